From an optimization exercise on the open Yosys and OpenROAD flow, aimed at small area; shortcuts taken in it are not production practice.
RTL that was checked went through simulation tests only; none was proved equivalent to the original.
Order is by start time. A run may have started before the one above it ended, and the first run may already hold edits.
The series may have gaps, and a smaller design here may also do less where the tests do not look.
Only the layout flow was run in runs 6 to 13; the RTL was not checked for function there.
The clock port is modelled as an ideal driver; clocking choices that lean on that would not hold on a real chip.

[flow/run.sh]
#!/bin/bash
# synth_recipe.tcl (not shown) runs the flow's synth.tcl, then flattens the netlist and writes it again
# the make line also repeats each setting of config.mk as NAME=value (left out here)
make -C /OpenROAD-flow-scripts/flow DESIGN_CONFIG=/design/flow/config.mk WORK_HOME=/design/flow/orfs CLKGATE_MAP_FILE= SYNTH_SCRIPT=/design/flow/synth_recipe.tcl finish
[flow/config.mk]
export PLATFORM = sky130hd
export DESIGN_NAME = dxl2_rx
export DESIGN_NICKNAME = dxl2_rx
export VERILOG_FILES = /design/flow/design.v
export SDC_FILE = /design/flow/constraint.sdc
export NUM_CORES = 4
export LEC_CHECK = 0
export CAP_MARGIN = 20
export CORE_MARGIN = 2
export CORE_UTILIZATION = 40
export SLEW_MARGIN = 20
[flow/constraint.sdc]
create_clock -name core_clock -period 7.0 [get_ports {clk}]
set_input_delay 1.4000 -clock core_clock [delete_from_list [all_inputs] [get_ports {clk}]]
set_output_delay 1.4000 -clock core_clock [all_outputs]
set_load 0.01 [all_outputs]
[flow/design.v]
module dxl2_crc_table (
  input  wire [7:0]  idx,
  output reg  [15:0] val
);
  always @(*) begin
    case (idx)
      8'h00: val = 16'h0000;
      8'h01: val = 16'h8005;
      8'h02: val = 16'h800F;
      8'h03: val = 16'h000A;
      8'h04: val = 16'h801B;
      8'h05: val = 16'h001E;
      8'h06: val = 16'h0014;
      8'h07: val = 16'h8011;
      8'h08: val = 16'h8033;
      8'h09: val = 16'h0036;
      8'h0A: val = 16'h003C;
      8'h0B: val = 16'h8039;
      8'h0C: val = 16'h0028;
      8'h0D: val = 16'h802D;
      8'h0E: val = 16'h8027;
      8'h0F: val = 16'h0022;
      8'h10: val = 16'h8063;
      8'h11: val = 16'h0066;
      8'h12: val = 16'h006C;
      8'h13: val = 16'h8069;
      8'h14: val = 16'h0078;
      8'h15: val = 16'h807D;
      8'h16: val = 16'h8077;
      8'h17: val = 16'h0072;
      8'h18: val = 16'h0050;
      8'h19: val = 16'h8055;
      8'h1A: val = 16'h805F;
      8'h1B: val = 16'h005A;
      8'h1C: val = 16'h804B;
      8'h1D: val = 16'h004E;
      8'h1E: val = 16'h0044;
      8'h1F: val = 16'h8041;
      8'h20: val = 16'h80C3;
      8'h21: val = 16'h00C6;
      8'h22: val = 16'h00CC;
      8'h23: val = 16'h80C9;
      8'h24: val = 16'h00D8;
      8'h25: val = 16'h80DD;
      8'h26: val = 16'h80D7;
      8'h27: val = 16'h00D2;
      8'h28: val = 16'h00F0;
      8'h29: val = 16'h80F5;
      8'h2A: val = 16'h80FF;
      8'h2B: val = 16'h00FA;
      8'h2C: val = 16'h80EB;
      8'h2D: val = 16'h00EE;
      8'h2E: val = 16'h00E4;
      8'h2F: val = 16'h80E1;
      8'h30: val = 16'h00A0;
      8'h31: val = 16'h80A5;
      8'h32: val = 16'h80AF;
      8'h33: val = 16'h00AA;
      8'h34: val = 16'h80BB;
      8'h35: val = 16'h00BE;
      8'h36: val = 16'h00B4;
      8'h37: val = 16'h80B1;
      8'h38: val = 16'h8093;
      8'h39: val = 16'h0096;
      8'h3A: val = 16'h009C;
      8'h3B: val = 16'h8099;
      8'h3C: val = 16'h0088;
      8'h3D: val = 16'h808D;
      8'h3E: val = 16'h8087;
      8'h3F: val = 16'h0082;
      8'h40: val = 16'h8183;
      8'h41: val = 16'h0186;
      8'h42: val = 16'h018C;
      8'h43: val = 16'h8189;
      8'h44: val = 16'h0198;
      8'h45: val = 16'h819D;
      8'h46: val = 16'h8197;
      8'h47: val = 16'h0192;
      8'h48: val = 16'h01B0;
      8'h49: val = 16'h81B5;
      8'h4A: val = 16'h81BF;
      8'h4B: val = 16'h01BA;
      8'h4C: val = 16'h81AB;
      8'h4D: val = 16'h01AE;
      8'h4E: val = 16'h01A4;
      8'h4F: val = 16'h81A1;
      8'h50: val = 16'h01E0;
      8'h51: val = 16'h81E5;
      8'h52: val = 16'h81EF;
      8'h53: val = 16'h01EA;
      8'h54: val = 16'h81FB;
      8'h55: val = 16'h01FE;
      8'h56: val = 16'h01F4;
      8'h57: val = 16'h81F1;
      8'h58: val = 16'h81D3;
      8'h59: val = 16'h01D6;
      8'h5A: val = 16'h01DC;
      8'h5B: val = 16'h81D9;
      8'h5C: val = 16'h01C8;
      8'h5D: val = 16'h81CD;
      8'h5E: val = 16'h81C7;
      8'h5F: val = 16'h01C2;
      8'h60: val = 16'h0140;
      8'h61: val = 16'h8145;
      8'h62: val = 16'h814F;
      8'h63: val = 16'h014A;
      8'h64: val = 16'h815B;
      8'h65: val = 16'h015E;
      8'h66: val = 16'h0154;
      8'h67: val = 16'h8151;
      8'h68: val = 16'h8173;
      8'h69: val = 16'h0176;
      8'h6A: val = 16'h017C;
      8'h6B: val = 16'h8179;
      8'h6C: val = 16'h0168;
      8'h6D: val = 16'h816D;
      8'h6E: val = 16'h8167;
      8'h6F: val = 16'h0162;
      8'h70: val = 16'h8123;
      8'h71: val = 16'h0126;
      8'h72: val = 16'h012C;
      8'h73: val = 16'h8129;
      8'h74: val = 16'h0138;
      8'h75: val = 16'h813D;
      8'h76: val = 16'h8137;
      8'h77: val = 16'h0132;
      8'h78: val = 16'h0110;
      8'h79: val = 16'h8115;
      8'h7A: val = 16'h811F;
      8'h7B: val = 16'h011A;
      8'h7C: val = 16'h810B;
      8'h7D: val = 16'h010E;
      8'h7E: val = 16'h0104;
      8'h7F: val = 16'h8101;
      8'h80: val = 16'h8303;
      8'h81: val = 16'h0306;
      8'h82: val = 16'h030C;
      8'h83: val = 16'h8309;
      8'h84: val = 16'h0318;
      8'h85: val = 16'h831D;
      8'h86: val = 16'h8317;
      8'h87: val = 16'h0312;
      8'h88: val = 16'h0330;
      8'h89: val = 16'h8335;
      8'h8A: val = 16'h833F;
      8'h8B: val = 16'h033A;
      8'h8C: val = 16'h832B;
      8'h8D: val = 16'h032E;
      8'h8E: val = 16'h0324;
      8'h8F: val = 16'h8321;
      8'h90: val = 16'h0360;
      8'h91: val = 16'h8365;
      8'h92: val = 16'h836F;
      8'h93: val = 16'h036A;
      8'h94: val = 16'h837B;
      8'h95: val = 16'h037E;
      8'h96: val = 16'h0374;
      8'h97: val = 16'h8371;
      8'h98: val = 16'h8353;
      8'h99: val = 16'h0356;
      8'h9A: val = 16'h035C;
      8'h9B: val = 16'h8359;
      8'h9C: val = 16'h0348;
      8'h9D: val = 16'h834D;
      8'h9E: val = 16'h8347;
      8'h9F: val = 16'h0342;
      8'hA0: val = 16'h03C0;
      8'hA1: val = 16'h83C5;
      8'hA2: val = 16'h83CF;
      8'hA3: val = 16'h03CA;
      8'hA4: val = 16'h83DB;
      8'hA5: val = 16'h03DE;
      8'hA6: val = 16'h03D4;
      8'hA7: val = 16'h83D1;
      8'hA8: val = 16'h83F3;
      8'hA9: val = 16'h03F6;
      8'hAA: val = 16'h03FC;
      8'hAB: val = 16'h83F9;
      8'hAC: val = 16'h03E8;
      8'hAD: val = 16'h83ED;
      8'hAE: val = 16'h83E7;
      8'hAF: val = 16'h03E2;
      8'hB0: val = 16'h83A3;
      8'hB1: val = 16'h03A6;
      8'hB2: val = 16'h03AC;
      8'hB3: val = 16'h83A9;
      8'hB4: val = 16'h03B8;
      8'hB5: val = 16'h83BD;
      8'hB6: val = 16'h83B7;
      8'hB7: val = 16'h03B2;
      8'hB8: val = 16'h0390;
      8'hB9: val = 16'h8395;
      8'hBA: val = 16'h839F;
      8'hBB: val = 16'h039A;
      8'hBC: val = 16'h838B;
      8'hBD: val = 16'h038E;
      8'hBE: val = 16'h0384;
      8'hBF: val = 16'h8381;
      8'hC0: val = 16'h0280;
      8'hC1: val = 16'h8285;
      8'hC2: val = 16'h828F;
      8'hC3: val = 16'h028A;
      8'hC4: val = 16'h829B;
      8'hC5: val = 16'h029E;
      8'hC6: val = 16'h0294;
      8'hC7: val = 16'h8291;
      8'hC8: val = 16'h82B3;
      8'hC9: val = 16'h02B6;
      8'hCA: val = 16'h02BC;
      8'hCB: val = 16'h82B9;
      8'hCC: val = 16'h02A8;
      8'hCD: val = 16'h82AD;
      8'hCE: val = 16'h82A7;
      8'hCF: val = 16'h02A2;
      8'hD0: val = 16'h82E3;
      8'hD1: val = 16'h02E6;
      8'hD2: val = 16'h02EC;
      8'hD3: val = 16'h82E9;
      8'hD4: val = 16'h02F8;
      8'hD5: val = 16'h82FD;
      8'hD6: val = 16'h82F7;
      8'hD7: val = 16'h02F2;
      8'hD8: val = 16'h02D0;
      8'hD9: val = 16'h82D5;
      8'hDA: val = 16'h82DF;
      8'hDB: val = 16'h02DA;
      8'hDC: val = 16'h82CB;
      8'hDD: val = 16'h02CE;
      8'hDE: val = 16'h02C4;
      8'hDF: val = 16'h82C1;
      8'hE0: val = 16'h8243;
      8'hE1: val = 16'h0246;
      8'hE2: val = 16'h024C;
      8'hE3: val = 16'h8249;
      8'hE4: val = 16'h0258;
      8'hE5: val = 16'h825D;
      8'hE6: val = 16'h8257;
      8'hE7: val = 16'h0252;
      8'hE8: val = 16'h0270;
      8'hE9: val = 16'h8275;
      8'hEA: val = 16'h827F;
      8'hEB: val = 16'h027A;
      8'hEC: val = 16'h826B;
      8'hED: val = 16'h026E;
      8'hEE: val = 16'h0264;
      8'hEF: val = 16'h8261;
      8'hF0: val = 16'h0220;
      8'hF1: val = 16'h8225;
      8'hF2: val = 16'h822F;
      8'hF3: val = 16'h022A;
      8'hF4: val = 16'h823B;
      8'hF5: val = 16'h023E;
      8'hF6: val = 16'h0234;
      8'hF7: val = 16'h8231;
      8'hF8: val = 16'h8213;
      8'hF9: val = 16'h0216;
      8'hFA: val = 16'h021C;
      8'hFB: val = 16'h8219;
      8'hFC: val = 16'h0208;
      8'hFD: val = 16'h820D;
      8'hFE: val = 16'h8207;
      8'hFF: val = 16'h0202;
      default: val = 16'h0000;
    endcase
  end
endmodule
module dxl2_rx (
  input  wire        clk,
  input  wire        rst,         
  input  wire        in_valid,
  input  wire [7:0]  in_byte,
  output reg         p_valid,     
  output reg  [7:0]  p_data,
  output reg         f_valid,     
  output reg  [2:0]  f_err,       
  output reg  [7:0]  f_id,
  output reg  [7:0]  f_inst,
  output reg  [15:0] f_len,
  output reg  [15:0] f_crc,       
  output reg         f_crc_ok     
);
  localparam [2:0] ERR_NONE   = 3'd0;
  localparam [2:0] ERR_SHORT  = 3'd1;
  localparam [2:0] ERR_ID     = 3'd4;
  localparam [2:0] ERR_CRC    = 3'd5;
  localparam [2:0] ERR_ESCAPE = 3'd6;
  localparam [1:0] S_IDLE = 2'd0;
  localparam [1:0] S_FF1  = 2'd1;
  localparam [1:0] S_FF2  = 2'd2;
  localparam [1:0] S_BODY = 2'd3;
  reg  [1:0]  state;
  reg  [16:0] cnt;         
  reg  [7:0]  id_r;
  reg  [7:0]  len_lo;
  reg  [15:0] len_r;
  reg  [7:0]  inst_r;
  reg  [7:0]  crc_lo;      
  reg  [15:0] crc;         
  reg  [1:0]  win;         
  reg         pend;        
  reg         esc;         
  wire [15:0] tab_val;
  dxl2_crc_table u_table (
    .idx (crc[15:8] ^ in_byte),
    .val (tab_val)
  );
  wire [15:0] crc_next = {crc[7:0], 8'h00} ^ tab_val;
  localparam [15:0] CRC_FF = 16'h0202;
  wire [15:0] len_cur   = (cnt == 17'd6) ? {in_byte, len_lo} : len_r;
  wire [16:0] total     = {1'b0, len_cur} + 17'd7;      
  wire [16:0] cnt_inc   = cnt + 17'd1;
  wire        body_done = (cnt >= 17'd6) && (cnt_inc == total);
  wire [16:0] crc_pos   = {1'b0, len_r} + 17'd5;        
  wire        in_param  = (cnt >= 17'd8) && (cnt < crc_pos);
  wire        feed_crc  = (cnt < 17'd8) || (cnt < crc_pos);
  reg  [1:0]  win_next;
  reg         win_match;
  always @(*) begin
    win_match = 1'b0;
    case (win)
      2'd0:    win_next = (in_byte == 8'hFF) ? 2'd1 : 2'd0;
      2'd1:    win_next = (in_byte == 8'hFF) ? 2'd2 : 2'd0;
      default: begin
        if (in_byte == 8'hFD) begin
          win_next  = 2'd0;
          win_match = 1'b1;
        end else if (in_byte == 8'hFF) begin
          win_next = 2'd2;
        end else begin
          win_next = 2'd0;
        end
      end
    endcase
  end
  wire [15:0] rx_crc  = {in_byte, crc_lo};
  wire        crc_ok  = (rx_crc == crc);
  wire        id_bad  = (id_r == 8'hFD) || (id_r == 8'hFF);
  reg  [2:0]  err;
  always @(*) begin
    if (len_cur < 16'd3)
      err = ERR_SHORT;
    else if (id_bad)
      err = ERR_ID;
    else if (!crc_ok)
      err = ERR_CRC;
    else if (esc || pend)
      err = ERR_ESCAPE;
    else
      err = ERR_NONE;
  end
  always @(posedge clk) begin
    if (rst) begin
      state   <= S_IDLE;
      cnt     <= 17'd0;
      crc     <= 16'h0000;
      p_valid <= 1'b0;
      f_valid <= 1'b0;
    end else begin
      p_valid <= 1'b0;
      f_valid <= 1'b0;
      if (in_valid) begin
        case (state)
          S_IDLE: begin
            if (in_byte == 8'hFF) begin
              state <= S_FF1;
              crc   <= CRC_FF;
            end else begin
              crc   <= 16'h0000;
            end
          end
          S_FF1: begin
            if (in_byte == 8'hFF) begin
              state <= S_FF2;
              crc   <= crc_next;
            end else begin
              state <= S_IDLE;
              crc   <= 16'h0000;
            end
          end
          S_FF2: begin
            if (in_byte == 8'hFD) begin
              state <= S_BODY;
              cnt   <= 17'd3;
              crc   <= crc_next;
            end else if (in_byte == 8'hFF) begin
              state <= S_FF1;
              crc   <= CRC_FF;
            end else begin
              state <= S_IDLE;
              crc   <= 16'h0000;
            end
          end
          default: begin  
            cnt <= cnt_inc;
            if (feed_crc)
              crc <= crc_next;
            case (cnt)
              17'd4: id_r   <= in_byte;
              17'd5: len_lo <= in_byte;
              17'd6: len_r  <= {in_byte, len_lo};
              17'd7: begin
                inst_r <= in_byte;
                win    <= (in_byte == 8'hFF) ? 2'd1 : 2'd0;
                pend   <= 1'b0;
                esc    <= 1'b0;
              end
              default: ;
            endcase
            if (cnt >= 17'd8 && cnt == crc_pos)
              crc_lo <= in_byte;
            if (in_param) begin
              if (pend && in_byte == 8'hFD) begin
                pend <= 1'b0;
                win  <= 2'd0;
              end else begin
                if (pend)
                  esc <= 1'b1;
                p_valid <= 1'b1;
                p_data  <= in_byte;
                if (win_match) begin
                  pend <= 1'b1;
                  win  <= 2'd0;
                end else begin
                  pend <= 1'b0;
                  win  <= win_next;
                end
              end
            end
            if (cnt == 17'd3 && in_byte != 8'h00) begin
              if (in_byte == 8'hFF) begin
                state <= S_FF1;
                crc   <= CRC_FF;
              end else begin
                state <= S_IDLE;
                crc   <= 16'h0000;
              end
            end else if (body_done) begin
              state    <= S_IDLE;
              crc      <= 16'h0000;
              f_valid  <= 1'b1;
              f_err    <= err;
              f_id     <= id_r;
              f_inst   <= inst_r;
              f_len    <= len_cur;
              f_crc    <= rx_crc;
              f_crc_ok <= crc_ok;
            end
          end
        endcase
      end
    end
  end
endmodule
==> impl_metrics.tcl, run 1 <==
set metrics [dict create \
    run_status "timing/DRC/antenna clean" \
    start_kind "register" \
    cts.path.max_buffers 2 \
    vias_per_cell 5.81 \
    setup-tns-final_ns 0 \
    syn_inst 654 \
    start_util 0.410 \
    timing.final.max_slew_violations 0 \
    ys_ff_latch 149 \
    post_layout_nonfiller_instances 972 \
    hold_path.class "register to register" \
    synth_area_per_cell_sq_um 11.8 \
    period_minus_slack_ns 5.24 \
    drtAntennaViolNets 0 \
    htree_num_levels 4 \
    total_gr_overflow 0 \
    cts_setup_buffers 0 \
    maximum_number_of_pins_on_one_net_before_global_route_repair 53 \
    share_of_post_route_cells_with_drive_strength_above_1 0.0840 \
    chipWidth_um 143 \
    core.rowCount 50 \
    register_area_share_after_synthesis 0.534 \
    synth_adder_area_share 0.0504 \
    synth-compound-area-share 0.105 \
    number_of_antenna_violations_at_the_first_check_in_global_routing 0 \
    synthTopCellsByCount "edfxtp_1, xnor2_1, nor2_1" \
    critPathCaptureType "register" \
    critical_path.max_fanout 52 \
    root_buffer "clkbuf_16" \
    synth_largest_area_cell "edfxtp_1" \
    synthesis.area_sq_um 7690 \
    synth_enable_flop_cells 112 \
    place_congestion 1.03 \
    area_of_the_die_sq_um 20300 \
    clk_transition_reported_paths_ns 0.07 \
    layout_worst_path_cycle_share 0.749 \
    drv.max_cap_violation_count 0 \
    synth_largest_type_area_fraction 0.437 \
    rsz0062_at_grt "no" \
    nFillCells 1670 \
    grt_usage 0.215 \
    drt-initial-drc-count 459 \
    synthXorXnorAreaFrac 0.0830 \
    cts_tree "built" \
    synth_area_leaders "edfxtp_1, dfxtp_1, xnor2_1, ha_1, mux2i_1" \
    setup.reg_to_reg.worst_slack_ns 1.76 \
    totalWireLength_mm 21.2 \
    multiInputGateArea_sq_um 3310 \
    setup_viol 0 \
    fin_nets 767 \
    first_global_vias 5476 \
    detail_route.drc_violations 0 \
    ys.flop_type "edfxtp_1" \
    hpwl_mm 15.5 \
    maxSlewHeadroom 0.385 \
    finalClockSkew_ns 0.0103 \
    synthDistinctLibCells 64 \
    dr.pass1.iters 5 \
    data_arrival_time_of_the_critical_path_ns 5.31 \
    hold_buffers 0 \
    clock-sinks 149 \
    floorplan.die.height_um 143 \
    cts.repair.resized 0 \
    dpl.cell_count 940 \
    timing_worst_setup_path_type "register to register" \
    core_area_sq_um 18800 \
    vias 5650 \
    synth_most_common_cell "edfxtp_1" \
    seq_area_sq_um 4100 \
    synth_mux_area_frac 0.0448 \
    io_pins 73 \
    required_ns 7.06 \
    clk_lat_worst_skew_ns 0.44 \
    hold_viol 0 \
    grt_first_pass_wirelength_mm 32.5 \
    drt-wirelength-per-cell_um 21.8 \
    yosysWarningCount 2 \
    portBuffers 72 \
    antennaDiodeCount 0 \
    asyncSetResetFlopFracSynth 0 \
    largest_family_of_logic_cells_by_synthesized_area "simple AND/OR/NAND/NOR gates" \
    maxClockFrequency_ghz 0.191 \
    cts_made_buffers 17 \
    tightestPinTransition_ns 0.919 \
    area.growth.synth_to_final_pct 19.4 \
    synth_simple_gate_area_share 0.146 \
]
sequential cells by signal, summed over array words and instances, names as in the netlist, 16 cells and up:
register / count
cnt: 17
len_r: 16
crc: 16
f_len: 16
f_crc: 16
through the flow:
| step | instance area (sq um) | utilization | hold slack [ns] | setup slack (ns) |
|---|---|---|---|---|
| 2_1_floorplan | 7690 | - | 0.400 | 1.04 |
| 3_3_place_gp | 8580 | 0.457 | 0.400 | 1.79 |
| 3_5_place_dp | 8580 | 0.457 | 0.405 | 1.64 |
| 4_1_cts | 9180 | 0.489 | 0.421 | 1.87 |
| 5_1_grt | 9180 | 0.489 | 0.425 | 1.45 |
| 6_report | 9180 | 0.489 | 0.421 | 1.76 |
logic make-up after synthesis:
group / Yosys count
xor gates and xnor gates: 72
muxes: 31
AOI/OAI and AO/OA: 113
adders and majority gates: 31
and+or+nand+nor: 203
buffers and inverters: 55
DFF: 149
routing by layer:
metal  part of all wire  up-vias  track usage  routed length (um)
met5                  0        -            0                   0
met4              0.024        0       0.0756                 499
met3              0.053       35       0.0312                1130
met2               0.46      226        0.336                9670
met1               0.47     2774        0.306                9880
li1                   -     2615            -                   -
final timing paths:
check	startpoint	cells past startpoint	to
setup / recovery	cnt[0]	17	f_len[14]
hold / removal	inst_r[6]	0	f_inst[6]
setup reg to reg	cnt[0]	17	f_len[14]
hold reg to reg	inst_r[6]	0	f_inst[6]
cell type report:
cell class,count,area share
Clock buffer,17,0.0463
Clock inverter,15,0.0192
Inverter,28,0.0114
Multi-Input combinational cell,450,0.360
Sequential cell,149,0.447
Tap cell,234,0.0319
Timing Repair Buffer,79,0.0842
layout by cell type (no fill, tap or decap), types with 5 or more instances in the layout:
cell,n
o21ai_0,23
xnor2_1,47
clkinv_8,5
nand4_1,23
nand3_1,31
inv_1,28
nor2b_1,6
a21o_1,5
a32o_1,15
nand2_1,36
buf_4,7
dfxtp_1,37
xor2_1,24
and3_1,10
a21oi_1,27
o31ai_1,5
nor4_1,17
clkbuf_16,17
ha_1,31
mux2i_1,24
edfxtp_1,112
nor3_1,11
a31oi_1,6
clkdlybuf4s50_1,72
nor2_1,41
worst max-delay path, stage by stage, from the launching register on:
cell      delay (ns)
dfxtp_1         0.36
inv_1           0.20
ha_1            0.26
nor4bb_4        0.35
nand4_1         0.13
buf_4           0.25
mux2i_1         0.51
ha_1            0.33
nor2b_1         0.24
nor4_1          0.09
mux2i_2         0.32
a21oi_1         0.12
nor2_1          0.10
a311oi_1        0.08
nor4_1          0.48
nand3_2         0.30
nor2_4          0.14
buf_4           0.55
Power of run 1 is not shown: the default activity estimate is doubtful for this run.
==> run 2: changes to the inputs <==
==> flow/design.v (replaced) <==
module dxl2_crc_table (
  input  wire [15:0] crc,
  input  wire [7:0]  b,
  output wire [7:0]  idx,
  output wire [15:0] nxt
);
  wire [7:0] i = crc[15:8] ^ b;
  wire       q = ^i[7:1];             
  wire       p = q ^ i[0];            
  assign idx = i;
  assign nxt = {crc[7] ^ p,
                crc[6:2],
                crc[1] ^ i[7],
                crc[0] ^ i[6] ^ i[7],
                i[5] ^ i[6],
                i[4] ^ i[5],
                i[3] ^ i[4],
                i[2] ^ i[3],
                i[1] ^ i[2],
                i[0] ^ i[1],
                q,
                p};
endmodule
module dxl2_rx (
  input  wire        clk,
  input  wire        rst,         
  input  wire        in_valid,
  input  wire [7:0]  in_byte,
  output wire        p_valid,     
  output wire [7:0]  p_data,
  output wire        f_valid,     
  output wire [2:0]  f_err,       
  output wire [7:0]  f_id,
  output wire [7:0]  f_inst,
  output wire [15:0] f_len,
  output wire [15:0] f_crc,       
  output wire        f_crc_ok     
);
  localparam [3:0] S_IDLE = 4'd0;
  localparam [3:0] S_FF1  = 4'd1;
  localparam [3:0] S_FF2  = 4'd2;
  localparam [3:0] S_H3   = 4'd3;    
  localparam [3:0] S_H4   = 4'd4;    
  localparam [3:0] S_H5   = 4'd5;    
  localparam [3:0] S_H6   = 4'd6;    
  localparam [3:0] S_H7   = 4'd7;    
  localparam [3:0] S_CRCH = 4'd8;    
  localparam [3:0] S_BW0  = 4'd12;
  localparam [3:0] S_BW1  = 4'd13;
  localparam [3:0] S_BW2  = 4'd14;
  localparam [3:0] S_BP   = 4'd15;
  localparam [15:0] CRC_HDR = 16'h0C0E;
  reg  [7:0]  b;           
  reg         v;           
  reg  [3:0]  st;
  reg         esc;         
  reg  [15:0] crc;         
  reg  [15:0] rem;         
  reg  [15:0] len_r;
  reg  [7:0]  id_r;
  reg  [7:0]  inst_r;
  wire [7:0]  idx;
  wire [15:0] crc_next;
  dxl2_crc_table u_crc (.crc(crc), .b(b), .idx(idx), .nxt(crc_next));
  wire b_ff   = (b == 8'hFF);
  wire b_fd   = (b == 8'hFD);
  wire b_00   = (b == 8'h00);
  wire body   = (st[3:2] == 2'b11);
  wire in_len = (st == S_H7) || body;           
  wire rem_hi0 = (rem[15:2] == 14'd0);
  wire rem1   = rem_hi0 && (rem[1:0] == 2'd1);
  wire rem2   = rem_hi0 && (rem[1:0] == 2'd2);
  wire len0   = (b == 8'h00) && (len_r[7:0] == 8'h00);
  wire last   = ((st == S_H6) && len0) || (in_len && rem1) || (st == S_CRCH);
  wire crc_l  = in_len && rem2;                 
  wire param  = body && !rem2 && !((st == S_BP) && b_fd);
  assign p_valid = v && param;
  assign p_data  = b;
  assign f_valid = v && last;
  wire short  = (len_r[15:2] == 14'd0) && !(len_r[1] && len_r[0]);
  wire id_bad = (id_r[7:2] == 6'h3F) && id_r[0];
  wire crc_ok = (idx == 8'h00) && (crc[7:0] == rem[15:8]);
  assign f_err    = short  ? 3'd1 :
                    id_bad ? 3'd4 :
                    !crc_ok ? 3'd5 :
                    esc    ? 3'd6 : 3'd0;
  assign f_id     = id_r;
  assign f_inst   = inst_r;
  assign f_len    = len_r;
  assign f_crc    = {b, rem[15:8]};
  assign f_crc_ok = crc_ok;
  reg [3:0] st_n;
  always @(*) begin
    case (st)
      S_IDLE: st_n = b_ff ? S_FF1 : S_IDLE;
      S_FF1:  st_n = b_ff ? S_FF2 : S_IDLE;
      S_FF2:  st_n = b_fd ? S_H3 : b_ff ? S_FF1 : S_IDLE;
      S_H3:   st_n = b_00 ? S_H4 : b_ff ? S_FF1 : S_IDLE;
      S_H4:   st_n = S_H5;
      S_H5:   st_n = S_H6;
      S_H6:   st_n = len0 ? S_IDLE : S_H7;
      S_H7:   st_n = rem1 ? S_IDLE : rem2 ? S_CRCH : (b_ff ? S_BW1 : S_BW0);
      S_BW0:  st_n = rem2 ? S_CRCH : (b_ff ? S_BW1 : S_BW0);
      S_BW1:  st_n = rem2 ? S_CRCH : (b_ff ? S_BW2 : S_BW0);
      S_BW2:  st_n = rem2 ? S_CRCH : (b_fd ? S_BP : b_ff ? S_BW2 : S_BW0);
      S_BP:   st_n = rem2 ? S_CRCH : (b_ff ? S_BW1 : S_BW0);
      default: st_n = S_IDLE;
    endcase
  end
  always @(posedge clk) begin
    b <= in_byte;
    v <= in_valid && !rst;
    if (rst) begin
      st <= S_IDLE;
    end else if (v) begin
      st <= st_n;
      if (st == S_H7)
        esc <= 1'b0;
      else if (st == S_BP && (rem2 || !b_fd))
        esc <= 1'b1;
      if (st[3:2] == 2'b00 && st != S_H3)
        crc <= CRC_HDR;
      else if (!crc_l)
        crc <= crc_next;
      if (st == S_H6 || crc_l)
        rem <= {b, len_r[7:0]};
      else
        rem <= rem - 16'd1;
      if (st == S_H4)
        id_r <= b;
      if (st == S_H5)
        len_r[7:0] <= b;
      if (st == S_H5 || st == S_H6)
        len_r[15:8] <= b;
      if (st == S_H7)
        inst_r <= b;
    end
  end
endmodule
==> run 2 against run 1 <==
Effect of this change:
- sequential share of layout area grew 1.0 points
- synthesized cell count fell by 52%
- non-clock buffer count shrank 5
- core utilization rose by 1.3 points
- fmax increased by 16%
==> impl_metrics.tcl, run 2 <==
set metrics [dict create \
    critPathCaptureType "output port" \
    drt-initial-drc-count 276 \
    cts_tree "built" \
    start_kind "register" \
    yosysWarningCount 1 \
    layout_worst_path_cycle_share 0.647 \
    grt_use_met2 0.284 \
    timing.final.max_slew_violations 0 \
    dr.pass1.iters 4 \
    timing_worst_setup_path_type "register to output port" \
    start_util 0.408 \
    required_ns 5.60 \
    maxClockFrequency_ghz 0.221 \
    core.rowCount 36 \
    cts_made_buffers 9 \
    synthTopCellsByCount "edfxtp_1, nor2_1, xnor2_1" \
    synth_mux_area_frac 0.0541 \
    place_congestion 0.828 \
    cts_setup_buffers 0 \
    synthXorXnorAreaFrac 0.0954 \
    synth_largest_type_area_fraction 0.496 \
    synth_simple_gate_area_share 0.156 \
    post_layout_nonfiller_instances 508 \
    rsz0062_at_grt "no" \
    tightestPinTransition_ns 0.954 \
    synth_area_leaders "edfxtp_1, dfxtp_1, xnor2_1, xor2_1, mux2_4" \
    globalRouteMet1Util 0.272 \
    setup-tns-final_ns 0 \
    synth_largest_area_cell "edfxtp_1" \
    detail_route.drc_violations 0 \
    register_area_share_after_synthesis 0.562 \
    portBuffers 72 \
    layout_common_cells "clkdlybuf4s50_1, edfxtp_1, nor2_1" \
    first_global_vias 2665 \
    antennaDiodeCount 0 \
    ys.flop_type "edfxtp_1" \
    synth_most_common_cell "edfxtp_1" \
    drtAntennaViolNets 0 \
    hold_viol 0 \
    asyncSetResetFlopFracSynth 0 \
    vias_per_cell 5.16 \
    io_pins 73 \
    htree_num_levels 3 \
    ys_ff_latch 78 \
    chipWidth_um 103 \
    area.growth.synth_to_final_pct 23.0 \
    leading_registers_by_flop_count "crc: 16 flops, len_r: 16 flops, rem: 16 flops" \
    hold_path.class "register to register" \
    period_minus_slack_ns 4.53 \
    most_common_library_cell_in_the_layout_ignoring_fill_and_taps "clkdlybuf4s50_1" \
    area_of_the_die_sq_um 10600 \
    cts.path.max_buffers 2 \
    total_gr_overflow 0 \
    share_of_post_route_cells_with_drive_strength_above_1 0.125 \
    syn_inst 311 \
    largest_family_of_logic_cells_by_synthesized_area "simple AND/OR/NAND/NOR gates" \
    totalWireLength_mm 9.45 \
    clk_lat_worst_skew_ns 0.34 \
    synthDistinctLibCells 54 \
    grt_util_met3 0.0591 \
    clock-sinks 78 \
    hold_buffers 0 \
    vias 2622 \
    grt_usage 0.190 \
    cts.repair.resized 0 \
    floorplan.die.height_um 103 \
    hpwl_mm 6.65 \
    clk_transition_reported_paths_ns 0.08 \
    finalClockSkew_ns 0.00674 \
    number_of_antenna_violations_at_the_first_check_in_global_routing 0 \
    synth_adder_area_share 0.0191 \
    maximum_number_of_pins_on_one_net_before_global_route_repair 18 \
    grt_first_pass_wirelength_mm 14.8 \
    core_area_sq_um 9640 \
    fin_util 0.502 \
    dpl.cell_count 492 \
    synthesis.area_sq_um 3940 \
    fin_nets 387 \
    grt_most_used_layer "met2" \
    drv.max_cap_violation_count 0 \
    root_buffer "clkbuf_8" \
    drt-wirelength-per-cell_um 18.6 \
    maxSlewHeadroom 0.361 \
    data_arrival_time_of_the_critical_path_ns 3.13 \
    synth_enable_flop_cells 65 \
    run_status "timing/DRC/antenna clean" \
    synth_area_per_cell_sq_um 12.7 \
    critical_path.max_fanout 7 \
    synth-compound-area-share 0.0579 \
    setup_viol 0 \
]
-- run 2: cell count changes after synthesis, moves of 22 or more --
| cell | change |
|---|---|
| dfxtp_1 | -24 |
| edfxtp_1 | -47 |
| ha_1 | -25 |
| mux2i_1 | -23 |
| nand2_1 | -22 |
| nand3_1 | -27 |
| nor2_1 | -22 |
| xnor2_1 | -28 |
-- run 2: path summary, 6_finish.rpt --
check        depth (start not counted)  slack, ns  startpoint      end
max                                  6       2.47     rem[10]  f_valid
min                                  2       0.60           v    st[3]
max reg2reg                          5       4.35     rem[10]   rem[8]
min reg2reg                          2       0.60           v    st[3]
-- run 2: metrics by stage --
stage / area, sq um / worst slack [ns] / hold slack [ns]
after detailed placement: 4650 / 2.77 / 0.581
after global placement: 4650 / 2.81 / 0.573
after global routing: 4840 / 2.23 / 0.605
after floorplan: 3940 / 3.60 / 0.533
after CTS: 4840 / 2.39 / 0.598
final: 4840 / 2.47 / 0.596
-- run 2: layer usage --
layer,vias to the layer above,routed length (um)
met5,-,0
met4,0,90
met3,7,749
met2,97,4130
met1,1272,4480
li1,1246,-
-- run 2: cells by family (layout without fill, tap and decap cells) --
group / after synthesis / in the layout
AOI/OAI and AO/OA: 32 / 32
xor gates and xnor gates: 38 / 38
adders and majority gates: 6 / 6
buffers and inverters: 33 / 97
DFF: 78 / 78
muxes: 16 / 16
and+or+nand+nor: 108 / 108
-- run 2: cell type report --
type,count,area [sq um]
fillers,876,4800
flip-flops and latches,78,2210
multi-input cells,200,1510
repair buffers,74,736
well taps,133,166
clock buffers,10,128
clock inverters,6,62.6
inverters,7,26.3
-- run 2: worst max-delay path: stages, from the launching register on --
cell	delay, ns
edfxtp_1	0.52
or4_4	0.61
nor4b_1	0.63
and3_1	0.25
o21ai_0	0.07
a21oi_1	0.17
clkdlybuf4s50_1	0.55
Power of run 2 is not shown: the default activity estimate is doubtful for this run.
==> run 3: changes to the inputs <==
==> flow/flow/run.sh (new file) <==
#!/bin/bash
# Standard ORFS layout with two changes:
#  - synthesis maps the logic with flow/abc_map.script (area-oriented ABC mapping)
#    in place of ORFS's abc_speed.script; everything else in synthesis is ORFS's,
#    run through standard.sh and synth_recipe.tcl;
#  - the port buffers are the smallest buffer cell (buf_1).
set -euo pipefail
here=$PWD
rm -rf "$here/scripts_abc"
cp -r "$FLOW_HOME/scripts" "$here/scripts_abc"
cp "$here/flow/abc_map.script" "$here/scripts_abc/abc_speed.script"
bash standard.sh SCRIPTS_DIR="$here/scripts_abc" synth > "$here/synth_make.log" 2>&1
bash standard.sh BUFFER_PORTS_ARGS="-buffer_cell sky130_fd_sc_hd__buf_1" finish > "$here/layout_make.log" 2>&1
==> flow/flow/abc_map.script (new file) <==
&get -n
&st
&syn2
&dch -f
&nf -R 1000 -p
&put
==> flow/standard.sh (new file) <==
#!/bin/bash
# synth_recipe.tcl (not shown) runs the flow's synth.tcl, then flattens the netlist and writes it again
# the make line also repeats each setting of config.mk as NAME=value (left out here)
make -C /OpenROAD-flow-scripts/flow DESIGN_CONFIG=/design/flow/config.mk WORK_HOME=/design/flow/orfs CLKGATE_MAP_FILE= SYNTH_SCRIPT=/design/flow/synth_recipe.tcl "${@:-finish}"
removed: flow/run.sh
==> run 3 against run 2 <==
Effect of this change:
- sequential cell count unchanged
- sequential share of layout area is 7.7 points higher
- via count decreased by 1.1%
- still clean on timing, DRC and antenna
- first-iteration DRC count fell by 40%
- non-clock buffer count grew 2
- die area fell by 7.8%
- routed wire length shrank 5.7%
- register-to-register slack lost 0.12 ns
- synthesized cell count shrank 1.9%
- synthesized area decreased by 8.1%
- fmax is 6.6% higher
==> impl_metrics.tcl, run 3 <==
set metrics [dict create \
    grt_first_pass_wirelength_mm 13.9 \
    routed_length_on_met3_um 526 \
    synth_area_leaders "edfxtp_1, dfxtp_1, xor2_1, nor2_1, xnor2_1" \
    required_ns 5.60 \
    synth_enable_flop_cells 65 \
    critical_path.n_buffers_inverters 1 \
    pre_cts_ws_ns 3.11 \
    maximum_number_of_pins_on_one_net_before_global_route_repair 33 \
    route.top_layer_used "met4" \
    synth_largest_type_area_fraction 0.540 \
    synthDistinctLibCells 35 \
    syn_inst 305 \
    chipWidth_um 99.1 \
    critical-path-top-cell-by-count "nor4_1" \
    cts_made_buffers 9 \
    synthTopCellsByCount "edfxtp_1, nor2_1, xor2_1" \
    dr.pass1.iters 4 \
    portBuffers 72 \
    ys_ff_latch 78 \
    hold_buffers 0 \
    setup_viol 0 \
    clk_lat_worst_skew_ns 0.36 \
    number_of_antenna_violations_at_the_first_check_in_global_routing 0 \
    htree_num_levels 3 \
    synthesis.area_sq_um 3620 \
    ys.flop_type "edfxtp_1" \
    timing.final.ws_setup_ns 2.75 \
    period_minus_slack_ns 4.25 \
    critPathCaptureType "output port" \
    drt-wirelength-per-cell_um 18.2 \
    timing.final.max_slew_violations 0 \
    register_area_share_after_synthesis 0.612 \
    core_area_sq_um 8760 \
    hold_path_depth 1 \
    clk_transition_reported_paths_ns 0.10 \
    layout_common_cells "buf_1, edfxtp_1, nor2_1" \
    run_status "timing/DRC/antenna clean" \
    cts_setup_buffers 0 \
    synth_most_common_cell "edfxtp_1" \
    detail_route.drc_violations 0 \
    start_util 0.413 \
    maxSlewHeadroom 0.483 \
    data_arrival_time_of_the_critical_path_ns 2.85 \
    tightestPinTransition_ns 0.775 \
    finalClockSkew_ns 0.0135 \
    vias 2594 \
    reg2reg_depth 7 \
    crit_slowest_cell "dfxtp_1" \
    floorplan.die.height_um 99.1 \
    met2_wirelength_mm 4.29 \
    synth_area_per_cell_sq_um 11.9 \
    critPathMaxStageDelay_ns 0.60 \
    fin_nets 393 \
    synth_largest_area_cell "edfxtp_1" \
    cts.repair.resized 0 \
    total_gr_overflow 0 \
    maxClockFrequency_ghz 0.236 \
    drt-initial-drc-count 165 \
    core.rowCount 34 \
    area.growth.synth_to_final_pct 14.6 \
    timing_worst_setup_path_type "register to output port" \
    rsz0062_at_grt "no" \
    cts_tree "built" \
    fin_util 0.473 \
    start_kind "register" \
    cp_cell_sequence "xnor2_1 -> ha_1 -> nand3_1 -> nor4_1 -> nand2_1 -> nor4_1 -> o21ai_0 -> o21a_1 -> buf_1" \
    hpwl_mm 6.37 \
    drv.max_cap_violation_count 0 \
    io_pins 73 \
    first_global_vias 2470 \
    most_common_library_cell_in_the_layout_ignoring_fill_and_taps "buf_1" \
    hold_viol 0 \
    cts.path.max_buffers 2 \
    drtAntennaViolNets 0 \
    share_of_post_route_cells_with_drive_strength_above_1 0.0551 \
    root_buffer "clkbuf_8" \
    worst-path-stages 9 \
    hold_path.class "register to register" \
    clock-sinks 78 \
    vias_per_cell 5.30 \
    area_of_the_die_sq_um 9820 \
    grt_usage 0.187 \
    layout_worst_path_cycle_share 0.607 \
    critical_path.max_fanout 10 \
    asyncSetResetFlopFracSynth 0 \
    antennaDiodeCount 0 \
    worst_path_dominant_cell_family "simple AND/OR/NAND/NOR gates" \
    totalWireLength_mm 8.91 \
    place_congestion 0.876 \
    setup-tns-final_ns 0 \
    yosysWarningCount 1 \
    leading_registers_by_flop_count "crc: 16 flops, len_r: 16 flops, rem: 16 flops" \
    routedLengthMet1_mm 4.01 \
]
## run 3: cells by family (layout without fill, tap and decap cells)
family / Yosys count / after routing / share of synthesized area
simple gates: 121 / 121 / 0.170
flops: 78 / 78 / 0.612
xor+xnor: 38 / 38 / 0.0920
compound gates: 37 / 37 / 0.0595
buf+inv: 23 / 99 / 0.0405
fa+ha+maj: 6 / 6 / 0.0208
mux: 2 / 2 / 0.00553
## run 3: path summary, 6_finish.rpt
check	to	start	slack [ns]
worst max-delay path	f_err[2]	b[5]	2.75
worst min-delay path	crc[11]	crc[3]	0.60
worst max register to register	rem[15]	rem[2]	4.23
worst min register to register	crc[11]	crc[3]	0.60
## run 3: cell type report
type	count	area [sq um]
Clock inverter	6	58.8
Multi-Input combinational cell	204	1260
Clock buffer	10	149
Sequential cell	78	2210
Tap cell	108	135
Timing Repair Buffer	76	300
Inverter	7	26.3
Fill cell	830	4620
## run 3: layer usage
metal	global-route usage	vias up
met5	0	-
met1	0.256	1263
met2	0.295	80
met3	0.0555	7
li1	-	1244
met4	0.0474	0
## run 3: worst register-to-register path, cell delays in order, from the launching register on
cell      delay (ns)
edfxtp_1        0.49
or4_1           0.61
nand2b_1        0.23
nor4_1          0.32
or3b_1          0.44
nor3_1          0.20
xnor2_1         0.15
a21oi_1         0.08
## run 3: stage by stage
step	instance area, sq um	cells	hold WS [ns]
finish	4140	489	0.599
global route	4140	489	0.628
CTS	4140	489	0.595
detailed placement	3940	473	0.568
global placement	3940	473	0.546
floorplan	3620	305	0.536
Power of run 3 is not shown: the default activity estimate is doubtful for this run.
==> run 4: changes to the inputs <==
--- a/flow/design.v
+++ b/flow/design.v
@@ -110,6 +110,10 @@
   always @(posedge clk) begin
     b <= in_byte;
     v <= in_valid && !rst;
+    if (v && (st == S_H6 || crc_l))
+      rem <= {b, len_r[7:0]};
+    else
+      rem <= rem - {15'd0, v};
     if (rst) begin
       st <= S_IDLE;
     end else if (v) begin
@@ -122,10 +126,6 @@
         crc <= CRC_HDR;
       else if (!crc_l)
         crc <= crc_next;
-      if (st == S_H6 || crc_l)
-        rem <= {b, len_r[7:0]};
-      else
-        rem <= rem - 16'd1;
       if (st == S_H4)
         id_r <= b;
       if (st == S_H5)
==> run 4 against run 3 <==
Effect of this change:
- critical path depth rose by 1
- via count fell by 2.0%
- design area fell by 5.2%
- die area fell by 4.3%
- largest cell class unchanged
- first-iteration DRC count rose by 15%
- highest routed layer unchanged
- non-clock buffer count fell by 2
- cell count rose by 0.41%
- worst setup slack got worse by 0.13 ns
- synthesized area fell by 4.5%
- routed wire length fell by 7.3%
- count of clock-buffer cells in the layout did not move
- critical endpoint unchanged
==> impl_metrics.tcl, run 4 <==
set metrics [dict create \
    run_status "timing/DRC/antenna clean" \
    reg2reg_depth 9 \
    pre_cts_ws_ns 3.05 \
    ys.flop_type "edfxtp_1" \
    dr.pass1.iters 4 \
    drt-initial-drc-count 190 \
    r2r_end "rem[13]" \
    clk_transition_reported_paths_ns 0.08 \
    maximum_number_of_pins_on_one_net_before_global_route_repair 33 \
    core_area_sq_um 8300 \
    synth_most_common_cell "edfxtp_1" \
    leading_registers_by_flop_count "crc: 16 flops, len_r: 16 flops, rem: 16 flops" \
    cts.repair.resized 0 \
    cp_cell_sequence "xor2_1 -> clkinv_1 -> ha_1 -> nand3_1 -> nor4_1 -> nand2_1 -> nor4_1 -> o21ai_0 -> o21a_1 -> buf_1" \
    maxClockFrequency_ghz 0.228 \
    timing_worst_setup_path_type "register to output port" \
    synth_largest_type_area_fraction 0.426 \
    vias 2541 \
    synth_enable_flop_cells 49 \
    chipWidth_um 97.0 \
    setup-tns-final_ns 0 \
    synth_area_leaders "edfxtp_1, dfxtp_1, xor2_1, xnor2_1, nor2_1" \
    first_global_vias 2506 \
    fin_nets 397 \
    totalWireLength_mm 8.26 \
    drtAntennaViolNets 0 \
    synthDistinctLibCells 32 \
    synth_largest_area_cell "edfxtp_1" \
    synth_area_per_cell_sq_um 11.1 \
    layout_worst_path_cycle_share 0.626 \
    htree_num_levels 3 \
    period_minus_slack_ns 4.38 \
    setup_viol 0 \
    clk_lat_worst_skew_ns 0.35 \
    tightestPinTransition_ns 0.872 \
    layout_common_cells "buf_1, edfxtp_1, nor2_1" \
    multiInputGateArea_sq_um 1260 \
    detail_route.drc_violations 0 \
    floorplan.die.height_um 97.0 \
    portBuffers 72 \
    critical_path.max_fanout 10 \
    number_of_antenna_violations_at_the_first_check_in_global_routing 0 \
    vias_per_cell 5.18 \
    cts.path.max_buffers 2 \
    most_common_library_cell_in_the_layout_ignoring_fill_and_taps "buf_1" \
    maxSlewHeadroom 0.414 \
    required_ns 5.60 \
    critical_path.endpoint "f_err[2]" \
    timing.final.max_slew_violations 0 \
    nFillCells 772 \
    rsz0062_at_grt "no" \
    yosysWarningCount 1 \
    timing.critical_path.from "b[3]" \
    synthTopCellsByCount "edfxtp_1, nor2_1, dfxtp_1" \
    data_arrival_time_of_the_critical_path_ns 2.98 \
    area_of_the_die_sq_um 9400 \
    cts_made_buffers 9 \
    clock-sinks 78 \
    share_of_post_route_cells_with_drive_strength_above_1 0.0440 \
    timing.final.ws_setup_ns 2.62 \
    grt_usage 0.179 \
    syn_inst 312 \
    crit_slowest_cell "dfxtp_1" \
    critical_path.reg2reg.startpoint "v" \
    drv.max_cap_violation_count 0 \
    place_congestion 0.946 \
    register_area_share_after_synthesis 0.594 \
    start_kind "register" \
    setup.reg_to_reg.worst_slack_ns 4.31 \
    finalClockSkew_ns 0.0112 \
    total_gr_overflow 0 \
    critPathCaptureType "output port" \
    grt_first_pass_wirelength_mm 13.0 \
    hpwl_mm 6.16 \
    critPathMaxStageDelay_ns 0.63 \
    synthesis.area_sq_um 3460 \
    start_util 0.416 \
    core.rowCount 33 \
    io_pins 73 \
    min-delay-start "rem[3]" \
    cts_tree "built" \
    hold_viol 0 \
    seq_area_sq_um 2050 \
    cts_setup_buffers 0 \
    worst_hold_slack_ns 0.491 \
    asyncSetResetFlopFracSynth 0 \
    drt-wirelength-per-cell_um 16.8 \
    ys_ff_latch 78 \
    antennaDiodeCount 0 \
    area.growth.synth_to_final_pct 13.7 \
    root_buffer "clkbuf_8" \
    hold_path.class "register to register" \
    hold_buffers 0 \
    critical-path-top-cell-by-count "nor4_1" \
]
run 4: cell count changes after synthesis, moves of 3 or more:
| cell | previous run | this run |
|---|---|---|
| edfxtp_1 | 65 | 49 |
| dfxtp_1 | 13 | 29 |
| nand4_1 | 8 | 5 |
| nand2b_1 | 4 | 8 |
| xor2_1 | 22 | 18 |
| nand2_1 | 17 | 21 |
| nor4_1 | 14 | 11 |
| and2_0 | 3 | 7 |
| nor2b_1 | 9 | 6 |
| o21ai_0 | 5 | 11 |
run 4: metal layers:
metal | share of wire | global-route usage | vias up
li1 | - | - | 1240
met1 | 0.42 | 0.218 | 1199
met2 | 0.50 | 0.294 | 83
met3 | 0.050 | 0.0441 | 19
met4 | 0.030 | 0.0899 | 0
met5 | 0 | 0 | -
run 4: worst min path at each step:
stage | endpoint | cells after the start
2_1_floorplan | rem[3] | 2
3_3_place_gp | rem[3] | 2
3_5_place_dp | rem[3] | 2
4_1_cts | rem[3] | 2
5_1_grt | rem[3] | 2
6_report | rem[3] | 2
run 4: through the flow:
step,utilization,cells,instance area (sq um)
2_1_floorplan,-,312,3460
3_3_place_gp,0.453,475,3760
3_5_place_dp,0.453,475,3760
4_1_cts,0.473,491,3930
5_1_grt,0.473,491,3930
6_report,0.473,491,3930
run 4: final cells by class:
type	count	share of cell area
Sequential cell	78	0.522
Tap cell	105	0.0334
Multi-Input combinational cell	211	0.321
Inverter	7	0.00669
Timing Repair Buffer	74	0.0726
Clock buffer	10	0.0325
Clock inverter	6	0.0115
run 4: worst max-delay path: cells and delay by family (launching register included):
kind | cells | cell delay (ns)
buffers and inverters | 2 | 0.20
adders and majority gates | 1 | 0.13
DFF | 1 | 0.63
AOI/OAI and AO/OA | 2 | 0.49
xor gates and xnor gates | 1 | 0.19
and+or+nand+nor | 4 | 1.00
run 4: cell families (layout without fill, tap and decap cells):
| group | count (synthesis) | in the layout | synth area share |
|---|---|---|---|
| xor gates and xnor gates | 35 | 35 | 0.0887 |
| AOI/OAI and AO/OA | 42 | 42 | 0.0681 |
| DFF | 78 | 78 | 0.594 |
| and+or+nand+nor | 128 | 128 | 0.186 |
| muxes | 1 | 1 | 0.00290 |
| adders and majority gates | 5 | 5 | 0.0181 |
| buffers and inverters | 23 | 97 | 0.0424 |
Power of run 4 is not shown: the default activity estimate is doubtful for this run.
==> run 5: changes to the inputs <==
==> flow/flow/run.sh (replaced) <==
#!/bin/bash
set -euo pipefail
here=$PWD
rm -rf "$here/scripts_abc"
cp -r "$FLOW_HOME/scripts" "$here/scripts_abc"
cp "$here/flow/abc_map.script" "$here/scripts_abc/abc_speed.script"
bash standard.sh SCRIPTS_DIR="$here/scripts_abc" synth > "$here/synth_make.log" 2>&1
bash standard.sh BUFFER_PORTS_ARGS="-buffer_cell sky130_fd_sc_hd__buf_1" \
  CTS_ARGS="-sink_clustering_enable -repair_clock_nets -dont_use_dummy_load -buf_list sky130_fd_sc_hd__clkbuf_16 -root_buf sky130_fd_sc_hd__clkbuf_16 -sink_clustering_size 80 -sink_clustering_max_diameter 400" \
  finish > "$here/layout_make.log" 2>&1
==> run 5 against run 4 <==
Effect of this change:
- register-to-register slack is essentially flat
- critical path type unchanged
- first-iteration DRC count shrank 14%
- worst hold slack lost 0.0043 ns
- clock skew grew 0.0051 ns
- fmax grew 1.1%
- via count shrank 1.2%
- die area is the same
==> impl_metrics.tcl, run 5 <==
set metrics [dict create \
    root_buffer "clkbuf_16" \
    critical-path-top-cell-by-count "nor4_1" \
    hold_viol 0 \
    fin_nets 397 \
    layout_worst_path_cycle_share 0.619 \
    synth_enable_flop_cells 49 \
    layout_common_cells "buf_1, edfxtp_1, nor2_1" \
    cp_cell_sequence "xnor2_1 -> ha_1 -> nand3_1 -> nor4_1 -> nand2_1 -> nor4_1 -> o21ai_0 -> o21a_1 -> buf_1" \
    synth_area_per_cell_sq_um 11.1 \
    hpwl_mm 6.16 \
    setup-tns-final_ns 0 \
    clk_lat_worst_skew_ns 0.33 \
    synth_most_common_cell "edfxtp_1" \
    data_arrival_time_of_the_critical_path_ns 2.93 \
    timing_worst_setup_path_type "register to output port" \
    drtAntennaViolNets 0 \
    total_gr_overflow 0 \
    place_congestion 0.946 \
    clock-sinks 78 \
    dr.pass1.iters 4 \
    rsz0062_at_grt "no" \
    leading_registers_by_flop_count "crc: 16 flops, len_r: 16 flops, rem: 16 flops" \
    core.rowCount 33 \
    finalClockSkew_ns 0.0162 \
    required_ns 5.60 \
    synth_largest_area_cell "edfxtp_1" \
    drv.max_cap_violation_count 0 \
    grt_usage 0.178 \
    period_minus_slack_ns 4.33 \
    synth_largest_type_area_fraction 0.426 \
    detail_route.drc_violations 0 \
    asyncSetResetFlopFracSynth 0 \
    vias_per_cell 5.19 \
    crit_slowest_cell "dfxtp_1" \
    portBuffers 72 \
    synthesis.area_sq_um 3460 \
    run_status "timing/DRC/antenna clean" \
    maximum_number_of_pins_on_one_net_before_global_route_repair 33 \
    final_cell_area_sq_um 3980 \
    maxSlewHeadroom 0.411 \
    tightestPinTransition_ns 0.877 \
    ys_ff_latch 78 \
    grt_first_pass_wirelength_mm 12.9 \
    register_area_share_after_synthesis 0.594 \
    drt-wirelength-per-cell_um 17.0 \
    cts_tree "built" \
    critPathCaptureType "output port" \
    totalWireLength_mm 8.22 \
    start_util 0.416 \
    antennaDiodeCount 0 \
    core_area_sq_um 8300 \
    drt-initial-drc-count 164 \
    cts.repair.resized 0 \
    synthDistinctLibCells 32 \
    share_of_post_route_cells_with_drive_strength_above_1 0.0317 \
    area.growth.synth_to_final_pct 15.2 \
    placement.cell_area_sq_um 3760 \
    floorplan.die.height_um 97.0 \
    clk_transition_reported_paths_ns 0.06 \
    ys.flop_type "edfxtp_1" \
    critPathMaxStageDelay_ns 0.59 \
    io_pins 73 \
    number_of_antenna_violations_at_the_first_check_in_global_routing 0 \
    maxClockFrequency_ghz 0.231 \
    cts_made_buffers 9 \
    fin_util 0.480 \
    synthTopCellsByCount "edfxtp_1, nor2_1, dfxtp_1" \
    hold_path.class "register to register" \
    syn_inst 312 \
    first_global_vias 2501 \
    timing.final.max_slew_violations 0 \
    cts_setup_buffers 0 \
    yosysWarningCount 1 \
    synth_area_leaders "edfxtp_1, dfxtp_1, xor2_1, xnor2_1, nor2_1" \
    critical_path.max_fanout 10 \
    nFillCells 763 \
    chipWidth_um 97.0 \
    most_common_library_cell_in_the_layout_ignoring_fill_and_taps "buf_1" \
    vias 2510 \
    htree_num_levels 3 \
    cts.path.max_buffers 2 \
    worst_hold_slack_ns 0.487 \
    setup_viol 0 \
    start_kind "register" \
    area_of_the_die_sq_um 9400 \
    hold_buffers 0 \
]
run 5: path summary, 6_finish.rpt:
path / start / to / slack, ns / depth (start not counted)
max: b[4] / f_err[2] / 2.67 / 9
min: rem[3] / rem[3] / 0.49 / 2
max reg2reg: v / rem[13] / 4.31 / 9
min reg2reg: rem[3] / rem[3] / 0.49 / 2
run 5: area by class of cell:
type / instances / area (sq um) / area share
Clock buffer: 9 / 225 / 0.0566
Inverter: 7 / 26.3 / 0.00660
Multi-Input combinational cell: 211 / 1260 / 0.317
Sequential cell: 78 / 2050 / 0.515
Tap cell: 105 / 131 / 0.0330
Timing Repair Buffer: 74 / 285 / 0.0717
run 5: per-layer routing:
metal / global-route usage / part of all wire / vias up
met5: 0 / 0 / -
met4: 0.0802 / 0.028 / 0
met3: 0.0585 / 0.058 / 19
met2: 0.291 / 0.50 / 82
met1: 0.215 / 0.42 / 1173
li1: - / - / 1236
run 5: metrics by stage:
step	setup slack, ns	instances
final	2.67	484
after detailed placement	3.05	475
after global routing	2.41	484
after floorplan	3.44	312
after global placement	3.17	475
after CTS	2.70	484
run 5: critical path: cells and delay by family, from the launching register on:
family | cells | cell delay, ns
XOR/XNOR | 1 | 0.21
buffers and inverters | 1 | 0.12
AND/OR/NAND/NOR | 4 | 1.01
AO/OA/AOI/OAI | 2 | 0.49
adder cells (fa/ha/maj) | 1 | 0.19
flip-flops | 1 | 0.59
run 5: logic make-up after synthesis:
group / share of synthesized area
adder cells (fa/ha/maj): 0.0181
XOR/XNOR: 0.0887
multiplexers: 0.00290
AND/OR/NAND/NOR: 0.186
flip-flops: 0.594
buffers and inverters: 0.0424
AO/OA/AOI/OAI: 0.0681
Power of run 5 is not shown: the default activity estimate is doubtful for this run.
==> run 6: changes to the inputs <==
--- a/flow/design.v
+++ b/flow/design.v
@@ -68,10 +68,10 @@
   wire body   = (st[3:2] == 2'b11);
   wire in_len = (st == S_H7) || body;           
   wire rem_hi0 = (rem[15:2] == 14'd0);
-  wire rem1   = rem_hi0 && (rem[1:0] == 2'd1);
   wire rem2   = rem_hi0 && (rem[1:0] == 2'd2);
-  wire len0   = (b == 8'h00) && (len_r[7:0] == 8'h00);
-  wire last   = ((st == S_H6) && len0) || (in_len && rem1) || (st == S_CRCH);
+  wire len01  = (b == 8'h00) && (len_r[7:1] == 7'd0);   
+  wire len0   = len01 && !len_r[0];
+  wire last   = ((st == S_H6) && len0) || (st == S_CRCH);
   wire crc_l  = in_len && rem2;                 
   wire param  = body && !rem2 && !((st == S_BP) && b_fd);
   assign p_valid = v && param;
@@ -98,8 +98,8 @@
       S_H3:   st_n = b_00 ? S_H4 : b_ff ? S_FF1 : S_IDLE;
       S_H4:   st_n = S_H5;
       S_H5:   st_n = S_H6;
-      S_H6:   st_n = len0 ? S_IDLE : S_H7;
-      S_H7:   st_n = rem1 ? S_IDLE : rem2 ? S_CRCH : (b_ff ? S_BW1 : S_BW0);
+      S_H6:   st_n = len01 ? (len_r[0] ? S_CRCH : S_IDLE) : S_H7;
+      S_H7:   st_n = rem2 ? S_CRCH : (b_ff ? S_BW1 : S_BW0);
       S_BW0:  st_n = rem2 ? S_CRCH : (b_ff ? S_BW1 : S_BW0);
       S_BW1:  st_n = rem2 ? S_CRCH : (b_ff ? S_BW2 : S_BW0);
       S_BW2:  st_n = rem2 ? S_CRCH : (b_fd ? S_BP : b_ff ? S_BW2 : S_BW0);
==> flow/flow/run.sh (replaced) <==
#!/bin/bash
set -euo pipefail
here=$PWD
rm -rf "$here/scripts_abc"
cp -r "$FLOW_HOME/scripts" "$here/scripts_abc"
cp "$here/flow/abc_map.script" "$here/scripts_abc/abc_speed.script"
bash standard.sh SCRIPTS_DIR="$here/scripts_abc" synth > "$here/synth_make.log" 2>&1
bash standard.sh BUFFER_PORTS_ARGS="-buffer_cell sky130_fd_sc_hd__buf_1" \
  CTS_ARGS="-sink_clustering_enable -repair_clock_nets -dont_use_dummy_load -root_buf sky130_fd_sc_hd__clkbuf_8 -buf_list sky130_fd_sc_hd__clkbuf_4" \
  finish > "$here/layout_make.log" 2>&1
==> run 6 against run 5 <==
Effect of this change:
- first-iteration DRC count is 11% lower
- routed wire length is 2.4% lower
- fmax is 2.8% lower
- non-clock buffer count up 1
- sequential share of layout area rose by 1.4 points
- critical path depth stayed put
- critical path type unchanged
==> impl_metrics.tcl, run 6 <==
set metrics [dict create \
    synth_area_per_cell_sq_um 11.2 \
    crit_slowest_cell "dfxtp_1" \
    floorplan.die.height_um 96.7 \
    final_cell_area_sq_um 3880 \
    critical-path-top-cell-by-count "nor4_1" \
    most_common_library_cell_in_the_layout_ignoring_fill_and_taps "buf_1" \
    finalClockSkew_ns 0.0188 \
    antennaDiodeCount 0 \
    total_gr_overflow 0 \
    core_area_sq_um 8260 \
    rsz0062_at_grt "no" \
    maximum_number_of_pins_on_one_net_before_global_route_repair 33 \
    grt_usage 0.176 \
    timing.final.max_slew_violations 0 \
    cts.repair.resized 0 \
    nFillCells 785 \
    synth_enable_flop_cells 49 \
    clk_transition_reported_paths_ns 0.07 \
    hold_viol 0 \
    placement.cell_area_sq_um 3750 \
    start_kind "register" \
    ys.flop_type "edfxtp_1" \
    synthDistinctLibCells 34 \
    timing_worst_setup_path_type "register to output port" \
    synth_most_common_cell "edfxtp_1" \
    hold_buffers 0 \
    seq_area_sq_um 2050 \
    critical_path.n_buffers_inverters 1 \
    dr.pass1.iters 4 \
    register_area_share_after_synthesis 0.597 \
    run_status "timing/DRC/antenna clean" \
    fin_nets 392 \
    drt-wirelength-per-cell_um 16.8 \
    data_arrival_time_of_the_critical_path_ns 3.06 \
    yosysWarningCount 1 \
    cts_tree "built" \
    drtAntennaViolNets 0 \
    place_congestion 0.862 \
    htree_num_levels 3 \
    cp_cell_sequence "xnor2_1 -> ha_1 -> nand3_1 -> nor4_1 -> nand2_1 -> nor4_1 -> o21ai_0 -> o21a_1 -> buf_1" \
    worst_hold_slack_ns 0.499 \
    grt_first_pass_wirelength_mm 12.8 \
    share_of_post_route_cells_with_drive_strength_above_1 0.0374 \
    drt-initial-drc-count 146 \
    critPathCaptureType "output port" \
    clk_lat_worst_skew_ns 0.34 \
    start_util 0.417 \
    maxSlewHeadroom 0.424 \
    critPathMaxStageDelay_ns 0.66 \
    area_of_the_die_sq_um 9360 \
    detail_route.drc_violations 0 \
    vias 2490 \
    setup-tns-final_ns 0 \
    synthesis.area_sq_um 3440 \
    period_minus_slack_ns 4.46 \
    root_buffer "clkbuf_8" \
    layout_worst_path_cycle_share 0.637 \
    ys_ff_latch 78 \
    cts_made_buffers 9 \
    tightestPinTransition_ns 0.864 \
    synth_area_leaders "edfxtp_1, dfxtp_1, xor2_1, nor2_1, xnor2_1" \
    core.rowCount 33 \
    hpwl_mm 5.85 \
    clock-sinks 78 \
    drv.max_cap_violation_count 0 \
    cts.path.max_buffers 2 \
    synthTopCellsByCount "edfxtp_1, nor2_1, dfxtp_1" \
    chipWidth_um 96.7 \
    maxClockFrequency_ghz 0.224 \
    io_pins 73 \
    syn_inst 306 \
    portBuffers 72 \
    hold_path.class "register to register" \
    cts_setup_buffers 0 \
    synth_largest_area_cell "edfxtp_1" \
    worst_path_dominant_cell_family "simple AND/OR/NAND/NOR gates" \
    totalWireLength_mm 8.03 \
    number_of_antenna_violations_at_the_first_check_in_global_routing 0 \
    asyncSetResetFlopFracSynth 0 \
    critical_path.max_fanout 14 \
    leading_registers_by_flop_count "crc: 16 flops, len_r: 16 flops, rem: 16 flops" \
    area.growth.synth_to_final_pct 12.7 \
    synth_largest_type_area_fraction 0.428 \
    first_global_vias 2333 \
    setup_viol 0 \
    multiInputGateArea_sq_um 1240 \
    required_ns 5.60 \
    layout_common_cells "buf_1, edfxtp_1, nor2_1" \
    vias_per_cell 5.20 \
]
-- run 6: worst min-delay path, stage by stage (launching register included) --
cell and delay, ns:
dfxtp_1 0.32, o31ai_1 0.06, a31oi_1 0.07
-- run 6: final timing paths --
check / slack, ns / endpoint / cells past startpoint / startpoint
worst min register to register: 0.50 / rem[5] / 2 / rem[5]
worst min-delay path: 0.50 / rem[5] / 2 / rem[5]
worst max-delay path: 2.54 / f_err[2] / 9 / b[1]
worst max register to register: 4.23 / rem[15] / 9 / rem[6]
-- run 6: cell type report --
class / instances / area share
well taps: 105 / 0.0339
flip-flops and latches: 78 / 0.529
repair buffers: 75 / 0.0755
inverters: 9 / 0.00872
clock buffers: 9 / 0.0320
multi-input cells: 203 / 0.321
-- run 6: kinds of logic after synthesis --
| kind of cell | count (synthesis) | share of synthesized area |
|---|---|---|
| simple gates | 116 | 0.166 |
| flops | 78 | 0.597 |
| compound gates | 41 | 0.0695 |
| xor+xnor | 38 | 0.0968 |
| buf+inv | 25 | 0.0447 |
| fa+ha+maj | 5 | 0.0182 |
| mux | 3 | 0.00873 |
-- run 6: metal layers --
layer	vias to the layer above	part of all wire	GRT usage
met5	-	0	0
li1	1210	-	-
met2	101	0.44	0.259
met4	0	0.015	0.0639
met1	1168	0.48	0.258
met3	11	0.058	0.0347
-- run 6: metrics by stage --
step                      instances  setup slack [ns]  utilization
after global routing            479              2.29        0.469
final                           479              2.54        0.469
after global placement          470              3.04        0.454
after floorplan                 306              3.40            -
after detailed placement        470              2.88        0.454
after CTS                       479              2.49        0.469
Power of run 6 is not shown: the default activity estimate is doubtful for this run.
==> run 7: changes to the inputs <==
==> flow/flow/run.sh (replaced) <==
#!/bin/bash
set -euo pipefail
here=$PWD
rm -rf "$here/scripts_abc"
cp -r "$FLOW_HOME/scripts" "$here/scripts_abc"
cp "$here/flow/abc_map.script" "$here/scripts_abc/abc_speed.script"
bash standard.sh SCRIPTS_DIR="$here/scripts_abc" synth > "$here/synth_make.log" 2>&1
bash standard.sh BUFFER_PORTS_ARGS="-buffer_cell sky130_fd_sc_hd__buf_1" \
  CTS_ARGS="-sink_clustering_enable -repair_clock_nets -dont_use_dummy_load -root_buf sky130_fd_sc_hd__clkbuf_8 -buf_list {sky130_fd_sc_hd__clkbuf_2 sky130_fd_sc_hd__clkbuf_4} -sink_clustering_size 8" \
  finish > "$here/layout_make.log" 2>&1
==> run 7 against run 6 <==
Effect of this change:
- non-clock buffer count unchanged
- first-iteration DRC count stayed put
- routed wire length did not move
- critical path depth unchanged
- sequential share of layout area unchanged
- worst hold slack is the same
==> impl_metrics.tcl, run 7 <==
set metrics [dict create \
    start_kind "register" \
    timing.final.max_slew_violations 0 \
    leading_registers_by_flop_count "crc: 16 flops, len_r: 16 flops, rem: 16 flops" \
    critical_path.max_fanout 14 \
    register_area_share_after_synthesis 0.597 \
    io_pins 73 \
    synthDistinctLibCells 34 \
    portBuffers 72 \
    detail_route.drc_violations 0 \
    cts_tree "built" \
    synth_largest_type_area_fraction 0.428 \
    htree_num_levels 3 \
    drv.max_cap_violation_count 0 \
    setup-tns-final_ns 0 \
    synth_most_common_cell "edfxtp_1" \
    area_of_the_die_sq_um 9360 \
    rsz0062_at_grt "no" \
    maximum_number_of_pins_on_one_net_before_global_route_repair 33 \
    placement.cell_area_sq_um 3750 \
    yosysWarningCount 1 \
    cts.repair.resized 0 \
    ys.flop_type "edfxtp_1" \
    run_status "timing/DRC/antenna clean" \
    cp_cell_sequence "xnor2_1 -> ha_1 -> nand3_1 -> nor4_1 -> nand2_1 -> nor4_1 -> o21ai_0 -> o21a_1 -> buf_1" \
    critPathCaptureType "output port" \
    hold_viol 0 \
    ys_ff_latch 78 \
    most_common_library_cell_in_the_layout_ignoring_fill_and_taps "buf_1" \
    synthTopCellsByCount "edfxtp_1, nor2_1, dfxtp_1" \
    critical-path-top-cell-by-count "nor4_1" \
    syn_inst 306 \
    asyncSetResetFlopFracSynth 0 \
    antennaDiodeCount 0 \
    hold_path.class "register to register" \
    final_cell_area_sq_um 3880 \
    cts.path.max_buffers 2 \
    required_ns 5.60 \
    synthesis.area_sq_um 3440 \
    grt_usage 0.176 \
    fin_nets 392 \
    worst_path_dominant_cell_family "simple AND/OR/NAND/NOR gates" \
    chipWidth_um 96.7 \
    floorplan.die.height_um 96.7 \
    critPathMaxStageDelay_ns 0.66 \
    critical_path.n_buffers_inverters 1 \
    maxSlewHeadroom 0.424 \
    setup_viol 0 \
    total_gr_overflow 0 \
    core.rowCount 33 \
    share_of_post_route_cells_with_drive_strength_above_1 0.0374 \
    timing_worst_setup_path_type "register to output port" \
    synth_area_leaders "edfxtp_1, dfxtp_1, xor2_1, nor2_1, xnor2_1" \
    crit_slowest_cell "dfxtp_1" \
    drtAntennaViolNets 0 \
    core_area_sq_um 8260 \
    period_minus_slack_ns 4.46 \
    cts_made_buffers 9 \
    hold_buffers 0 \
    layout_common_cells "buf_1, edfxtp_1, nor2_1" \
    synth_area_per_cell_sq_um 11.2 \
    vias_per_cell 5.20 \
    number_of_antenna_violations_at_the_first_check_in_global_routing 0 \
    root_buffer "clkbuf_8" \
    worst_hold_slack_ns 0.499 \
    hpwl_mm 5.85 \
    start_util 0.417 \
    clk_lat_worst_skew_ns 0.34 \
    finalClockSkew_ns 0.0188 \
    dr.pass1.iters 4 \
    totalWireLength_mm 8.03 \
    maxClockFrequency_ghz 0.224 \
    nFillCells 785 \
    vias 2490 \
    layout_worst_path_cycle_share 0.637 \
    drt-wirelength-per-cell_um 16.8 \
    first_global_vias 2333 \
    grt_first_pass_wirelength_mm 12.8 \
    place_congestion 0.862 \
    drt-initial-drc-count 146 \
    clk_transition_reported_paths_ns 0.07 \
    area.growth.synth_to_final_pct 12.7 \
    synth_enable_flop_cells 49 \
    synth_largest_area_cell "edfxtp_1" \
    tightestPinTransition_ns 0.864 \
    cts_setup_buffers 0 \
    clock-sinks 78 \
    data_arrival_time_of_the_critical_path_ns 3.06 \
]
-- run 7: cell counts after synthesis --
No cell type changed its count.
-- run 7: routing by layer --
metal  GRT usage  up-vias  wire length, um
met4      0.0639        0              121
met5           0        -                0
li1            -     1210                -
met3      0.0347       11              464
met1       0.258     1168             3870
met2       0.259      101             3570
-- run 7: cell type report --
class | count | area, sq um | area share
clock buffers | 9 | 124 | 0.0320
inverters | 9 | 33.8 | 0.00872
multi-input cells | 203 | 1240 | 0.321
flip-flops and latches | 78 | 2050 | 0.529
well taps | 105 | 131 | 0.0339
repair buffers | 75 | 293 | 0.0755
-- run 7: worst register-to-register path, cell delays in order, from the launching register on --
cell	delay (ns)
dfxtp_1	0.35
or4_1	0.63
nor4_1	0.33
nor2b_1	0.21
nand4_1	0.30
nor2_1	0.27
o21ai_2	0.07
buf_4	0.25
nor2_1	0.19
a21oi_1	0.05
-- run 7: logic make-up after synthesis --
logic type / share of synthesized area
mux: 0.00873
compound gates: 0.0695
fa+ha+maj: 0.0182
xor+xnor: 0.0968
flops: 0.597
simple gates: 0.166
buf+inv: 0.0447
-- run 7: per-stage QoR --
step                      worst slack [ns]  cells  utilization
after floorplan                       3.40    306            -
after global placement                3.04    470        0.454
after detailed placement              2.88    470        0.454
after CTS                             2.49    479        0.469
after global routing                  2.29    479        0.469
final                                 2.54    479        0.469
-- run 7: path summary, 6_finish.rpt --
check	startpoint	endpoint	slack [ns]	cells past startpoint
worst max-delay path	b[1]	f_err[2]	2.54	9
worst max register to register	rem[6]	rem[15]	4.23	9
worst min register to register	rem[5]	rem[5]	0.50	2
worst min-delay path	rem[5]	rem[5]	0.50	2
Power of run 7 is not shown: the default activity estimate is doubtful for this run.
==> run 8: changes to the inputs <==
==> flow/flow/run.sh (replaced) <==
#!/bin/bash
set -euo pipefail
here=$PWD
rm -rf "$here/scripts_abc"
cp -r "$FLOW_HOME/scripts" "$here/scripts_abc"
cp "$here/flow/abc_map.script" "$here/scripts_abc/abc_speed.script"
bash standard.sh SCRIPTS_DIR="$here/scripts_abc" synth > "$here/synth_make.log" 2>&1
bash standard.sh BUFFER_PORTS_ARGS="-buffer_cell sky130_fd_sc_hd__buf_1" \
  CTS_ARGS="-dont_use_dummy_load -sink_clustering_enable -root_buf sky130_fd_sc_hd__clkbuf_4 -buf_list sky130_fd_sc_hd__clkbuf_4" \
  finish > "$here/layout_make.log" 2>&1
==> run 8 against run 7 <==
Effect of this change:
- via count is the same
- critical path depth is 1 higher
- sequential share of layout area rose by 0.78 points
- sequential cell count unchanged
- first-iteration DRC count increased by 12%
- register-to-register slack about the same
- cell count stayed put
- non-clock buffer count did not move
- worst hold slack gained 0.0063 ns
- routed wire length barely moved
- core utilization fell by 0.68 points
- count of clock-buffer cells in the layout unchanged
==> impl_metrics.tcl, run 8 <==
set metrics [dict create \
    clk_transition_reported_paths_ns 0.12 \
    io_pins 73 \
    place_congestion 0.862 \
    cts.repair.resized 0 \
    run_status "timing/DRC/antenna clean" \
    total_gr_overflow 0 \
    grt_usage 0.176 \
    core_area_sq_um 8260 \
    required_ns 5.60 \
    register_area_share_after_synthesis 0.597 \
    synth_area_leaders "edfxtp_1, dfxtp_1, xor2_1, nor2_1, xnor2_1" \
    floorplan.die.height_um 96.7 \
    synth_area_per_cell_sq_um 11.2 \
    critPathCaptureType "output port" \
    synth_most_common_cell "edfxtp_1" \
    cts.path.max_buffers 2 \
    clock-sinks 78 \
    reg2reg_depth 9 \
    timing.final.max_slew_violations 0 \
    data_arrival_time_of_the_critical_path_ns 3.14 \
    critical_path.max_fanout 10 \
    finalClockSkew_ns 0.0301 \
    synthesis.area_sq_um 3440 \
    tightestPinTransition_ns 0.856 \
    setup_viol 0 \
    drv.max_cap_violation_count 0 \
    cts_tree "built" \
    leading_registers_by_flop_count "crc: 16 flops, len_r: 16 flops, rem: 16 flops" \
    antennaDiodeCount 0 \
    start_kind "register" \
    syn_inst 306 \
    synth_enable_flop_cells 49 \
    hold_viol 0 \
    synth_largest_type_area_fraction 0.428 \
    rsz0062_at_grt "no" \
    vias 2490 \
    first_global_vias 2305 \
    most_common_library_cell_in_the_layout_ignoring_fill_and_taps "buf_1" \
    cts_setup_buffers 0 \
    synthDistinctLibCells 34 \
    detail_route.drc_violations 0 \
    layout_worst_path_cycle_share 0.649 \
    ys_ff_latch 78 \
    yosysWarningCount 1 \
    hold_path.class "register to register" \
    timing.final.ws_setup_ns 2.46 \
    critical_path.endpoint "f_err[2]" \
    hold_buffers 0 \
    setup.reg_to_reg.worst_slack_ns 4.24 \
    synth_largest_area_cell "edfxtp_1" \
    layout_common_cells "buf_1, edfxtp_1, nor2_1" \
    drtAntennaViolNets 0 \
    root_buffer "clkbuf_4" \
    synthTopCellsByCount "edfxtp_1, nor2_1, dfxtp_1" \
    grt_first_pass_wirelength_mm 12.8 \
    fin_nets 392 \
    htree_num_levels 3 \
    maximum_number_of_pins_on_one_net_before_global_route_repair 33 \
    hpwl_mm 5.85 \
    vias_per_cell 5.20 \
    area_of_the_die_sq_um 9360 \
    ys.flop_type "edfxtp_1" \
    maxSlewHeadroom 0.426 \
    period_minus_slack_ns 4.54 \
    timing_worst_setup_path_type "register to output port" \
    core.rowCount 33 \
    pre_cts_ws_ns 2.88 \
    asyncSetResetFlopFracSynth 0 \
    maxClockFrequency_ghz 0.220 \
    start_util 0.417 \
    share_of_post_route_cells_with_drive_strength_above_1 0.0374 \
    setup-tns-final_ns 0 \
    number_of_antenna_violations_at_the_first_check_in_global_routing 0 \
    clk_lat_worst_skew_ns 0.41 \
    area.growth.synth_to_final_pct 11.1 \
    r2r_end "rem[15]" \
    drt-initial-drc-count 163 \
    cts_made_buffers 9 \
    critical_path.reg2reg.startpoint "rem[6]" \
    drt-wirelength-per-cell_um 16.8 \
    timing.critical_path.from "b[5]" \
    totalWireLength_mm 8.03 \
    portBuffers 72 \
    dr.pass1.iters 4 \
    chipWidth_um 96.7 \
]
run 8: cell counts after synthesis:
No cell type changed its count.
run 8: area by class of cell:
| class | count | area, sq um |
|---|---|---|
| Inverter | 9 | 33.8 |
| Clock buffer | 9 | 67.6 |
| Tap cell | 105 | 131 |
| Timing Repair Buffer | 75 | 293 |
| Fill cell | 791 | 4440 |
| Sequential cell | 78 | 2050 |
| Multi-Input combinational cell | 203 | 1240 |
run 8: per-stage QoR:
step / std cells / utilization / hold slack, ns / cell area, sq um
floorplan: 306 / - / 0.463 / 3440
global placement: 470 / 0.454 / 0.479 / 3750
detailed placement: 470 / 0.454 / 0.491 / 3750
CTS: 479 / 0.463 / 0.508 / 3820
global route: 479 / 0.463 / 0.527 / 3820
finish: 479 / 0.463 / 0.505 / 3820
run 8: critical path, stage by stage (launching register included):
cell and delay (ns):
dfxtp_1 0.62, xor2_1 0.22, clkinv_1 0.09, ha_1 0.15, nand3_1 0.08, nor4_1 0.31
nand2_1 0.09, nor4_1 0.57, o21ai_0 0.26, o21a_1 0.23, buf_1 0.12
run 8: how the worst min path moves through the flow:
stage | start | to | slack [ns] | cells past startpoint
after global routing | rem[5] | rem[5] | 0.53 | 2
after CTS | rem[5] | rem[5] | 0.51 | 2
after global placement | rem[5] | rem[5] | 0.48 | 2
after detailed placement | rem[5] | rem[5] | 0.49 | 2
after floorplan | rem[5] | rem[5] | 0.46 | 2
final | rem[5] | rem[5] | 0.50 | 2
run 8: kinds of logic after synthesis:
| group | after synthesis | share of synthesized area |
|---|---|---|
| XOR/XNOR | 38 | 0.0968 |
| flip-flops | 78 | 0.597 |
| AO/OA/AOI/OAI | 41 | 0.0695 |
| multiplexers | 3 | 0.00873 |
| adder cells (fa/ha/maj) | 5 | 0.0182 |
| buffers and inverters | 25 | 0.0447 |
| AND/OR/NAND/NOR | 116 | 0.166 |
run 8: metal layers:
metal  track usage  part of all wire  up-vias
met5             0                 0        -
met4        0.0585             0.011        0
met3        0.0354             0.056        9
met2         0.260              0.45       95
met1         0.260              0.49     1175
li1              -                 -     1211
Power of run 8 is not shown: the default activity estimate is doubtful for this run.
==> run 9: changes to the inputs <==
==> flow/flow/run.sh (replaced) <==
#!/bin/bash
set -euo pipefail
here=$PWD
rm -rf "$here/scripts_abc"
cp -r "$FLOW_HOME/scripts" "$here/scripts_abc"
cp "$here/flow/abc_map.script" "$here/scripts_abc/abc_speed.script"
bash standard.sh SCRIPTS_DIR="$here/scripts_abc" synth > "$here/synth_make.log" 2>&1
bash standard.sh BUFFER_PORTS_ARGS="-buffer_cell sky130_fd_sc_hd__buf_1" \
  CTS_ARGS="-dont_use_dummy_load -sink_clustering_enable -root_buf sky130_fd_sc_hd__clkbuf_8 -buf_list sky130_fd_sc_hd__clkbuf_2 -sink_clustering_size 6" \
  finish > "$here/layout_make.log" 2>&1
==> run 9 against run 8 <==
Effect of this change:
- still clean on timing, DRC and antenna
- non-clock buffer count unchanged
- global-route usage is essentially flat
- sequential share of layout area decreased by 0.78 points
- sequential cell count unchanged
- first-iteration DRC count decreased by 10%
- synthesized cell count did not move
- synthesized area did not move
- fmax increased by 2.0%
- routed wire length is essentially flat
- design area increased by 1.5%
- via count stayed put
==> impl_metrics.tcl, run 9 <==
set metrics [dict create \
    detail_route.drc_violations 0 \
    pre_cts_ws_ns 2.88 \
    synth_largest_type_area_fraction 0.428 \
    io_pins 73 \
    synth_most_common_cell "edfxtp_1" \
    layout_worst_path_cycle_share 0.637 \
    critPathCaptureType "output port" \
    ys_ff_latch 78 \
    antennaDiodeCount 0 \
    root_buffer "clkbuf_8" \
    yosysWarningCount 1 \
    grt_first_pass_wirelength_mm 12.8 \
    cts.path.max_buffers 2 \
    ys.flop_type "edfxtp_1" \
    hold_path.class "register to register" \
    post_layout_nonfiller_instances 479 \
    synth_area_leaders "edfxtp_1, dfxtp_1, xor2_1, nor2_1, xnor2_1" \
    floorplan.die.height_um 96.7 \
    asyncSetResetFlopFracSynth 0 \
    dpl.cell_count 470 \
    share_of_post_route_cells_with_drive_strength_above_1 0.0374 \
    seq_area_sq_um 2050 \
    start_util 0.417 \
    tightestPinTransition_ns 0.864 \
    timing_worst_setup_path_type "register to output port" \
    synth_largest_area_cell "edfxtp_1" \
    drt-wirelength-per-cell_um 16.8 \
    maxClockFrequency_ghz 0.224 \
    cts_setup_buffers 0 \
    maxSlewHeadroom 0.424 \
    fin_util 0.469 \
    totalWireLength_mm 8.03 \
    portBuffers 72 \
    timing.final.ws_setup_ns 2.54 \
    hold_viol 0 \
    core.rowCount 33 \
    place_congestion 0.862 \
    htree_num_levels 3 \
    multiInputGateArea_sq_um 1240 \
    cts_tree "built" \
    setup-tns-final_ns 0 \
    cts.repair.resized 0 \
    critical_path.max_fanout 14 \
    grt_usage 0.176 \
    synth_enable_flop_cells 49 \
    vias 2490 \
    synthTopCellsByCount "edfxtp_1, nor2_1, dfxtp_1" \
    drt-initial-drc-count 146 \
    clock-sinks 78 \
    drtAntennaViolNets 0 \
    timing.final.max_slew_violations 0 \
    required_ns 5.60 \
    leading_registers_by_flop_count "crc: 16 flops, len_r: 16 flops, rem: 16 flops" \
    area_of_the_die_sq_um 9360 \
    register_area_share_after_synthesis 0.597 \
    layout_common_cells "buf_1, edfxtp_1, nor2_1" \
    number_of_antenna_violations_at_the_first_check_in_global_routing 0 \
    run_status "timing/DRC/antenna clean" \
    nFillCells 785 \
    vias_per_cell 5.20 \
    finalClockSkew_ns 0.0188 \
    most_common_library_cell_in_the_layout_ignoring_fill_and_taps "buf_1" \
    synthesis.area_sq_um 3440 \
    clk_transition_reported_paths_ns 0.07 \
    fin_nets 392 \
    cts_made_buffers 9 \
    setup_viol 0 \
    syn_inst 306 \
    synthDistinctLibCells 34 \
    area.growth.synth_to_final_pct 12.7 \
    drv.max_cap_violation_count 0 \
    start_kind "register" \
    rsz0062_at_grt "no" \
    clk_lat_worst_skew_ns 0.34 \
    hpwl_mm 5.85 \
    period_minus_slack_ns 4.46 \
    data_arrival_time_of_the_critical_path_ns 3.06 \
    synth_area_per_cell_sq_um 11.2 \
    core_area_sq_um 8260 \
    first_global_vias 2333 \
    maximum_number_of_pins_on_one_net_before_global_route_repair 33 \
    hold_buffers 0 \
    dr.pass1.iters 4 \
    total_gr_overflow 0 \
    chipWidth_um 96.7 \
]
## run 9: worst max-delay path: stages, from the launching register on
cell and delay (ns):
dfxtp_1 0.66, xnor2_1 0.22, ha_1 0.19, nand3_1 0.06, nor4_1 0.31, nand2_1 0.09
nor4_1 0.57, o21ai_0 0.26, o21a_1 0.23, buf_1 0.12
## run 9: final timing paths
path	end	slack, ns	start	depth (start not counted)
worst min-delay path	rem[5]	0.50	rem[5]	2
worst max-delay path	f_err[2]	2.54	b[1]	9
worst min register to register	rem[5]	0.50	rem[5]	2
worst max register to register	rem[15]	4.23	rem[6]	9
## run 9: metrics by stage
stage               hold slack, ns  area [sq um]
global route                 0.520          3880
global placement             0.479          3750
detailed placement           0.491          3750
finish                       0.499          3880
CTS                          0.502          3880
floorplan                    0.463          3440
## run 9: area by class of cell
type | count | area share
flip-flops and latches | 78 | 0.529
well taps | 105 | 0.0339
repair buffers | 75 | 0.0755
multi-input cells | 203 | 0.321
inverters | 9 | 0.00872
clock buffers | 9 | 0.0320
## run 9: metal layers
layer / wire length (um) / global-route usage / part of all wire / vias to the layer above
met5: 0 / 0 / 0 / -
met4: 121 / 0.0639 / 0.015 / 0
met3: 464 / 0.0347 / 0.058 / 11
met2: 3570 / 0.259 / 0.44 / 101
met1: 3870 / 0.258 / 0.48 / 1168
li1: - / - / - / 1210
## run 9: cells by family (layout without fill, tap and decap cells)
group | after synthesis | in the layout | share of synthesized area
muxes | 3 | 3 | 0.00873
DFF | 78 | 78 | 0.597
xor gates and xnor gates | 38 | 38 | 0.0968
and+or+nand+nor | 116 | 116 | 0.166
adders and majority gates | 5 | 5 | 0.0182
AOI/OAI and AO/OA | 41 | 41 | 0.0695
buffers and inverters | 25 | 93 | 0.0447
Power of run 9 is not shown: the default activity estimate is doubtful for this run.
==> run 10: changes to the inputs <==
==> flow/flow/run.sh (replaced) <==
#!/bin/bash
set -euo pipefail
here=$PWD
rm -rf "$here/scripts_abc"
cp -r "$FLOW_HOME/scripts" "$here/scripts_abc"
cp "$here/flow/abc_map.script" "$here/scripts_abc/abc_speed.script"
bash standard.sh SCRIPTS_DIR="$here/scripts_abc" synth > "$here/synth_make.log" 2>&1
bash standard.sh BUFFER_PORTS_ARGS="-buffer_cell sky130_fd_sc_hd__buf_1" \
  CTS_ARGS="-dont_use_dummy_load -sink_clustering_enable -root_buf sky130_fd_sc_hd__clkbuf_8 -buf_list sky130_fd_sc_hd__clkbuf_4 -sink_clustering_size 10" \
  finish > "$here/layout_make.log" 2>&1
==> run 10 against run 9 <==
Effect of this change:
- routed wire length stayed put
- die area stayed put
- sequential share of layout area stayed put
- worst hold slack stayed put
- first-iteration DRC count stayed put
- count of clock-buffer cells in the layout stayed put
- register-to-register slack hardly changed
- global-route usage stayed put
- clock skew stayed put
- fmax stayed put
- highest routed layer unchanged
==> impl_metrics.tcl, run 10 <==
set metrics [dict create \
    drv.max_cap_violation_count 0 \
    critPathCaptureType "output port" \
    floorplan.die.height_um 96.7 \
    layout_common_cells "buf_1, edfxtp_1, nor2_1" \
    rsz0062_at_grt "no" \
    clk_transition_reported_paths_ns 0.07 \
    syn_inst 306 \
    hpwl_mm 5.85 \
    cts.path.max_buffers 2 \
    clk_lat_worst_skew_ns 0.34 \
    synth_largest_type_area_fraction 0.428 \
    area.growth.synth_to_final_pct 12.7 \
    synth_area_leaders "edfxtp_1, dfxtp_1, xor2_1, nor2_1, xnor2_1" \
    dr.pass1.iters 4 \
    synthesis.area_sq_um 3440 \
    drt-initial-drc-count 146 \
    layout_worst_path_cycle_share 0.637 \
    start_util 0.417 \
    maxSlewHeadroom 0.424 \
    grt_first_pass_wirelength_mm 12.8 \
    totalWireLength_mm 8.03 \
    area_of_the_die_sq_um 9360 \
    place_congestion 0.862 \
    ys.flop_type "edfxtp_1" \
    cts_tree "built" \
    maximum_number_of_pins_on_one_net_before_global_route_repair 33 \
    timing_worst_setup_path_type "register to output port" \
    run_status "timing/DRC/antenna clean" \
    synthDistinctLibCells 34 \
    root_buffer "clkbuf_8" \
    setup-tns-final_ns 0 \
    finalClockSkew_ns 0.0188 \
    data_arrival_time_of_the_critical_path_ns 3.06 \
    total_gr_overflow 0 \
    antennaDiodeCount 0 \
    synthTopCellsByCount "edfxtp_1, nor2_1, dfxtp_1" \
    asyncSetResetFlopFracSynth 0 \
    setup_viol 0 \
    cts_setup_buffers 0 \
    share_of_post_route_cells_with_drive_strength_above_1 0.0374 \
    synth_largest_area_cell "edfxtp_1" \
    core.rowCount 33 \
    synth_enable_flop_cells 49 \
    detail_route.drc_violations 0 \
    drtAntennaViolNets 0 \
    grt_usage 0.176 \
    register_area_share_after_synthesis 0.597 \
    timing.final.max_slew_violations 0 \
    hold_buffers 0 \
    chipWidth_um 96.7 \
    hold_viol 0 \
    most_common_library_cell_in_the_layout_ignoring_fill_and_taps "buf_1" \
    drt-wirelength-per-cell_um 16.8 \
    fin_nets 392 \
    tightestPinTransition_ns 0.864 \
    start_kind "register" \
    yosysWarningCount 1 \
    portBuffers 72 \
    maxClockFrequency_ghz 0.224 \
    number_of_antenna_violations_at_the_first_check_in_global_routing 0 \
    clock-sinks 78 \
    cts_made_buffers 9 \
    ys_ff_latch 78 \
    first_global_vias 2333 \
    hold_path.class "register to register" \
    vias 2490 \
    cts.repair.resized 0 \
    critical_path.max_fanout 14 \
    htree_num_levels 3 \
    synth_most_common_cell "edfxtp_1" \
    core_area_sq_um 8260 \
    synth_area_per_cell_sq_um 11.2 \
    io_pins 73 \
    leading_registers_by_flop_count "crc: 16 flops, len_r: 16 flops, rem: 16 flops" \
    vias_per_cell 5.20 \
    period_minus_slack_ns 4.46 \
    required_ns 5.60 \
]
## run 10: layout make-up
type / count / area (sq um)
Timing Repair Buffer: 75 / 293
Inverter: 9 / 33.8
Clock buffer: 9 / 124
Sequential cell: 78 / 2050
Multi-Input combinational cell: 203 / 1240
Fill cell: 785 / 4380
Tap cell: 105 / 131
## run 10: metrics by stage
step,util,instance area [sq um],hold WS [ns],instances,setup slack (ns)
2_1_floorplan,-,3440,0.463,306,3.40
3_3_place_gp,0.454,3750,0.479,470,3.04
3_5_place_dp,0.454,3750,0.491,470,2.88
4_1_cts,0.469,3880,0.502,479,2.49
5_1_grt,0.469,3880,0.520,479,2.29
6_report,0.469,3880,0.499,479,2.54
## run 10: worst paths after layout
| kind | endpoint | cells after the start | start | slack (ns) |
|---|---|---|---|---|
| setup / recovery | f_err[2] | 9 | b[1] | 2.54 |
| hold reg to reg | rem[5] | 2 | rem[5] | 0.50 |
| hold / removal | rem[5] | 2 | rem[5] | 0.50 |
| setup reg to reg | rem[15] | 9 | rem[6] | 4.23 |
## run 10: per-layer routing
metal,track usage,wire length (um)
met4,0.0639,121
met1,0.258,3870
met3,0.0347,464
met5,0,0
met2,0.259,3570
## run 10: cell families (layout without fill, tap and decap cells)
kind of cell | count (synthesis) | count (layout) | share of synthesized area
AND/OR/NAND/NOR | 116 | 116 | 0.166
flip-flops | 78 | 78 | 0.597
AO/OA/AOI/OAI | 41 | 41 | 0.0695
XOR/XNOR | 38 | 38 | 0.0968
buffers and inverters | 25 | 93 | 0.0447
adder cells (fa/ha/maj) | 5 | 5 | 0.0182
multiplexers | 3 | 3 | 0.00873
## run 10: critical path: stages, from the launching register on
cell and delay [ns]:
dfxtp_1 0.66, xnor2_1 0.22, ha_1 0.19, nand3_1 0.06
nor4_1 0.31, nand2_1 0.09, nor4_1 0.57, o21ai_0 0.26
o21a_1 0.23, buf_1 0.12
Power of run 10 is not shown: the default activity estimate is doubtful for this run.
==> run 11: changes to the inputs <==
==> flow/flow/run.sh (replaced) <==
#!/bin/bash
set -euo pipefail
here=$PWD
rm -rf "$here/scripts_abc"
cp -r "$FLOW_HOME/scripts" "$here/scripts_abc"
cp "$here/flow/abc_map.script" "$here/scripts_abc/abc_speed.script"
bash standard.sh SCRIPTS_DIR="$here/scripts_abc" synth > "$here/synth_make.log" 2>&1
bash standard.sh BUFFER_PORTS_ARGS="-buffer_cell sky130_fd_sc_hd__buf_1" \
  CTS_ARGS="-dont_use_dummy_load -sink_clustering_enable -root_buf sky130_fd_sc_hd__clkbuf_4 -buf_list sky130_fd_sc_hd__clkbuf_4 -sink_clustering_size 8" \
  finish > "$here/layout_make.log" 2>&1
==> run 11 against run 10 <==
Effect of this change:
- design area fell by 1.5%
- routed wire length hardly changed
- register-to-register slack hardly changed
- still clean
- die area did not move
- synthesized cell count stayed put
- global-route usage about the same
- count of clock-buffer cells in the layout unchanged
==> impl_metrics.tcl, run 11 <==
set metrics [dict create \
    htree_num_levels 3 \
    synthTopCellsByCount "edfxtp_1, nor2_1, dfxtp_1" \
    cts.repair.resized 0 \
    period_minus_slack_ns 4.54 \
    core.rowCount 33 \
    maxClockFrequency_ghz 0.220 \
    maximum_number_of_pins_on_one_net_before_global_route_repair 33 \
    cts.path.max_buffers 2 \
    floorplan.die.height_um 96.7 \
    setup-tns-final_ns 0 \
    cp_cell_sequence "xor2_1 -> clkinv_1 -> ha_1 -> nand3_1 -> nor4_1 -> nand2_1 -> nor4_1 -> o21ai_0 -> o21a_1 -> buf_1" \
    antennaDiodeCount 0 \
    clk_transition_reported_paths_ns 0.12 \
    totalWireLength_mm 8.03 \
    setup_viol 0 \
    number_of_antenna_violations_at_the_first_check_in_global_routing 0 \
    grt_first_pass_wirelength_mm 12.8 \
    root_buffer "clkbuf_4" \
    hold_buffers 0 \
    pre_cts_ws_ns 2.88 \
    yosysWarningCount 1 \
    start_util 0.417 \
    chipWidth_um 96.7 \
    register_area_share_after_synthesis 0.597 \
    synth_largest_type_area_fraction 0.428 \
    hold_path.class "register to register" \
    start_kind "register" \
    synthesis.area_sq_um 3440 \
    drt-initial-drc-count 163 \
    cts_made_buffers 9 \
    syn_inst 306 \
    synth_area_leaders "edfxtp_1, dfxtp_1, xor2_1, nor2_1, xnor2_1" \
    critical_path.max_fanout 10 \
    share_of_post_route_cells_with_drive_strength_above_1 0.0374 \
    synth_enable_flop_cells 49 \
    timing.final.ws_setup_ns 2.46 \
    fin_nets 392 \
    hold_viol 0 \
    clk_lat_worst_skew_ns 0.41 \
    portBuffers 72 \
    data_arrival_time_of_the_critical_path_ns 3.14 \
    drv.max_cap_violation_count 0 \
    area.growth.synth_to_final_pct 11.1 \
    grt_usage 0.176 \
    nFillCells 791 \
    vias 2490 \
    layout_worst_path_cycle_share 0.649 \
    ys.flop_type "edfxtp_1" \
    synth_most_common_cell "edfxtp_1" \
    timing.final.max_slew_violations 0 \
    total_gr_overflow 0 \
    detail_route.drc_violations 0 \
    critical_path.n_buffers_inverters 2 \
    critical-path-top-cell-by-count "nor4_1" \
    layout_common_cells "buf_1, edfxtp_1, nor2_1" \
    fin_util 0.463 \
    critPathMaxStageDelay_ns 0.62 \
    vias_per_cell 5.20 \
    drt-wirelength-per-cell_um 16.8 \
    synthDistinctLibCells 34 \
    required_ns 5.60 \
    run_status "timing/DRC/antenna clean" \
    synth_largest_area_cell "edfxtp_1" \
    maxSlewHeadroom 0.426 \
    core_area_sq_um 8260 \
    clock-sinks 78 \
    area_of_the_die_sq_um 9360 \
    most_common_library_cell_in_the_layout_ignoring_fill_and_taps "buf_1" \
    post_layout_nonfiller_instances 479 \
    leading_registers_by_flop_count "crc: 16 flops, len_r: 16 flops, rem: 16 flops" \
    crit_slowest_cell "dfxtp_1" \
    critPathCaptureType "output port" \
    place_congestion 0.862 \
    rsz0062_at_grt "no" \
    io_pins 73 \
    finalClockSkew_ns 0.0301 \
    first_global_vias 2305 \
    tightestPinTransition_ns 0.856 \
    drtAntennaViolNets 0 \
    cts_setup_buffers 0 \
    hpwl_mm 5.85 \
    worst_path_dominant_cell_family "simple AND/OR/NAND/NOR gates" \
    synth_area_per_cell_sq_um 11.2 \
    dpl.cell_count 470 \
    timing_worst_setup_path_type "register to output port" \
    cts_tree "built" \
    asyncSetResetFlopFracSynth 0 \
    dr.pass1.iters 4 \
    ys_ff_latch 78 \
]
[run 11: cell counts after synthesis]
No cell type changed its count.
[run 11: routing by layer]
layer,global-route usage,part of all wire
met2,0.260,0.45
met3,0.0354,0.056
met1,0.260,0.49
met5,0,0
met4,0.0585,0.011
[run 11: area by class of cell]
class                           count  area, sq um  area share
Clock buffer                        9         67.6      0.0177
Inverter                            9         33.8     0.00884
Multi-Input combinational cell    203         1240       0.325
Sequential cell                    78         2050       0.537
Tap cell                          105          131      0.0344
Timing Repair Buffer               75          293      0.0766
[run 11: kinds of logic (layout without fill, tap and decap cells)]
family / after synthesis / count (layout) / synth area share
compound gates: 41 / 41 / 0.0695
buf+inv: 25 / 93 / 0.0447
flops: 78 / 78 / 0.597
mux: 3 / 3 / 0.00873
simple gates: 116 / 116 / 0.166
xor+xnor: 38 / 38 / 0.0968
fa+ha+maj: 5 / 5 / 0.0182
[run 11: path summary, 6_finish.rpt]
path,from,to,slack (ns),cells past startpoint
setup / recovery,b[5],f_err[2],2.46,10
setup reg to reg,rem[6],rem[15],4.24,9
hold / removal,rem[5],rem[5],0.50,2
hold reg to reg,rem[5],rem[5],0.50,2
[run 11: metrics by stage]
step                area (sq um)  hold WS, ns
finish                      3820        0.505
global route                3820        0.527
CTS                         3820        0.508
detailed placement          3750        0.491
global placement            3750        0.479
floorplan                   3440        0.463
[run 11: worst register-to-register path, stage by stage (launching register included)]
cell	delay (ns)
dfxtp_1	0.36
or4_1	0.63
nor4_1	0.30
nor2b_1	0.20
nand4_1	0.31
nor2_1	0.27
o21ai_2	0.07
buf_4	0.25
nor2_1	0.20
a21oi_1	0.06
Power of run 11 is not shown: the default activity estimate is doubtful for this run.
==> run 12: changes to the inputs <==
==> flow/flow/run.sh (replaced) <==
#!/bin/bash
set -euo pipefail
here=$PWD
rm -rf "$here/scripts_abc"
cp -r "$FLOW_HOME/scripts" "$here/scripts_abc"
cp "$here/flow/abc_map.script" "$here/scripts_abc/abc_speed.script"
bash standard.sh SCRIPTS_DIR="$here/scripts_abc" synth > "$here/synth_make.log" 2>&1
bash standard.sh BUFFER_PORTS_ARGS="-buffer_cell sky130_fd_sc_hd__buf_1" \
  CTS_ARGS="-dont_use_dummy_load -sink_clustering_enable -root_buf sky130_fd_sc_hd__clkbuf_4 -buf_list sky130_fd_sc_hd__clkbuf_4 -sink_clustering_size 5 -sink_clustering_max_diameter 25" \
  finish > "$here/layout_make.log" 2>&1
==> run 12 against run 11 <==
Effect of this change:
- die area unchanged
- clock skew unchanged
- worst setup slack stayed put
- synthesized area unchanged
- non-clock buffer count did not move
- critical path type unchanged
- register-to-register slack hardly changed
- first-iteration DRC count did not move
- count of clock-buffer cells in the layout did not move
- sequential cell count unchanged
==> impl_metrics.tcl, run 12 <==
set metrics [dict create \
    run_status "timing/DRC/antenna clean" \
    post_layout_nonfiller_instances 479 \
    hold_path_depth 2 \
    multiInputGateArea_sq_um 1240 \
    finalClockSkew_ns 0.0301 \
    timing.critical_path.from "b[5]" \
    clock-sinks 78 \
    detail_route.drc_violations 0 \
    final_cell_area_sq_um 3820 \
    critPathMaxStageDelay_ns 0.62 \
    ys.flop_type "edfxtp_1" \
    grt_first_pass_wirelength_mm 12.8 \
    tightestPinTransition_ns 0.856 \
    timing.final.max_slew_violations 0 \
    min-delay-start "rem[5]" \
    antennaDiodeCount 0 \
    cp_cell_sequence "xor2_1 -> clkinv_1 -> ha_1 -> nand3_1 -> nor4_1 -> nand2_1 -> nor4_1 -> o21ai_0 -> o21a_1 -> buf_1" \
    placement.cell_area_sq_um 3750 \
    drtAntennaViolNets 0 \
    hold_path.class "register to register" \
    rsz0062_at_grt "no" \
    area.growth.synth_to_final_pct 11.1 \
    setup_viol 0 \
    seq_area_sq_um 2050 \
    portBuffers 72 \
    start_kind "register" \
    reg2reg_depth 9 \
    asyncSetResetFlopFracSynth 0 \
    cts_made_buffers 9 \
    timing_worst_setup_path_type "register to output port" \
    yosysWarningCount 1 \
    syn_inst 306 \
    chipWidth_um 96.7 \
    drt-wirelength-per-cell_um 16.8 \
    dpl.cell_count 470 \
    synth_enable_flop_cells 49 \
    fin_nets 392 \
    cts.path.max_buffers 2 \
    number_of_antenna_violations_at_the_first_check_in_global_routing 0 \
    start_util 0.417 \
    synthesis.area_sq_um 3440 \
    cts.repair.resized 0 \
    register_area_share_after_synthesis 0.597 \
    critical-path-top-cell-by-count "nor4_1" \
    area_of_the_die_sq_um 9360 \
    setup-tns-final_ns 0 \
    layout_common_cells "buf_1, edfxtp_1, nor2_1" \
    clk_lat_worst_skew_ns 0.41 \
    synthDistinctLibCells 34 \
    hpwl_mm 5.85 \
    share_of_post_route_cells_with_drive_strength_above_1 0.0374 \
    crit_slowest_cell "dfxtp_1" \
    hold_viol 0 \
    totalWireLength_mm 8.03 \
    root_buffer "clkbuf_4" \
    cts_setup_buffers 0 \
    total_gr_overflow 0 \
    r2r_end "rem[15]" \
    period_minus_slack_ns 4.54 \
    nFillCells 791 \
    synth_largest_area_cell "edfxtp_1" \
    critical_path.reg2reg.startpoint "rem[6]" \
    core_area_sq_um 8260 \
    first_global_vias 2305 \
    htree_num_levels 3 \
    drt-initial-drc-count 163 \
    synth_largest_type_area_fraction 0.428 \
    maxSlewHeadroom 0.426 \
    layout_worst_path_cycle_share 0.649 \
    vias_per_cell 5.20 \
    io_pins 73 \
    data_arrival_time_of_the_critical_path_ns 3.14 \
    drv.max_cap_violation_count 0 \
    leading_registers_by_flop_count "crc: 16 flops, len_r: 16 flops, rem: 16 flops" \
    required_ns 5.60 \
    worstHoldEndpoint "rem[5]" \
    synth_area_per_cell_sq_um 11.2 \
    most_common_library_cell_in_the_layout_ignoring_fill_and_taps "buf_1" \
    critical_path.max_fanout 10 \
    grt_usage 0.176 \
    ys_ff_latch 78 \
    place_congestion 0.862 \
    critical_path.n_buffers_inverters 2 \
    hold_buffers 0 \
    synth_most_common_cell "edfxtp_1" \
    maxClockFrequency_ghz 0.220 \
    worst_path_dominant_cell_family "simple AND/OR/NAND/NOR gates" \
    setup.reg_to_reg.worst_slack_ns 4.24 \
    synth_area_leaders "edfxtp_1, dfxtp_1, xor2_1, nor2_1, xnor2_1" \
    floorplan.die.height_um 96.7 \
    dr.pass1.iters 4 \
    cts_tree "built" \
    clk_transition_reported_paths_ns 0.12 \
    critPathCaptureType "output port" \
    synthTopCellsByCount "edfxtp_1, nor2_1, dfxtp_1" \
    vias 2490 \
    core.rowCount 33 \
    maximum_number_of_pins_on_one_net_before_global_route_repair 33 \
]
## run 12: final cells by class
type / count / share of cell area
timing repair buffer: 75 / 0.0766
multi-input combinational: 203 / 0.325
sequential: 78 / 0.537
inverter: 9 / 0.00884
clock buffer: 9 / 0.0177
tap: 105 / 0.0344
## run 12: kinds of logic (layout without fill, tap and decap cells)
group           count (synthesis)  count (layout)  synth area share
compound gates                 41              41            0.0695
flops                          78              78             0.597
simple gates                  116             116             0.166
buf+inv                        25              93            0.0447
mux                             3               3           0.00873
fa+ha+maj                       5               5            0.0182
xor+xnor                       38              38            0.0968
## run 12: per-stage QoR
step | setup slack, ns | hold slack, ns | utilization
final | 2.46 | 0.505 | 0.463
after global placement | 3.04 | 0.479 | 0.454
after global routing | 2.19 | 0.527 | 0.463
after floorplan | 3.40 | 0.463 | -
after detailed placement | 2.88 | 0.491 | 0.454
after CTS | 2.40 | 0.508 | 0.463
## run 12: worst max path at each step
stage	slack, ns	cells past startpoint	to
after floorplan	3.40	8	f_err[2]
after global placement	3.04	9	f_err[2]
after detailed placement	2.88	9	f_err[2]
after CTS	2.40	9	f_err[2]
after global routing	2.19	9	f_err[2]
final	2.46	10	f_err[2]
## run 12: per-layer routing
| metal | wire (um) | global-route usage | up-vias |
|---|---|---|---|
| li1 | - | - | 1211 |
| met1 | 3900 | 0.260 | 1175 |
| met2 | 3590 | 0.260 | 95 |
| met3 | 450 | 0.0354 | 9 |
| met4 | 91 | 0.0585 | 0 |
| met5 | 0 | 0 | - |
## run 12: worst min-delay path, cell delays in order, from the launching register on
cell	delay, ns
dfxtp_1	0.34
o31ai_1	0.06
a31oi_1	0.07
Power of run 12 is not shown: the default activity estimate is doubtful for this run.
==> run 13: changes to the inputs <==
==> flow/flow/run.sh (replaced) <==
#!/bin/bash
set -euo pipefail
here=$PWD
rm -rf "$here/scripts_abc"
cp -r "$FLOW_HOME/scripts" "$here/scripts_abc"
cp "$here/flow/abc_map.script" "$here/scripts_abc/abc_speed.script"
bash standard.sh SCRIPTS_DIR="$here/scripts_abc" synth > "$here/synth_make.log" 2>&1
bash standard.sh BUFFER_PORTS_ARGS="-buffer_cell sky130_fd_sc_hd__buf_1" \
  CTS_ARGS="-dont_use_dummy_load -sink_clustering_enable -root_buf sky130_fd_sc_hd__clkbuf_8 -tree_buf sky130_fd_sc_hd__clkbuf_4 -buf_list sky130_fd_sc_hd__clkbuf_4 -sink_clustering_buffer sky130_fd_sc_hd__clkbuf_4" \
  finish > "$here/layout_make.log" 2>&1
==> run 13 against run 12 <==
Effect of this change:
- via count unchanged
- cell count unchanged
- sequential cell count unchanged
- worst setup slack better by 0.087 ns
- worst hold slack worse by 0.0063 ns
- sequential share of layout area down 0.78 points
- clock skew down 0.011 ns
- global-route usage about the same
- routed wire length about the same
- count of clock-buffer cells in the layout unchanged
- critical path depth down 1
- synthesized cell count unchanged
- largest cell class unchanged
==> impl_metrics.tcl, run 13 <==
set metrics [dict create \
    drtAntennaViolNets 0 \
    portBuffers 72 \
    number_of_antenna_violations_at_the_first_check_in_global_routing 0 \
    chipWidth_um 96.7 \
    synthTopCellsByCount "edfxtp_1, nor2_1, dfxtp_1" \
    cts.repair.resized 0 \
    ys.flop_type "edfxtp_1" \
    synth_largest_area_cell "edfxtp_1" \
    share_of_post_route_cells_with_drive_strength_above_1 0.0374 \
    synth_area_per_cell_sq_um 11.2 \
    post_layout_nonfiller_instances 479 \
    drt-wirelength-per-cell_um 16.8 \
    vias_per_cell 5.20 \
    yosysWarningCount 1 \
    drt-initial-drc-count 146 \
    synthesis.area_sq_um 3440 \
    start_kind "register" \
    start_util 0.417 \
    clk_lat_worst_skew_ns 0.34 \
    critical_path.n_buffers_inverters 1 \
    grt_first_pass_wirelength_mm 12.8 \
    htree_num_levels 3 \
    place_congestion 0.862 \
    area.growth.synth_to_final_pct 12.7 \
    syn_inst 306 \
    rsz0062_at_grt "no" \
    hold_buffers 0 \
    hpwl_mm 5.85 \
    io_pins 73 \
    area_of_the_die_sq_um 9360 \
    run_status "timing/DRC/antenna clean" \
    synth_largest_type_area_fraction 0.428 \
    critical_path.endpoint "f_err[2]" \
    setup-tns-final_ns 0 \
    period_minus_slack_ns 4.46 \
    multiInputGateArea_sq_um 1240 \
    worst-path-stages 9 \
    ys_ff_latch 78 \
    maximum_number_of_pins_on_one_net_before_global_route_repair 33 \
    data_arrival_time_of_the_critical_path_ns 3.06 \
    cts_made_buffers 9 \
    timing.final.max_slew_violations 0 \
    root_buffer "clkbuf_8" \
    r2r_end "rem[15]" \
    synthDistinctLibCells 34 \
    critical_path.max_fanout 14 \
    detail_route.drc_violations 0 \
    synth_most_common_cell "edfxtp_1" \
    dpl.cell_count 470 \
    timing_worst_setup_path_type "register to output port" \
    reg2reg_depth 9 \
    asyncSetResetFlopFracSynth 0 \
    drv.max_cap_violation_count 0 \
    critical_path.reg2reg.startpoint "rem[6]" \
    core.rowCount 33 \
    leading_registers_by_flop_count "crc: 16 flops, len_r: 16 flops, rem: 16 flops" \
    cts.path.max_buffers 2 \
    floorplan.die.height_um 96.7 \
    pre_cts_ws_ns 2.88 \
    cts_setup_buffers 0 \
    register_area_share_after_synthesis 0.597 \
    maxClockFrequency_ghz 0.224 \
    required_ns 5.60 \
    most_common_library_cell_in_the_layout_ignoring_fill_and_taps "buf_1" \
    dr.pass1.iters 4 \
    cp_cell_sequence "xnor2_1 -> ha_1 -> nand3_1 -> nor4_1 -> nand2_1 -> nor4_1 -> o21ai_0 -> o21a_1 -> buf_1" \
    finalClockSkew_ns 0.0188 \
    grt_usage 0.176 \
    setup.reg_to_reg.worst_slack_ns 4.23 \
    layout_common_cells "buf_1, edfxtp_1, nor2_1" \
    total_gr_overflow 0 \
    nFillCells 785 \
    synth_enable_flop_cells 49 \
    core_area_sq_um 8260 \
    critPathMaxStageDelay_ns 0.66 \
    maxSlewHeadroom 0.424 \
    first_global_vias 2333 \
    critPathCaptureType "output port" \
    timing.critical_path.from "b[1]" \
    crit_slowest_cell "dfxtp_1" \
    hold_path.class "register to register" \
    antennaDiodeCount 0 \
    critical-path-top-cell-by-count "nor4_1" \
    seq_area_sq_um 2050 \
    totalWireLength_mm 8.03 \
    vias 2490 \
    worst_path_dominant_cell_family "simple AND/OR/NAND/NOR gates" \
    timing.final.ws_setup_ns 2.54 \
    tightestPinTransition_ns 0.864 \
    synth_area_leaders "edfxtp_1, dfxtp_1, xor2_1, nor2_1, xnor2_1" \
    clock-sinks 78 \
    fin_nets 392 \
    cts_tree "built" \
    setup_viol 0 \
    hold_viol 0 \
    worst_hold_slack_ns 0.499 \
    layout_worst_path_cycle_share 0.637 \
    clk_transition_reported_paths_ns 0.07 \
]
-- run 13: cell counts after synthesis --
No cell type changed its count.
-- run 13: worst min-delay path by stage --
| stage | startpoint | endpoint | slack (ns) | cells after the start |
|---|---|---|---|---|
| floorplan | rem[5] | rem[5] | 0.46 | 2 |
| global placement | rem[5] | rem[5] | 0.48 | 2 |
| detailed placement | rem[5] | rem[5] | 0.49 | 2 |
| CTS | rem[5] | rem[5] | 0.50 | 2 |
| global route | rem[5] | rem[5] | 0.52 | 2 |
| finish | rem[5] | rem[5] | 0.50 | 2 |
-- run 13: layout make-up --
| class | count | share of cell area |
|---|---|---|
| Sequential cell | 78 | 0.529 |
| Multi-Input combinational cell | 203 | 0.321 |
| Timing Repair Buffer | 75 | 0.0755 |
| Tap cell | 105 | 0.0339 |
| Clock buffer | 9 | 0.0320 |
| Inverter | 9 | 0.00872 |
-- run 13: cell families (layout without fill, tap and decap cells) --
group / Yosys count / in the layout / synth area share
AO/OA/AOI/OAI: 41 / 41 / 0.0695
multiplexers: 3 / 3 / 0.00873
buffers and inverters: 25 / 93 / 0.0447
adder cells (fa/ha/maj): 5 / 5 / 0.0182
XOR/XNOR: 38 / 38 / 0.0968
AND/OR/NAND/NOR: 116 / 116 / 0.166
flip-flops: 78 / 78 / 0.597
-- run 13: stage by stage --
step / util / instance area (sq um)
global placement: 0.454 / 3750
finish: 0.469 / 3880
floorplan: - / 3440
detailed placement: 0.454 / 3750
CTS: 0.469 / 3880
global route: 0.469 / 3880
-- run 13: per-layer routing --
metal  track usage  wire, um  vias to the layer above  share of wire
li1              -         -                     1210              -
met1         0.258      3870                     1168           0.48
met2         0.259      3570                      101           0.44
met3        0.0347       464                       11          0.058
met4        0.0639       121                        0          0.015
met5             0         0                        -              0
-- run 13: worst register-to-register path, stage by stage (launching register included) --
cell     delay [ns]
dfxtp_1        0.35
or4_1          0.63
nor4_1         0.33
nor2b_1        0.21
nand4_1        0.30
nor2_1         0.27
o21ai_2        0.07
buf_4          0.25
nor2_1         0.19
a21oi_1        0.05
Power of run 13 is not shown: the default activity estimate is doubtful for this run.
==> run 14: changes to the inputs <==
--- a/flow/design.v
+++ b/flow/design.v
@@ -65,7 +65,7 @@
   wire b_ff   = (b == 8'hFF);
   wire b_fd   = (b == 8'hFD);
   wire b_00   = (b == 8'h00);
-  wire body   = (st[3:2] == 2'b11);
+  wire body   = (st == S_BW0 || st == S_BW1 || st == S_BW2 || st == S_BP);
   wire in_len = (st == S_H7) || body;           
   wire rem_hi0 = (rem[15:2] == 14'd0);
   wire rem2   = rem_hi0 && (rem[1:0] == 2'd2);
@@ -122,7 +122,7 @@
         esc <= 1'b0;
       else if (st == S_BP && (rem2 || !b_fd))
         esc <= 1'b1;
-      if (st[3:2] == 2'b00 && st != S_H3)
+      if (st == S_IDLE || st == S_FF1 || st == S_FF2)
         crc <= CRC_HDR;
       else if (!crc_l)
         crc <= crc_next;
==> flow/flow/run.sh (replaced) <==
#!/bin/bash
# Standard ORFS layout (standard.sh) with these changes:
#  - synthesis maps the logic with flow/abc_map.script (area-oriented ABC
#    script) in place of ORFS's abc_speed.script; the rest of synthesis is
#    synth_recipe.tcl as standard.sh runs it;
#  - the port buffers are the smallest buffer cell (buf_1);
#  - clock tree built from clkbuf_4 without dummy loads.
# Each make run writes its full output to its own log file here; the ORFS
# tools' logs are under orfs/logs/.
set -euo pipefail
here=$PWD
rm -rf "$here/scripts_abc"
cp -r "$FLOW_HOME/scripts" "$here/scripts_abc"
cp "$here/flow/abc_map.script" "$here/scripts_abc/abc_speed.script"
bash standard.sh SCRIPTS_DIR="$here/scripts_abc" synth > "$here/synth_make.log" 2>&1
bash standard.sh BUFFER_PORTS_ARGS="-buffer_cell sky130_fd_sc_hd__buf_1" \
  CTS_ARGS="-sink_clustering_enable -dont_use_dummy_load -root_buf sky130_fd_sc_hd__clkbuf_4 -buf_list sky130_fd_sc_hd__clkbuf_4" \
  finish > "$here/layout_make.log" 2>&1
==> flow/flow/abc_map.script (replaced) <==
&get -n
&st
&deepsyn -T 20
&dch -f
&nf -R 1000 -p
&put
strash
&get -n
&st
&deepsyn -T 20
&dch -f
&nf -R 1000 -p
&put
--- a/flow/config.mk
+++ b/flow/config.mk
@@ -7,5 +7,5 @@
 export LEC_CHECK = 0
 export CAP_MARGIN = 20
 export CORE_MARGIN = 2
-export CORE_UTILIZATION = 40
+export CORE_UTILIZATION = 60
 export SLEW_MARGIN = 20
==> run 14 against run 13 <==
Effect of this change:
- via count increased by 2.2%
- count of clock-buffer cells in the layout unchanged
- design area decreased by 2.5%
- synthesized cell count increased by 0.65%
- critical path type unchanged
==> impl_metrics.tcl, run 14 <==
set metrics [dict create \
    number_of_antenna_violations_at_the_first_check_in_global_routing 0 \
    critPathMaxStageDelay_ns 0.52 \
    synthesis.area_sq_um 3450 \
    setup_viol 0 \
    grt_usage 0.258 \
    start_kind "register" \
    clk_transition_reported_paths_ns 0.12 \
    cts_made_buffers 9 \
    first_global_vias 2379 \
    cp_cell_sequence "xnor2_1 -> ha_1 -> nand3_1 -> or4_1 -> nor3_1 -> o21ai_0 -> nor3b_1 -> buf_1" \
    tightestPinTransition_ns 1.06 \
    synth_largest_type_area_fraction 0.426 \
    layout_worst_path_cycle_share 0.640 \
    drt-initial-drc-count 187 \
    cts_tree "built" \
    crit_slowest_cell "or4_1" \
    worst_path_dominant_cell_family "simple AND/OR/NAND/NOR gates" \
    hold_path.class "register to register" \
    synthDistinctLibCells 35 \
    antennaDiodeCount 0 \
    portBuffers 72 \
    dr.pass1.iters 4 \
    nFillCells 441 \
    hold_buffers 0 \
    timing_worst_setup_path_type "register to output port" \
    totalWireLength_mm 7.68 \
    dpl.cell_count 437 \
    core_area_sq_um 5540 \
    clk_lat_worst_skew_ns 0.42 \
    placement.cell_area_sq_um 3710 \
    drtAntennaViolNets 0 \
    most_common_library_cell_in_the_layout_ignoring_fill_and_taps "buf_1" \
    critical_path.max_fanout 10 \
    share_of_post_route_cells_with_drive_strength_above_1 0.0321 \
    synth_area_leaders "edfxtp_1, dfxtp_1, xnor2_1, buf_4, nor2_1" \
    area.growth.synth_to_final_pct 9.45 \
    asyncSetResetFlopFracSynth 0 \
    layout_common_cells "buf_1, edfxtp_1, nor2_1" \
    ys_ff_latch 78 \
    drv.max_cap_violation_count 0 \
    grt_first_pass_wirelength_mm 12.0 \
    start_util 0.624 \
    required_ns 5.60 \
    rsz0062_at_grt "no" \
    cts.path.max_buffers 2 \
    post_layout_nonfiller_instances 446 \
    run_status "timing/DRC/antenna clean" \
    cts_setup_buffers 0 \
    vias_per_cell 5.71 \
    cts.repair.resized 0 \
    core.rowCount 27 \
    hpwl_mm 5.47 \
    data_arrival_time_of_the_critical_path_ns 3.08 \
    clock-sinks 78 \
    maxSlewHeadroom 0.288 \
    period_minus_slack_ns 4.48 \
    maximum_number_of_pins_on_one_net_before_global_route_repair 17 \
    timing.final.max_slew_violations 0 \
    synth_most_common_cell "edfxtp_1" \
    chipWidth_um 79.9 \
    synth_largest_area_cell "edfxtp_1" \
    total_gr_overflow 0 \
    syn_inst 308 \
    critPathCaptureType "output port" \
    synth_enable_flop_cells 49 \
    floorplan.die.height_um 79.9 \
    leading_registers_by_flop_count "crc: 16 flops, len_r: 16 flops, rem: 16 flops" \
    root_buffer "clkbuf_4" \
    area_of_the_die_sq_um 6380 \
    ys.flop_type "edfxtp_1" \
    yosysWarningCount 1 \
    critical_path.n_buffers_inverters 1 \
    place_congestion 0.843 \
    io_pins 73 \
    finalClockSkew_ns 0.0269 \
    register_area_share_after_synthesis 0.594 \
    final_cell_area_sq_um 3780 \
    synthTopCellsByCount "edfxtp_1, nor2_1, dfxtp_1" \
    detail_route.drc_violations 0 \
    hold_viol 0 \
    setup-tns-final_ns 0 \
    drt-wirelength-per-cell_um 17.2 \
    synth_area_per_cell_sq_um 11.2 \
    htree_num_levels 3 \
    maxClockFrequency_ghz 0.223 \
    fin_nets 392 \
    fin_util 0.682 \
    vias 2545 \
]
-- run 14: cell count changes after synthesis, moves of 3 or more --
cell,delta
o21ai_0,+7
xor2_1,-11
a21oi_1,-7
o22ai_1,+3
nor2_1,-13
clkinv_1,+5
mux2i_1,-3
xnor2_1,+7
nand3_1,+7
-- run 14: worst paths after layout --
| check | from | to | slack [ns] | depth (start not counted) |
|---|---|---|---|---|
| hold reg to reg | rem[5] | rem[5] | 0.51 | 2 |
| setup reg to reg | rem[3] | rem[13] | 3.52 | 9 |
| hold / removal | rem[5] | rem[5] | 0.51 | 2 |
| setup / recovery | b[5] | f_err[1] | 2.52 | 8 |
-- run 14: logic make-up (layout without fill, tap and decap cells) --
kind of cell / after synthesis / after routing / share of synthesized area
AND/OR/NAND/NOR: 109 / 109 / 0.159
flip-flops: 78 / 78 / 0.594
AO/OA/AOI/OAI: 52 / 52 / 0.0931
XOR/XNOR: 34 / 34 / 0.0862
buffers and inverters: 30 / 96 / 0.0500
adder cells (fa/ha/maj): 5 / 5 / 0.0181
-- run 14: tightest hold or removal path, delay by kind of cell, from the launching register on --
family / cells / cell delay, ns
compound gates: 2 / 0.15
flops: 1 / 0.32
-- run 14: metal layers --
layer,vias to the layer above,share of wire,track usage
met2,112,0.47,0.394
met1,1192,0.45,0.353
li1,1235,-,-
met3,6,0.067,0.0667
met4,0,0.011,0.103
met5,-,0,0
-- run 14: layout make-up --
type	count	area, sq um	share of cell area
multi-input cells	200	1240	0.328
well taps	72	90.1	0.0238
flip-flops and latches	78	2050	0.543
inverters	14	52.6	0.0139
repair buffers	73	278	0.0735
clock buffers	9	67.6	0.0179
-- run 14: metrics by stage --
stage / hold slack, ns / worst slack [ns]
4_1_cts: 0.511 / 2.56
3_5_place_dp: 0.495 / 3.05
3_3_place_gp: 0.490 / 3.12
2_1_floorplan: 0.468 / 3.35
5_1_grt: 0.561 / 2.36
6_report: 0.513 / 2.52
Power of run 14 is not shown: the default activity estimate is doubtful for this run.
==> run 15: changes to the inputs <==
==> flow/flow/run.sh (replaced) <==
#!/bin/bash
# Standard ORFS layout (standard.sh) with these changes:
#  - synthesis maps the logic with flow/abc_map.script (area-oriented ABC
#    script) in place of ORFS's abc_speed.script; the rest of synthesis is
#    synth_recipe.tcl as standard.sh runs it;
#  - the port buffers are the smallest buffer cell (buf_1);
#  - clock tree built from clkbuf_8, without dummy loads.
# Each make run writes its full output to its own log file here; the ORFS
# tools' logs are under orfs/logs/.
set -euo pipefail
here=$PWD
rm -rf "$here/scripts_abc"
cp -r "$FLOW_HOME/scripts" "$here/scripts_abc"
cp "$here/flow/abc_map.script" "$here/scripts_abc/abc_speed.script"
bash standard.sh SCRIPTS_DIR="$here/scripts_abc" synth > "$here/synth_make.log" 2>&1
bash standard.sh BUFFER_PORTS_ARGS="-buffer_cell sky130_fd_sc_hd__buf_1" \
  CTS_ARGS="-sink_clustering_enable -dont_use_dummy_load -root_buf sky130_fd_sc_hd__clkbuf_8 -buf_list sky130_fd_sc_hd__clkbuf_8" \
  finish > "$here/layout_make.log" 2>&1
==> flow/flow/abc_map.script (replaced) <==
&get -n
&st
&syn2
&dch -f
&nf -R 1000 -p
&st
&syn2
&dch -f
&nf -R 1000 -p
&st
&syn2
&dch -f
&nf -R 1000 -p
&put
--- a/flow/config.mk
+++ b/flow/config.mk
@@ -7,5 +7,5 @@
 export LEC_CHECK = 0
 export CAP_MARGIN = 20
 export CORE_MARGIN = 2
-export CORE_UTILIZATION = 60
+export CORE_UTILIZATION = 40
 export SLEW_MARGIN = 20
==> run 15 against run 14 <==
Effect of this change:
- design area up 1.6%
- worst hold slack got worse by 0.019 ns
- via count down 3.2%
- clock skew grew 0.0045 ns
- count of clock-buffer cells in the layout unchanged
==> impl_metrics.tcl, run 15 <==
set metrics [dict create \
    fin_nets 388 \
    worst_path_dominant_cell_family "simple AND/OR/NAND/NOR gates" \
    multiInputGateArea_sq_um 1230 \
    maximum_number_of_pins_on_one_net_before_global_route_repair 33 \
    cts.path.max_buffers 2 \
    first_global_vias 2281 \
    period_minus_slack_ns 4.29 \
    synthTopCellsByCount "edfxtp_1, nor2_1, dfxtp_1" \
    hold_path_depth 2 \
    synth_area_per_cell_sq_um 11.3 \
    critical_path.reg2reg.startpoint "rem[6]" \
    final_cell_area_sq_um 3840 \
    critical_path.max_fanout 10 \
    timing.final.max_slew_violations 0 \
    critical-path-top-cell-by-count "nor4_1" \
    hold_viol 0 \
    tightestPinTransition_ns 0.916 \
    cts.repair.resized 0 \
    maxSlewHeadroom 0.386 \
    rsz0062_at_grt "no" \
    most_common_library_cell_in_the_layout_ignoring_fill_and_taps "buf_1" \
    io_pins 73 \
    htree_num_levels 3 \
    setup-tns-final_ns 0 \
    number_of_antenna_violations_at_the_first_check_in_global_routing 0 \
    core_area_sq_um 8260 \
    core.rowCount 33 \
    clk_transition_reported_paths_ns 0.07 \
    yosysWarningCount 1 \
    cts_made_buffers 9 \
    run_status "timing/DRC/antenna clean" \
    timing.critical_path.from "b[3]" \
    drtAntennaViolNets 0 \
    start_util 0.413 \
    drt-initial-drc-count 169 \
    cts_setup_buffers 0 \
    critPathMaxStageDelay_ns 0.69 \
    synth_most_common_cell "edfxtp_1" \
    reg2reg_depth 9 \
    share_of_post_route_cells_with_drive_strength_above_1 0.0351 \
    register_area_share_after_synthesis 0.601 \
    vias 2464 \
    place_congestion 0.847 \
    met2_wirelength_mm 3.78 \
    total_gr_overflow 0 \
    hold_path.class "register to register" \
    area_of_the_die_sq_um 9290 \
    routedLengthMet1_mm 3.70 \
    clock-sinks 78 \
    timing_worst_setup_path_type "register to output port" \
    synth_area_leaders "edfxtp_1, dfxtp_1, xnor2_1, nor2_1, xor2_1" \
    chipWidth_um 96.4 \
    ys.flop_type "edfxtp_1" \
    floorplan.die.height_um 96.4 \
    critical_path.endpoint "f_err[2]" \
    cts_tree "built" \
    synthesis.area_sq_um 3410 \
    seq_area_sq_um 2050 \
    route.top_layer_used "met4" \
    fin_util 0.465 \
    portBuffers 72 \
    synth_largest_area_cell "edfxtp_1" \
    placement.cell_area_sq_um 3720 \
    maxClockFrequency_ghz 0.233 \
    totalWireLength_mm 8.10 \
    synthDistinctLibCells 33 \
    synth_largest_type_area_fraction 0.431 \
    setup_viol 0 \
    syn_inst 303 \
    synth_enable_flop_cells 49 \
    worst_hold_slack_ns 0.494 \
    asyncSetResetFlopFracSynth 0 \
    root_buffer "clkbuf_8" \
    setup.reg_to_reg.worst_slack_ns 4.30 \
    drt-wirelength-per-cell_um 17.0 \
    r2r_end "st[1]" \
    drv.max_cap_violation_count 0 \
    cp_cell_sequence "xnor2_1 -> ha_1 -> nand3_1 -> nor4_1 -> nand2_1 -> nor4_1 -> o21ai_0 -> o21a_1 -> buf_1" \
    ys_ff_latch 78 \
    detail_route.drc_violations 0 \
    grt_first_pass_wirelength_mm 12.2 \
    finalClockSkew_ns 0.0314 \
    dr.pass1.iters 4 \
    clk_lat_worst_skew_ns 0.36 \
    layout_worst_path_cycle_share 0.612 \
    hold_buffers 0 \
    critical_path.n_buffers_inverters 1 \
    area.growth.synth_to_final_pct 12.6 \
    leading_registers_by_flop_count "crc: 16 flops, len_r: 16 flops, rem: 16 flops" \
    data_arrival_time_of_the_critical_path_ns 2.89 \
    routed_length_on_met3_um 502 \
    layout_common_cells "buf_1, edfxtp_1, nor2_1" \
    antennaDiodeCount 0 \
    grt_usage 0.182 \
    start_kind "register" \
    worst-path-stages 9 \
    hpwl_mm 5.63 \
    required_ns 5.60 \
    crit_slowest_cell "dfxtp_1" \
    vias_per_cell 5.19 \
    nFillCells 790 \
    critPathCaptureType "output port" \
]
-- run 15: cell types whose count changed after synthesis, moves of 3 or more --
cell | before | now
o21ai_0 | 18 | 7
a21oi_1 | 10 | 20
o22ai_1 | 3 | 0
clkinv_1 | 14 | 4
and2_0 | 0 | 3
nand3_1 | 12 | 8
nor2_1 | 30 | 45
xnor2_1 | 25 | 22
xor2_1 | 9 | 16
nor3b_1 | 4 | 1
-- run 15: cells by family (layout without fill, tap and decap cells) --
kind of cell               count (synthesis)  after routing  share of synthesized area
buffers and inverters                     20             87                     0.0396
xor gates and xnor gates                  38             38                     0.0975
AOI/OAI and AO/OA                         43             43                     0.0733
adders and majority gates                  5              5                     0.0183
DFF                                       78             78                      0.601
and+or+nand+nor                          119            119                      0.170
-- run 15: worst min-delay path by stage --
stage | from | end | slack [ns]
floorplan | rem[5] | rem[5] | 0.46
global placement | rem[5] | rem[5] | 0.47
detailed placement | rem[5] | rem[5] | 0.48
CTS | rem[5] | rem[5] | 0.49
global route | rem[5] | rem[5] | 0.51
finish | rem[5] | rem[5] | 0.49
-- run 15: layout make-up --
type	count	share of cell area
Timing Repair Buffer	74	0.0743
Sequential cell	78	0.534
Inverter	4	0.00391
Tap cell	105	0.0342
Clock buffer	9	0.0322
Multi-Input combinational cell	205	0.321
-- run 15: per-stage QoR --
stage / worst slack, ns / instances
CTS: 2.63 / 475
detailed placement: 3.02 / 466
floorplan: 3.53 / 303
global route: 2.44 / 475
finish: 2.71 / 475
global placement: 3.09 / 466
-- run 15: worst reg2reg max path, stage by stage, from the launching register on --
cell,delay [ns]
dfxtp_1,0.35
or4_1,0.60
or4_1,0.49
nor2_1,0.13
nand3_1,0.21
and3_1,0.32
o211ai_1,0.18
a31oi_1,0.11
a21oi_1,0.12
nor2_1,0.05
-- run 15: layer usage --
metal | up-vias | global-route usage
li1 | 1204 | -
met1 | 1170 | 0.270
met2 | 78 | 0.259
met3 | 12 | 0.0470
met4 | 0 | 0.0599
met5 | - | 0
Power of run 15 is not shown: the default activity estimate is doubtful for this run.
==> run 16: changes to the inputs <==
--- a/flow/flow/run.sh
+++ b/flow/flow/run.sh
@@ -14,5 +14,6 @@
 cp "$here/flow/abc_map.script" "$here/scripts_abc/abc_speed.script"
 bash standard.sh SCRIPTS_DIR="$here/scripts_abc" synth > "$here/synth_make.log" 2>&1
 bash standard.sh BUFFER_PORTS_ARGS="-buffer_cell sky130_fd_sc_hd__buf_1" \
-  CTS_ARGS="-sink_clustering_enable -dont_use_dummy_load -root_buf sky130_fd_sc_hd__clkbuf_8 -buf_list sky130_fd_sc_hd__clkbuf_8" \
+  CTS_ARGS="-sink_clustering_enable -dont_use_dummy_load -root_buf sky130_fd_sc_hd__clkbuf_4 -buf_list sky130_fd_sc_hd__clkbuf_4" \
+  POST_CTS_TCL="$here/flow/cts_leaf.tcl" \
   finish > "$here/layout_make.log" 2>&1
==> flow/flow/cts_leaf.tcl (new file) <==
set n_up 0
foreach inst [get_cells *] {
  if {[get_property $inst ref_name] ne "sky130_fd_sc_hd__clkbuf_4"} { continue }
  set out [get_pins -of_objects $inst -filter "direction == output"]
  set loads [get_pins -of_objects [get_nets -of_objects $out] -filter "direction == input"]
  if {[llength $loads] > 8} {
    replace_cell $inst sky130_fd_sc_hd__clkbuf_8
    incr n_up
  }
}
puts "cts_leaf: upsized $n_up clock buffers to clkbuf_8"
if {$n_up > 0} {
  detailed_placement
  estimate_parasitics -placement
}
==> run 16 against run 15 <==
Effect of this change:
- cell count unchanged
- sequential share of layout area up 0.35 points
- routed wire length up 0.86%
- die area unchanged
- sequential cell count unchanged
- worst setup slack worse by 0.067 ns
- synthesized cell count unchanged
- core utilization down 0.30 points
==> impl_metrics.tcl, run 16 <==
set metrics [dict create \
    chipWidth_um 96.4 \
    setup-tns-final_ns 0 \
    critical_path.reg2reg.startpoint "rem[6]" \
    synth_area_per_cell_sq_um 11.3 \
    synthDistinctLibCells 33 \
    synth_most_common_cell "edfxtp_1" \
    layout_worst_path_cycle_share 0.622 \
    core_area_sq_um 8260 \
    grt_usage 0.182 \
    share_of_post_route_cells_with_drive_strength_above_1 0.0351 \
    nFillCells 795 \
    register_area_share_after_synthesis 0.601 \
    grt_first_pass_wirelength_mm 12.2 \
    drt-wirelength-per-cell_um 17.2 \
    synthTopCellsByCount "edfxtp_1, nor2_1, dfxtp_1" \
    placement.cell_area_sq_um 3720 \
    timing_worst_setup_path_type "register to output port" \
    clock-sinks 78 \
    floorplan.die.height_um 96.4 \
    setup.reg_to_reg.worst_slack_ns 4.34 \
    hold_path.class "register to register" \
    leading_registers_by_flop_count "crc: 16 flops, len_r: 16 flops, rem: 16 flops" \
    worst_hold_slack_ns 0.494 \
    r2r_end "st[1]" \
    tightestPinTransition_ns 0.965 \
    setup_viol 0 \
    cts_tree "built" \
    required_ns 5.60 \
    totalWireLength_mm 8.17 \
    critical_path.n_buffers_inverters 1 \
    period_minus_slack_ns 4.35 \
    fin_nets 388 \
    yosysWarningCount 1 \
    synth_largest_area_cell "edfxtp_1" \
    hpwl_mm 5.63 \
    vias 2463 \
    cp_cell_sequence "xnor2_1 -> ha_1 -> nand3_1 -> nor4_1 -> nand2_1 -> nor4_1 -> o21ai_0 -> o21a_1 -> buf_1" \
    crit_slowest_cell "dfxtp_1" \
    run_status "timing/DRC/antenna clean" \
    synth_area_leaders "edfxtp_1, dfxtp_1, xnor2_1, nor2_1, xor2_1" \
    portBuffers 72 \
    area_of_the_die_sq_um 9290 \
    start_kind "register" \
    finalClockSkew_ns 0.0307 \
    synth_largest_type_area_fraction 0.431 \
    io_pins 73 \
    synthesis.area_sq_um 3410 \
    start_util 0.413 \
    clk_transition_reported_paths_ns 0.08 \
    critical_path.max_fanout 10 \
    synth_enable_flop_cells 49 \
    dr.pass1.iters 4 \
    data_arrival_time_of_the_critical_path_ns 2.95 \
    asyncSetResetFlopFracSynth 0 \
    multiInputGateArea_sq_um 1230 \
    ys.flop_type "edfxtp_1" \
    critPathMaxStageDelay_ns 0.68 \
    worst_path_dominant_cell_family "simple AND/OR/NAND/NOR gates" \
    clk_lat_worst_skew_ns 0.43 \
    timing.final.max_slew_violations 0 \
    detail_route.drc_violations 0 \
    hold_viol 0 \
    core.rowCount 33 \
    total_gr_overflow 0 \
    area.growth.synth_to_final_pct 11.8 \
    critical-path-top-cell-by-count "nor4_1" \
    vias_per_cell 5.19 \
    drtAntennaViolNets 0 \
    drt-initial-drc-count 167 \
    reg2reg_depth 9 \
    timing.critical_path.from "b[3]" \
    final_cell_area_sq_um 3820 \
    layout_common_cells "buf_1, edfxtp_1, nor2_1" \
    maximum_number_of_pins_on_one_net_before_global_route_repair 33 \
    place_congestion 0.847 \
    hold_path_depth 2 \
    post_layout_nonfiller_instances 475 \
    rsz0062_at_grt "no" \
    critPathCaptureType "output port" \
    worst-path-stages 9 \
    seq_area_sq_um 2050 \
    critical_path.endpoint "f_err[2]" \
    syn_inst 303 \
    maxSlewHeadroom 0.353 \
    number_of_antenna_violations_at_the_first_check_in_global_routing 0 \
    drv.max_cap_violation_count 0 \
    ys_ff_latch 78 \
    dpl.cell_count 466 \
    most_common_library_cell_in_the_layout_ignoring_fill_and_taps "buf_1" \
    antennaDiodeCount 0 \
    first_global_vias 2272 \
    maxClockFrequency_ghz 0.230 \
]
run 16: logic make-up (layout without fill, tap and decap cells):
kind of cell,Yosys count,in the layout,share of synthesized area
fa+ha+maj,5,5,0.0183
buf+inv,20,87,0.0396
xor+xnor,38,38,0.0975
compound gates,43,43,0.0733
flops,78,78,0.601
simple gates,119,119,0.170
run 16: worst reg2reg max path, stage by stage (launching register included):
cell and delay [ns]:
dfxtp_1 0.35, or4_1 0.60, or4_1 0.49, nor2_1 0.13, nand3_1 0.21, and3_1 0.32, o211ai_1 0.19, a31oi_1 0.11
a21oi_1 0.12, nor2_1 0.05
run 16: stage by stage:
step           worst slack, ns   util
2_1_floorplan             3.53      -
3_3_place_gp              3.09  0.450
5_1_grt                   2.37  0.462
3_5_place_dp              3.02  0.450
6_report                  2.65  0.462
run 16: worst min path at each step:
stage           start     end  slack, ns
2_1_floorplan  rem[5]  rem[5]       0.46
3_3_place_gp   rem[5]  rem[5]       0.47
3_5_place_dp   rem[5]  rem[5]       0.48
5_1_grt        rem[5]  rem[5]       0.52
6_report       rem[5]  rem[5]       0.49
run 16: final cells by class:
cell class | instances | area share
multi-input combinational | 205 | 0.323
inverter | 4 | 0.00393
clock buffer | 9 | 0.0259
timing repair buffer | 74 | 0.0748
tap | 105 | 0.0344
sequential | 78 | 0.538
run 16: metal layers:
| layer | track usage | share of wire | up-vias |
|---|---|---|---|
| li1 | - | - | 1204 |
| met1 | 0.271 | 0.48 | 1175 |
| met2 | 0.260 | 0.45 | 77 |
| met3 | 0.0540 | 0.058 | 7 |
| met4 | 0.0458 | 0.010 | 0 |
| met5 | 0 | 0 | - |
Power of run 16 is not shown: the default activity estimate is doubtful for this run.
==> run 17: changes to the inputs <==
--- a/flow/flow/run.sh
+++ b/flow/flow/run.sh
@@ -15,5 +15,6 @@
 bash standard.sh SCRIPTS_DIR="$here/scripts_abc" synth > "$here/synth_make.log" 2>&1
 bash standard.sh BUFFER_PORTS_ARGS="-buffer_cell sky130_fd_sc_hd__buf_1" \
   CTS_ARGS="-sink_clustering_enable -dont_use_dummy_load -root_buf sky130_fd_sc_hd__clkbuf_4 -buf_list sky130_fd_sc_hd__clkbuf_4" \
-  POST_CTS_TCL="$here/flow/cts_leaf.tcl" \
+  POST_CTS_TCL="$here/flow/clk_rebal.tcl" \
+  CLK_LEAF_BUF=sky130_fd_sc_hd__clkbuf_4 CLK_ROOT_BUF=sky130_fd_sc_hd__clkbuf_4 \
   finish > "$here/layout_make.log" 2>&1
==> flow/flow/clk_rebal.tcl (new file) <==
# POST_CTS_TCL hook: keep the clock tree CTS made (root buffer -> leaf
# buffers), but share the flip-flops out among the leaves evenly: the sinks
# are split by recursive bisection of their positions (x, then y, ...) into
# as many groups as there are leaves, each leaf buffer moves to the centroid
# of its group, and all clock buffers become $::env(CLK_LEAF_BUF).
set block [ord::get_db_block]
set pnet [$block findNet clk]
proc net_loads {net} {
  set r {}
  foreach it [$net getITerms] { if {[$it isInputSignal]} { lappend r $it } }
  return $r
}
proc out_net {inst} {
  foreach it [$inst getITerms] { if {[$it isOutputSignal]} { return [$it getNet] } }
  return NULL
}
proc it_x {it} { return [lindex [[$it getInst] getLocation] 0] }
proc it_y {it} { return [lindex [[$it getInst] getLocation] 1] }
proc bisect {items n axis} {
  if {$n <= 1} { return [list $items] }
  set key [expr {$axis == 0 ? "it_x" : "it_y"}]
  set s [lsort -command [list apply {{k a b} {expr {[$k $a] - [$k $b]}}} $key] $items]
  set n1 [expr {$n / 2}]
  set h [expr {([llength $s] * $n1) / $n}]
  return [concat [bisect [lrange $s 0 [expr {$h - 1}]] $n1 [expr {1 - $axis}]] \
                 [bisect [lrange $s $h end] [expr {$n - $n1}] [expr {1 - $axis}]]]
}
set roots [net_loads $pnet]
if {[llength $roots] != 1} { error "clk_rebal: expected one root buffer, got [llength $roots]" }
set root [[lindex $roots 0] getInst]
set rnet [out_net $root]
set leaves {}
set sinks {}
foreach it [net_loads $rnet] {
  set inst [$it getInst]
  if {![string match "sky130_fd_sc_hd__clkbuf_*" [[$inst getMaster] getName]]} {
    error "clk_rebal: root drives [$inst getName]"
  }
  lappend leaves $inst
  foreach s [net_loads [out_net $inst]] { lappend sinks $s }
}
set master [[ord::get_db] findMaster $::env(CLK_LEAF_BUF)]
set groups [bisect $sinks [llength $leaves] 0]
set i 0
foreach g $groups {
  set buf [lindex $leaves $i]
  set bnet [out_net $buf]
  set sx 0; set sy 0
  foreach it $g {
    $it disconnect
    $it connect $bnet
    incr sx [it_x $it]; incr sy [it_y $it]
  }
  set n [llength $g]
  $buf swapMaster $master
  $buf setLocation [expr {$sx / $n}] [expr {$sy / $n}]
  puts "clk_rebal: [$buf getName] drives $n sinks"
  incr i
}
$root swapMaster [[ord::get_db] findMaster $::env(CLK_ROOT_BUF)]
detailed_placement
estimate_parasitics -placement
removed: flow/flow/cts_leaf.tcl
==> run 17 against run 16 <==
Effect of this change:
- still clean
- non-clock buffer count unchanged
- sequential cell count unchanged
- worst setup slack worse by 0.045 ns
- sequential share of layout area up 0.44 points
- cell count unchanged
- first-iteration DRC count down 26%
- via count up 0.69%
- critical path depth unchanged
- design area down 0.82%
- clock skew down 0.0088 ns
- core utilization down 0.38 points
- fmax down 1.0%
- critical endpoint unchanged
==> impl_metrics.tcl, run 17 <==
set metrics [dict create \
    grt_usage 0.183 \
    place_congestion 0.847 \
    drv.max_cap_violation_count 0 \
    area.growth.synth_to_final_pct 10.9 \
    floorplan.die.height_um 96.4 \
    rsz0062_at_grt "no" \
    first_global_vias 2286 \
    yosysWarningCount 1 \
    io_pins 73 \
    hold_path_depth 2 \
    antennaDiodeCount 0 \
    period_minus_slack_ns 4.40 \
    synth_largest_area_cell "edfxtp_1" \
    share_of_post_route_cells_with_drive_strength_above_1 0.0351 \
    critPathCaptureType "output port" \
    totalWireLength_mm 8.13 \
    syn_inst 303 \
    timing_worst_setup_path_type "register to output port" \
    required_ns 5.60 \
    layout_common_cells "buf_1, edfxtp_1, nor2_1" \
    vias_per_cell 5.22 \
    area_of_the_die_sq_um 9290 \
    synthDistinctLibCells 33 \
    grt_most_used_layer "met1" \
    drt-wirelength-per-cell_um 17.1 \
    synth_enable_flop_cells 49 \
    most_common_library_cell_in_the_layout_ignoring_fill_and_taps "buf_1" \
    start_kind "register" \
    nFillCells 798 \
    total_gr_overflow 0 \
    leading_registers_by_flop_count "crc: 16 flops, len_r: 16 flops, rem: 16 flops" \
    crit_slowest_cell "dfxtp_1" \
    ys_ff_latch 78 \
    fin_nets 388 \
    seq_area_sq_um 2050 \
    detail_route.drc_violations 0 \
    critPathMaxStageDelay_ns 0.71 \
    maximum_number_of_pins_on_one_net_before_global_route_repair 33 \
    hold_viol 0 \
    synth_largest_type_area_fraction 0.431 \
    number_of_antenna_violations_at_the_first_check_in_global_routing 0 \
    core_area_sq_um 8260 \
    run_status "timing/DRC/antenna clean" \
    grt_first_pass_wirelength_mm 12.2 \
    dr.pass1.iters 5 \
    synth_area_leaders "edfxtp_1, dfxtp_1, xnor2_1, nor2_1, xor2_1" \
    critical_path.max_fanout 10 \
    hpwl_mm 5.63 \
    synth_area_per_cell_sq_um 11.3 \
    start_util 0.413 \
    core.rowCount 33 \
    layout_worst_path_cycle_share 0.628 \
    ys.flop_type "edfxtp_1" \
    critical-path-top-cell-by-count "nor4_1" \
    synth_most_common_cell "edfxtp_1" \
    grt_use_met2 0.260 \
    setup_viol 0 \
    globalRouteMet1Util 0.264 \
    portBuffers 72 \
    drtAntennaViolNets 0 \
    register_area_share_after_synthesis 0.601 \
    vias 2480 \
    tightestPinTransition_ns 0.934 \
    clk_transition_reported_paths_ns 0.11 \
    cp_cell_sequence "xnor2_1 -> ha_1 -> nand3_1 -> nor4_1 -> nand2_1 -> nor4_1 -> o21ai_0 -> o21a_1 -> buf_1" \
    clk_lat_worst_skew_ns 0.43 \
    reg2reg_depth 9 \
    setup-tns-final_ns 0 \
    drt-initial-drc-count 123 \
    multiInputGateArea_sq_um 1230 \
    data_arrival_time_of_the_critical_path_ns 3.00 \
    cts_tree "built" \
    synthesis.area_sq_um 3410 \
    clock-sinks 78 \
    grt_util_met3 0.0658 \
    maxClockFrequency_ghz 0.227 \
    synthTopCellsByCount "edfxtp_1, nor2_1, dfxtp_1" \
    hold_path.class "register to register" \
    chipWidth_um 96.4 \
    timing.final.max_slew_violations 0 \
    asyncSetResetFlopFracSynth 0 \
    finalClockSkew_ns 0.0218 \
    maxSlewHeadroom 0.374 \
]
-- run 17: cell counts after synthesis --
No cell type changed its count.
-- run 17: cell type report --
class | instances | share of cell area
multi-input combinational | 205 | 0.326
timing repair buffer | 74 | 0.0754
sequential | 78 | 0.542
clock buffer | 9 | 0.0179
tap | 105 | 0.0347
inverter | 4 | 0.00397
-- run 17: path summary, 6_finish.rpt --
| kind | start | end | slack [ns] |
|---|---|---|---|
| setup / recovery | b[3] | f_err[2] | 2.60 |
| setup reg to reg | rem[6] | st[1] | 4.29 |
| hold reg to reg | rem[5] | rem[5] | 0.50 |
| hold / removal | rem[5] | rem[5] | 0.50 |
-- run 17: per-layer routing --
metal | wire length (um) | share of wire
met1 | 3820 | 0.47
met2 | 3650 | 0.45
met3 | 595 | 0.073
met4 | 65 | 0.0080
met5 | 0 | 0
-- run 17: metrics by stage --
stage	worst slack, ns	area [sq um]	std cells	util	hold slack (ns)
2_1_floorplan	3.53	3410	303	-	0.457
3_3_place_gp	3.09	3720	466	0.450	0.474
3_5_place_dp	3.02	3720	466	0.450	0.483
5_1_grt	2.33	3780	475	0.458	0.520
6_report	2.60	3780	475	0.458	0.499
-- run 17: critical path, delay by kind of cell (launching register included) --
| kind | cells | cell delay [ns] |
|---|---|---|
| AND/OR/NAND/NOR | 4 | 0.83 |
| flip-flops | 1 | 0.71 |
| AO/OA/AOI/OAI | 2 | 0.44 |
| XOR/XNOR | 1 | 0.25 |
| adder cells (fa/ha/maj) | 1 | 0.22 |
| buffers and inverters | 1 | 0.12 |
-- run 17: cell families (layout without fill, tap and decap cells) --
family | count (synthesis) | after routing | synth area share
AO/OA/AOI/OAI | 43 | 43 | 0.0733
XOR/XNOR | 38 | 38 | 0.0975
adder cells (fa/ha/maj) | 5 | 5 | 0.0183
buffers and inverters | 20 | 87 | 0.0396
flip-flops | 78 | 78 | 0.601
AND/OR/NAND/NOR | 119 | 119 | 0.170
Power of run 17 is not shown: the default activity estimate is doubtful for this run.
==> run 18: changes to the inputs <==
--- a/flow/flow/run.sh
+++ b/flow/flow/run.sh
@@ -12,9 +12,9 @@
 rm -rf "$here/scripts_abc"
 cp -r "$FLOW_HOME/scripts" "$here/scripts_abc"
 cp "$here/flow/abc_map.script" "$here/scripts_abc/abc_speed.script"
-bash standard.sh SCRIPTS_DIR="$here/scripts_abc" synth > "$here/synth_make.log" 2>&1
+bash standard.sh SCRIPTS_DIR="$here/scripts_abc" ADDER_MAP_FILE= synth > "$here/synth_make.log" 2>&1
 bash standard.sh BUFFER_PORTS_ARGS="-buffer_cell sky130_fd_sc_hd__buf_1" \
   CTS_ARGS="-sink_clustering_enable -dont_use_dummy_load -root_buf sky130_fd_sc_hd__clkbuf_4 -buf_list sky130_fd_sc_hd__clkbuf_4" \
   POST_CTS_TCL="$here/flow/clk_rebal.tcl" \
-  CLK_LEAF_BUF=sky130_fd_sc_hd__clkbuf_4 CLK_ROOT_BUF=sky130_fd_sc_hd__clkbuf_4 \
+  CLK_LEAF_BUF=sky130_fd_sc_hd__clkbuf_4 CLK_ROOT_BUF=sky130_fd_sc_hd__clkbuf_4 CLK_BIG_BUF=sky130_fd_sc_hd__clkbuf_8 CLK_SLEW_MAX=0.110 \
   finish > "$here/layout_make.log" 2>&1
--- a/flow/flow/clk_rebal.tcl
+++ b/flow/flow/clk_rebal.tcl
@@ -60,3 +60,23 @@
 $root swapMaster [[ord::get_db] findMaster $::env(CLK_ROOT_BUF)]
 detailed_placement
 estimate_parasitics -placement
+# a leaf whose flip-flops see a clock slew over CLK_SLEW_MAX (ns, estimated
+# from placement) is upsized to CLK_BIG_BUF
+set big [[ord::get_db] findMaster $::env(CLK_BIG_BUF)]
+set n_up 0
+foreach buf $leaves {
+  set worst 0.0
+  foreach it [net_loads [out_net $buf]] {
+    set s [get_property [get_pins [$it getName]] slew_max]
+    if {$s > $worst} { set worst $s }
+  }
+  if {$worst > $::env(CLK_SLEW_MAX)} {
+    $buf swapMaster $big
+    incr n_up
+    puts "clk_rebal: [$buf getName] upsized, slew was $worst"
+  }
+}
+if {$n_up > 0} {
+  detailed_placement
+  estimate_parasitics -placement
+}
--- a/flow/config.mk
+++ b/flow/config.mk
@@ -7,5 +7,5 @@
 export LEC_CHECK = 0
 export CAP_MARGIN = 20
 export CORE_MARGIN = 2
-export CORE_UTILIZATION = 40
+export CORE_UTILIZATION = 60
 export SLEW_MARGIN = 20
==> run 18 against run 17 <==
Effect of this change:
- critical path depth down 3
- clock skew is 0.0073 ns higher
- first-iteration DRC count up 7.3%
- fmax is 19% higher
- sequential share of layout area is 0.56 points higher
- cell count is 6.7% lower
- count of clock-buffer cells in the layout stayed put
- synthesized cell count is 0.33% higher
- global-route usage increased by 6.3 points
- routed wire length down 10%
- die area shrank 33%
- critical endpoint is now f_err[1]
==> impl_metrics.tcl, run 18 <==
set metrics [dict create \
    synth_largest_type_area_fraction 0.435 \
    hold_path_depth 2 \
    portBuffers 72 \
    synthesis.area_sq_um 3380 \
    tightestPinTransition_ns 1.01 \
    start_kind "register" \
    drt-initial-drc-count 132 \
    floorplan.die.height_um 79.1 \
    data_arrival_time_of_the_critical_path_ns 2.29 \
    hold_path.class "register to register" \
    synthTopCellsByCount "edfxtp_1, nor2_1, dfxtp_1" \
    chipWidth_um 79.1 \
    vias_per_cell 5.55 \
    layout_common_cells "buf_1, edfxtp_1, nor2_1" \
    reg2reg_depth 8 \
    critPathCaptureType "output port" \
    total_gr_overflow 0 \
    hpwl_mm 5.11 \
    drv.max_cap_violation_count 0 \
    place_congestion 0.881 \
    timing_worst_setup_path_type "register to output port" \
    synthDistinctLibCells 39 \
    number_of_antenna_violations_at_the_first_check_in_global_routing 0 \
    worstHoldEndpoint "rem[0]" \
    leading_registers_by_flop_count "crc: 16 flops, len_r: 16 flops, rem: 16 flops" \
    min-delay-start "rem[0]" \
    vias 2457 \
    period_minus_slack_ns 3.69 \
    drt-wirelength-per-cell_um 16.5 \
    share_of_post_route_cells_with_drive_strength_above_1 0.0431 \
    start_util 0.618 \
    syn_inst 304 \
    clk_transition_reported_paths_ns 0.09 \
    critical_path.reg2reg.startpoint "rem[10]" \
    r2r_end "rem[2]" \
    maximum_number_of_pins_on_one_net_before_global_route_repair 30 \
    grt_first_pass_wirelength_mm 11.4 \
    dr.pass1.iters 5 \
    synth_area_leaders "edfxtp_1, dfxtp_1, nor2_1, xor2_1, buf_4" \
    clock-sinks 78 \
    yosysWarningCount 1 \
    run_status "timing/DRC/antenna clean" \
    first_global_vias 2266 \
    maxClockFrequency_ghz 0.271 \
    most_common_library_cell_in_the_layout_ignoring_fill_and_taps "buf_1" \
    maxSlewHeadroom 0.326 \
    totalWireLength_mm 7.29 \
    timing.final.max_slew_violations 0 \
    drtAntennaViolNets 0 \
    critical_path.max_fanout 10 \
    setup.reg_to_reg.worst_slack_ns 3.95 \
    synth_enable_flop_cells 49 \
    area.growth.synth_to_final_pct 10.8 \
    clk_lat_worst_skew_ns 0.42 \
    setup_viol 0 \
    area_of_the_die_sq_um 6250 \
    cts_tree "built" \
    detail_route.drc_violations 0 \
    register_area_share_after_synthesis 0.607 \
    core_area_sq_um 5470 \
    fin_nets 384 \
    nFillCells 434 \
    setup-tns-final_ns 0 \
    synth_most_common_cell "edfxtp_1" \
    required_ns 5.60 \
    hold_viol 0 \
    ys_ff_latch 78 \
    asyncSetResetFlopFracSynth 0 \
    synth_largest_area_cell "edfxtp_1" \
    io_pins 73 \
    core.rowCount 27 \
    ys.flop_type "edfxtp_1" \
    synth_area_per_cell_sq_um 11.1 \
    rsz0062_at_grt "no" \
    grt_usage 0.247 \
    layout_worst_path_cycle_share 0.527 \
    finalClockSkew_ns 0.0292 \
    antennaDiodeCount 0 \
]
==> run 18: logic make-up after synthesis <==
family / synth area share
buf+inv: 0.0433
simple gates: 0.175
flops: 0.607
compound gates: 0.0855
mux: 0.00296
xor+xnor: 0.0855
==> run 18: stage by stage <==
stage	hold slack (ns)	cells	setup slack (ns)	utilization	cell area [sq um]
3_3_place_gp	0.453	434	3.77	0.666	3640
5_1_grt	0.508	443	3.05	0.684	3750
3_5_place_dp	0.461	434	3.75	0.666	3640
2_1_floorplan	0.440	304	4.03	-	3380
6_report	0.467	443	3.31	0.684	3750
==> run 18: cell type report <==
cell class                      instances  area, sq um  share of cell area
Sequential cell                        78         2050               0.548
Multi-Input combinational cell        203         1210               0.322
Timing Repair Buffer                   74          285              0.0762
Tap cell                               72         90.1              0.0240
Clock buffer                            9         86.3              0.0230
Inverter                                7         26.3             0.00701
==> run 18: how the worst max path moves through the flow <==
stage | from | endpoint | slack [ns] | cells past startpoint
6_report | b[4] | f_err[1] | 3.31 | 6
5_1_grt | st[1] | f_valid | 3.05 | 8
3_5_place_dp | b[4] | f_err[1] | 3.75 | 6
3_3_place_gp | b[4] | f_err[1] | 3.77 | 6
2_1_floorplan | rst | crc[0] | 4.03 | 1
==> run 18: per-layer routing <==
metal  GRT usage  vias up  share of wire
li1            -     1211              -
met2       0.388       78           0.50
met1       0.325     1164           0.44
met3      0.0705        4          0.055
met5           0        -              0
met4      0.0983        0         0.0056
==> run 18: critical path, cell delays in order (launching register included) <==
cell and delay, ns:
dfxtp_1 0.59, xnor2_1 0.26, nand2_1 0.13, nor4_1 0.28, and3_1 0.27, and4b_1 0.21, buf_1 0.15
Power of run 18 is not shown: the default activity estimate is doubtful for this run.
==> run 19: changes to the inputs <==
--- a/flow/config.mk
+++ b/flow/config.mk
@@ -7,5 +7,5 @@
 export LEC_CHECK = 0
 export CAP_MARGIN = 20
 export CORE_MARGIN = 2
-export CORE_UTILIZATION = 60
+export CORE_UTILIZATION = 70
 export SLEW_MARGIN = 20
==> run 19 against run 18 <==
Effect of this change:
- still clean on timing, DRC and antenna
- non-clock buffer count unchanged
- via count increased by 4.1%
- global-route usage increased by 5.1 points
- cell count decreased by 4.1%
- clock skew increased by 0.0050 ns
- synthesized area unchanged
- worst hold slack improved by 0.015 ns
- first-iteration DRC count increased by 55%
- sequential cell count unchanged
- sequential share of layout area increased by 0.65 points
- critical path depth decreased by 1
- die area decreased by 14%
- critical endpoint unchanged
==> impl_metrics.tcl, run 19 <==
set metrics [dict create \
    data_arrival_time_of_the_critical_path_ns 2.29 \
    place_congestion 0.885 \
    ys.flop_type "edfxtp_1" \
    drt-wirelength-per-cell_um 17.5 \
    setup_viol 0 \
    min-delay-start "rem[0]" \
    clock-sinks 78 \
    period_minus_slack_ns 3.69 \
    totalWireLength_mm 7.45 \
    layout_common_cells "buf_1, edfxtp_1, nor2_1" \
    drt-initial-drc-count 205 \
    most_common_library_cell_in_the_layout_ignoring_fill_and_taps "buf_1" \
    maxClockFrequency_ghz 0.271 \
    tightestPinTransition_ns 1.06 \
    clk_lat_worst_skew_ns 0.42 \
    cts_tree "built" \
    synth_most_common_cell "edfxtp_1" \
    hold_path.class "register to register" \
    first_global_vias 2328 \
    leading_registers_by_flop_count "crc: 16 flops, len_r: 16 flops, rem: 16 flops" \
    synthesis.area_sq_um 3380 \
    synth_enable_flop_cells 49 \
    critical_path.reg2reg.startpoint "rem[10]" \
    synth_area_leaders "edfxtp_1, dfxtp_1, nor2_1, xor2_1, buf_4" \
    portBuffers 72 \
    setup-tns-final_ns 0 \
    total_gr_overflow 0 \
    synth_area_per_cell_sq_um 11.1 \
    reg2reg_depth 8 \
    clk_transition_reported_paths_ns 0.11 \
    required_ns 5.60 \
    drv.max_cap_violation_count 0 \
    vias 2558 \
    ys_ff_latch 78 \
    dr.pass1.iters 5 \
    yosysWarningCount 1 \
    worstHoldEndpoint "rem[0]" \
    hold_viol 0 \
    timing.final.max_slew_violations 0 \
    r2r_end "rem[2]" \
    rsz0062_at_grt "no" \
    chipWidth_um 73.5 \
    critical_path.max_fanout 10 \
    maximum_number_of_pins_on_one_net_before_global_route_repair 30 \
    hpwl_mm 5.24 \
    layout_worst_path_cycle_share 0.528 \
    floorplan.die.height_um 73.5 \
    register_area_share_after_synthesis 0.607 \
    run_status "timing/DRC/antenna clean" \
    critPathCaptureType "output port" \
    synthDistinctLibCells 39 \
    start_util 0.720 \
    drtAntennaViolNets 0 \
    maxSlewHeadroom 0.285 \
    number_of_antenna_violations_at_the_first_check_in_global_routing 0 \
    grt_usage 0.297 \
    io_pins 73 \
    syn_inst 304 \
    area.growth.synth_to_final_pct 9.55 \
    area_of_the_die_sq_um 5400 \
    synth_largest_type_area_fraction 0.435 \
    grt_first_pass_wirelength_mm 11.6 \
    setup.reg_to_reg.worst_slack_ns 4.00 \
    synthTopCellsByCount "edfxtp_1, nor2_1, dfxtp_1" \
    core_area_sq_um 4690 \
    antennaDiodeCount 0 \
    finalClockSkew_ns 0.0342 \
    vias_per_cell 6.02 \
    asyncSetResetFlopFracSynth 0 \
    share_of_post_route_cells_with_drive_strength_above_1 0.0350 \
    start_kind "register" \
    detail_route.drc_violations 0 \
    timing_worst_setup_path_type "register to output port" \
    hold_path_depth 2 \
    fin_nets 384 \
    core.rowCount 25 \
    synth_largest_area_cell "edfxtp_1" \
]
## run 19: changes by cell type in the layout (fill, tap and decap cells not counted)
cell	previous run	this run
clkbuf_8	3	2
clkbuf_4	6	7
nor3b_2	1	0
nor3b_1	3	4
nor3_2	4	2
nor3_1	8	10
## run 19: per-layer routing
layer / global-route usage / vias to the layer above / routed length [um]
met5: 0 / - / 0
met4: 0.125 / 0 / 160
met3: 0.0974 / 19 / 513
met2: 0.471 / 107 / 3750
met1: 0.377 / 1215 / 3030
li1: - / 1217 / -
## run 19: cell families (layout without fill, tap and decap cells)
kind of cell	after synthesis	in the layout	synth area share
flops	78	78	0.607
mux	1	1	0.00296
xor+xnor	33	33	0.0855
buf+inv	23	90	0.0433
compound gates	48	48	0.0855
simple gates	121	121	0.175
## run 19: how the worst max path moves through the flow
stage | end | start | slack [ns]
floorplan | crc[0] | rst | 4.03
global placement | f_err[1] | b[5] | 3.81
detailed placement | f_err[1] | b[7] | 3.79
global route | f_valid | st[1] | 3.11
finish | f_err[1] | b[7] | 3.31
## run 19: final cells by class
cell class,count,area [sq um]
inverter,7,26.3
fill,323,990
clock buffer,9,80.1
tap,54,67.6
sequential,78,2050
multi-input combinational,203,1190
timing repair buffer,74,285
## run 19: critical path, cell delays in order, from the launching register on
cell and delay (ns):
dfxtp_1 0.62, xor2_1 0.27, nor4_1 0.35, and3_1 0.29, and4b_1 0.20, buf_1 0.15
## run 19: metrics by stage
step	instance area (sq um)	utilization	setup slack (ns)	hold WS, ns	instances
detailed placement	3620	0.772	3.79	0.468	416
global route	3700	0.789	3.11	0.503	425
global placement	3620	0.772	3.81	0.451	416
floorplan	3380	-	4.03	0.440	304
finish	3700	0.789	3.31	0.482	425
Power of run 19 is not shown: the default activity estimate is doubtful for this run.
==> run 20: changes to the inputs <==
--- a/flow/flow/run.sh
+++ b/flow/flow/run.sh
@@ -17,4 +17,4 @@
   CTS_ARGS="-sink_clustering_enable -dont_use_dummy_load -root_buf sky130_fd_sc_hd__clkbuf_4 -buf_list sky130_fd_sc_hd__clkbuf_4" \
   POST_CTS_TCL="$here/flow/clk_rebal.tcl" \
   CLK_LEAF_BUF=sky130_fd_sc_hd__clkbuf_4 CLK_ROOT_BUF=sky130_fd_sc_hd__clkbuf_4 CLK_BIG_BUF=sky130_fd_sc_hd__clkbuf_8 CLK_SLEW_MAX=0.110 \
-  finish > "$here/layout_make.log" 2>&1
+  REMOVE_ABC_BUFFERS=1 finish > "$here/layout_make.log" 2>&1
--- a/flow/config.mk
+++ b/flow/config.mk
@@ -8,4 +8,5 @@
 export CAP_MARGIN = 20
 export CORE_MARGIN = 2
 export CORE_UTILIZATION = 70
+export GPL_TIMING_DRIVEN = 0
 export SLEW_MARGIN = 20
==> run 20 against run 19 <==
Effect of this change:
- first-iteration DRC count increased by 49%
- sequential share of layout area decreased by 0.21 points
- sequential cell count unchanged
==> impl_metrics.tcl, run 20 <==
set metrics [dict create \
    run_status "timing/DRC/antenna clean" \
    ys.flop_type "edfxtp_1" \
    synth_area_per_cell_sq_um 11.1 \
    nFillCells 317 \
    chipWidth_um 73.5 \
    place_congestion 0.888 \
    synth_area_leaders "edfxtp_1, dfxtp_1, nor2_1, xor2_1, buf_4" \
    asyncSetResetFlopFracSynth 0 \
    data_arrival_time_of_the_critical_path_ns 2.37 \
    detail_route.drc_violations 0 \
    setup_viol 0 \
    drtAntennaViolNets 0 \
    timing_worst_setup_path_type "register to output port" \
    hpwl_mm 5.14 \
    timing.final.ws_setup_ns 3.23 \
    rsz0062_at_grt "no" \
    syn_inst 304 \
    drv.max_cap_violation_count 0 \
    post_layout_nonfiller_instances 426 \
    fin_nets 385 \
    critPathCaptureType "output port" \
    synthTopCellsByCount "edfxtp_1, nor2_1, dfxtp_1" \
    ys_ff_latch 78 \
    synthesis.area_sq_um 3380 \
    area.growth.synth_to_final_pct 9.96 \
    antennaDiodeCount 0 \
    leading_registers_by_flop_count "crc: 16 flops, len_r: 16 flops, rem: 16 flops" \
    timing.final.max_slew_violations 0 \
    most_common_library_cell_in_the_layout_ignoring_fill_and_taps "buf_1" \
    register_area_share_after_synthesis 0.607 \
    drt-wirelength-per-cell_um 17.1 \
    core.rowCount 25 \
    core_area_sq_um 4690 \
    maximum_number_of_pins_on_one_net_before_global_route_repair 30 \
    maxClockFrequency_ghz 0.265 \
    drt-initial-drc-count 306 \
    io_pins 73 \
    grt_usage 0.280 \
    synth_enable_flop_cells 49 \
    start_kind "register" \
    synth_most_common_cell "edfxtp_1" \
    critPathMaxStageDelay_ns 0.65 \
    final_cell_area_sq_um 3720 \
    clk_transition_reported_paths_ns 0.10 \
    number_of_antenna_violations_at_the_first_check_in_global_routing 0 \
    hold_viol 0 \
    area_of_the_die_sq_um 5400 \
    critical_path.n_buffers_inverters 1 \
    seq_area_sq_um 2050 \
    totalWireLength_mm 7.29 \
    share_of_post_route_cells_with_drive_strength_above_1 0.0457 \
    tightestPinTransition_ns 0.955 \
    setup-tns-final_ns 0 \
    grt_first_pass_wirelength_mm 10.9 \
    clk_lat_worst_skew_ns 0.42 \
    portBuffers 72 \
    dr.pass1.iters 5 \
    yosysWarningCount 1 \
    layout_common_cells "buf_1, edfxtp_1, nor2_1" \
    vias_per_cell 5.95 \
    placement.cell_area_sq_um 3620 \
    floorplan.die.height_um 73.5 \
    critical_path.max_fanout 10 \
    start_util 0.720 \
    synth_largest_area_cell "edfxtp_1" \
    period_minus_slack_ns 3.77 \
    cts_tree "built" \
    cp_cell_sequence "xnor2_1 -> nand2_1 -> nor4_1 -> and3_1 -> and4b_1 -> buf_1" \
    required_ns 5.60 \
    vias 2535 \
    multiInputGateArea_sq_um 1210 \
    synth_largest_type_area_fraction 0.435 \
    synthDistinctLibCells 39 \
    worst_path_dominant_cell_family "simple AND/OR/NAND/NOR gates" \
    first_global_vias 2257 \
    total_gr_overflow 0 \
    finalClockSkew_ns 0.0342 \
    layout_worst_path_cycle_share 0.539 \
    pre_cts_ws_ns 3.66 \
    dpl.cell_count 416 \
    hold_path.class "register to register" \
    clock-sinks 78 \
    crit_slowest_cell "dfxtp_1" \
    maxSlewHeadroom 0.363 \
]
==> run 20: worst paths after layout <==
| path | end | start | slack (ns) | cells after the start |
|---|---|---|---|---|
| setup / recovery | f_err[1] | b[5] | 3.23 | 6 |
| hold / removal | rem[0] | rem[0] | 0.48 | 2 |
| setup reg to reg | rem[2] | rem[10] | 4.14 | 8 |
| hold reg to reg | rem[0] | rem[0] | 0.48 | 2 |
==> run 20: cell type report <==
cell class,instances,share of cell area
sequential,78,0.552
multi-input combinational,203,0.325
inverter,7,0.00707
tap,54,0.0182
clock buffer,9,0.0199
timing repair buffer,75,0.0781
==> run 20: cells by family (layout without fill, tap and decap cells) <==
logic type	after synthesis	in the layout	synth area share
XOR/XNOR	33	33	0.0855
flip-flops	78	78	0.607
AO/OA/AOI/OAI	48	48	0.0855
buffers and inverters	23	91	0.0433
multiplexers	1	1	0.00296
AND/OR/NAND/NOR	121	121	0.175
==> run 20: metrics by stage <==
stage / hold slack, ns / utilization
2_1_floorplan: 0.440 / -
3_3_place_gp: 0.453 / 0.767
3_5_place_dp: 0.462 / 0.772
5_1_grt: 0.523 / 0.792
6_report: 0.476 / 0.792
==> run 20: tightest hold or removal path, stage by stage (launching register included) <==
cell and delay (ns):
dfxtp_1 0.31, clkinv_1 0.06, o21ai_0 0.07
==> run 20: routing by layer <==
layer,up-vias,GRT usage,part of all wire
li1,1215,-,-
met1,1191,0.364,0.42
met2,114,0.444,0.50
met3,15,0.0809,0.065
met4,0,0.111,0.015
met5,-,0,0
Power of run 20 is not shown: the default activity estimate is doubtful for this run.
==> run 21: changes to the inputs <==
==> flow/flow/run.sh (replaced) <==
#!/bin/bash
# Standard ORFS layout (standard.sh) with these changes:
#  - synthesis maps the logic with flow/abc_map.script (ABC: two rounds of
#    deepsyn, then area-oriented &nf mapping) in place of ORFS's
#    abc_speed.script, and leaves adders to ABC (ADDER_MAP_FILE empty); the
#    rest of synthesis is synth_recipe.tcl as standard.sh runs it, so the
#    registers are the standard synthesis's;
#  - the port buffers are the smallest buffer cell (buf_1);
#  - the clock tree: CTS builds root -> leaf buffers from clkbuf_4 without
#    dummy loads, then flow/clk_rebal.tcl shares the flip-flops out evenly
#    among the leaves and upsizes a leaf whose estimated clock slew is over
#    CLK_SLEW_MAX ns.
# Each make run writes its full output to its own log file here; the ORFS
# tools' logs are under orfs/logs/.
set -euo pipefail
here=$PWD
rm -rf "$here/scripts_abc"
cp -r "$FLOW_HOME/scripts" "$here/scripts_abc"
cp "$here/flow/abc_map.script" "$here/scripts_abc/abc_speed.script"
bash standard.sh SCRIPTS_DIR="$here/scripts_abc" ADDER_MAP_FILE= synth > "$here/synth_make.log" 2>&1
bash standard.sh BUFFER_PORTS_ARGS="-buffer_cell sky130_fd_sc_hd__buf_1" \
  CTS_ARGS="-sink_clustering_enable -dont_use_dummy_load -root_buf sky130_fd_sc_hd__clkbuf_4 -buf_list sky130_fd_sc_hd__clkbuf_4" \
  POST_CTS_TCL="$here/flow/clk_rebal.tcl" \
  CLK_LEAF_BUF=sky130_fd_sc_hd__clkbuf_4 CLK_ROOT_BUF=sky130_fd_sc_hd__clkbuf_4 CLK_BIG_BUF=sky130_fd_sc_hd__clkbuf_8 CLK_SLEW_MAX=0.110 \
  finish > "$here/layout_make.log" 2>&1
==> flow/flow/abc_map.script (replaced) <==
&get -n
&st
&deepsyn -T 20
&dch -f
&nf -R 1000 -p
&put
strash
&get -n
&st
&deepsyn -T 20
&dch -f
&nf -R 1000 -p
&put
--- a/flow/config.mk
+++ b/flow/config.mk
@@ -8,5 +8,4 @@
 export CAP_MARGIN = 20
 export CORE_MARGIN = 2
 export CORE_UTILIZATION = 70
-export GPL_TIMING_DRIVEN = 0
 export SLEW_MARGIN = 20
==> run 21 against run 20 <==
Effect of this change:
- core utilization decreased by 0.42 points
- critical path depth unchanged
- fmax decreased by 6.2%
- routed wire length decreased by 2.0%
- count of clock-buffer cells in the layout unchanged
- cell count decreased by 3.8%
- synthesized area decreased by 1.9%
- still clean on timing, DRC and antenna
- sequential cell count unchanged
- die area decreased by 1.7%
- via count decreased by 3.6%
==> impl_metrics.tcl, run 21 <==
set metrics [dict create \
    synth_enable_flop_cells 49 \
    floorplan.die.height_um 72.8 \
    maxClockFrequency_ghz 0.249 \
    clk_lat_worst_skew_ns 0.42 \
    ys.flop_type "edfxtp_1" \
    area.growth.synth_to_final_pct 9.96 \
    detail_route.drc_violations 0 \
    rsz0062_at_grt "no" \
    io_pins 73 \
    asyncSetResetFlopFracSynth 0 \
    synthDistinctLibCells 38 \
    required_ns 5.60 \
    syn_inst 287 \
    total_gr_overflow 0 \
    leading_registers_by_flop_count "crc: 16 flops, len_r: 16 flops, rem: 16 flops" \
    totalWireLength_mm 7.15 \
    critPathCaptureType "output port" \
    core.rowCount 25 \
    clock-sinks 78 \
    layout_worst_path_cycle_share 0.574 \
    setup_viol 0 \
    core_area_sq_um 4630 \
    cts_tree "built" \
    start_kind "register" \
    fin_nets 369 \
    clk_transition_reported_paths_ns 0.10 \
    setup-tns-final_ns 0 \
    synthTopCellsByCount "edfxtp_1, nor2_1, dfxtp_1" \
    antennaDiodeCount 0 \
    synth_most_common_cell "edfxtp_1" \
    grt_usage 0.291 \
    vias 2445 \
    final_cell_area_sq_um 3650 \
    run_status "timing/DRC/antenna clean" \
    first_global_vias 2233 \
    place_congestion 0.955 \
    grt_first_pass_wirelength_mm 11.1 \
    timing.final.max_slew_violations 0 \
    hold_path.class "register to register" \
    timing_worst_setup_path_type "register to output port" \
    tightestPinTransition_ns 0.693 \
    portBuffers 72 \
    area_of_the_die_sq_um 5300 \
    placement.cell_area_sq_um 3570 \
    drt-initial-drc-count 135 \
    drv.max_cap_violation_count 0 \
    ys_ff_latch 78 \
    nFillCells 318 \
    data_arrival_time_of_the_critical_path_ns 2.62 \
    most_common_library_cell_in_the_layout_ignoring_fill_and_taps "buf_1" \
    share_of_post_route_cells_with_drive_strength_above_1 0.0421 \
    register_area_share_after_synthesis 0.619 \
    synthesis.area_sq_um 3320 \
    start_util 0.716 \
    critical_path.max_fanout 13 \
    hpwl_mm 5.11 \
    layout_common_cells "buf_1, edfxtp_1, nor2_1" \
    hold_viol 0 \
    synth_area_leaders "edfxtp_1, dfxtp_1, xnor2_1, nor2_1, buf_4" \
    synth_largest_type_area_fraction 0.444 \
    synth_area_per_cell_sq_um 11.6 \
    yosysWarningCount 1 \
    chipWidth_um 72.8 \
    drtAntennaViolNets 0 \
    period_minus_slack_ns 4.02 \
    synth_largest_area_cell "edfxtp_1" \
    number_of_antenna_violations_at_the_first_check_in_global_routing 0 \
    maximum_number_of_pins_on_one_net_before_global_route_repair 32 \
    vias_per_cell 5.96 \
    maxSlewHeadroom 0.537 \
    dr.pass1.iters 4 \
    drt-wirelength-per-cell_um 17.4 \
    finalClockSkew_ns 0.0282 \
]
[run 21: cell count changes after synthesis, moves of 3 or more]
| cell | before | now |
|---|---|---|
| nand2b_1 | 5 | 10 |
| nand3_1 | 6 | 3 |
| nand4_1 | 3 | 7 |
| nor2_1 | 47 | 40 |
| nor3_1 | 12 | 5 |
| or2_0 | 5 | 1 |
| xnor2_1 | 13 | 28 |
| xor2_1 | 20 | 4 |
[run 21: cells by family (layout without fill, tap and decap cells)]
group	count (synthesis)	after routing	synth area share
XOR/XNOR	32	32	0.0845
flip-flops	78	78	0.619
AND/OR/NAND/NOR	106	106	0.160
buffers and inverters	21	90	0.0419
multiplexers	1	1	0.00339
AO/OA/AOI/OAI	49	49	0.0917
[run 21: worst paths after layout]
| path | start | end | slack (ns) | depth (start not counted) |
|---|---|---|---|---|
| hold / removal | rem[3] | rem[3] | 0.51 | 2 |
| setup reg to reg | v | rem[15] | 3.94 | 8 |
| setup / recovery | b[1] | f_err[1] | 2.98 | 6 |
| hold reg to reg | rem[3] | rem[3] | 0.51 | 2 |
[run 21: per-layer routing]
metal	global-route usage	share of wire
met1	0.393	0.42
met2	0.456	0.48
met3	0.0884	0.074
met4	0.0947	0.017
met5	0	0
[run 21: final cells by class]
class	count	area, sq um	area share
multi-input cells	188	1130	0.311
well taps	54	67.6	0.0185
inverters	5	18.8	0.00515
clock buffers	9	73.8	0.0202
flip-flops and latches	78	2050	0.563
repair buffers	76	300	0.0823
[run 21: through the flow]
step	std cells	hold slack, ns	setup slack, ns	utilization
3_3_place_gp	401	0.490	3.50	0.771
5_1_grt	410	0.538	2.67	0.788
3_5_place_dp	401	0.495	3.41	0.771
2_1_floorplan	287	0.472	3.48	-
6_report	410	0.512	2.98	0.788
[run 21: critical path: stages (launching register included)]
cell     delay [ns]
dfxtp_1        0.67
xnor2_1        0.27
nand4_1        0.14
nor4_1         0.56
o21ai_0        0.20
nor3b_1        0.20
buf_1          0.17
Power of run 21 is not shown: the default activity estimate is doubtful for this run.
==> run 22: changes to the inputs <==
--- a/flow/design.v
+++ b/flow/design.v
@@ -45,6 +45,7 @@
   localparam [3:0] S_H6   = 4'd6;    
   localparam [3:0] S_H7   = 4'd7;    
   localparam [3:0] S_CRCH = 4'd8;    
+  localparam [3:0] S_LASTS = 4'd9;   
   localparam [3:0] S_BW0  = 4'd12;
   localparam [3:0] S_BW1  = 4'd13;
   localparam [3:0] S_BW2  = 4'd14;
@@ -71,13 +72,13 @@
   wire rem2   = rem_hi0 && (rem[1:0] == 2'd2);
   wire len01  = (b == 8'h00) && (len_r[7:1] == 7'd0);   
   wire len0   = len01 && !len_r[0];
-  wire last   = ((st == S_H6) && len0) || (st == S_CRCH);
+  wire last   = ((st == S_H6) && len0) || (st == S_CRCH) || (st == S_LASTS);
   wire crc_l  = in_len && rem2;                 
   wire param  = body && !rem2 && !((st == S_BP) && b_fd);
   assign p_valid = v && param;
   assign p_data  = b;
   assign f_valid = v && last;
-  wire short  = (len_r[15:2] == 14'd0) && !(len_r[1] && len_r[0]);
+  wire short  = (st == S_H6) || (st == S_LASTS);
   wire id_bad = (id_r[7:2] == 6'h3F) && id_r[0];
   wire crc_ok = (idx == 8'h00) && (crc[7:0] == rem[15:8]);
   assign f_err    = short  ? 3'd1 :
@@ -98,8 +99,8 @@
       S_H3:   st_n = b_00 ? S_H4 : b_ff ? S_FF1 : S_IDLE;
       S_H4:   st_n = S_H5;
       S_H5:   st_n = S_H6;
-      S_H6:   st_n = len01 ? (len_r[0] ? S_CRCH : S_IDLE) : S_H7;
-      S_H7:   st_n = rem2 ? S_CRCH : (b_ff ? S_BW1 : S_BW0);
+      S_H6:   st_n = len01 ? (len_r[0] ? S_LASTS : S_IDLE) : S_H7;
+      S_H7:   st_n = rem2 ? S_LASTS : (b_ff ? S_BW1 : S_BW0);
       S_BW0:  st_n = rem2 ? S_CRCH : (b_ff ? S_BW1 : S_BW0);
       S_BW1:  st_n = rem2 ? S_CRCH : (b_ff ? S_BW2 : S_BW0);
       S_BW2:  st_n = rem2 ? S_CRCH : (b_fd ? S_BP : b_ff ? S_BW2 : S_BW0);
==> flow/flow/run.sh (replaced) <==
#!/bin/bash
# Standard ORFS layout (standard.sh) with these changes:
#  - synthesis is synth_recipe.tcl as standard.sh runs it (so the registers
#    are the standard synthesis's), but ABC maps the logic with each of the
#    scripts flow/abc_*.script in turn in place of ORFS's abc_speed.script,
#    with adders left to ABC (ADDER_MAP_FILE empty); the netlist with the
#    smallest cell area is kept;
#  - the port buffers are the smallest buffer cell (buf_1);
#  - the clock tree: CTS builds root -> leaf buffers from clkbuf_4 without
#    dummy loads, then flow/clk_rebal.tcl shares the flip-flops out evenly
#    among the leaves and upsizes a leaf whose estimated clock slew is over
#    CLK_SLEW_MAX ns.
# Each make run writes its full output to its own log file here; the ORFS
# tools' logs are under orfs/logs/ (and synth_<script>/ for each synthesis).
set -euo pipefail
here=$PWD
res="$here/orfs/results/$FLOW_PLATFORM/dxl2_rx/base"
rep="$here/orfs/reports/$FLOW_PLATFORM/dxl2_rx/base"
logd="$here/orfs/logs/$FLOW_PLATFORM/dxl2_rx/base"
best=""
best_area=""
for s in "$here"/flow/abc_*.script; do
  name=$(basename "$s" .script)
  rm -rf "$here/scripts_abc"
  cp -r "$FLOW_HOME/scripts" "$here/scripts_abc"
  cp "$s" "$here/scripts_abc/abc_speed.script"
  rm -f "$res"/1_*
  bash standard.sh SCRIPTS_DIR="$here/scripts_abc" ADDER_MAP_FILE= synth > "$here/synth_make_$name.log" 2>&1
  area=$(awk '/Chip area for module/ {print $NF}' "$rep/synth_stat.txt")
  echo "$name: synth area $area" | tee -a "$here/synth_choice.log"
  rm -rf "$here/synth_$name"
  mkdir -p "$here/synth_$name"
  cp -p "$res"/1_* "$here/synth_$name/"
  cp -p "$rep/synth_stat.txt" "$logd/1_2_yosys.log" "$here/synth_$name/"
  if [[ -z "$best" ]] || awk -v a="$area" -v b="$best_area" 'BEGIN { exit !(a < b) }'; then
    best=$name
    best_area=$area
  fi
done
echo "kept: $best ($best_area)" | tee -a "$here/synth_choice.log"
rm -f "$res"/1_*
for f in 1_1_yosys_canonicalize.rtlil 1_2_yosys.v 1_2_yosys.sdc 1_synth.odb 1_synth.sdc; do
  cp -p "$here/synth_$best/$f" "$res/$f"
  touch "$res/$f"
done
cp -p "$here/synth_$best/synth_stat.txt" "$rep/synth_stat.txt"
bash standard.sh BUFFER_PORTS_ARGS="-buffer_cell sky130_fd_sc_hd__buf_1" \
  CTS_ARGS="-sink_clustering_enable -dont_use_dummy_load -root_buf sky130_fd_sc_hd__clkbuf_4 -buf_list sky130_fd_sc_hd__clkbuf_4" \
  POST_CTS_TCL="$here/flow/clk_rebal.tcl" \
  CLK_LEAF_BUF=sky130_fd_sc_hd__clkbuf_4 CLK_ROOT_BUF=sky130_fd_sc_hd__clkbuf_4 CLK_BIG_BUF=sky130_fd_sc_hd__clkbuf_8 CLK_SLEW_MAX=0.110 \
  finish > "$here/layout_make.log" 2>&1
==> flow/flow/abc_ds0.script (new file) <==
&get -n
&st
&deepsyn -T 20 -S 0
&dch -f
&nf -R 1000 -p
&put
strash
&get -n
&st
&deepsyn -T 20 -S 0
&dch -f
&nf -R 1000 -p
&put
==> flow/flow/abc_ds1.script (new file) <==
&get -n
&st
&deepsyn -T 20 -S 1
&dch -f
&nf -R 1000 -p
&put
strash
&get -n
&st
&deepsyn -T 20 -S 1
&dch -f
&nf -R 1000 -p
&put
==> flow/flow/abc_ds2.script (new file) <==
&get -n
&st
&deepsyn -T 20 -S 2
&dch -f
&nf -R 1000 -p
&put
strash
&get -n
&st
&deepsyn -T 20 -S 2
&dch -f
&nf -R 1000 -p
&put
==> flow/flow/abc_f3.script (new file) <==
&get -n
&st
&syn2
&dch -f
&nf -R 1000 -p
&st
&syn2
&dch -f
&nf -R 1000 -p
&st
&syn2
&dch -f
&nf -R 1000 -p
&put
removed: flow/flow/abc_map.script
==> run 22 against run 21 <==
Effect of this change:
- via count up 2.1%
- synthesized area is 1.3% lower
- synthesized cell count rose by 1.4%
- critical path depth is 1 higher
- register-to-register slack better by 0.07 ns
- design area fell by 1.9%
- non-clock buffer count down 2
- count of clock-buffer cells in the layout did not move
- worst hold slack worse by 0.018 ns
- global-route usage fell by 0.44 points
- core utilization rose by 1.7 points
- cell count is the same
==> impl_metrics.tcl, run 22 <==
set metrics [dict create \
    most_common_library_cell_in_the_layout_ignoring_fill_and_taps "buf_1" \
    maxClockFrequency_ghz 0.253 \
    timing.final.max_slew_violations 0 \
    synth_largest_area_cell "edfxtp_1" \
    yosysWarningCount 1 \
    synth_largest_type_area_fraction 0.450 \
    syn_inst 291 \
    dr.pass1.iters 5 \
    maximum_number_of_pins_on_one_net_before_global_route_repair 31 \
    fin_util 0.805 \
    layout_worst_path_cycle_share 0.564 \
    setup_viol 0 \
    nFillCells 293 \
    asyncSetResetFlopFracSynth 0 \
    cts_tree "built" \
    share_of_post_route_cells_with_drive_strength_above_1 0.0363 \
    timing_worst_setup_path_type "register to output port" \
    synth_most_common_cell "edfxtp_1" \
    clk_lat_worst_skew_ns 0.41 \
    core_area_sq_um 4440 \
    portBuffers 72 \
    grt_first_pass_wirelength_mm 11.0 \
    vias_per_cell 6.09 \
    hpwl_mm 5.04 \
    totalWireLength_mm 7.17 \
    floorplan.die.height_um 72.4 \
    area.growth.synth_to_final_pct 9.33 \
    synth_area_per_cell_sq_um 11.2 \
    tightestPinTransition_ns 1.05 \
    critPathCaptureType "output port" \
    drt-initial-drc-count 303 \
    post_layout_nonfiller_instances 410 \
    vias 2496 \
    setup-tns-final_ns 0 \
    total_gr_overflow 0 \
    ys.flop_type "edfxtp_1" \
    antennaDiodeCount 0 \
    rsz0062_at_grt "no" \
    start_kind "register" \
    synthTopCellsByCount "edfxtp_1, nor2_1, dfxtp_1" \
    register_area_share_after_synthesis 0.627 \
    clk_transition_reported_paths_ns 0.10 \
    io_pins 73 \
    leading_registers_by_flop_count "crc: 16 flops, len_r: 16 flops, rem: 16 flops" \
    critical_path.max_fanout 14 \
    synthesis.area_sq_um 3270 \
    run_status "timing/DRC/antenna clean" \
    grt_usage 0.287 \
    detail_route.drc_violations 0 \
    maxSlewHeadroom 0.303 \
    drtAntennaViolNets 0 \
    hold_viol 0 \
    hold_path.class "register to register" \
    multiInputGateArea_sq_um 1080 \
    clock-sinks 78 \
    core.rowCount 24 \
    fin_nets 371 \
    first_global_vias 2195 \
    drt-wirelength-per-cell_um 17.5 \
    synth_enable_flop_cells 49 \
    chipWidth_um 72.4 \
    place_congestion 0.889 \
    drv.max_cap_violation_count 0 \
    synth_area_leaders "edfxtp_1, dfxtp_1, xnor2_1, nor2_1, buf_4" \
    data_arrival_time_of_the_critical_path_ns 2.55 \
    finalClockSkew_ns 0.0209 \
    ys_ff_latch 78 \
    required_ns 5.60 \
    start_util 0.736 \
    seq_area_sq_um 2050 \
    area_of_the_die_sq_um 5240 \
    dpl.cell_count 400 \
    synthDistinctLibCells 35 \
    number_of_antenna_violations_at_the_first_check_in_global_routing 0 \
    period_minus_slack_ns 3.95 \
    layout_common_cells "buf_1, edfxtp_1, nor2_1" \
]
run 22: cell types whose count changed after synthesis, sizes merged, moves of 3 or more:
cell and change:
nor3 +6, nand2 +7, nand2b -6, xnor2 -9
nor4 -3, a31oi +3, clkinv +4, xor2 +4
run 22: per-layer routing:
| metal | wire, um | vias up | global-route usage |
|---|---|---|---|
| li1 | - | 1169 | - |
| met1 | 3030 | 1204 | 0.379 |
| met2 | 3550 | 115 | 0.466 |
| met3 | 520 | 8 | 0.0875 |
| met4 | 76 | 0 | 0.0802 |
| met5 | 0 | - | 0 |
run 22: per-stage QoR:
stage	hold slack (ns)	cell area (sq um)	setup WS, ns
5_1_grt	0.499	3580	2.88
2_1_floorplan	0.440	3270	3.69
6_report	0.494	3580	3.05
3_5_place_dp	0.476	3500	3.49
3_3_place_gp	0.458	3500	3.62
run 22: final cells by class:
type                            count  share of cell area
Tap cell                           52              0.0182
Timing Repair Buffer               74              0.0790
Clock buffer                        9              0.0189
Multi-Input combinational cell    188               0.301
Inverter                            9             0.00944
Sequential cell                    78               0.573
run 22: worst max-delay path, stage by stage, from the launching register on:
cell and delay (ns):
dfxtp_1 0.70, xnor2_1 0.30, nand4_1 0.14, nor4b_1 0.25, and3_1 0.28, o21ai_0 0.12
nor3b_1 0.20, buf_1 0.17
run 22: final timing paths:
| path | from | end | slack, ns | cells past startpoint |
|---|---|---|---|---|
| max reg2reg | v | rem[13] | 4.01 | 9 |
| min | rem[0] | rem[0] | 0.49 | 2 |
| max | b[1] | f_err[1] | 3.05 | 7 |
| min reg2reg | rem[0] | rem[0] | 0.49 | 2 |
run 22: kinds of logic (layout without fill, tap and decap cells):
group | after synthesis | in the layout | share of synthesized area
AO/OA/AOI/OAI | 48 | 48 | 0.0883
XOR/XNOR | 27 | 27 | 0.0722
buffers and inverters | 25 | 92 | 0.0470
flip-flops | 78 | 78 | 0.627
multiplexers | 1 | 1 | 0.00344
AND/OR/NAND/NOR | 112 | 112 | 0.162
Power of run 22 is not shown: the default activity estimate is doubtful for this run.
==> run 23: changes to the inputs <==
--- a/flow/config.mk
+++ b/flow/config.mk
@@ -5,7 +5,7 @@
 export SDC_FILE = /design/flow/constraint.sdc
 export NUM_CORES = 4
 export LEC_CHECK = 0
-export CAP_MARGIN = 20
+export CAP_MARGIN = 0
 export CORE_MARGIN = 2
 export CORE_UTILIZATION = 70
-export SLEW_MARGIN = 20
+export SLEW_MARGIN = 0
==> run 23 against run 22 <==
Effect of this change:
- still clean on timing, DRC and antenna
- sequential cell count is the same
- fmax about the same
- register-to-register slack hardly changed
- worst hold slack is essentially flat
==> impl_metrics.tcl, run 23 <==
set metrics [dict create \
    most_common_library_cell_in_the_layout_ignoring_fill_and_taps "buf_1" \
    clk_lat_worst_skew_ns 0.41 \
    clock-sinks 78 \
    timing.final.ws_setup_ns 3.06 \
    routed_length_on_met3_um 537 \
    first_global_vias 2195 \
    floorplan.die.height_um 72.4 \
    critical_path.max_fanout 14 \
    largest_family_of_logic_cells_by_synthesized_area "simple AND/OR/NAND/NOR gates" \
    start_util 0.736 \
    worst_hold_slack_ns 0.494 \
    total_gr_overflow 0 \
    route.top_layer_used "met4" \
    yosysWarningCount 1 \
    layout_common_cells "buf_1, edfxtp_1, nor2_1" \
    detail_route.drc_violations 0 \
    fin_util 0.802 \
    required_ns 5.60 \
    antennaDiodeCount 0 \
    clk_transition_reported_paths_ns 0.10 \
    area_of_the_die_sq_um 5240 \
    met2_wirelength_mm 3.56 \
    grt_first_pass_wirelength_mm 11.0 \
    start_kind "register" \
    drt-wirelength-per-cell_um 17.6 \
    dr.pass1.iters 5 \
    setup_viol 0 \
    min-delay-start "rem[0]" \
    leading_registers_by_flop_count "crc: 16 flops, len_r: 16 flops, rem: 16 flops" \
    tightestPinTransition_ns 1.11 \
    hold_path.class "register to register" \
    synth_largest_area_cell "edfxtp_1" \
    totalWireLength_mm 7.18 \
    synth_mux_area_frac 0.00344 \
    period_minus_slack_ns 3.94 \
    synth_enable_flop_cells 49 \
    layout_worst_path_cycle_share 0.563 \
    vias_per_cell 6.13 \
    synth_most_common_cell "edfxtp_1" \
    fin_nets 370 \
    synth_adder_area_share 0 \
    portBuffers 72 \
    core.rowCount 24 \
    vias 2508 \
    synth_area_per_cell_sq_um 11.2 \
    grt_usage 0.287 \
    synth_simple_gate_area_share 0.162 \
    maximum_number_of_pins_on_one_net_before_global_route_repair 31 \
    synth_area_leaders "edfxtp_1, dfxtp_1, xnor2_1, nor2_1, buf_4" \
    data_arrival_time_of_the_critical_path_ns 2.54 \
    ys.flop_type "edfxtp_1" \
    rsz0062_at_grt "no" \
    asyncSetResetFlopFracSynth 0 \
    io_pins 73 \
    synth_largest_type_area_fraction 0.450 \
    synthesis.area_sq_um 3270 \
    critical_path.reg2reg.startpoint "rem[2]" \
    hpwl_mm 5.04 \
    run_status "timing/DRC/antenna clean" \
    cts_tree "built" \
    synth-compound-area-share 0.0883 \
    pre_cts_ws_ns 3.49 \
    finalClockSkew_ns 0.0196 \
    drtAntennaViolNets 0 \
    synthXorXnorAreaFrac 0.0722 \
    ys_ff_latch 78 \
    nFillCells 297 \
    register_area_share_after_synthesis 0.627 \
    maxClockFrequency_ghz 0.254 \
    timing.critical_path.from "b[1]" \
    critPathCaptureType "output port" \
    share_of_post_route_cells_with_drive_strength_above_1 0.0280 \
    drv.max_cap_violation_count 0 \
    timing_worst_setup_path_type "register to output port" \
    place_congestion 0.889 \
    synthTopCellsByCount "edfxtp_1, nor2_1, dfxtp_1" \
    maxSlewHeadroom 0.258 \
    timing.final.max_slew_violations 0 \
    number_of_antenna_violations_at_the_first_check_in_global_routing 0 \
    syn_inst 291 \
    setup-tns-final_ns 0 \
    hold_viol 0 \
    core_area_sq_um 4440 \
    drt-initial-drc-count 321 \
    synthDistinctLibCells 35 \
    routedLengthMet1_mm 2.97 \
    chipWidth_um 72.4 \
    area.growth.synth_to_final_pct 8.87 \
]
run 23: cell counts after synthesis:
Identical to the previous run, type by type.
run 23: stage by stage:
step	area (sq um)	instances
floorplan	3270	291
global placement	3500	400
detailed placement	3500	400
global route	3560	409
finish	3560	409
run 23: layer usage:
| layer | GRT usage | up-vias |
|---|---|---|
| li1 | - | 1167 |
| met1 | 0.379 | 1192 |
| met2 | 0.466 | 137 |
| met3 | 0.0875 | 12 |
| met4 | 0.0802 | 0 |
| met5 | 0 | - |
run 23: cell type report:
cell class / count / area (sq um) / share of cell area
multi-input cells: 188 / 1070 / 0.300
well taps: 52 / 65.1 / 0.0183
repair buffers: 73 / 278 / 0.0779
clock buffers: 9 / 67.6 / 0.0190
flip-flops and latches: 78 / 2050 / 0.576
inverters: 9 / 33.8 / 0.00948
run 23: final timing paths:
path | to | slack (ns) | depth (start not counted)
worst max-delay path | f_err[1] | 3.06 | 7
worst min-delay path | rem[0] | 0.49 | 2
worst max register to register | rem[14] | 4.02 | 6
worst min register to register | rem[0] | 0.49 | 2
run 23: cells by family after synthesis:
kind of cell,count (synthesis)
DFF,78
and+or+nand+nor,112
muxes,1
AOI/OAI and AO/OA,48
buffers and inverters,25
xor gates and xnor gates,27
run 23: critical path, stage by stage, from the launching register on:
cell and delay, ns:
dfxtp_1 0.69, xnor2_1 0.30, nand4_1 0.15, nor4b_1 0.25, and3_1 0.28, o21ai_0 0.12
nor3b_1 0.20, buf_1 0.17
Power of run 23 is not shown: the default activity estimate is doubtful for this run.
==> run 24: changes to the inputs <==
--- a/flow/flow/run.sh
+++ b/flow/flow/run.sh
@@ -47,5 +47,5 @@
 bash standard.sh BUFFER_PORTS_ARGS="-buffer_cell sky130_fd_sc_hd__buf_1" \
   CTS_ARGS="-sink_clustering_enable -dont_use_dummy_load -root_buf sky130_fd_sc_hd__clkbuf_4 -buf_list sky130_fd_sc_hd__clkbuf_4" \
   POST_CTS_TCL="$here/flow/clk_rebal.tcl" \
-  CLK_LEAF_BUF=sky130_fd_sc_hd__clkbuf_4 CLK_ROOT_BUF=sky130_fd_sc_hd__clkbuf_4 CLK_BIG_BUF=sky130_fd_sc_hd__clkbuf_8 CLK_SLEW_MAX=0.110 \
+  CLK_LEAF_BUF=sky130_fd_sc_hd__clkbuf_4 CLK_ROOT_BUF=sky130_fd_sc_hd__clkbuf_2 CLK_BIG_BUF=sky130_fd_sc_hd__clkbuf_8 CLK_SLEW_MAX=0.110 \
   finish > "$here/layout_make.log" 2>&1
--- a/flow/config.mk
+++ b/flow/config.mk
@@ -5,7 +5,7 @@
 export SDC_FILE = /design/flow/constraint.sdc
 export NUM_CORES = 4
 export LEC_CHECK = 0
-export CAP_MARGIN = 0
+export CAP_MARGIN = 20
 export CORE_MARGIN = 2
 export CORE_UTILIZATION = 70
-export SLEW_MARGIN = 0
+export SLEW_MARGIN = 20
==> run 24 against run 23 <==
Effect of this change:
- synthesized area unchanged
- sequential cell count did not move
- register-to-register slack worse by 0.02 ns
- via count up 0.48%
- non-clock buffer count up 1
- synthesized cell count unchanged
- routed wire length up 0.14%
- worst hold slack about the same
- die area stayed put
- worst setup slack lost 0.12 ns
- cell count up 0.24%
==> impl_metrics.tcl, run 24 <==
set metrics [dict create \
    data_arrival_time_of_the_critical_path_ns 2.66 \
    totalWireLength_mm 7.19 \
    met2_wirelength_mm 3.57 \
    nFillCells 294 \
    leading_registers_by_flop_count "crc: 16 flops, len_r: 16 flops, rem: 16 flops" \
    synthTopCellsByCount "edfxtp_1, nor2_1, dfxtp_1" \
    dr.pass1.iters 5 \
    register_area_share_after_synthesis 0.627 \
    synth_largest_type_area_fraction 0.450 \
    rsz0062_at_grt "no" \
    core_area_sq_um 4440 \
    place_congestion 0.889 \
    ys_ff_latch 78 \
    crit_slowest_cell "dfxtp_1" \
    detail_route.drc_violations 0 \
    drt-wirelength-per-cell_um 17.5 \
    synthDistinctLibCells 35 \
    grt_first_pass_wirelength_mm 11.0 \
    area_of_the_die_sq_um 5240 \
    setup_viol 0 \
    maximum_number_of_pins_on_one_net_before_global_route_repair 31 \
    dpl.cell_count 400 \
    period_minus_slack_ns 4.06 \
    post_layout_nonfiller_instances 410 \
    ys.flop_type "edfxtp_1" \
    worst_hold_slack_ns 0.494 \
    setup-tns-final_ns 0 \
    critical_path.max_fanout 14 \
    core.rowCount 24 \
    clock-sinks 78 \
    number_of_antenna_violations_at_the_first_check_in_global_routing 0 \
    synth_most_common_cell "edfxtp_1" \
    syn_inst 291 \
    finalClockSkew_ns 0.0211 \
    grt_usage 0.287 \
    share_of_post_route_cells_with_drive_strength_above_1 0.0363 \
    most_common_library_cell_in_the_layout_ignoring_fill_and_taps "buf_1" \
    synth_enable_flop_cells 49 \
    io_pins 73 \
    synth_area_per_cell_sq_um 11.2 \
    hpwl_mm 5.04 \
    drtAntennaViolNets 0 \
    synth_largest_area_cell "edfxtp_1" \
    drv.max_cap_violation_count 0 \
    start_util 0.736 \
    maxSlewHeadroom 0.302 \
    timing.final.max_slew_violations 0 \
    fin_nets 371 \
    synth_area_leaders "edfxtp_1, dfxtp_1, xnor2_1, nor2_1, buf_4" \
    clk_transition_reported_paths_ns 0.10 \
    chipWidth_um 72.4 \
    hold_path.class "register to register" \
    antennaDiodeCount 0 \
    cts_tree "built" \
    critPathCaptureType "output port" \
    cp_cell_sequence "xnor2_1 -> nand4_1 -> nor4b_1 -> and3_1 -> o21ai_0 -> nor3b_1 -> buf_1" \
    first_global_vias 2195 \
    vias_per_cell 6.15 \
    yosysWarningCount 1 \
    asyncSetResetFlopFracSynth 0 \
    timing_worst_setup_path_type "register to output port" \
    vias 2520 \
    layout_common_cells "buf_1, edfxtp_1, nor2_1" \
    layout_worst_path_cycle_share 0.580 \
    multiInputGateArea_sq_um 1080 \
    synthesis.area_sq_um 3270 \
    seq_area_sq_um 2050 \
    maxClockFrequency_ghz 0.246 \
    critPathMaxStageDelay_ns 0.71 \
    total_gr_overflow 0 \
    hold_viol 0 \
    run_status "timing/DRC/antenna clean" \
    portBuffers 72 \
    route.top_layer_used "met4" \
    drt-initial-drc-count 295 \
    area.growth.synth_to_final_pct 9.25 \
    routed_length_on_met3_um 535 \
    floorplan.die.height_um 72.4 \
    start_kind "register" \
    tightestPinTransition_ns 1.05 \
    required_ns 5.60 \
    clk_lat_worst_skew_ns 0.49 \
    routedLengthMet1_mm 2.97 \
]
-- run 24: cell counts after synthesis --
Identical to the previous run, type by type.
-- run 24: stage by stage --
step / utilization / setup slack [ns] / area [sq um]
global placement: 0.787 / 3.62 / 3500
floorplan: - / 3.69 / 3270
global route: 0.805 / 2.79 / 3580
detailed placement: 0.787 / 3.49 / 3500
finish: 0.805 / 2.94 / 3580
-- run 24: kinds of logic after synthesis --
family,synth area share
flops,0.627
compound gates,0.0883
mux,0.00344
xor+xnor,0.0722
simple gates,0.162
buf+inv,0.0470
-- run 24: final timing paths --
check | startpoint | to | slack [ns] | cells after the start
hold reg to reg | rem[0] | rem[0] | 0.49 | 2
setup reg to reg | rem[2] | rem[14] | 4.00 | 6
hold / removal | rem[0] | rem[0] | 0.49 | 2
setup / recovery | b[1] | f_err[1] | 2.94 | 7
-- run 24: metal layers --
metal,GRT usage,vias to the layer above
met5,0,-
met4,0.0802,0
met3,0.0875,13
met2,0.466,117
met1,0.379,1217
li1,-,1173
-- run 24: final cells by class --
cell class,count,area share
timing repair buffer,74,0.0791
clock buffer,9,0.0182
tap,52,0.0182
sequential,78,0.574
multi-input combinational,188,0.301
inverter,9,0.00945
-- run 24: worst max-delay path: cells and delay by family, from the launching register on --
kind / cells / cell delay (ns)
simple gates: 4 / 0.88
flops: 1 / 0.71
xor+xnor: 1 / 0.30
buf+inv: 1 / 0.17
compound gates: 1 / 0.12
Power of run 24 is not shown: the default activity estimate is doubtful for this run.
==> run 25: changes to the inputs <==
--- a/flow/flow/run.sh
+++ b/flow/flow/run.sh
@@ -47,5 +47,5 @@
 bash standard.sh BUFFER_PORTS_ARGS="-buffer_cell sky130_fd_sc_hd__buf_1" \
   CTS_ARGS="-sink_clustering_enable -dont_use_dummy_load -root_buf sky130_fd_sc_hd__clkbuf_4 -buf_list sky130_fd_sc_hd__clkbuf_4" \
   POST_CTS_TCL="$here/flow/clk_rebal.tcl" \
-  CLK_LEAF_BUF=sky130_fd_sc_hd__clkbuf_4 CLK_ROOT_BUF=sky130_fd_sc_hd__clkbuf_2 CLK_BIG_BUF=sky130_fd_sc_hd__clkbuf_8 CLK_SLEW_MAX=0.110 \
+  CLK_LEAF_BUF=sky130_fd_sc_hd__clkbuf_4 CLK_ROOT_BUF=sky130_fd_sc_hd__clkbuf_4 CLK_BIG_BUF=sky130_fd_sc_hd__clkbuf_8 CLK_SLEW_MAX=0.110 \
   finish > "$here/layout_make.log" 2>&1
--- a/flow/config.mk
+++ b/flow/config.mk
@@ -7,5 +7,5 @@
 export LEC_CHECK = 0
 export CAP_MARGIN = 20
 export CORE_MARGIN = 2
-export CORE_UTILIZATION = 70
+export CORE_UTILIZATION = 80
 export SLEW_MARGIN = 20
==> run 25 against run 24 <==
Effect of this change:
- non-clock buffer count down 1
- core utilization up 9.6 points
- via count up 7.0%
- critical path type unchanged
- first-iteration DRC count up 75%
- sequential share of layout area unchanged
- global-route usage up 11 points
- die area down 12%
- fmax up 0.20%
- critical path depth unchanged
- design area unchanged
==> impl_metrics.tcl, run 25 <==
set metrics [dict create \
    io_pins 73 \
    vias_per_cell 6.63 \
    area_of_the_die_sq_um 4620 \
    yosysWarningCount 1 \
    hold_path.class "register to register" \
    data_arrival_time_of_the_critical_path_ns 2.65 \
    cts_tree "built" \
    maximum_number_of_pins_on_one_net_before_global_route_repair 31 \
    layout_common_cells "buf_1, edfxtp_1, nor2_1" \
    critical_path.max_fanout 10 \
    core_area_sq_um 3970 \
    total_gr_overflow 0 \
    routedLengthMet1_mm 2.80 \
    drt-wirelength-per-cell_um 20.8 \
    met2_wirelength_mm 4.35 \
    drv.max_cap_violation_count 0 \
    rsz0062_at_grt "no" \
    area.growth.synth_to_final_pct 9.25 \
    timing_worst_setup_path_type "register to output port" \
    setup-tns-final_ns 0 \
    critical_path.n_buffers_inverters 1 \
    synth_area_leaders "edfxtp_1, dfxtp_1, xnor2_1, nor2_1, buf_4" \
    tightestPinTransition_ns 1.05 \
    most_common_library_cell_in_the_layout_ignoring_fill_and_taps "buf_1" \
    number_of_antenna_violations_at_the_first_check_in_global_routing 0 \
    ys_ff_latch 78 \
    period_minus_slack_ns 4.05 \
    required_ns 5.60 \
    timing.final.max_slew_violations 0 \
    detail_route.drc_violations 0 \
    synth_largest_area_cell "edfxtp_1" \
    setup_viol 0 \
    maxClockFrequency_ghz 0.247 \
    totalWireLength_mm 8.46 \
    clk_transition_reported_paths_ns 0.10 \
    hold_viol 0 \
    worst-path-stages 7 \
    drtAntennaViolNets 0 \
    synth_enable_flop_cells 49 \
    route.top_layer_used "met4" \
    synthTopCellsByCount "edfxtp_1, nor2_1, dfxtp_1" \
    start_util 0.824 \
    register_area_share_after_synthesis 0.627 \
    floorplan.die.height_um 68.0 \
    hold_path_depth 2 \
    dr.pass1.iters 5 \
    portBuffers 72 \
    finalClockSkew_ns 0.0236 \
    syn_inst 291 \
    vias 2697 \
    nFillCells 172 \
    chipWidth_um 68.0 \
    synth_most_common_cell "edfxtp_1" \
    synth_largest_type_area_fraction 0.450 \
    asyncSetResetFlopFracSynth 0 \
    reg2reg_depth 6 \
    fin_util 0.900 \
    share_of_post_route_cells_with_drive_strength_above_1 0.0364 \
    leading_registers_by_flop_count "crc: 16 flops, len_r: 16 flops, rem: 16 flops" \
    r2r_end "rem[14]" \
    crit_slowest_cell "xnor2_1" \
    clk_lat_worst_skew_ns 0.41 \
    synthesis.area_sq_um 3270 \
    antennaDiodeCount 0 \
    run_status "timing/DRC/antenna clean" \
    setup.reg_to_reg.worst_slack_ns 3.83 \
    maxSlewHeadroom 0.300 \
    layout_worst_path_cycle_share 0.579 \
    critPathCaptureType "output port" \
    grt_usage 0.394 \
    worst_path_dominant_cell_family "simple AND/OR/NAND/NOR gates" \
    routed_length_on_met3_um 873 \
    hpwl_mm 5.68 \
    first_global_vias 2349 \
    fin_nets 370 \
    synthDistinctLibCells 35 \
    min-delay-start "rem[0]" \
    worstHoldEndpoint "rem[0]" \
    critical_path.reg2reg.startpoint "rem[2]" \
    start_kind "register" \
    synth_area_per_cell_sq_um 11.2 \
    critPathMaxStageDelay_ns 0.49 \
    ys.flop_type "edfxtp_1" \
    grt_first_pass_wirelength_mm 12.3 \
    drt-initial-drc-count 517 \
    clock-sinks 78 \
    core.rowCount 23 \
    cp_cell_sequence "xnor2_1 -> nand4_1 -> nor4b_1 -> and3_1 -> o21ai_0 -> nor3b_1 -> buf_1" \
    place_congestion 0.974 \
]
==> run 25: changes by cell type in the layout (fill, tap and decap cells not counted) <==
cell / change
clkbuf_2: -1
clkbuf_4: +1
nor3_2: +1
buf_2: -1
nor3_1: -1
==> run 25: logic make-up after synthesis <==
logic type / count (synthesis) / synth area share
buffers and inverters: 25 / 0.0470
and+or+nand+nor: 112 / 0.162
muxes: 1 / 0.00344
DFF: 78 / 0.627
xor gates and xnor gates: 27 / 0.0722
AOI/OAI and AO/OA: 48 / 0.0883
==> run 25: through the flow <==
step	instances	setup WS (ns)	instance area (sq um)	hold WS [ns]
global placement	398	3.66	3490	0.475
finish	407	2.95	3580	0.503
global route	407	2.71	3580	0.531
detailed placement	398	3.48	3490	0.486
floorplan	291	3.69	3270	0.440
==> run 25: final cells by class <==
cell class              count  area (sq um)  share of cell area
multi-input cells         188          1080               0.303
well taps                  50          62.6              0.0175
flip-flops and latches     78          2050               0.574
repair buffers             73           278              0.0777
clock buffers               9          67.6              0.0189
inverters                   9          33.8             0.00945
==> run 25: worst max path at each step <==
stage / from / to / slack (ns)
3_5_place_dp: b[1] / f_err[1] / 3.48
2_1_floorplan: b[1] / f_err[1] / 3.69
3_3_place_gp: b[1] / f_err[1] / 3.66
6_report: b[2] / f_err[1] / 2.95
5_1_grt: b[2] / f_err[1] / 2.71
==> run 25: layer usage <==
layer  track usage  vias up
met5             0        -
met4         0.225        0
met3         0.125       54
met2         0.648      232
met1         0.454     1240
li1              -     1171
==> run 25: tightest hold or removal path: stages, from the launching register on <==
cell and delay (ns):
dfxtp_1 0.33, clkinv_1 0.06, o21ai_0 0.07
Power of run 25 is not shown: the default activity estimate is doubtful for this run.
==> run 26: changes to the inputs <==
--- a/flow/flow/run.sh
+++ b/flow/flow/run.sh
@@ -9,7 +9,7 @@
 #  - the clock tree: CTS builds root -> leaf buffers from clkbuf_4 without
 #    dummy loads, then flow/clk_rebal.tcl shares the flip-flops out evenly
 #    among the leaves and upsizes a leaf whose estimated clock slew is over
-#    CLK_SLEW_MAX ns.
+#    CLK_SLEW_MAX ns; the root buffer becomes clkbuf_2.
 # Each make run writes its full output to its own log file here; the ORFS
 # tools' logs are under orfs/logs/ (and synth_<script>/ for each synthesis).
 set -euo pipefail
@@ -47,5 +47,5 @@
 bash standard.sh BUFFER_PORTS_ARGS="-buffer_cell sky130_fd_sc_hd__buf_1" \
   CTS_ARGS="-sink_clustering_enable -dont_use_dummy_load -root_buf sky130_fd_sc_hd__clkbuf_4 -buf_list sky130_fd_sc_hd__clkbuf_4" \
   POST_CTS_TCL="$here/flow/clk_rebal.tcl" \
-  CLK_LEAF_BUF=sky130_fd_sc_hd__clkbuf_4 CLK_ROOT_BUF=sky130_fd_sc_hd__clkbuf_4 CLK_BIG_BUF=sky130_fd_sc_hd__clkbuf_8 CLK_SLEW_MAX=0.110 \
+  CLK_LEAF_BUF=sky130_fd_sc_hd__clkbuf_4 CLK_ROOT_BUF=sky130_fd_sc_hd__clkbuf_2 CLK_BIG_BUF=sky130_fd_sc_hd__clkbuf_8 CLK_SLEW_MAX=0.110 \
   finish > "$here/layout_make.log" 2>&1
--- a/flow/config.mk
+++ b/flow/config.mk
@@ -7,5 +7,5 @@
 export LEC_CHECK = 0
 export CAP_MARGIN = 20
 export CORE_MARGIN = 2
-export CORE_UTILIZATION = 80
+export CORE_UTILIZATION = 70
 export SLEW_MARGIN = 20
==> run 26 against run 25 <==
Effect of this change:
- first-iteration DRC count is 43% lower
- cell count grew 0.74%
- critical path type unchanged
- non-clock buffer count is 1 higher
- critical path depth is the same
- register-to-register slack better by 0.17 ns
- worst setup slack worse by 0.0080 ns
- fmax fell by 0.20%
- synthesized area stayed put
- synthesized cell count unchanged
==> impl_metrics.tcl, run 26 <==
set metrics [dict create \
    start_kind "register" \
    synth_mux_area_frac 0.00344 \
    leading_registers_by_flop_count "crc: 16 flops, len_r: 16 flops, rem: 16 flops" \
    layout_worst_path_cycle_share 0.580 \
    portBuffers 72 \
    cts_tree "built" \
    chipWidth_um 72.4 \
    vias_per_cell 6.15 \
    totalWireLength_mm 7.19 \
    total_gr_overflow 0 \
    synthDistinctLibCells 35 \
    asyncSetResetFlopFracSynth 0 \
    vias 2520 \
    tightestPinTransition_ns 1.05 \
    drt-initial-drc-count 295 \
    layout_common_cells "buf_1, edfxtp_1, nor2_1" \
    io_pins 73 \
    synth_most_common_cell "edfxtp_1" \
    drv.max_cap_violation_count 0 \
    synth_largest_area_cell "edfxtp_1" \
    dr.pass1.iters 5 \
    synthTopCellsByCount "edfxtp_1, nor2_1, dfxtp_1" \
    timing_worst_setup_path_type "register to output port" \
    synthesis.area_sq_um 3270 \
    share_of_post_route_cells_with_drive_strength_above_1 0.0363 \
    core.rowCount 24 \
    data_arrival_time_of_the_critical_path_ns 2.66 \
    area_of_the_die_sq_um 5240 \
    setup-tns-final_ns 0 \
    register_area_share_after_synthesis 0.627 \
    hpwl_mm 5.04 \
    ys_ff_latch 78 \
    fin_nets 371 \
    maximum_number_of_pins_on_one_net_before_global_route_repair 31 \
    grt_usage 0.287 \
    detail_route.drc_violations 0 \
    synth_adder_area_share 0 \
    largest_family_of_logic_cells_by_synthesized_area "simple AND/OR/NAND/NOR gates" \
    area.growth.synth_to_final_pct 9.25 \
    grt_first_pass_wirelength_mm 11.0 \
    number_of_antenna_violations_at_the_first_check_in_global_routing 0 \
    drt-wirelength-per-cell_um 17.5 \
    worst_hold_slack_ns 0.494 \
    synthXorXnorAreaFrac 0.0722 \
    core_area_sq_um 4440 \
    synth_largest_type_area_fraction 0.450 \
    post_layout_nonfiller_instances 410 \
    critPathCaptureType "output port" \
    finalClockSkew_ns 0.0211 \
    period_minus_slack_ns 4.06 \
    yosysWarningCount 1 \
    hold_viol 0 \
    hold_path.class "register to register" \
    run_status "timing/DRC/antenna clean" \
    synth_area_leaders "edfxtp_1, dfxtp_1, xnor2_1, nor2_1, buf_4" \
    setup_viol 0 \
    most_common_library_cell_in_the_layout_ignoring_fill_and_taps "buf_1" \
    synth-compound-area-share 0.0883 \
    first_global_vias 2195 \
    start_util 0.736 \
    synth_enable_flop_cells 49 \
    dpl.cell_count 400 \
    timing.final.max_slew_violations 0 \
    synth_simple_gate_area_share 0.162 \
    required_ns 5.60 \
    place_congestion 0.889 \
    clk_transition_reported_paths_ns 0.10 \
    maxSlewHeadroom 0.302 \
    ys.flop_type "edfxtp_1" \
    antennaDiodeCount 0 \
    clk_lat_worst_skew_ns 0.49 \
    maxClockFrequency_ghz 0.246 \
    floorplan.die.height_um 72.4 \
    synth_area_per_cell_sq_um 11.2 \
    critical_path.max_fanout 14 \
    clock-sinks 78 \
    rsz0062_at_grt "no" \
    nFillCells 294 \
    syn_inst 291 \
    drtAntennaViolNets 0 \
]
[run 26: cell count changes in the layout (fill, tap and decap cells not counted)]
cell and delta:
clkbuf_2 +1, buf_2 +1, clkbuf_4 -1, nor3_2 -1
nor3_1 +1
[run 26: final timing paths]
kind / from / to / slack (ns) / depth (start not counted)
setup / recovery: b[1] / f_err[1] / 2.94 / 7
hold / removal: rem[0] / rem[0] / 0.49 / 2
setup reg to reg: rem[2] / rem[14] / 4.00 / 6
hold reg to reg: rem[0] / rem[0] / 0.49 / 2
[run 26: layout make-up]
| class | instances | area (sq um) | share of cell area |
|---|---|---|---|
| inverter | 9 | 33.8 | 0.00945 |
| timing repair buffer | 74 | 283 | 0.0791 |
| tap | 52 | 65.1 | 0.0182 |
| clock buffer | 9 | 65.1 | 0.0182 |
| multi-input combinational | 188 | 1080 | 0.301 |
| sequential | 78 | 2050 | 0.574 |
[run 26: kinds of logic (layout without fill, tap and decap cells)]
kind of cell,after synthesis,after routing
AO/OA/AOI/OAI,48,48
XOR/XNOR,27,27
buffers and inverters,25,92
flip-flops,78,78
multiplexers,1,1
AND/OR/NAND/NOR,112,112
[run 26: worst max-delay path: stages, from the launching register on]
cell,delay (ns)
dfxtp_1,0.71
xnor2_1,0.30
nand4_1,0.15
nor4b_1,0.25
and3_1,0.28
o21ai_0,0.12
nor3b_1,0.20
buf_1,0.17
[run 26: per-layer routing]
metal  wire, um  share of wire  vias to the layer above  global-route usage
met5          0              0                        -                   0
met2       3570           0.50                      117               0.466
met4        106          0.015                        0              0.0802
met3        535          0.074                       13              0.0875
met1       2970           0.41                     1217               0.379
li1           -              -                     1173                   -
[run 26: stage by stage]
stage	area [sq um]	utilization	worst slack (ns)
after floorplan	3270	-	3.69
after global placement	3500	0.787	3.62
after detailed placement	3500	0.787	3.49
after global routing	3580	0.805	2.79
final	3580	0.805	2.94
Power of run 26 is not shown: the default activity estimate is doubtful for this run.

## port drivers added, routing unchanged
The flow's constraints put no driver on any port. The routed layouts listed below were extracted and timed again, unchanged, in two steps.
Step 1 sets driving cells, clkbuf_16 on the clock port and buf_2 on the other inputs (assumed; they add their load-dependent delay and slew).
Step 2 also shifts input and output timing later by t, the mid clock arrival at the registers, as if the neighbouring blocks saw the same clock.
a / b / c = ideal ports / drivers / drivers and shift; a / b = the first two.
| run | shift t [ns] | setup slack, ns | hold slack, ns | latest minus earliest clock arrival (ns) | worst data-port slew with drivers (ns) |
|---|---|---|---|---|---|
| run 1 | 0.474 | 1.755 / 1.755 / 1.612 | 0.421 / 0.421 / 0.421 | 0.010 / 0.011 | 0.06 |
| run 2 | 0.368 | 2.473 / 2.442 / 2.811 | 0.596 / 0.596 / 0.596 | 0.007 / 0.007 | 0.04 |
| run 3 | 0.388 | 2.754 / 2.721 / 3.109 | 0.599 / 0.599 / 0.599 | 0.013 / 0.013 | 0.03 |
| run 4 | 0.374 | 2.620 / 2.589 / 2.963 | 0.491 / 0.491 / 0.491 | 0.011 / 0.012 | 0.03 |
| run 5 | 0.354 | 2.668 / 2.633 / 2.988 | 0.487 / 0.487 / 0.487 | 0.017 / 0.017 | 0.03 |
| run 6 | 0.364 | 2.544 / 2.512 / 2.876 | 0.499 / 0.499 / 0.499 | 0.020 / 0.020 | 0.03 |
| run 7 | 0.364 | 2.544 / 2.512 / 2.876 | 0.499 / 0.499 / 0.499 | 0.020 / 0.020 | 0.03 |
| run 8 | 0.427 | 2.457 / 2.428 / 2.856 | 0.505 / 0.505 / 0.505 | 0.031 / 0.031 | 0.03 |
| run 9 | 0.364 | 2.544 / 2.512 / 2.876 | 0.499 / 0.499 / 0.499 | 0.020 / 0.020 | 0.03 |
| run 10 | 0.364 | 2.544 / 2.512 / 2.876 | 0.499 / 0.499 / 0.499 | 0.020 / 0.020 | 0.03 |
| run 11 | 0.427 | 2.457 / 2.428 / 2.856 | 0.505 / 0.505 / 0.505 | 0.031 / 0.031 | 0.03 |
| run 12 | 0.427 | 2.457 / 2.428 / 2.856 | 0.505 / 0.505 / 0.505 | 0.031 / 0.031 | 0.03 |
| run 13 | 0.364 | 2.544 / 2.512 / 2.876 | 0.499 / 0.499 / 0.499 | 0.020 / 0.020 | 0.03 |
| run 14 | 0.432 | 2.518 / 2.490 / 2.923 | 0.513 / 0.513 / 0.513 | 0.027 / 0.027 | 0.03 |
| run 15 | 0.374 | 2.715 / 2.684 / 3.058 | 0.494 / 0.494 / 0.494 | 0.031 / 0.032 | 0.03 |
| run 16 | 0.447 | 2.648 / 2.617 / 3.064 | 0.494 / 0.494 / 0.494 | 0.031 / 0.030 | 0.03 |
| run 17 | 0.448 | 2.603 / 2.573 / 3.020 | 0.499 / 0.499 / 0.499 | 0.023 / 0.023 | 0.03 |
| run 18 | 0.431 | 3.308 / 3.282 / 3.713 | 0.467 / 0.467 / 0.467 | 0.030 / 0.030 | 0.03 |
| run 19 | 0.431 | 3.306 / 3.280 / 3.711 | 0.482 / 0.482 / 0.482 | 0.034 / 0.034 | 0.03 |
| run 20 | 0.428 | 3.227 / 3.200 / 3.628 | 0.476 / 0.476 / 0.476 | 0.035 / 0.034 | 0.03 |
| run 21 | 0.433 | 2.979 / 2.952 / 3.385 | 0.512 / 0.512 / 0.512 | 0.028 / 0.029 | 0.03 |
| run 22 | 0.421 | 3.055 / 3.029 / 3.451 | 0.494 / 0.494 / 0.494 | 0.021 / 0.021 | 0.03 |
| run 23 | 0.427 | 3.058 / 3.032 / 3.459 | 0.494 / 0.494 / 0.494 | 0.020 / 0.019 | 0.03 |
| run 24 | 0.504 | 2.942 / 2.918 / 3.421 | 0.494 / 0.494 / 0.494 | 0.021 / 0.021 | 0.03 |
| run 25 | 0.429 | 2.950 / 2.922 / 3.352 | 0.503 / 0.503 / 0.503 | 0.023 / 0.023 | 0.04 |
| run 26 | 0.504 | 2.942 / 2.918 / 3.421 | 0.494 / 0.494 / 0.494 | 0.021 / 0.021 | 0.03 |
After both steps setup and hold are still met in every run listed. The setup slack of run 1, which loses most, moves by 0.000 ns with the drivers and by -0.143 ns with both steps.
